This is an optimization exercise on Yosys and OpenROAD, whose aim is small area, not a production implementation. RTL that was checked went through simulation tests only; none was proved equivalent to the original. Runs are listed by start time; runs that overlapped did not see each other's results, and the first one shown may already differ from the original design. Some runs may be left out. An edit can pass the tests and still lose a function that they never use. For runs 15, 17 and 18, only the layout was checked, not whether the RTL still works. The clock port is modelled as an ideal driver; clocking choices that lean on that would not hold on a real chip. Power is estimated from default activity; no workload was simulated.

$ cat run.sh
#!/bin/bash
# synth_recipe.tcl (not shown) runs the flow's synth.tcl, then flattens the netlist and writes it again
# the make line also repeats each setting of config.mk as NAME=value (left out here)
make -C /OpenROAD-flow-scripts/flow DESIGN_CONFIG=/design/flow/config.mk WORK_HOME=/design/flow/orfs CLKGATE_MAP_FILE= SYNTH_SCRIPT=/design/flow/synth_recipe.tcl finish
$ cat config.mk
export PLATFORM = sky130hd
export DESIGN_NAME = psre
export DESIGN_NICKNAME = psre
export VERILOG_FILES = /design/flow/design.v
export SDC_FILE = /design/flow/constraint.sdc
export NUM_CORES = 4
export LEC_CHECK = 0
export CAP_MARGIN = 20
export CORE_MARGIN = 2
export CORE_UTILIZATION = 40
export SLEW_MARGIN = 20
$ cat constraint.sdc
create_clock -name core_clock -period 10.0 [get_ports {clk}]
set_input_delay 2.0000 -clock core_clock [delete_from_list [all_inputs] [get_ports {clk}]]
set_output_delay 2.0000 -clock core_clock [all_outputs]
set_load 0.01 [all_outputs]
$ cat design.v
module psre (
    input  wire        clk,
    input  wire        rst,             
    input  wire        bind_ok,         
    input  wire        irq_supported,   
    input  wire        polled_fallback, 
    input  wire        ack_latch,       
    input  wire        cmd_valid,
    output wire        cmd_ready,
    input  wire [23:0] cmd,
    output reg         rsp_valid,
    output reg  [23:0] rsp,
    output wire [18:0] line_oe,
    output wire [18:0] line_out,
    input  wire [18:0] line_in,
    input  wire        ack_edge,
    output reg         irq_out,
    output wire        irq_src_en,
    output wire        init_done,
    output wire        init_ok,
    output wire        polled,
    output wire [7:0]  fail_reason,
    output wire [15:0] misuse_count
);
    localparam [4:0] CTRL_INV         = 5'b01011;   
    localparam [4:0] STATUS_INV       = 5'b10000;   
    localparam [1:0] CTRL_RSVD_READ   = 2'b00;
    localparam [2:0] STATUS_RSVD_READ = 3'b000;
    localparam BD  = 4;     
    localparam DET = 18;    
    localparam [3:0] PH_BIND     = 4'd0,
                     PH_REC      = 4'd1,
                     PH_HIGH     = 4'd2,
                     PH_LOW      = 4'd3,
                     PH_RESTORE  = 4'd4,
                     PH_DECIDE   = 4'd5,
                     PH_IRQ      = 4'd6,
                     PH_DEF1     = 4'd7,
                     PH_DEF2     = 4'd8,
                     PH_READY    = 4'd9,
                     PH_FAILED   = 4'd10;
    localparam [3:0] OP_WDATA   = 4'h1,
                     OP_RDATA   = 4'h2,
                     OP_RCTRL   = 4'h3,
                     OP_WCTRL   = 4'h4,
                     OP_FROB    = 4'h5,
                     OP_RSTAT   = 4'h6,
                     OP_IRQEN   = 4'h7,
                     OP_IRQDIS  = 4'h8,
                     OP_DFWD    = 4'h9,
                     OP_DREV    = 4'hA,
                     OP_SAVE    = 4'hB,
                     OP_RESTORE = 4'hC,
                     OP_INITDEF = 4'hD;
    localparam [7:0] ST_OK       = 8'h00,
                     ST_MISUSE   = 8'h01,
                     ST_ILLEGAL  = 8'h02,
                     ST_NOTREADY = 8'h03;
    localparam [2:0] P2_NONE   = 3'd0,
                     P2_F2R    = 3'd1,    
                     P2_R2F    = 3'd2,    
                     P2_DFWD   = 3'd3,
                     P2_DREV   = 3'd4;
    reg [18:0] dir;         
    reg [18:0] lat;         
    reg        dir_flag;    
    reg        irq_gate;
    reg        irq_src;
    reg        irq_avail;
    reg        ack_pend;
    reg [3:0]  phase;
    reg [7:0]  fail_q;
    reg        sav_det_dir, sav_det_lvl, sav_bd_dir, sav_bd_lvl;
    reg        when_high, when_low;
    reg [15:0] misuse_cnt;
    reg        busy;        
    reg [2:0]  p2_kind;
    reg [3:0]  p2_op;
    reg [7:0]  p2_n;        
    reg [7:0]  p2_b;        
    assign line_oe      = dir;
    assign line_out     = lat;
    assign irq_src_en   = irq_src;
    assign init_done    = (phase == PH_READY) || (phase == PH_FAILED);
    assign init_ok      = (phase == PH_READY);
    assign polled       = (phase == PH_READY) && !irq_avail;
    assign fail_reason  = fail_q;
    assign misuse_count = misuse_cnt;
    assign cmd_ready    = !busy;
    function [4:0] map_control;
        input [7:0] x;
        begin
            map_control = {x[5], x[3], x[2], x[1], x[0]} ^ CTRL_INV;
        end
    endfunction
    function [7:0] unmap_control;
        input [4:0] l;
        reg   [4:0] b;
        begin
            b = l ^ CTRL_INV;
            unmap_control = {2'b00, b[4], 1'b0, b[3], b[2], b[1], b[0]};
        end
    endfunction
    function [7:0] unmap_status;
        input [4:0] l;
        begin
            unmap_status = {l ^ STATUS_INV, 3'b000};
        end
    endfunction
    wire [18:0] getval = (dir & lat) | (~dir & line_in);
    wire [7:0] ctrl_view = unmap_control(getval[4:0]) | {CTRL_RSVD_READ, 1'b0, irq_gate, 4'b0000};
    wire [7:0] data_view = getval[12:5];
    wire [7:0] stat_view = unmap_status(getval[17:13]) | {5'b00000, STATUS_RSVD_READ};
    wire [3:0] c_op = cmd[23:20];
    wire [3:0] c_z  = cmd[19:16];
    wire [7:0] c_a  = cmd[15:8];
    wire [7:0] c_b  = cmd[7:0];
    wire uses_a = (c_op == OP_FROB) || (c_op == OP_RESTORE);
    wire uses_b = (c_op == OP_WDATA) || (c_op == OP_WCTRL) ||
                  (c_op == OP_FROB)  || (c_op == OP_RESTORE);
    wire illegal = (c_op == 4'h0) || (c_op == 4'hE) || (c_op == 4'hF) ||
                   (c_z != 4'h0) ||
                   (!uses_a && (c_a != 8'h00)) ||
                   (!uses_b && (c_b != 8'h00));
    wire accept = cmd_valid && cmd_ready;
    wire [7:0] frob_n = (ctrl_view & ~c_a) ^ c_b;
    wire [7:0] wr_n   = (c_op == OP_FROB)    ? frob_n :
                        (c_op == OP_RESTORE) ? c_a : c_b;
    wire dir_changed  = ctrl_view[5] != wr_n[5];
    wire irq_changed  = ctrl_view[4] != wr_n[4];
    task irq_set;
        input en;
        begin
            if (en) begin
                if (!irq_gate) begin
                    irq_gate <= 1'b1;
                    if (irq_avail) begin
                        irq_src <= 1'b1;
                        if (ack_pend) begin
                            ack_pend <= 1'b0;
                            irq_out  <= 1'b1;
                        end
                    end
                end
            end else begin
                if (irq_gate) begin
                    irq_gate <= 1'b0;
                    if (irq_avail)
                        irq_src <= 1'b0;
                end
            end
        end
    endtask
    task count_misuse;
        begin
            if (misuse_cnt != 16'hFFFF)
                misuse_cnt <= misuse_cnt + 16'd1;
        end
    endtask
    always @(posedge clk) begin
        if (rst) begin
            dir         <= 19'd0;
            lat         <= 19'd0;
            dir_flag    <= 1'b0;
            irq_gate    <= 1'b0;
            irq_src     <= 1'b0;
            irq_avail   <= 1'b0;
            ack_pend    <= 1'b0;
            phase       <= PH_BIND;
            fail_q      <= 8'h00;
            sav_det_dir <= 1'b0;
            sav_det_lvl <= 1'b0;
            sav_bd_dir  <= 1'b0;
            sav_bd_lvl  <= 1'b0;
            when_high   <= 1'b0;
            when_low    <= 1'b0;
            misuse_cnt  <= 16'd0;
            busy        <= 1'b0;
            p2_kind     <= P2_NONE;
            p2_op       <= 4'h0;
            p2_n        <= 8'h00;
            p2_b        <= 8'h00;
            rsp_valid   <= 1'b0;
            rsp         <= 24'h000000;
            irq_out     <= 1'b0;
        end else begin
            rsp_valid <= 1'b0;
            irq_out   <= 1'b0;
            case (phase)
                PH_BIND: begin
                    if (!bind_ok) begin
                        fail_q <= 8'h10;
                        phase  <= PH_FAILED;
                    end else begin
                        phase  <= PH_REC;
                    end
                end
                PH_REC: begin
                    sav_det_dir <= dir[DET];
                    sav_det_lvl <= getval[DET];
                    sav_bd_dir  <= dir[BD];
                    sav_bd_lvl  <= getval[BD];
                    phase       <= PH_HIGH;
                end
                PH_HIGH: begin
                    dir[DET] <= 1'b0;
                    lat[BD]  <= 1'b1;
                    dir[BD]  <= 1'b1;
                    phase    <= PH_LOW;
                end
                PH_LOW: begin
                    when_high <= getval[DET];
                    lat[BD]   <= 1'b0;
                    phase     <= PH_RESTORE;
                end
                PH_RESTORE: begin
                    when_low <= getval[DET];
                    if (sav_bd_dir) begin
                        lat[BD] <= sav_bd_lvl;
                        dir[BD] <= 1'b1;
                    end else begin
                        dir[BD] <= 1'b0;
                    end
                    if (sav_det_dir) begin
                        lat[DET] <= sav_det_lvl;
                        dir[DET] <= 1'b1;
                    end else begin
                        dir[DET] <= 1'b0;
                    end
                    phase <= PH_DECIDE;
                end
                PH_DECIDE: begin
                    if (when_high && !when_low) begin
                        phase <= PH_IRQ;
                    end else begin
                        fail_q <= 8'h11;
                        phase  <= PH_FAILED;
                    end
                end
                PH_IRQ: begin
                    if (irq_supported) begin
                        irq_avail <= 1'b1;
                        irq_src   <= 1'b0;
                        phase     <= PH_DEF1;
                    end else if (polled_fallback) begin
                        irq_avail <= 1'b0;
                        phase     <= PH_DEF1;
                    end else begin
                        fail_q <= 8'h12;
                        phase  <= PH_FAILED;
                    end
                end
                PH_DEF1: begin
                    dir[17:13] <= 5'b00000;             
                    dir[12:5]  <= 8'h00;                
                    lat[4:0]   <= map_control(8'h0C);
                    dir[4:0]   <= 5'b11111;
                    phase      <= PH_DEF2;
                end
                PH_DEF2: begin
                    dir_flag  <= 1'b0;
                    lat[12:5] <= 8'h00;
                    dir[12:5] <= 8'hFF;
                    irq_gate  <= 1'b0;
                    phase     <= PH_READY;
                end
                default: ;
            endcase
            if (ack_edge && phase == PH_READY) begin
                if (irq_avail && irq_src)
                    irq_out <= 1'b1;
                else if (irq_avail && ack_latch)
                    ack_pend <= 1'b1;
            end
            if (busy) begin
                busy      <= 1'b0;
                rsp_valid <= 1'b1;
                case (p2_kind)
                    P2_F2R: begin
                        lat[4:0] <= map_control(p2_n);
                        dir_flag <= p2_n[5];
                        if (ctrl_view[4] != p2_n[4])
                            irq_set(p2_n[4]);
                        if (p2_op == OP_RESTORE) begin
                            rsp <= {ST_MISUSE, 16'h0000};
                            count_misuse;
                        end
                    end
                    P2_R2F: begin
                        dir[12:5] <= 8'hFF;
                        if (p2_op == OP_RESTORE)
                            lat[12:5] <= p2_b;
                    end
                    P2_DFWD: begin
                        dir[12:5] <= 8'hFF;
                    end
                    P2_DREV: begin
                        lat[BD]  <= 1'b1 ^ CTRL_INV[4];
                        dir_flag <= 1'b1;
                    end
                    default: ;
                endcase
            end
            else if (accept) begin
                rsp <= 24'h000000;
                if (illegal) begin
                    rsp       <= {ST_ILLEGAL, 16'h0000};
                    rsp_valid <= 1'b1;
                end else if (phase != PH_READY) begin
                    rsp       <= {ST_NOTREADY, 16'h0000};
                    rsp_valid <= 1'b1;
                end else begin
                    p2_op <= c_op;
                    p2_n  <= wr_n;
                    p2_b  <= c_b;
                    case (c_op)
                        OP_WDATA: begin
                            rsp_valid <= 1'b1;
                            if (dir_flag) begin
                                rsp <= {ST_MISUSE, 16'h0000};
                                count_misuse;
                            end else begin
                                lat[12:5] <= c_b;
                            end
                        end
                        OP_RDATA, OP_SAVE: begin
                            rsp_valid <= 1'b1;
                            rsp <= {(dir_flag ? ST_OK : ST_MISUSE),
                                    (c_op == OP_SAVE ? ctrl_view : 8'h00),
                                    data_view};
                            if (!dir_flag)
                                count_misuse;
                        end
                        OP_RCTRL: begin
                            rsp_valid <= 1'b1;
                            rsp <= {ST_OK, 8'h00, ctrl_view};
                        end
                        OP_RSTAT: begin
                            rsp_valid <= 1'b1;
                            rsp <= {ST_OK, 8'h00, stat_view};
                        end
                        OP_WCTRL, OP_FROB, OP_RESTORE: begin
                            if (c_op == OP_FROB)
                                rsp <= {ST_OK, 8'h00, ctrl_view};
                            if (dir_changed && wr_n[5]) begin
                                dir[12:5] <= 8'h00;
                                busy      <= 1'b1;
                                p2_kind   <= P2_F2R;
                            end else begin
                                lat[4:0] <= map_control(wr_n);
                                dir_flag <= wr_n[5];
                                if (irq_changed)
                                    irq_set(wr_n[4]);
                                if (dir_changed) begin
                                    busy    <= 1'b1;
                                    p2_kind <= P2_R2F;
                                end else begin
                                    rsp_valid <= 1'b1;
                                    if (c_op == OP_RESTORE) begin
                                        if (wr_n[5]) begin
                                            rsp <= {ST_MISUSE, 16'h0000};
                                            count_misuse;
                                        end else begin
                                            lat[12:5] <= c_b;
                                        end
                                    end
                                end
                            end
                        end
                        OP_IRQEN: begin
                            rsp_valid <= 1'b1;
                            irq_set(1'b1);
                        end
                        OP_IRQDIS: begin
                            rsp_valid <= 1'b1;
                            irq_set(1'b0);
                        end
                        OP_DFWD: begin
                            lat[BD]  <= 1'b0 ^ CTRL_INV[4];
                            dir_flag <= 1'b0;
                            busy     <= 1'b1;
                            p2_kind  <= P2_DFWD;
                        end
                        OP_DREV: begin
                            dir[12:5] <= 8'h00;
                            busy      <= 1'b1;
                            p2_kind   <= P2_DREV;
                        end
                        OP_INITDEF: begin
                            rsp_valid <= 1'b1;
                            rsp <= {ST_OK, 8'h0C, 8'h00};
                        end
                        default: ;
                    endcase
                end
            end
        end
    end
endmodule
==> results of run 1 <==
-- sequential cells by signal, summed over array words and instances (netlist names), 3 cells and up --
name and cells:
misuse_cnt 16, rsp 16, dir 11, p2_n 6, p2_kind 3, p2_b 8
fail_q 3, lat 14, p2_op 4, phase 4
-- synth_stat cells, drive strengths merged, types with 9 or more instances --
cell type | count | area (µm²)
dfxtp | 99 | 1980
nor2 | 86 | 323
nor2b | 10 | 62.6
xor2 | 9 | 78.8
nand4 | 10 | 62.6
clkbuf | 38 | 153
a22oi | 20 | 150
nand3 | 26 | 130
mux2i | 27 | 270
nor3 | 12 | 60.1
a21oi | 68 | 340
o21ai | 36 | 180
a211oi | 12 | 90.1
buf | 37 | 289
inv | 14 | 52.6
and2 | 9 | 58.8
o22ai | 11 | 68.8
and3 | 12 | 77.6
nand2 | 78 | 300
nand2b | 16 | 100
mux2 | 11 | 124
-- power by group through the flow --
stage          clock network [mW]  registers [mW]  logic [mW]
2_1_floorplan                   0           0.426       0.104
3_3_place_gp                    0           0.434       0.154
3_5_place_dp                    0           0.435       0.154
4_1_cts                     0.345           0.425       0.155
5_1_grt                     0.363           0.429       0.170
6_report                    0.337           0.426       0.156
-- worst max-delay path: cells and delay by family --
| kind | cells | cell delay [ps] |
|---|---|---|
| multiplexers | 1 | 320 |
| AO/OA/AOI/OAI | 2 | 810 |
| AND/OR/NAND/NOR | 4 | 2110 |
| buffers and inverters | 1 | 810 |
-- layout make-up --
cell class	instances	area, µm²	area share [%]
Timing Repair Buffer	129	1260	17.4
Sequential cell	99	1980	27.4
Clock buffer	11	253	3.49
Multi-Input combinational cell	576	3430	47.4
Clock inverter	5	27.5	0.380
Inverter	15	56.3	0.778
Tap cell	184	230	3.18
-- how the worst min path moves through the flow --
| stage | startpoint | to | slack [ps] | cells after the start |
|---|---|---|---|---|
| final | p2_b[7] | p2_b[7] | 460 | 2 |
| after global placement | p2_n[3] | p2_n[3] | 440 | 2 |
| after detailed placement | p2_b[7] | p2_b[7] | 450 | 2 |
| after floorplan | p2_b[0] | p2_b[0] | 430 | 2 |
| after CTS | p2_b[7] | p2_b[7] | 460 | 2 |
| after global routing | p2_b[7] | p2_b[7] | 470 | 2 |
-- per-stage QoR --
step | util, % | setup WS [ps] | area, µm² | hold WS [ps]
after floorplan | - | 5120 | 5900 | 429
after global placement | 48.4 | 3900 | 6950 | 439
after detailed placement | 48.4 | 3870 | 6960 | 448
after CTS | 50.4 | 4230 | 7240 | 458
after global routing | 50.4 | 3920 | 7240 | 471
final | 50.4 | 4190 | 7240 | 455
-- routing by layer --
metal | GRT usage [%] | vias to the layer above
li1 | - | 2802
met1 | 33.2 | 2776
met2 | 36.4 | 200
met3 | 4.04 | 23
met4 | 6.81 | 0
met5 | 0 | -
-- kinds of logic after synthesis --
group	count (synthesis)	share of synthesized area, %
and+or+nand+nor	297	25.3
AOI/OAI and AO/OA	202	22.5
DFF	99	34.1
buffers and inverters	91	8.71
muxes	38	6.77
xor gates and xnor gates	12	1.81
adders and majority gates	4	0.817
other	1	0.0644
==> qor.csv, run 1 <==
metric,value,unit
slew_headroom,31.2,%
cts.root.buffer_cell,sky130_fd_sc_hd__clkbuf_16,
post_layout_nonfiller_instances,1019,
finalHoldViolations,0,
finalNetCount,884,
most_frequently_used_flop_master_after_synthesis,sky130_fd_sc_hd__dfxtp_1,
start_util,40.5,%
r2r_end,misuse_cnt[15],
cellInternalPower,656,µW
antenna-diode-count,0,
die-height,125,µm
asyncSetResetFlopFracSynth,0,%
clock_power_share,36.7,%
via_count_of_the_first_global_routing_pass,5325,
crit_path_cell_trace,"clkdlybuf4s50_1, nor4bb_1, a211oi_1, or4b_4, a221oi_4, and3_2, and3_1, mux2_2",
timing.critical_path.to,misuse_cnt[15],
route.layer.met1.wl,8570,µm
final.min_clock_period,5810,ps
antenna_violating_nets_post_route,0,
worst_hold_path_type,flip-flop to flip-flop,
detail_route.wirelength,18400,µm
power-per-cell-area,127,mW/mm²
cts.hold.buffers_added,0,
design.die.area,0.0155,mm²
fin_skew,7.03,ps
syn_inst,744,
outcome,timing/DRC/antenna clean,
pin_count,144,
vias,5801,
irDropWorstVdd,0.0859,mV
sink_count_of_the_clock_tree,99,
timing.fmax,172,MHz
wl_per_cell,18.0,µm
clkLatencyLatePin,360,ps
chipWidth,125,µm
cts.htree.levels,3,
seq_area_frac_synth,34.1,%
postSynthAreaPerCell,7.82,µm²
startpoint_type,input port,
met3_routed_length,1140,µm
yosysWarningCount,1,
seqPwrFrac,46.3,%
pin_count_of_the_biggest_net_entering_global_routing,98,
layout-drive-gt1-share,6.59,%
globalplace.congestion,0.922,
swShare,28.6,%
final_cell_mix,"sky130_fd_sc_hd__clkdlybuf4s50_1, sky130_fd_sc_hd__dfxtp_1, sky130_fd_sc_hd__nor2_1",
firstDrtPassIters,5,
launch_instance_of_the_worst_register_to_register_path,dir[4],
worst_setup_path_startpoint,cmd[21],
worst_path_max_delay_cell,sky130_fd_sc_hd__nor4bb_1,
cts.path.max_buffers,2,
worst_pin_slew,1030,ps
synth_edf_count,0,
cp_data_required_time,10250,ps
setup.worst_path.end_class,flip-flop,
dr.first_iter.drc_count,425,
dp_hpwl,13300,µm
cts_tree,done,
grt_first_pass_wirelength,29200,µm
post-route-drc-count,0,
mappedNetlistArea,0.00582,mm²
post_cts_buffers,0,
final_max_slew_viol_count,0,
route.met2.wl,8330,µm
final_cycle_utilization_of_the_critical_path,58.1,%
switching_power,263,µW
power.share.combinational,17.0,%
port-buffer-count,120,
grt_setup_unrepaired,no,
reg2reg_slack,6350,ps
fin_setup_tns,0,ps
initial_antenna_violation_count,0,
final_common_cell,sky130_fd_sc_hd__clkdlybuf4s50_1,
core_area,0.0144,mm²
drv.max_cap_violation_count,0,
overall_power_of_the_completed_layout,919,µW
via_per_instance_ratio,5.69,
path_clk_slew,70,ps
final.fill_count,1387,
leakage,2.53,nW
std_cell_rows,44,
crit_path_max_fanout,25,
grt_util_all_layers,23.4,%
critical_path_data_arrival_time,6060,ps
cts_made_buffers,9,
grt_overflow_total,0,
yosys_register_bits,99,
post-place-cells,1003,
synthDistinctLibCells,72,
dr.max_layer_used,met4,
final-setup-viol-count,0,
timing_worst_setup_path_type,input port to flip-flop,
cts.repair.resized,0,
layout-area-overhead-vs-synth,24.4,%
ff2ff_path_depth,12,
worst_path_largest_cell_delay,950,ps
==> run 2: changes to the inputs <==
==> design.v (replaced) <==
module psre (
    input  wire        clk,
    input  wire        rst,             
    input  wire        bind_ok,         
    input  wire        irq_supported,   
    input  wire        polled_fallback, 
    input  wire        ack_latch,       
    input  wire        cmd_valid,
    output wire        cmd_ready,
    input  wire [23:0] cmd,
    output reg         rsp_valid,
    output wire [23:0] rsp,
    output wire [18:0] line_oe,
    output wire [18:0] line_out,
    input  wire [18:0] line_in,
    input  wire        ack_edge,
    output reg         irq_out,
    output wire        irq_src_en,
    output wire        init_done,
    output wire        init_ok,
    output wire        polled,
    output wire [7:0]  fail_reason,
    output wire [15:0] misuse_count
);
    localparam [3:0] OP_WDATA   = 4'h1,
                     OP_RDATA   = 4'h2,
                     OP_RCTRL   = 4'h3,
                     OP_WCTRL   = 4'h4,
                     OP_FROB    = 4'h5,
                     OP_RSTAT   = 4'h6,
                     OP_IRQEN   = 4'h7,
                     OP_IRQDIS  = 4'h8,
                     OP_DFWD    = 4'h9,
                     OP_DREV    = 4'hA,
                     OP_SAVE    = 4'hB,
                     OP_RESTORE = 4'hC,
                     OP_INITDEF = 4'hD;
    reg        done;
    reg  [1:0] ph;
    reg  [3:0] lc;          
    reg        bd;          
    reg  [7:0] ld;          
    reg        pre;         
    reg        gate;        
    reg        pend;        
    reg [15:0] mc;          
    reg  [1:0] rs;          
    reg        ra;          
    reg  [7:0] rb;          
    wire ready = done & (ph == 2'b00);
    assign init_done    = done;
    assign init_ok      = ready;
    assign polled       = ready & ~irq_supported;
    assign fail_reason  = {3'b000, done & (ph != 2'b00), 2'b00,
                           done & ph[1] & bind_ok, done & ph[0]};
    assign irq_src_en   = gate & irq_supported;
    assign misuse_count = mc;
    wire drive_bd = ready | (~done & (ph != 2'b00));
    wire doe      = ready & ~bd & ~pre;
    assign line_oe  = {6'b000000, {8{doe}}, drive_bd, {4{ready}}};
    assign line_out = {6'b000000, ld, bd & ~pre, lc};
    wire [7:0] ctrl_view = {2'b00, bd, gate, ~lc[3], lc[2], ~lc[1], ~lc[0]};
    wire [7:0] data_view = bd ? line_in[12:5] : ld;
    wire [7:0] stat_view = {~line_in[17], line_in[16:13], 3'b000};
    assign rsp = {6'b000000, rs[1] & ~ra, rs[0],
                  2'b00, ra & rs[1] & bd, ra & rs[1] & gate,
                  ra & (~rs[1] | ~lc[3]), ra & (~rs[1] | lc[2]),
                  ra & rs[1] & ~lc[1], ra & rs[1] & ~lc[0],
                  rb};
    wire [3:0] op = cmd[23:20];
    wire [7:0] ca = cmd[15:8];
    wire [7:0] cb = cmd[7:0];
    wire is_wdata = op == OP_WDATA;
    wire is_rdata = op == OP_RDATA;
    wire is_rctrl = op == OP_RCTRL;
    wire is_wctrl = op == OP_WCTRL;
    wire is_frob  = op == OP_FROB;
    wire is_rstat = op == OP_RSTAT;
    wire is_irqen = op == OP_IRQEN;
    wire is_irqdis= op == OP_IRQDIS;
    wire is_dfwd  = op == OP_DFWD;
    wire is_drev  = op == OP_DREV;
    wire is_save  = op == OP_SAVE;
    wire is_rest  = op == OP_RESTORE;
    wire is_idef  = op == OP_INITDEF;
    wire uses_a = is_frob | is_rest;
    wire uses_b = is_wdata | is_wctrl | is_frob | is_rest;
    wire illegal = (op == 4'h0) || (op == 4'hE) || (op == 4'hF) ||
                   (cmd[19:16] != 4'h0) ||
                   (!uses_a && (ca != 8'h00)) ||
                   (!uses_b && (cb != 8'h00));
    wire go = ready & ~illegal;            
    wire       wc = is_wctrl | is_frob | is_rest;
    wire [7:0] wn = is_frob ? ((ctrl_view & ~ca) ^ cb) : is_rest ? ca : cb;
    wire       new_bd = wc ? wn[5] : is_dfwd ? 1'b0 : is_drev ? 1'b1 : bd;
    wire hold = cmd_valid & go & (new_bd != bd) & ~pre;
    assign cmd_ready = ~hold;
    wire acc  = cmd_valid & ~hold;
    wire run  = acc & go;
    wire misuse = (is_wdata & bd) | ((is_rdata | is_save) & ~bd) | (is_rest & ca[5]);
    wire wdat   = (is_wdata & ~bd) | (is_rest & ~ca[5]);
    wire new_gate = wc ? wn[4] : is_irqen ? 1'b1 : is_irqdis ? 1'b0 : gate;
    wire deliver  = run & new_gate & ~gate & pend;
    always @(posedge clk) begin
        if (rst) begin
            done <= 1'b0;
            ph   <= 2'b00;
        end else if (!done) begin
            case (ph)
                2'b00: if (bind_ok) ph <= 2'b01;
                       else begin done <= 1'b1; ph <= 2'b10; end
                2'b01: ph <= {1'b1, line_in[18]};
                2'b10: begin done <= 1'b1; ph <= 2'b01; end
                2'b11: begin
                    done <= 1'b1;
                    if (line_in[18])
                        ph <= 2'b01;
                    else if (irq_supported | polled_fallback)
                        ph <= 2'b00;
                    else
                        ph <= 2'b10;
                end
            endcase
        end
        rsp_valid <= ~rst & acc;
        pre       <= hold;
        irq_out   <= ready & ((ack_edge & gate & irq_supported) | deliver);
        rs <= ~done ? 2'b00 : illegal ? 2'b10 : ~ready ? 2'b11 :
              is_save ? {1'b1, ~bd} : {1'b0, misuse};
        ra <= go & (is_save | is_idef);
        rb <= ~go ? 8'h00 :
              (is_rdata | is_save) ? data_view :
              (is_rctrl | is_frob) ? ctrl_view :
              is_rstat ? stat_view : 8'h00;
        if (!ready) begin
            bd   <= ~done & (ph == 2'b00) & bind_ok;
            lc   <= 4'b0111;                   
            ld   <= 8'h00;
            gate <= 1'b0;
            pend <= 1'b0;
            mc   <= 16'h0000;
        end else begin
            if (run) begin
                if (wc)
                    lc <= {~wn[3], wn[2], ~wn[1], ~wn[0]};
                bd   <= new_bd;
                gate <= new_gate;
                if (wdat)
                    ld <= cb;
                if (misuse && mc != 16'hFFFF)
                    mc <= mc + 16'd1;
                if (deliver)
                    pend <= 1'b0;
            end
            if (ack_edge & irq_supported & ~gate & ack_latch)
                pend <= 1'b1;
        end
    end
endmodule
==> qor.csv, run 2 <==
metric,value,unit
fin_setup_tns,0,ps
design.die.area,0.00859,mm²
largest_reg_flops,16,
final_cycle_utilization_of_the_critical_path,72.2,%
netlist.area_leader.share,29.9,%
seq_area_frac_synth,30.9,%
route.met2.wl,4250,µm
final.min_clock_period,7220,ps
met3_routed_length,546,µm
grt_util_all_layers,20.5,%
pre_cts_ws,2770,ps
postSynthAreaPerCell,8.02,µm²
most_frequently_used_flop_master_after_synthesis,sky130_fd_sc_hd__dfxtp_1,
holdPathEnd,mc[1],
area_contributors_post_synth,"sky130_fd_sc_hd__dfxtp_1, sky130_fd_sc_hd__buf_4, sky130_fd_sc_hd__a21oi_1",
cts.repair.resized,0,
via_count_of_the_first_global_routing_pass,2824,
post-route-drc-count,0,
grt_overflow_total,0,
fin_skew,7.87,ps
die-height,92.7,µm
core_area,0.00769,mm²
detailed_place.area,0.00413,mm²
finish.instance_area,0.00427,mm²
cts_made_buffers,5,
synth_common_cells,"sky130_fd_sc_hd__dfxtp_1, sky130_fd_sc_hd__buf_4, sky130_fd_sc_hd__nor2_1",
sink_count_of_the_clock_tree,48,
launch_instance_of_the_worst_register_to_register_path,ph[0],
startpoint_type,input port,
cellInternalPower,355,µW
yosysWarningCount,1,
via_per_instance_ratio,5.47,
setup.worst_path.end_class,primary output,
synth_edf_count,1,
crit_path_max_fanout,25,
globalplace.congestion,0.844,
detail_route.wirelength,8970,µm
swShare,28.7,%
reg_top3,"mc (16), ld (8), rb (8)",
mappedNetlistArea,0.00315,mm²
hold_ws,510,ps
port-buffer-count,113,
finalNetCount,534,
leakage,1.51,nW
seqPwrFrac,41.4,%
dr.max_layer_used,met4,
cts.path.max_buffers,2,
hold_path.startpoint,mc[1],
start_util,40.9,%
cts.htree.levels,2,
post_layout_nonfiller_instances,582,
initial_antenna_violation_count,0,
layout-drive-gt1-share,4.38,%
post-route-util,55.5,%
worst_pin_slew,845,ps
cts_tree,done,
pin_count_of_the_biggest_net_entering_global_routing,27,
ff2ff_path_depth,8,
critical_path_data_arrival_time,5220,ps
final_common_cell,sky130_fd_sc_hd__clkdlybuf4s50_1,
final_max_slew_viol_count,0,
drv.max_cap_violation_count,0,
post_cts_buffers,0,
pin_count,144,
firstDrtPassIters,4,
worst_hold_path_type,flip-flop to flip-flop,
asyncSetResetFlopFracSynth,0,%
vias,3182,
path_clk_slew,100,ps
cts.root.buffer_cell,sky130_fd_sc_hd__clkbuf_8,
final.setup.worst_slack,2780,ps
dr.first_iter.drc_count,168,
reg2reg_slack,6730,ps
wl_per_cell,15.4,µm
irDropWorstVdd,0.0880,mV
synth_most_common_cell,sky130_fd_sc_hd__dfxtp_1,
hold_path_depth,2,
finalHoldViolations,0,
synth_top_area_cell,sky130_fd_sc_hd__dfxtp_1,
grt_setup_unrepaired,no,
cp_data_required_time,8000,ps
switching_power,143,µW
max_flop_register,mc,
synthDistinctLibCells,57,
timing_worst_setup_path_type,input port to primary output,
antenna_violating_nets_post_route,0,
power-per-cell-area,117,mW/mm²
syn_inst,392,
grt_first_pass_wirelength,14300,µm
cts.hold.buffers_added,0,
overall_power_of_the_completed_layout,498,µW
clkLatencyLatePin,310,ps
outcome,timing/DRC/antenna clean,
post-place-cells,574,
layout-area-overhead-vs-synth,35.6,%
std_cell_rows,32,
r2r_end,mc[15],
slew_headroom,43.5,%
clock_power_share,34.9,%
yosys_register_bits,48,
timing.fmax,138,MHz
power.share.combinational,23.7,%
final_cell_mix,"sky130_fd_sc_hd__clkdlybuf4s50_1, sky130_fd_sc_hd__dfxtp_1, sky130_fd_sc_hd__nor2_1",
final-setup-viol-count,0,
route.layer.met1.wl,4090,µm
dp_hpwl,6660,µm
antenna-diode-count,0,
chipWidth,92.7,µm
run 2: cell count changes after synthesis, moves of 9 or more:
| cell | change |
|---|---|
| sky130_fd_sc_hd__nor2_1 | -48 |
| sky130_fd_sc_hd__mux2i_1 | -12 |
| sky130_fd_sc_hd__o21ai_0 | -26 |
| sky130_fd_sc_hd__or4_1 | +13 |
| sky130_fd_sc_hd__buf_4 | +11 |
| sky130_fd_sc_hd__dfxtp_1 | -52 |
| sky130_fd_sc_hd__a211oi_1 | -9 |
| sky130_fd_sc_hd__nand2_1 | -51 |
| sky130_fd_sc_hd__a21oi_1 | -38 |
| sky130_fd_sc_hd__o22ai_1 | -10 |
| sky130_fd_sc_hd__a22oi_1 | -13 |
| sky130_fd_sc_hd__clkbuf_1 | -26 |
| sky130_fd_sc_hd__o31ai_1 | +13 |
| sky130_fd_sc_hd__nand3_1 | -16 |
run 2: power by group through the flow:
stage | Sequential [mW] | Clock [mW] | Combinational, mW
floorplan | 0.203 | 0 | 0.0851
global placement | 0.211 | 0 | 0.117
detailed placement | 0.211 | 0 | 0.118
CTS | 0.206 | 0.177 | 0.118
global route | 0.208 | 0.186 | 0.130
finish | 0.206 | 0.174 | 0.118
run 2: logic make-up (layout without fill, tap and decap cells):
| logic type | after synthesis | count (layout) | share of synthesized area [%] |
|---|---|---|---|
| AO/OA/AOI/OAI | 95 | 95 | 20.5 |
| XOR/XNOR | 3 | 3 | 0.835 |
| adder cells (fa/ha/maj) | 4 | 4 | 1.59 |
| buffers and inverters | 73 | 137 | 13.8 |
| flip-flops | 48 | 48 | 30.9 |
| multiplexers | 22 | 22 | 7.28 |
| other | 1 | 25 | 0.119 |
| AND/OR/NAND/NOR | 146 | 146 | 25.0 |
run 2: worst max path at each step:
| stage | from | to | slack (ps) |
|---|---|---|---|
| floorplan | cmd[20] | cmd_ready | 4470 |
| global route | cmd[23] | cmd_ready | 2540 |
| global placement | cmd[23] | cmd_ready | 2810 |
| detailed placement | cmd[23] | cmd_ready | 2770 |
| CTS | cmd[23] | cmd_ready | 2770 |
| finish | cmd[23] | cmd_ready | 2780 |
run 2: final cells by class:
cell class | count | area [µm²]
Sequential cell | 48 | 971
Tap cell | 102 | 128
Timing Repair Buffer | 115 | 1150
Clock inverter | 3 | 68.8
Clock buffer | 5 | 68.8
Inverter | 14 | 52.6
Fill cell | 727 | 3420
Multi-Input combinational cell | 295 | 1830
run 2: layer usage:
| metal | vias up | track usage (%) |
|---|---|---|
| met3 | 6 | 3.34 |
| li1 | 1554 | - |
| met2 | 123 | 32.0 |
| met1 | 1499 | 29.8 |
| met5 | - | 0 |
| met4 | 0 | 4.29 |
run 2: critical path, cell delays in order:
cell	delay, ps
sky130_fd_sc_hd__clkdlybuf4s50_1	850
sky130_fd_sc_hd__and2_1	410
sky130_fd_sc_hd__o32a_1	420
sky130_fd_sc_hd__or4_1	670
sky130_fd_sc_hd__nor2b_1	300
sky130_fd_sc_hd__nand2_1	80
sky130_fd_sc_hd__clkdlybuf4s50_1	470
==> run 3: changes to the inputs <==
--- a/config.mk
+++ b/config.mk
@@ -8,4 +8,7 @@
 export CAP_MARGIN = 20
 export CORE_MARGIN = 2
 export CORE_UTILIZATION = 40
+export CTS_BUF_LIST = sky130_fd_sc_hd__clkbuf_8
+export CTS_CLUSTER_DIAMETER = 500
+export CTS_CLUSTER_SIZE = 100
 export SLEW_MARGIN = 20
==> qor.csv, run 3 <==
metric,value,unit
outcome,timing/DRC/antenna clean,
final_cycle_utilization_of_the_critical_path,72.2,%
synth_common_cells,"sky130_fd_sc_hd__dfxtp_1, sky130_fd_sc_hd__buf_4, sky130_fd_sc_hd__nor2_1",
fin_skew,7.87,ps
vias,3182,
synthDistinctLibCells,57,
antenna-diode-count,0,
yosys_register_bits,48,
std_cell_rows,32,
largest_reg_flops,16,
yosysWarningCount,1,
finalNetCount,534,
wl_per_cell,15.4,µm
critical_path_data_arrival_time,5220,ps
synth_edf_count,1,
cts.hold.buffers_added,0,
post_cts_buffers,0,
most_frequently_used_flop_master_after_synthesis,sky130_fd_sc_hd__dfxtp_1,
via_count_of_the_first_global_routing_pass,2824,
worst_path_largest_cell_delay,850,ps
startpoint_type,input port,
die-height,92.7,µm
crit_path_frequent_cell,sky130_fd_sc_hd__clkdlybuf4s50_1,
final_cell_mix,"sky130_fd_sc_hd__clkdlybuf4s50_1, sky130_fd_sc_hd__dfxtp_1, sky130_fd_sc_hd__nor2_1",
final_max_slew_viol_count,0,
irDropWorstVdd,0.0880,mV
finalHoldViolations,0,
pin_count,144,
cp_data_required_time,8000,ps
pre_cts_ws,2770,ps
layout-drive-gt1-share,4.38,%
sink_count_of_the_clock_tree,48,
detail_route.wirelength,8970,µm
cts_tree,done,
seq_area_frac_synth,30.9,%
worst_pin_slew,845,ps
design.die.area,0.00859,mm²
asyncSetResetFlopFracSynth,0,%
synth_most_common_cell,sky130_fd_sc_hd__dfxtp_1,
drv.max_cap_violation_count,0,
dr.first_iter.drc_count,168,
grt_overflow_total,0,
initial_antenna_violation_count,0,
path_clk_slew,100,ps
pin_count_of_the_biggest_net_entering_global_routing,27,
area_contributors_post_synth,"sky130_fd_sc_hd__dfxtp_1, sky130_fd_sc_hd__buf_4, sky130_fd_sc_hd__a21oi_1",
cts.repair.resized,0,
final-setup-viol-count,0,
crit_path_max_fanout,25,
core_area,0.00769,mm²
slew_headroom,43.5,%
path_delay_family,simple AND/OR/NAND/NOR gates,
mappedNetlistArea,0.00315,mm²
final_common_cell,sky130_fd_sc_hd__clkdlybuf4s50_1,
antenna_violating_nets_post_route,0,
critical_path_buf_inv_count,2,
clkLatencyLatePin,310,ps
setup.worst_path.end_class,primary output,
synth_top_area_cell,sky130_fd_sc_hd__dfxtp_1,
grt_setup_unrepaired,no,
firstDrtPassIters,4,
cts.htree.levels,2,
final.min_clock_period,7220,ps
start_util,40.9,%
max_flop_register,mc,
timing.fmax,138,MHz
netlist.area_leader.share,29.9,%
grt_util_all_layers,20.5,%
cts.root.buffer_cell,sky130_fd_sc_hd__clkbuf_8,
syn_inst,392,
dp_hpwl,6660,µm
worst_path_max_delay_cell,sky130_fd_sc_hd__clkdlybuf4s50_1,
via_per_instance_ratio,5.47,
power-per-cell-area,117,mW/mm²
globalplace.congestion,0.844,
cts.path.max_buffers,2,
cts_made_buffers,5,
port-buffer-count,113,
leakage,1.51,nW
reg_top3,"mc (16), ld (8), rb (8)",
worst_hold_path_type,flip-flop to flip-flop,
post-route-drc-count,0,
final.setup.worst_slack,2780,ps
grt_first_pass_wirelength,14300,µm
crit_path_cell_trace,"clkdlybuf4s50_1, and2_1, o32a_1, or4_1, nor2b_1, nand2_1, clkdlybuf4s50_1",
timing_worst_setup_path_type,input port to primary output,
layout-area-overhead-vs-synth,35.6,%
fin_setup_tns,0,ps
postSynthAreaPerCell,8.02,µm²
final.fill_count,727,
chipWidth,92.7,µm
[run 3: logic make-up (layout without fill, tap and decap cells)]
| kind of cell | after synthesis | count (layout) | share of synthesized area [%] |
|---|---|---|---|
| flip-flops | 48 | 48 | 30.9 |
| AO/OA/AOI/OAI | 95 | 95 | 20.5 |
| multiplexers | 22 | 22 | 7.28 |
| adder cells (fa/ha/maj) | 4 | 4 | 1.59 |
| buffers and inverters | 73 | 137 | 13.8 |
| AND/OR/NAND/NOR | 146 | 146 | 25.0 |
| other | 1 | 25 | 0.119 |
| XOR/XNOR | 3 | 3 | 0.835 |
[run 3: report_power, final]
group	internal (mW)	switching [mW]	total (mW)	leakage, nW
sequential	0.195	0.0108	0.206	0.391
combinational	0.0588	0.0591	0.118	1.05
clock	0.101	0.0729	0.174	0.0687
total	0.355	0.143	0.498	1.51
[run 3: worst min-delay path: cells and delay by family (launching register included)]
kind | cells | cell delay (ps)
and+or+nand+nor | 1 | 60
muxes | 1 | 50
DFF | 1 | 350
[run 3: layer usage]
layer  GRT usage, %  vias up  routed length, µm
met5              0        -                  0
met4           4.29        0                 81
met3           3.34        6                546
met2           32.0      123               4250
met1           29.8     1499               4090
li1               -     1554                  -
[run 3: path summary, 6_finish.rpt]
kind | cells past startpoint | start | slack [ps] | endpoint
setup reg to reg | 8 | ph[0] | 6730 | mc[15]
setup / recovery | 7 | cmd[23] | 2780 | cmd_ready
hold / removal | 2 | mc[1] | 510 | mc[1]
hold reg to reg | 2 | mc[1] | 510 | mc[1]
[run 3: through the flow]
stage	hold WS, ps	instances	total power, mW	utilization [%]	area [µm²]
after floorplan	461	416	0.288	-	3240
after global placement	481	574	0.328	53.7	4130
after detailed placement	496	574	0.328	53.7	4130
after CTS	511	582	0.501	55.5	4270
after global routing	530	582	0.523	55.5	4270
final	510	582	0.498	55.5	4270
[run 3: cell type report]
class	instances	area, µm²	area share [%]
Clock inverter	3	68.8	1.61
Clock buffer	5	68.8	1.61
Sequential cell	48	971	22.8
Inverter	14	52.6	1.23
Timing Repair Buffer	115	1150	26.9
Multi-Input combinational cell	295	1830	42.9
Tap cell	102	128	2.99
==> run 4: changes to the inputs <==
--- a/design.v
+++ b/design.v
@@ -101,6 +101,14 @@
     wire wdat   = (is_wdata & ~bd) | (is_rest & ~ca[5]);
     wire new_gate = wc ? wn[4] : is_irqen ? 1'b1 : is_irqdis ? 1'b0 : gate;
     wire deliver  = run & new_gate & ~gate & pend;
+    wire [16:0] mcc;
+    wire [15:0] mcs;
+    assign mcc[0] = run & misuse & ~(&mc);
+    genvar gi;
+    generate for (gi = 0; gi < 16; gi = gi + 1) begin : g_mc
+        assign mcs[gi]     = mc[gi] ^ mcc[gi];
+        assign mcc[gi + 1] = mc[gi] & mcc[gi];
+    end endgenerate
     always @(posedge clk) begin
         if (rst) begin
             done <= 1'b0;
@@ -123,6 +131,7 @@
             endcase
         end
         rsp_valid <= ~rst & acc;
+        mc        <= ready ? mcs : 16'h0000;
         pre       <= hold;
         irq_out   <= ready & ((ack_edge & gate & irq_supported) | deliver);
         rs <= ~done ? 2'b00 : illegal ? 2'b10 : ~ready ? 2'b11 :
@@ -138,7 +147,6 @@
             ld   <= 8'h00;
             gate <= 1'b0;
             pend <= 1'b0;
-            mc   <= 16'h0000;
         end else begin
             if (run) begin
                 if (wc)
@@ -147,8 +155,6 @@
                 gate <= new_gate;
                 if (wdat)
                     ld <= cb;
-                if (misuse && mc != 16'hFFFF)
-                    mc <= mc + 16'd1;
                 if (deliver)
                     pend <= 1'b0;
             end
==> flow/run.sh (new file) <==
#!/bin/bash
# Standard layout, with a clock tree built without dummy loads.
cp standard.sh standard_sh.txt
export CTS_ARGS="-sink_clustering_enable -repair_clock_nets -sink_clustering_size 64 -sink_clustering_max_diameter 500 -buf_list sky130_fd_sc_hd__clkbuf_8 -dont_use_dummy_load"
bash standard.sh > standard.log 2>&1
==> standard.sh (new file) <==
#!/bin/bash
# synth_recipe.tcl (not shown) runs the flow's synth.tcl, then flattens the netlist and writes it again
# the make line also repeats each setting of config.mk as NAME=value (left out here)
make -C /OpenROAD-flow-scripts/flow DESIGN_CONFIG=/design/flow/config.mk WORK_HOME=/design/flow/orfs CLKGATE_MAP_FILE= SYNTH_SCRIPT=/design/flow/synth_recipe.tcl "${@:-finish}"
--- a/config.mk
+++ b/config.mk
@@ -8,7 +8,4 @@
 export CAP_MARGIN = 20
 export CORE_MARGIN = 2
 export CORE_UTILIZATION = 40
-export CTS_BUF_LIST = sky130_fd_sc_hd__clkbuf_8
-export CTS_CLUSTER_DIAMETER = 500
-export CTS_CLUSTER_SIZE = 100
 export SLEW_MARGIN = 20
removed: run.sh
==> qor.csv, run 4 <==
metric,value,unit
outcome,timing/DRC/antenna clean,
yosysWarningCount,1,
final.min_clock_period,7370,ps
core_area,0.00733,mm²
final_common_cell,sky130_fd_sc_hd__clkdlybuf4s50_1,
grt_overflow_total,0,
yosys_register_bits,48,
largest_reg_flops,16,
final.fill_count,654,
mappedNetlistArea,0.00305,mm²
power.share.combinational,26.4,%
critical_path_buf_inv_count,1,
cts.path.max_buffers,2,
cts.htree.levels,2,
via_per_instance_ratio,5.07,
worst_hold_path_type,flip-flop to flip-flop,
grt_util_all_layers,18.4,%
pin_count,144,
netlist.area_leader.share,30.8,%
finalHoldViolations,0,
dr.first_iter.drc_count,75,
grt_setup_unrepaired,no,
leakage,1.63,nW
start_util,41.6,%
switching_power,120,µW
path_clk_slew,90,ps
final-setup-viol-count,0,
fin_skew,13.0,ps
dp_hpwl,5930,µm
final_cycle_utilization_of_the_critical_path,73.7,%
startpoint_type,input port,
detail_route.wirelength,7670,µm
seq_area_frac_synth,31.8,%
synth_most_common_cell,sky130_fd_sc_hd__dfxtp_1,
finalNetCount,508,
post-route-drc-count,0,
antenna-diode-count,0,
setup.worst_path.end_class,flip-flop,
synth_common_cells,"sky130_fd_sc_hd__dfxtp_1, sky130_fd_sc_hd__buf_4, sky130_fd_sc_hd__nor2_1",
timing_worst_setup_path_type,input port to flip-flop,
reg_top3,"mc (16), ld (8), rb (8)",
post_layout_nonfiller_instances,536,
multi_input_logic_area,0.00176,mm²
port-buffer-count,113,
crit_path_max_fanout,19,
swShare,28.8,%
post_cts_buffers,0,
critical_path_data_arrival_time,7570,ps
vias,2719,
drv.max_cap_violation_count,0,
most_frequently_used_flop_master_after_synthesis,sky130_fd_sc_hd__dfxtp_1,
cellInternalPower,298,µW
grt_first_pass_wirelength,12300,µm
final_max_slew_viol_count,0,
launch_instance_of_the_worst_register_to_register_path,bd,
synthDistinctLibCells,60,
clkLatencyLatePin,300,ps
cp_data_required_time,10200,ps
firstDrtPassIters,4,
cts.hold.buffers_added,0,
cts_tree,done,
chipWidth,91.3,µm
die-height,91.3,µm
timing.fmax,136,MHz
regArea,971,µm²
irDropWorstVdd,0.0602,mV
post-route-util,55.8,%
area_contributors_post_synth,"sky130_fd_sc_hd__dfxtp_1, sky130_fd_sc_hd__buf_4, sky130_fd_sc_hd__ha_1",
std_cell_rows,31,
worst_path_max_delay_cell,sky130_fd_sc_hd__clkdlybuf4s50_1,
crit_path_cell_trace,"clkdlybuf4s50_1, nand2b_1, nor2_1, a21boi_2, o211ai_2, nor3_1, ha_1, ha_1, ha_1, ha_1, ha_1, ha_1, ha_1, ha_1, ha_1, ha_1, ha_1, ha_1, ha_1, ha_1, ha_1, xor2_1, and2_1",
slew_headroom,34.4,%
layout-area-overhead-vs-synth,34.1,%
initial_antenna_violation_count,0,
postSynthAreaPerCell,8.74,µm²
max_flop_register,mc,
synth_edf_count,1,
crit_path_frequent_cell,sky130_fd_sc_hd__ha_1,
globalplace.congestion,0.851,
cts_made_buffers,5,
hold_ws,467,ps
antenna_violating_nets_post_route,0,
layout-drive-gt1-share,4.81,%
asyncSetResetFlopFracSynth,0,%
worst_path_largest_cell_delay,840,ps
cts.repair.resized,0,
synth_top_area_cell,sky130_fd_sc_hd__dfxtp_1,
sink_count_of_the_clock_tree,48,
cts.root.buffer_cell,sky130_fd_sc_hd__clkbuf_8,
worst_pin_slew,970,ps
fin_setup_tns,0,ps
via_count_of_the_first_global_routing_pass,2483,
design.die.area,0.00834,mm²
pin_count_of_the_biggest_net_entering_global_routing,47,
syn_inst,349,
clock_power_share,24.5,%
seqPwrFrac,49.1,%
wl_per_cell,14.3,µm
path_delay_family,adder cells,
power-per-cell-area,102,mW/mm²
worst_setup_path_startpoint,cmd[23],
hold_path.startpoint,pend,
post-place-cells,531,
final_cell_mix,"sky130_fd_sc_hd__clkdlybuf4s50_1, sky130_fd_sc_hd__dfxtp_1, sky130_fd_sc_hd__nor2_1",
-- run 4: path summary, 6_finish.rpt --
| check | to | slack, ps | depth (start not counted) |
|---|---|---|---|
| setup / recovery | mc[15] | 2630 | 23 |
| hold / removal | pend | 470 | 2 |
| setup reg to reg | mc[15] | 4790 | 21 |
| hold reg to reg | pend | 470 | 2 |
-- run 4: cells by family (layout without fill, tap and decap cells) --
logic type,after synthesis,after routing,share of synthesized area [%]
simple gates,134,134,24.0
fa+ha+maj,18,18,7.38
buf+inv,64,128,13.6
xor+xnor,4,4,1.76
other cells,1,25,0.123
compound gates,62,62,15.4
mux,18,18,5.94
flops,48,48,31.8
-- run 4: layout make-up --
class,count,area share (%)
Inverter,9,0.825
Multi-Input combinational cell,261,42.9
Timing Repair Buffer,114,27.8
Sequential cell,48,23.7
Clock buffer,5,1.68
Tap cell,99,3.03
-- run 4: stage by stage --
stage          area (µm²)  setup WS [ps]  power (mW)
6_report             4090           2630       0.419
4_1_cts              4090           2610       0.424
3_3_place_gp         4020           2340       0.320
2_1_floorplan        3140           3870       0.285
5_1_grt              4090           2240       0.441
3_5_place_dp         4020           2290       0.320
-- run 4: tightest hold or removal path: cells and delay by family, from the launching register on --
family / cells / cell delay [ps]
flops: 1 / 320
compound gates: 2 / 100
-- run 4: power by group through the flow --
stage / combinational (mW) / clock, mW / sequential (mW)
2_1_floorplan: 0.0822 / 0 / 0.203
3_3_place_gp: 0.110 / 0 / 0.210
3_5_place_dp: 0.110 / 0 / 0.210
4_1_cts: 0.111 / 0.107 / 0.205
5_1_grt: 0.121 / 0.113 / 0.207
6_report: 0.110 / 0.103 / 0.206
-- run 4: per-layer routing --
layer	vias to the layer above	track usage, %	part of all wire (%)
met5	-	0	0
met4	0	5.18	1.6
met3	10	2.82	6.4
met2	115	29.6	45
met1	1256	25.5	47
li1	1338	-	-
==> run 5: changes to the inputs <==
==> flow/run.sh (replaced) <==
#!/bin/bash
# Standard layout, with the smallest buffer on the ports and a clock tree built without dummy loads.
export BUFFER_PORTS_ARGS="-buffer_cell sky130_fd_sc_hd__buf_1"
export CTS_ARGS="-sink_clustering_enable -repair_clock_nets -sink_clustering_size 64 -sink_clustering_max_diameter 500 -buf_list sky130_fd_sc_hd__clkbuf_8 -dont_use_dummy_load"
bash standard.sh > standard.log 2>&1
==> qor.csv, run 5 <==
metric,value,unit
outcome,timing/DRC/antenna clean,
timing_worst_setup_path_type,input port to flip-flop,
crit_path_max_fanout,17,
layout-area-overhead-vs-synth,11.2,%
path_clk_slew,90,ps
worst_pin_slew,1000,ps
final-setup-viol-count,0,
crit_path_cell_trace,"buf_1, nand2b_1, nor2_1, a21boi_2, o211ai_2, nor3_1, ha_1, ha_1, ha_1, ha_1, ha_1, ha_1, ha_1, ha_1, ha_1, ha_1, ha_1, ha_1, ha_1, ha_1, ha_1, xor2_1, and2_1",
postSynthAreaPerCell,8.74,µm²
dr.first_iter.drc_count,82,
finalNetCount,509,
crit_path_frequent_cell,sky130_fd_sc_hd__ha_1,
sink_count_of_the_clock_tree,48,
synth_most_common_cell,sky130_fd_sc_hd__dfxtp_1,
leakage,1.36,nW
antenna_violating_nets_post_route,0,
design.die.area,0.00834,mm²
wl_per_cell,13.2,µm
worst_setup_path_startpoint,cmd[20],
synth_common_cells,"sky130_fd_sc_hd__dfxtp_1, sky130_fd_sc_hd__buf_4, sky130_fd_sc_hd__nor2_1",
cts.repair.resized,0,
core_area,0.00733,mm²
synthDistinctLibCells,60,
chipWidth,91.3,µm
via_count_of_the_first_global_routing_pass,2343,
critical_path_data_arrival_time,7250,ps
ff2ff_path_depth,21,
reg2reg_slack,4840,ps
netlist.area_leader.share,30.8,%
grt_first_pass_wirelength,11600,µm
final_cycle_utilization_of_the_critical_path,70.5,%
port-buffer-count,113,
grt_setup_unrepaired,no,
cts_made_buffers,5,
max_flop_register,mc,
worst_hold_path_type,flip-flop to flip-flop,
final.min_clock_period,7050,ps
irDropWorstVdd,0.0456,mV
reg_top3,"mc (16), ld (8), rb (8)",
final_common_cell,sky130_fd_sc_hd__buf_1,
launch_instance_of_the_worst_register_to_register_path,bd,
antenna-diode-count,0,
post-route-util,46.3,%
fin_setup_tns,0,ps
cp_data_required_time,10200,ps
clkLatencyLatePin,290,ps
die-height,91.3,µm
start_util,41.6,%
post-route-drc-count,0,
timing.fmax,142,MHz
cts.path.max_buffers,2,
pin_count,144,
grt_overflow_total,0,
setup.worst_path.end_class,flip-flop,
pre_cts_ws,2610,ps
worst_path_largest_cell_delay,650,ps
power-per-cell-area,115,mW/mm²
slew_headroom,32.3,%
pin_count_of_the_biggest_net_entering_global_routing,47,
seq_area_frac_synth,31.8,%
initial_antenna_violation_count,0,
timing.critical_path.to,mc[15],
cts.root.buffer_cell,sky130_fd_sc_hd__clkbuf_8,
largest_reg_flops,16,
drv.max_cap_violation_count,0,
area_contributors_post_synth,"sky130_fd_sc_hd__dfxtp_1, sky130_fd_sc_hd__buf_4, sky130_fd_sc_hd__ha_1",
fin_skew,12.1,ps
hold_ws,461,ps
globalplace.congestion,0.829,
final_cell_mix,"sky130_fd_sc_hd__buf_1, sky130_fd_sc_hd__dfxtp_1, sky130_fd_sc_hd__nor2_1",
syn_inst,349,
cts_tree,done,
post_cts_buffers,0,
post_layout_nonfiller_instances,537,
vias,2651,
r2r_end,mc[15],
yosys_register_bits,48,
mappedNetlistArea,0.00305,mm²
final.setup.worst_slack,2950,ps
dp_hpwl,5570,µm
synth_edf_count,1,
std_cell_rows,31,
detail_route.wirelength,7070,µm
asyncSetResetFlopFracSynth,0,%
layout-drive-gt1-share,5.02,%
final_max_slew_viol_count,0,
firstDrtPassIters,4,
grt_util_all_layers,17.2,%
yosysWarningCount,1,
finalHoldViolations,0,
startpoint_type,input port,
synth_top_area_cell,sky130_fd_sc_hd__dfxtp_1,
most_frequently_used_flop_master_after_synthesis,sky130_fd_sc_hd__dfxtp_1,
worst_path_max_delay_cell,sky130_fd_sc_hd__buf_1,
cts.hold.buffers_added,0,
via_per_instance_ratio,4.94,
post-place-cells,532,
cts.htree.levels,2,
[run 5: layout make-up]
cell class | count | area, µm²
fill | 768 | 3940
multi-input combinational | 261 | 1760
sequential | 48 | 971
timing repair buffer | 115 | 439
tap | 99 | 124
clock buffer | 5 | 68.8
inverter | 9 | 33.8
[run 5: through the flow]
stage          power [mW]  cell area, µm²
2_1_floorplan       0.285            3140
3_3_place_gp        0.293            3320
3_5_place_dp        0.294            3320
4_1_cts             0.395            3390
5_1_grt             0.414            3390
6_report            0.391            3390
[run 5: worst max-delay path, delay by kind of cell]
kind	cells	cell delay, ps
XOR/XNOR	1	130
buffers and inverters	1	650
adder cells (fa/ha/maj)	15	2740
AND/OR/NAND/NOR	4	1000
AO/OA/AOI/OAI	2	720
[run 5: metal layers]
| layer | part of all wire, % | wire length (µm) | GRT usage [%] | vias up |
|---|---|---|---|---|
| li1 | - | - | - | 1338 |
| met1 | 47 | 3330 | 24.0 | 1219 |
| met2 | 47 | 3330 | 28.1 | 88 |
| met3 | 4.8 | 336 | 2.32 | 6 |
| met4 | 1.1 | 75 | 4.17 | 0 |
| met5 | 0 | 0 | 0 | - |
[run 5: power breakdown]
| part | internal (mW) | leakage, nW | switching (mW) |
|---|---|---|---|
| Sequential | 0.195 | 0.391 | 0.00980 |
| Combinational | 0.0320 | 0.929 | 0.0518 |
| Clock | 0.0452 | 0.0359 | 0.0565 |
[run 5: how the worst min path moves through the flow]
stage	startpoint	endpoint	slack, ps	cells past startpoint
after detailed placement	pend	pend	450	2
after global placement	pend	pend	450	2
after CTS	pend	pend	460	2
final	pend	pend	460	2
after global routing	pend	pend	480	2
after floorplan	pend	pend	440	2
[run 5: cells by family after synthesis]
kind of cell	share of synthesized area (%)
other cells	0.123
xor+xnor	1.76
compound gates	15.4
simple gates	24.0
fa+ha+maj	7.38
flops	31.8
buf+inv	13.6
mux	5.94
==> run 6: changes to the inputs <==
==> flow/run.sh (replaced) <==
#!/bin/bash
# The standard layout with three changes:
#  - synthesis maps the logic with an area-oriented ABC script (flow/abc_area.script)
#    in place of ORFS's; everything else in synthesis is the standard one
#  - the port buffers are the smallest buffer
#  - the clock tree is built without dummy loads
set -euo pipefail
W=$PWD
rm -rf "$W/scripts_area"
cp -r "$FLOW_HOME/scripts" "$W/scripts_area"
cp "$W/flow/abc_area.script" "$W/scripts_area/abc_area.script"
export BUFFER_PORTS_ARGS="-buffer_cell sky130_fd_sc_hd__buf_1"
export CTS_ARGS="-sink_clustering_enable -repair_clock_nets -sink_clustering_size 64 -sink_clustering_max_diameter 500 -buf_list sky130_fd_sc_hd__clkbuf_8 -dont_use_dummy_load"
bash standard.sh SCRIPTS_DIR="$W/scripts_area" ABC_AREA=1 synth > synth.log 2>&1
bash standard.sh > standard.log 2>&1
==> flow/abc_area.script (new file) <==
strash
&get -n
&deepsyn -T 30
&put
dch -f
amap
topo
==> qor.csv, run 6 <==
metric,value,unit
outcome,timing/DRC/antenna clean,
core_area,0.00603,mm²
power-per-cell-area,138,mW/mm²
pin_count,144,
grt_overflow_total,0,
max_flop_register,mc,
dp_hpwl,5060,µm
via_count_of_the_first_global_routing_pass,2094,
detailed_place.area,0.00285,mm²
finalNetCount,481,
grt_setup_unrepaired,no,
synth_edf_count,1,
detail_route.wirelength,6480,µm
synth_most_common_cell,sky130_fd_sc_hd__dfxtp_1,
multi_input_logic_area,0.00123,mm²
post-route-drc-count,0,
leakage,1.08,nW
worst_pin_slew,1110,ps
final.min_clock_period,7010,ps
via_per_instance_ratio,4.99,
fin_skew,22.0,ps
final_cell_mix,"sky130_fd_sc_hd__buf_1, sky130_fd_sc_hd__dfxtp_1, sky130_fd_sc_hd__nor2_1",
critical_path_data_arrival_time,7190,ps
cts_tree,done,
die-height,83.6,µm
drv.max_cap_violation_count,0,
startpoint_type,input port,
asyncSetResetFlopFracSynth,0,%
firstDrtPassIters,4,
std_cell_rows,28,
seq_area_frac_synth,38.3,%
crit_path_max_fanout,14,
final_max_slew_viol_count,0,
netlist.area_leader.share,37.2,%
chipWidth,83.6,µm
layout-drive-gt1-share,1.22,%
globalplace.congestion,0.839,
cp_data_required_time,10180,ps
clkLatencyLatePin,300,ps
worst_hold_path_type,flip-flop to flip-flop,
dr.first_iter.drc_count,102,
synthDistinctLibCells,33,
wl_per_cell,13.4,µm
cts.repair.resized,0,
pre_cts_ws,2670,ps
grt_util_all_layers,18.2,%
area_contributors_post_synth,"sky130_fd_sc_hd__dfxtp_1, sky130_fd_sc_hd__buf_4, sky130_fd_sc_hd__ha_1",
port-buffer-count,113,
start_util,42.0,%
path_clk_slew,90,ps
initial_antenna_violation_count,0,
final.fill_count,658,
regArea,971,µm²
vias,2421,
setup.worst_path.end_class,flip-flop,
mappedNetlistArea,0.00253,mm²
cts.root.buffer_cell,sky130_fd_sc_hd__clkbuf_8,
grt_first_pass_wirelength,10500,µm
final.setup.worst_slack,2990,ps
synth_top_area_cell,sky130_fd_sc_hd__dfxtp_1,
most_frequently_used_flop_master_after_synthesis,sky130_fd_sc_hd__dfxtp_1,
yosys_register_bits,48,
pin_count_of_the_biggest_net_entering_global_routing,23,
sink_count_of_the_clock_tree,48,
syn_inst,307,
finish.instance_area,0.00292,mm²
finalHoldViolations,0,
postSynthAreaPerCell,8.25,µm²
final_common_cell,sky130_fd_sc_hd__buf_1,
irDropWorstVdd,0.0783,mV
final_cycle_utilization_of_the_critical_path,70.1,%
yosysWarningCount,1,
cts.path.max_buffers,2,
final-setup-viol-count,0,
post_cts_buffers,0,
timing.fmax,143,MHz
slew_headroom,25.3,%
largest_reg_flops,16,
cts_made_buffers,5,
design.die.area,0.00698,mm²
layout-area-overhead-vs-synth,15.2,%
antenna_violating_nets_post_route,0,
fin_setup_tns,0,ps
cts.htree.levels,2,
overall_power_of_the_completed_layout,403,µW
timing_worst_setup_path_type,input port to flip-flop,
antenna-diode-count,0,
cts.hold.buffers_added,0,
reg_top3,"mc (16), ld (8), rb (8)",
synth_common_cells,"sky130_fd_sc_hd__dfxtp_1, sky130_fd_sc_hd__buf_4, sky130_fd_sc_hd__nor2_1",
## run 6: cell types whose count changed after synthesis, moves of 5 or more
| cell | previous run | this run |
|---|---|---|
| sky130_fd_sc_hd__o22ai_1 | 3 | 10 |
| sky130_fd_sc_hd__a21oi_1 | 15 | 7 |
| sky130_fd_sc_hd__clkinv_1 | 0 | 35 |
| sky130_fd_sc_hd__and2_1 | 19 | 0 |
| sky130_fd_sc_hd__inv_1 | 9 | 0 |
| sky130_fd_sc_hd__nand2b_1 | 6 | 0 |
| sky130_fd_sc_hd__nor3_1 | 6 | 15 |
| sky130_fd_sc_hd__clkbuf_1 | 8 | 0 |
| sky130_fd_sc_hd__mux2i_1 | 17 | 0 |
| sky130_fd_sc_hd__a221oi_1 | 2 | 7 |
## run 6: final timing paths
check	slack [ps]	end	startpoint	depth (start not counted)
worst max register to register	4530	mc[15]	ph[0]	23
worst max-delay path	2990	mc[14]	cmd[23]	25
worst min-delay path	480	ld[5]	ld[5]	2
worst min register to register	480	ld[5]	ld[5]	2
## run 6: cell families (layout without fill, tap and decap cells)
logic type / after synthesis / in the layout / synth area share, %
AOI/OAI and AO/OA: 53 / 53 / 14.4
adders and majority gates: 18 / 18 / 8.89
DFF: 48 / 48 / 38.3
and+or+nand+nor: 113 / 113 / 21.4
other: 1 / 25 / 0.148
buffers and inverters: 74 / 153 / 16.7
## run 6: power breakdown
group,total (mW),switching (mW),internal (mW)
clock,0.106,0.0607,0.0453
combinational,0.0929,0.0659,0.0270
sequential,0.204,0.00625,0.198
## run 6: layout make-up
type	instances	share of cell area, %
Timing Repair Buffer	113	14.5
Inverter	35	4.50
Clock buffer	5	2.36
Sequential cell	48	33.3
Tap cell	75	3.22
Multi-Input combinational cell	209	42.1
## run 6: routing by layer
layer	track usage, %	part of all wire, %	vias to the layer above
met4	4.40	1.1	0
met3	4.55	8.1	5
met5	0	0	-
met1	25.7	47	1096
met2	28.0	44	105
li1	-	-	1215
## run 6: through the flow
stage,instances,hold slack (ps),utilization [%]
2_1_floorplan,331,492,-
3_3_place_gp,480,466,47.3
3_5_place_dp,480,464,47.3
4_1_cts,485,477,48.4
5_1_grt,485,504,48.4
6_report,485,477,48.4
## run 6: worst max-delay path, cell delays in order
cell and delay, ps:
sky130_fd_sc_hd__buf_1 450, sky130_fd_sc_hd__clkinv_1 390, sky130_fd_sc_hd__nor2_1 310, sky130_fd_sc_hd__clkinv_1 160, sky130_fd_sc_hd__a221oi_1 290, sky130_fd_sc_hd__or3_1 170, sky130_fd_sc_hd__nor2_1 190, sky130_fd_sc_hd__nand3_1 240
sky130_fd_sc_hd__nor3_1 70, sky130_fd_sc_hd__ha_1 200, sky130_fd_sc_hd__ha_1 180, sky130_fd_sc_hd__ha_1 180, sky130_fd_sc_hd__ha_1 180, sky130_fd_sc_hd__ha_1 180, sky130_fd_sc_hd__ha_1 180, sky130_fd_sc_hd__ha_1 180
sky130_fd_sc_hd__ha_1 180, sky130_fd_sc_hd__ha_1 180, sky130_fd_sc_hd__ha_1 180, sky130_fd_sc_hd__ha_1 180, sky130_fd_sc_hd__ha_1 190, sky130_fd_sc_hd__ha_1 180, sky130_fd_sc_hd__ha_1 180, sky130_fd_sc_hd__ha_1 260
sky130_fd_sc_hd__nor2b_1 120
==> run 7: changes to the inputs <==
--- a/flow/run.sh
+++ b/flow/run.sh
@@ -1,5 +1,5 @@
 #!/bin/bash
-# The standard layout with three changes:
+# The standard layout with these changes:
 #  - synthesis maps the logic with an area-oriented ABC script (flow/abc_area.script)
 #    in place of ORFS's; everything else in synthesis is the standard one
 #  - the port buffers are the smallest buffer
==> qor.csv, run 7 <==
metric,value,unit
outcome,timing/DRC/antenna clean,
crit_path_max_fanout,14,
synthDistinctLibCells,33,
synth_fa_ha_area_share,8.89,%
grt_setup_unrepaired,no,
post_cts_buffers,0,
leakage,1.08,nW
via_count_of_the_first_global_routing_pass,2094,
drv.max_cap_violation_count,0,
synth_most_common_cell,sky130_fd_sc_hd__dfxtp_1,
synth_simple_gate_area_share,21.4,%
layout-drive-gt1-share,1.22,%
final_max_slew_viol_count,0,
setup.worst_path.end_class,flip-flop,
worst_path_max_delay_cell,sky130_fd_sc_hd__buf_1,
critical_path_data_arrival_time,7190,ps
std_cell_rows,28,
slew_headroom,25.3,%
grt_util_all_layers,18.2,%
irDropWorstVdd,0.0783,mV
netlist.area_leader.share,37.2,%
cts.htree.levels,2,
antenna-diode-count,0,
critical_path_buf_inv_count,3,
cts.root.buffer_cell,sky130_fd_sc_hd__clkbuf_8,
final_common_cell,sky130_fd_sc_hd__buf_1,
start_util,42.0,%
grt_first_pass_wirelength,10500,µm
largest_reg_flops,16,
cts.path.max_buffers,2,
most_frequently_used_flop_master_after_synthesis,sky130_fd_sc_hd__dfxtp_1,
startpoint_type,input port,
cp_data_required_time,10180,ps
yosysWarningCount,1,
worst_pin_slew,1110,ps
initial_antenna_violation_count,0,
area_contributors_post_synth,"sky130_fd_sc_hd__dfxtp_1, sky130_fd_sc_hd__buf_4, sky130_fd_sc_hd__ha_1",
dp_hpwl,5060,µm
dr.first_iter.drc_count,102,
finalHoldViolations,0,
design.die.area,0.00698,mm²
finalNetCount,481,
firstDrtPassIters,4,
fin_setup_tns,0,ps
overall_power_of_the_completed_layout,403,µW
synth_comb_area_leader,simple AND/OR/NAND/NOR gates,
worst_hold_path_type,flip-flop to flip-flop,
vias,2421,
postSynthAreaPerCell,8.25,µm²
asyncSetResetFlopFracSynth,0,%
cts.repair.resized,0,
final.min_clock_period,7010,ps
syn_inst,307,
final_cell_mix,"sky130_fd_sc_hd__buf_1, sky130_fd_sc_hd__dfxtp_1, sky130_fd_sc_hd__nor2_1",
pin_count_of_the_biggest_net_entering_global_routing,23,
final-setup-viol-count,0,
die-height,83.6,µm
seq_area_frac_synth,38.3,%
layout-area-overhead-vs-synth,15.2,%
synth_top_area_cell,sky130_fd_sc_hd__dfxtp_1,
power-per-cell-area,138,mW/mm²
synth_edf_count,1,
max_flop_register,mc,
path_delay_family,adder cells,
final.fill_count,658,
timing.fmax,143,MHz
reg_top3,"mc (16), ld (8), rb (8)",
synthMuxAreaShare,0,%
clkLatencyLatePin,300,ps
cts_made_buffers,5,
path_clk_slew,90,ps
core_area,0.00603,mm²
grt_overflow_total,0,
via_per_instance_ratio,4.99,
synth_common_cells,"sky130_fd_sc_hd__dfxtp_1, sky130_fd_sc_hd__buf_4, sky130_fd_sc_hd__nor2_1",
worst_path_largest_cell_delay,450,ps
yosys_register_bits,48,
antenna_violating_nets_post_route,0,
detail_route.wirelength,6480,µm
sink_count_of_the_clock_tree,48,
synth_compound_area_share,14.4,%
timing_worst_setup_path_type,input port to flip-flop,
final_cycle_utilization_of_the_critical_path,70.1,%
chipWidth,83.6,µm
port-buffer-count,113,
wl_per_cell,13.4,µm
post-route-drc-count,0,
globalplace.congestion,0.839,
mappedNetlistArea,0.00253,mm²
yosys.area_share.xor_xnor,0,%
cts_tree,done,
crit_path_frequent_cell,sky130_fd_sc_hd__ha_1,
pin_count,144,
cts.hold.buffers_added,0,
fin_skew,22.0,ps
[run 7: cell counts after synthesis]
No cell type changed its count.
[run 7: metrics by stage]
| step | utilization, % | hold slack, ps | worst slack [ps] | area [µm²] | cells |
|---|---|---|---|---|---|
| finish | 48.4 | 477 | 2990 | 2920 | 485 |
| global route | 48.4 | 504 | 2460 | 2920 | 485 |
| CTS | 48.4 | 477 | 2980 | 2920 | 485 |
| detailed placement | 47.3 | 464 | 2670 | 2850 | 480 |
| global placement | 47.3 | 466 | 2720 | 2850 | 480 |
| floorplan | - | 492 | 3860 | 2620 | 331 |
[run 7: area by class of cell]
cell class              count  area, µm²  area share, %
inverters                  35        131           4.50
clock buffers               5       68.8           2.36
repair buffers            113        424           14.5
flip-flops and latches     48        971           33.3
well taps                  75       93.8           3.22
multi-input cells         209       1230           42.1
[run 7: routing by layer]
metal / global-route usage (%) / vias up / part of all wire, %
met5: 0 / - / 0
met4: 4.40 / 0 / 1.1
met3: 4.55 / 5 / 8.1
met2: 28.0 / 105 / 44
met1: 25.7 / 1096 / 47
li1: - / 1215 / -
[run 7: cells by family after synthesis]
kind of cell,Yosys count
and+or+nand+nor,113
buffers and inverters,74
AOI/OAI and AO/OA,53
DFF,48
adders and majority gates,18
other,1
[run 7: worst min-delay path: stages, from the launching register on]
cell                       delay, ps
sky130_fd_sc_hd__dfxtp_1         320
sky130_fd_sc_hd__clkinv_1         50
sky130_fd_sc_hd__o22ai_1          60
[run 7: worst paths after layout]
| check | start | end | slack, ps | depth (start not counted) |
|---|---|---|---|---|
| setup reg to reg | ph[0] | mc[15] | 4530 | 23 |
| hold reg to reg | ld[5] | ld[5] | 480 | 2 |
| hold / removal | ld[5] | ld[5] | 480 | 2 |
| setup / recovery | cmd[23] | mc[14] | 2990 | 25 |
[run 7: report_power, final]
part	switching [mW]	internal (mW)	total, mW	leakage (nW)
clock	0.0607	0.0453	0.106	0.0359
sequential	0.00625	0.198	0.204	0.391
combinational	0.0659	0.0270	0.0929	0.658
total	0.133	0.270	0.403	1.08
==> run 8: changes to the inputs <==
--- a/flow/run.sh
+++ b/flow/run.sh
@@ -4,6 +4,7 @@
 #    in place of ORFS's; everything else in synthesis is the standard one
 #  - the port buffers are the smallest buffer
 #  - the clock tree is built without dummy loads
+#  - one tie cell drives all the constant outputs (no repair_tie_fanout)
 set -euo pipefail
 W=$PWD
 rm -rf "$W/scripts_area"
@@ -12,4 +13,4 @@
 export BUFFER_PORTS_ARGS="-buffer_cell sky130_fd_sc_hd__buf_1"
 export CTS_ARGS="-sink_clustering_enable -repair_clock_nets -sink_clustering_size 64 -sink_clustering_max_diameter 500 -buf_list sky130_fd_sc_hd__clkbuf_8 -dont_use_dummy_load"
 bash standard.sh SCRIPTS_DIR="$W/scripts_area" ABC_AREA=1 synth > synth.log 2>&1
-bash standard.sh > standard.log 2>&1
+bash standard.sh SKIP_REPAIR_TIE_FANOUT=1 > standard.log 2>&1
==> qor.csv, run 8 <==
metric,value,unit
startpoint_type,input port,
initial_antenna_violation_count,0,
cts.repair.resized,0,
postSynthAreaPerCell,8.25,µm²
grt_first_pass_wirelength,10700,µm
timing_worst_setup_path_type,input port to flip-flop,
crit_path_max_fanout,14,
finalNetCount,457,
pre_cts_ws,2720,ps
largest_reg_flops,16,
most_frequently_used_flop_master_after_synthesis,sky130_fd_sc_hd__dfxtp_1,
final_cell_mix,"sky130_fd_sc_hd__buf_1, sky130_fd_sc_hd__dfxtp_1, sky130_fd_sc_hd__nor2_1",
setup.worst_path.end_class,flip-flop,
final_cycle_utilization_of_the_critical_path,70.2,%
grt_setup_unrepaired,no,
layout-area-overhead-vs-synth,11.6,%
grt_util_all_layers,18.6,%
sink_count_of_the_clock_tree,48,
synth_most_common_cell,sky130_fd_sc_hd__dfxtp_1,
final_max_slew_viol_count,0,
hold_path.startpoint,ld[3],
mappedNetlistArea,0.00253,mm²
cts.htree.levels,2,
worst_pin_slew,1080,ps
globalplace.congestion,0.871,
cts.root.buffer_cell,sky130_fd_sc_hd__clkbuf_8,
wl_per_cell,14.0,µm
cts_made_buffers,5,
path_clk_slew,90,ps
synthDistinctLibCells,33,
layout-drive-gt1-share,1.30,%
multi_input_logic_area,0.00114,mm²
antenna_violating_nets_post_route,0,
asyncSetResetFlopFracSynth,0,%
cp_data_required_time,10190,ps
post-route-drc-count,0,
via_count_of_the_first_global_routing_pass,2207,
pin_count_of_the_biggest_net_entering_global_routing,26,
leakage,1.01,nW
design.die.area,0.00698,mm²
max_flop_register,mc,
critical_path_data_arrival_time,7210,ps
clkLatencyLatePin,300,ps
fin_skew,16.4,ps
synth_top_area_cell,sky130_fd_sc_hd__dfxtp_1,
irDropWorstVdd,0.0732,mV
seq_area_frac_synth,38.3,%
final.fill_count,645,
synth_edf_count,1,
antenna-diode-count,0,
slew_headroom,27.1,%
worst_setup_path_startpoint,cmd[23],
synth_common_cells,"sky130_fd_sc_hd__dfxtp_1, sky130_fd_sc_hd__buf_4, sky130_fd_sc_hd__nor2_1",
fin_setup_tns,0,ps
finish.instance_area,0.00283,mm²
die-height,83.6,µm
grt_overflow_total,0,
firstDrtPassIters,4,
syn_inst,307,
core_area,0.00603,mm²
final_common_cell,sky130_fd_sc_hd__buf_1,
dr.first_iter.drc_count,85,
final-setup-viol-count,0,
port-buffer-count,113,
via_per_instance_ratio,5.13,
final.min_clock_period,7020,ps
yosys_register_bits,48,
reg_top3,"mc (16), ld (8), rb (8)",
pin_count,144,
post_cts_buffers,0,
start_util,42.0,%
netlist.area_leader.share,37.2,%
final.setup.worst_slack,2980,ps
launch_instance_of_the_worst_register_to_register_path,ph[0],
power-per-cell-area,142,mW/mm²
timing.fmax,142,MHz
area_contributors_post_synth,"sky130_fd_sc_hd__dfxtp_1, sky130_fd_sc_hd__buf_4, sky130_fd_sc_hd__ha_1",
cts.hold.buffers_added,0,
overall_power_of_the_completed_layout,402,µW
yosysWarningCount,1,
vias,2366,
cts.path.max_buffers,2,
finalHoldViolations,0,
detail_route.wirelength,6440,µm
outcome,timing/DRC/antenna clean,
chipWidth,83.6,µm
drv.max_cap_violation_count,0,
regArea,971,µm²
std_cell_rows,28,
cts_tree,done,
worst_hold_path_type,flip-flop to flip-flop,
dp_hpwl,5190,µm
detailed_place.area,0.00276,mm²
run 8: metal layers:
| metal | GRT usage (%) | part of all wire (%) | vias to the layer above |
|---|---|---|---|
| met3 | 3.56 | 7.9 | 10 |
| met1 | 26.3 | 46 | 1058 |
| met5 | 0 | 0 | - |
| li1 | - | - | 1195 |
| met2 | 28.5 | 45 | 103 |
| met4 | 6.16 | 1.7 | 0 |
run 8: final timing paths:
check	slack [ps]	depth (start not counted)	end
setup / recovery	2980	25	mc[14]
hold / removal	490	2	ld[3]
setup reg to reg	4650	23	mc[15]
hold reg to reg	490	2	ld[3]
run 8: area by class of cell:
type                    instances  area share (%)
well taps                      75            3.32
multi-input cells             185            40.2
flip-flops and latches         48            34.4
inverters                      35            4.65
clock buffers                   5            2.43
repair buffers                113            15.0
run 8: through the flow:
stage,std cells,hold slack (ps),utilization (%)
5_1_grt,461,509,46.9
4_1_cts,461,487,46.9
3_3_place_gp,456,471,45.8
2_1_floorplan,307,492,-
3_5_place_dp,456,474,45.8
6_report,461,486,46.9
run 8: critical path, stage by stage:
cell	delay, ps
sky130_fd_sc_hd__buf_1	460
sky130_fd_sc_hd__clkinv_1	390
sky130_fd_sc_hd__nor2_1	310
sky130_fd_sc_hd__clkinv_1	170
sky130_fd_sc_hd__a221oi_1	280
sky130_fd_sc_hd__or3_1	180
sky130_fd_sc_hd__nor2_1	170
sky130_fd_sc_hd__nand3_1	220
sky130_fd_sc_hd__nor3_1	70
sky130_fd_sc_hd__ha_1	200
sky130_fd_sc_hd__ha_1	180
sky130_fd_sc_hd__ha_1	180
sky130_fd_sc_hd__ha_1	180
sky130_fd_sc_hd__ha_1	180
sky130_fd_sc_hd__ha_1	180
sky130_fd_sc_hd__ha_1	180
sky130_fd_sc_hd__ha_1	180
sky130_fd_sc_hd__ha_1	190
sky130_fd_sc_hd__ha_1	180
sky130_fd_sc_hd__ha_1	190
sky130_fd_sc_hd__ha_1	190
sky130_fd_sc_hd__ha_1	190
sky130_fd_sc_hd__ha_1	180
sky130_fd_sc_hd__ha_1	260
sky130_fd_sc_hd__nor2b_1	120
run 8: cell families after synthesis:
family	after synthesis	share of synthesized area, %
DFF	48	38.3
buffers and inverters	74	16.7
AOI/OAI and AO/OA	53	14.4
adders and majority gates	18	8.89
and+or+nand+nor	113	21.4
other	1	0.148
run 8: power breakdown:
group | switching, mW | internal [mW] | leakage [nW]
Combinational | 0.0659 | 0.0271 | 0.580
Clock | 0.0595 | 0.0452 | 0.0359
Sequential | 0.00662 | 0.198 | 0.391
==> run 9: changes to the inputs <==
==> flow/run.sh (replaced) <==
#!/bin/bash
# The standard layout with these changes:
#  - synthesis maps the logic with an area-oriented ABC script (flow/abc_area.script)
#    in place of ORFS's, and leaves the adders to ABC (no extract_fa / adder cells);
#    everything else in synthesis is the standard one
#  - the port buffers are the smallest buffer
#  - the clock tree is built without dummy loads, and its root buffer, which only
#    drives the leaf buffers, is a small one (flow/cts_post.tcl)
#  - one tie cell drives all the constant outputs (no repair_tie_fanout)
set -euo pipefail
W=$PWD
rm -rf "$W/scripts_area"
cp -r "$FLOW_HOME/scripts" "$W/scripts_area"
cp "$W/flow/abc_area.script" "$W/scripts_area/abc_area.script"
export BUFFER_PORTS_ARGS="-buffer_cell sky130_fd_sc_hd__buf_1"
export CTS_ARGS="-sink_clustering_enable -repair_clock_nets -sink_clustering_size 64 -sink_clustering_max_diameter 500 -buf_list sky130_fd_sc_hd__clkbuf_8 -dont_use_dummy_load"
export POST_CTS_TCL="$W/flow/cts_post.tcl"
bash standard.sh SCRIPTS_DIR="$W/scripts_area" ABC_AREA=1 ADDER_MAP_FILE= synth > synth.log 2>&1
bash standard.sh SKIP_REPAIR_TIE_FANOUT=1 > standard.log 2>&1
==> flow/cts_post.tcl (new file) <==
# Sourced at the end of ORFS's CTS step (POST_CTS_TCL). The clock tree's root
# buffer only drives the few leaf buffers, so it gets the small clock buffer.
proc psre_small_clock_root { master_name } {
  set block [ord::get_db_block]
  set its [[$block findNet clk] getITerms]
  if { [llength $its] != 1 } { puts "psre_small_clock_root: the clock port drives [llength $its] pins; left as it is"; return }
  set root [[lindex $its 0] getInst]
  if { ![string match "sky130_fd_sc_hd__clkbuf_*" [[$root getMaster] getName]] } { puts "psre_small_clock_root: the clock port does not drive a clock buffer; left as it is"; return }
  set fanout 0
  foreach it [[[$root findITerm X] getNet] getITerms] {
    if { [$it isInputSignal] } { incr fanout }
  }
  if { $fanout > 4 } { puts "psre_small_clock_root: the root drives $fanout pins; left as it is"; return }
  puts "psre_small_clock_root: [$root getName] [[$root getMaster] getName] -> $master_name (fanout $fanout)"
  replace_cell [get_cells [$root getName]] $master_name
  detailed_placement
  check_placement -verbose
  estimate_parasitics -placement
}
psre_small_clock_root sky130_fd_sc_hd__clkbuf_2
==> qor.csv, run 9 <==
metric,value,unit
leakage,0.892,nW
post-place-cells,481,
startpoint_type,input port,
finish.instance_area,0.00281,mm²
final-setup-viol-count,0,
detail_route.wirelength,6870,µm
worst_pin_slew,672,ps
chipWidth,83.0,µm
crit_path_max_fanout,12,
post-route-drc-count,0,
final_cell_mix,"sky130_fd_sc_hd__buf_1, sky130_fd_sc_hd__nor2_1, sky130_fd_sc_hd__dfxtp_1",
std_cell_rows,28,
most_frequently_used_flop_master_after_synthesis,sky130_fd_sc_hd__dfxtp_1,
cts_tree,done,
slew_headroom,54.8,%
dp_hpwl,5300,µm
postSynthAreaPerCell,7.58,µm²
pre_cts_ws,3440,ps
syn_inst,329,
initial_antenna_violation_count,0,
synth_most_common_cell,sky130_fd_sc_hd__nor2_1,
via_per_instance_ratio,5.15,
crit_path_cell_trace,"buf_1, clkinv_1, nor2_1, clkinv_1, nor3_1, a21oi_1, a21oi_1, a21oi_1, o21ai_0, clkinv_1, a221oi_1, nand3_1, buf_1",
met3_routed_length,441,µm
finalHoldViolations,0,
seqPwrFrac,53.3,%
post-route-util,46.8,%
critical_path_data_arrival_time,4550,ps
grt_util_all_layers,19.2,%
synth_edf_count,1,
pin_count_of_the_biggest_net_entering_global_routing,26,
final_max_slew_viol_count,0,
synthDistinctLibCells,34,
swShare,31.7,%
critical_path_buf_inv_count,5,
area_contributors_post_synth,"sky130_fd_sc_hd__dfxtp_1, sky130_fd_sc_hd__buf_4, sky130_fd_sc_hd__nor2_1",
timing_worst_setup_path_type,input port to primary output,
route.layer.met1.wl,3170,µm
synth_top_area_cell,sky130_fd_sc_hd__dfxtp_1,
final_cycle_utilization_of_the_critical_path,65.5,%
wl_per_cell,14.1,µm
cellInternalPower,257,µW
drv.max_cap_violation_count,0,
vias,2504,
fin_skew,17.6,ps
die-height,83.0,µm
max_flop_register,mc,
worst_path_max_delay_cell,sky130_fd_sc_hd__clkinv_1,
globalplace.congestion,0.861,
post_layout_nonfiller_instances,486,
seq_area_frac_synth,38.9,%
yosysWarningCount,1,
final.fill_count,637,
dr.max_layer_used,met4,
sink_count_of_the_clock_tree,48,
power.share.combinational,20.5,%
antenna-diode-count,0,
worst_hold_path_type,flip-flop to flip-flop,
path_delay_family,buffers and inverters,
detailed_place.area,0.00275,mm²
core_area,0.00599,mm²
design.die.area,0.00688,mm²
timing.fmax,153,MHz
clkLatencyLatePin,380,ps
final.setup.worst_slack,3450,ps
power-per-cell-area,134,mW/mm²
irDropWorstVdd,0.0773,mV
clock_power_share,26.2,%
fin_setup_tns,0,ps
start_util,41.6,%
grt_setup_unrepaired,no,
mappedNetlistArea,0.00249,mm²
firstDrtPassIters,4,
final.min_clock_period,6550,ps
asyncSetResetFlopFracSynth,0,%
grt_overflow_total,0,
outcome,timing/DRC/antenna clean,
pin_count,144,
port-buffer-count,113,
dr.first_iter.drc_count,159,
worst_path_largest_cell_delay,390,ps
setup.worst_path.end_class,primary output,
final_common_cell,sky130_fd_sc_hd__buf_1,
route.met2.wl,3200,µm
grt_first_pass_wirelength,10900,µm
yosys_register_bits,48,
layout-drive-gt1-share,2.19,%
switching_power,119,µW
cp_data_required_time,8000,ps
layout-area-overhead-vs-synth,12.4,%
via_count_of_the_first_global_routing_pass,2228,
synth_common_cells,"sky130_fd_sc_hd__nor2_1, sky130_fd_sc_hd__dfxtp_1, sky130_fd_sc_hd__buf_4",
finalNetCount,464,
largest_reg_flops,16,
netlist.area_leader.share,37.7,%
path_clk_slew,100,ps
antenna_violating_nets_post_route,0,
reg_top3,"mc (16), ld (8), rb (8)",
## run 9: changes by cell type after synthesis, sizes merged, moves of 7 or more
cell / change
nor2: +30
a22oi: +7
nor2b: -12
a32o: +8
o22ai: -9
a21oi: +12
ha: -18
## run 9: worst paths after layout
| kind | from | to | slack, ps | cells past startpoint |
|---|---|---|---|---|
| max | cmd[20] | cmd_ready | 3450 | 13 |
| min | mc[2] | mc[2] | 490 | 1 |
| max reg2reg | done | mc[13] | 5910 | 15 |
| min reg2reg | mc[2] | mc[2] | 490 | 1 |
## run 9: layout make-up
class	instances	area, µm²	area share, %
inverter	34	128	4.55
sequential	48	971	34.6
clock buffer	5	60.1	2.14
tap	75	93.8	3.35
timing repair buffer	116	447	15.9
multi-input combinational	208	1110	39.4
## run 9: cell families after synthesis
group | share of synthesized area [%]
compound gates | 19.5
flops | 38.9
buf+inv | 16.9
simple gates | 24.6
other cells | 0.150
## run 9: power groups by stage
| stage | Combinational, mW | Clock, mW | Sequential, mW |
|---|---|---|---|
| detailed placement | 0.0771 | 0 | 0.205 |
| global placement | 0.0768 | 0 | 0.205 |
| finish | 0.0772 | 0.0988 | 0.201 |
| floorplan | 0.0660 | 0 | 0.205 |
| global route | 0.0859 | 0.109 | 0.201 |
## run 9: metrics by stage
step	power (mW)	hold WS, ps
after detailed placement	0.282	450
after floorplan	0.271	431
final	0.377	487
after global routing	0.395	512
after global placement	0.282	449
## run 9: layer usage
layer,track usage [%],vias to the layer above
li1,-,1281
met1,25.8,1139
met2,31.2,77
met3,4.17,7
met4,5.22,0
met5,0,-
==> run 10: changes to the inputs <==
--- a/config.mk
+++ b/config.mk
@@ -5,7 +5,7 @@
 export SDC_FILE = /design/flow/constraint.sdc
 export NUM_CORES = 4
 export LEC_CHECK = 0
-export CAP_MARGIN = 20
+export CAP_MARGIN = 0
 export CORE_MARGIN = 2
 export CORE_UTILIZATION = 40
-export SLEW_MARGIN = 20
+export SLEW_MARGIN = 0
==> qor.csv, run 10 <==
metric,value,unit
asyncSetResetFlopFracSynth,0,%
std_cell_rows,28,
crit_path_max_fanout,12,
reg_top3,"mc (16), ld (8), rb (8)",
vias,2504,
worst_pin_slew,672,ps
netlist.area_leader.share,37.7,%
critical_path_data_arrival_time,4550,ps
outcome,timing/DRC/antenna clean,
via_count_of_the_first_global_routing_pass,2228,
detail_route.wirelength,6870,µm
syn_inst,329,
final_cycle_utilization_of_the_critical_path,65.5,%
leakage,0.892,nW
synth_edf_count,1,
drv.max_cap_violation_count,0,
clkLatencyLatePin,380,ps
start_util,41.6,%
power-per-cell-area,134,mW/mm²
worst_setup_path_startpoint,cmd[20],
pin_count,144,
grt_util_all_layers,19.2,%
fin_skew,17.6,ps
post-route-drc-count,0,
final_common_cell,sky130_fd_sc_hd__buf_1,
finalNetCount,464,
switching_power,119,µW
grt_setup_unrepaired,no,
max_flop_register,mc,
synth_most_common_cell,sky130_fd_sc_hd__nor2_1,
via_per_instance_ratio,5.15,
grt_overflow_total,0,
dr.first_iter.drc_count,159,
finish.instance_area,0.00281,mm²
finalHoldViolations,0,
antenna-diode-count,0,
slew_headroom,54.8,%
sink_count_of_the_clock_tree,48,
core_area,0.00599,mm²
initial_antenna_violation_count,0,
mappedNetlistArea,0.00249,mm²
synthDistinctLibCells,34,
setup.worst_path.end_class,primary output,
synth_top_area_cell,sky130_fd_sc_hd__dfxtp_1,
postSynthAreaPerCell,7.58,µm²
irDropWorstVdd,0.0773,mV
cellInternalPower,257,µW
synth_common_cells,"sky130_fd_sc_hd__nor2_1, sky130_fd_sc_hd__dfxtp_1, sky130_fd_sc_hd__buf_4",
startpoint_type,input port,
antenna_violating_nets_post_route,0,
yosys_register_bits,48,
pin_count_of_the_biggest_net_entering_global_routing,26,
swShare,31.7,%
final-setup-viol-count,0,
seq_area_frac_synth,38.9,%
seqPwrFrac,53.3,%
port-buffer-count,113,
wl_per_cell,14.1,µm
clock_power_share,26.2,%
launch_instance_of_the_worst_register_to_register_path,done,
final.min_clock_period,6550,ps
grt_first_pass_wirelength,10900,µm
final_cell_mix,"sky130_fd_sc_hd__buf_1, sky130_fd_sc_hd__nor2_1, sky130_fd_sc_hd__dfxtp_1",
layout-area-overhead-vs-synth,12.4,%
dp_hpwl,5300,µm
chipWidth,83.0,µm
largest_reg_flops,16,
design.die.area,0.00688,mm²
cp_data_required_time,8000,ps
timing_worst_setup_path_type,input port to primary output,
hold_path.startpoint,mc[2],
layout-drive-gt1-share,2.19,%
worst_hold_path_type,flip-flop to flip-flop,
path_clk_slew,100,ps
final_max_slew_viol_count,0,
timing.fmax,153,MHz
detailed_place.area,0.00275,mm²
firstDrtPassIters,4,
post-route-util,46.8,%
cts_tree,done,
globalplace.congestion,0.861,
fin_setup_tns,0,ps
area_contributors_post_synth,"sky130_fd_sc_hd__dfxtp_1, sky130_fd_sc_hd__buf_4, sky130_fd_sc_hd__nor2_1",
die-height,83.0,µm
most_frequently_used_flop_master_after_synthesis,sky130_fd_sc_hd__dfxtp_1,
power.share.combinational,20.5,%
yosysWarningCount,1,
run 10: cell counts in the layout (fill, tap and decap cells not counted):
No cell type changed its count.
run 10: logic make-up (layout without fill, tap and decap cells):
kind of cell | after synthesis | in the layout | share of synthesized area (%)
and+or+nand+nor | 138 | 138 | 24.6
AOI/OAI and AO/OA | 69 | 69 | 19.5
other | 1 | 1 | 0.150
buffers and inverters | 73 | 155 | 16.9
DFF | 48 | 48 | 38.9
run 10: stage by stage:
step	setup slack, ps	cells	power, mW	hold WS (ps)
after floorplan	4300	329	0.271	431
after global placement	3470	481	0.282	449
after detailed placement	3440	481	0.282	450
after global routing	3170	486	0.395	512
final	3450	486	0.377	487
run 10: layer usage:
| layer | share of wire (%) | track usage (%) | up-vias | wire (µm) |
|---|---|---|---|---|
| met5 | 0 | 0 | - | 0 |
| met4 | 0.89 | 5.22 | 0 | 61 |
| met3 | 6.4 | 4.17 | 7 | 441 |
| met2 | 47 | 31.2 | 77 | 3200 |
| met1 | 46 | 25.8 | 1139 | 3170 |
| li1 | - | - | 1281 | - |
run 10: worst max-delay path, cell delays in order:
cell and delay [ps]:
sky130_fd_sc_hd__buf_1 260, sky130_fd_sc_hd__clkinv_1 390, sky130_fd_sc_hd__nor2_1 250, sky130_fd_sc_hd__clkinv_1 100, sky130_fd_sc_hd__nor3_1 190, sky130_fd_sc_hd__a21oi_1 60, sky130_fd_sc_hd__a21oi_1 140, sky130_fd_sc_hd__a21oi_1 50
sky130_fd_sc_hd__o21ai_0 270, sky130_fd_sc_hd__clkinv_1 130, sky130_fd_sc_hd__a221oi_1 370, sky130_fd_sc_hd__nand3_1 170, sky130_fd_sc_hd__buf_1 170
run 10: final timing paths:
path	endpoint	slack (ps)	cells after the start
worst max-delay path	cmd_ready	3450	13
worst min-delay path	mc[2]	490	1
worst max register to register	mc[13]	5910	15
worst min register to register	mc[2]	490	1
run 10: final cells by class:
class | count | area, µm²
tap | 75 | 93.8
fill | 637 | 3190
sequential | 48 | 971
timing repair buffer | 116 | 447
clock buffer | 5 | 60.1
multi-input combinational | 208 | 1110
inverter | 34 | 128
run 10: power by group through the flow:
| stage | sequential (mW) | clock [mW] | combinational (mW) |
|---|---|---|---|
| 3_5_place_dp | 0.205 | 0 | 0.0771 |
| 5_1_grt | 0.201 | 0.109 | 0.0859 |
| 3_3_place_gp | 0.205 | 0 | 0.0768 |
| 2_1_floorplan | 0.205 | 0 | 0.0660 |
| 6_report | 0.201 | 0.0988 | 0.0772 |
==> run 11: changes to the inputs <==
--- a/design.v
+++ b/design.v
@@ -133,7 +133,7 @@
         rsp_valid <= ~rst & acc;
         mc        <= ready ? mcs : 16'h0000;
         pre       <= hold;
-        irq_out   <= ready & ((ack_edge & gate & irq_supported) | deliver);
+        irq_out   <= ~rst & ready & ((ack_edge & gate & irq_supported) | deliver);
         rs <= ~done ? 2'b00 : illegal ? 2'b10 : ~ready ? 2'b11 :
               is_save ? {1'b1, ~bd} : {1'b0, misuse};
         ra <= go & (is_save | is_idef);
--- a/config.mk
+++ b/config.mk
@@ -5,7 +5,7 @@
 export SDC_FILE = /design/flow/constraint.sdc
 export NUM_CORES = 4
 export LEC_CHECK = 0
-export CAP_MARGIN = 0
+export CAP_MARGIN = 20
 export CORE_MARGIN = 2
 export CORE_UTILIZATION = 40
-export SLEW_MARGIN = 0
+export SLEW_MARGIN = 20
==> qor.csv, run 11 <==
metric,value,unit
outcome,timing/DRC/antenna clean,
max_flop_register,mc,
fin_skew,24.5,ps
synth_most_common_cell,sky130_fd_sc_hd__nor2_1,
firstDrtPassIters,5,
crit_path_max_fanout,9,
final-setup-viol-count,0,
timing.fmax,162,MHz
seq_area_frac_synth,38.6,%
timing.critical_path.depth,10,
hold_ws,483,ps
dr.first_iter.drc_count,187,
clkLatencyLatePin,390,ps
largest_reg_flops,16,
wl_per_cell,13.7,µm
port-buffer-count,113,
synth_top_area_cell,sky130_fd_sc_hd__dfxtp_1,
hold_path_depth,2,
final_max_slew_viol_count,0,
globalplace.congestion,0.872,
leakage,0.909,nW
syn_inst,336,
worst_pin_slew,972,ps
irDropWorstVdd,0.0913,mV
fin_setup_tns,0,ps
finalHoldViolations,0,
via_per_instance_ratio,5.21,
grt_util_all_layers,18.6,%
grt_first_pass_wirelength,10500,µm
setup.worst_path.end_class,primary output,
pin_count_of_the_biggest_net_entering_global_routing,26,
netlist.area_leader.share,37.5,%
drv.max_cap_violation_count,0,
finalNetCount,469,
area_contributors_post_synth,"sky130_fd_sc_hd__dfxtp_1, sky130_fd_sc_hd__buf_4, sky130_fd_sc_hd__nor2_1",
final_cell_mix,"sky130_fd_sc_hd__buf_1, sky130_fd_sc_hd__nor2_1, sky130_fd_sc_hd__clkinv_1",
detail_route.wirelength,6750,µm
path_clk_slew,90,ps
via_count_of_the_first_global_routing_pass,2233,
yosys_register_bits,48,
dp_hpwl,5310,µm
yosysWarningCount,1,
most_frequently_used_flop_master_after_synthesis,sky130_fd_sc_hd__dfxtp_1,
initial_antenna_violation_count,0,
std_cell_rows,28,
layout-area-overhead-vs-synth,11.7,%
antenna_violating_nets_post_route,0,
startpoint_type,input port,
antenna-diode-count,0,
design.die.area,0.00693,mm²
cts_tree,done,
slew_headroom,34.7,%
worst_path_max_delay_cell,sky130_fd_sc_hd__clkinv_1,
crit_path_cell_trace,"buf_1, clkinv_1, nor2_1, clkinv_1, nor3_1, a31oi_1, a31o_1, o32ai_1, nand3_1, buf_1",
final_common_cell,sky130_fd_sc_hd__buf_1,
reg2reg_slack,5670,ps
timing_worst_setup_path_type,input port to primary output,
worst_path_largest_cell_delay,310,ps
reg_top3,"mc (16), ld (8), rb (8)",
core_area,0.00599,mm²
path_delay_family,buffers and inverters,
pin_count,144,
grt_overflow_total,0,
asyncSetResetFlopFracSynth,0,%
final.min_clock_period,6170,ps
power-per-cell-area,134,mW/mm²
layout-drive-gt1-share,1.44,%
start_util,41.9,%
synthDistinctLibCells,36,
mappedNetlistArea,0.00251,mm²
vias,2556,
final.fill_count,651,
post-route-drc-count,0,
critical_path_buf_inv_count,4,
critical_path_data_arrival_time,4170,ps
ff2ff_path_depth,18,
cp_data_required_time,8000,ps
postSynthAreaPerCell,7.48,µm²
synth_edf_count,1,
chipWidth,83.3,µm
worst_hold_path_type,flip-flop to flip-flop,
die-height,83.3,µm
final_cycle_utilization_of_the_critical_path,61.7,%
sink_count_of_the_clock_tree,48,
synth_common_cells,"sky130_fd_sc_hd__nor2_1, sky130_fd_sc_hd__clkinv_1, sky130_fd_sc_hd__dfxtp_1",
grt_setup_unrepaired,no,
## run 11: cell type report
class | instances | area (µm²) | area share (%)
Clock buffer | 5 | 60.1 | 2.14
Sequential cell | 48 | 971 | 34.6
Inverter | 49 | 184 | 6.56
Multi-Input combinational cell | 200 | 1060 | 38.0
Tap cell | 75 | 93.8 | 3.35
Timing Repair Buffer | 114 | 432 | 15.4
## run 11: cell families (layout without fill, tap and decap cells)
logic type	count (synthesis)	in the layout	synth area share [%]
flops	48	48	38.6
simple gates	124	124	21.8
buf+inv	88	168	19.0
compound gates	75	75	20.4
other cells	1	1	0.149
## run 11: report_power, final
group          leakage [nW]  total [mW]  switching, mW  internal (mW)
logic                 0.485      0.0771         0.0540         0.0231
registers             0.391       0.201        0.00467          0.196
clock network        0.0329      0.0986         0.0603         0.0382
total                 0.909       0.377          0.119          0.258
## run 11: worst min-delay path: stages (launching register included)
cell                       delay [ps]
sky130_fd_sc_hd__dfxtp_1          320
sky130_fd_sc_hd__clkinv_1          60
sky130_fd_sc_hd__o22ai_1           60
## run 11: path summary, 6_finish.rpt
check / from / endpoint
max reg2reg: done / mc[14]
min reg2reg: ld[2] / ld[2]
max: cmd[23] / cmd_ready
min: ld[2] / ld[2]
## run 11: metal layers
metal / global-route usage [%] / vias to the layer above / wire length (µm)
met4: 5.07 / 0 / 86
met2: 30.8 / 104 / 3170
met1: 23.3 / 1163 / 2880
li1: - / 1282 / -
met5: 0 / - / 0
met3: 5.96 / 7 / 607
## run 11: metrics by stage
| step | instances | utilization (%) | worst slack, ps | area, µm² | power [mW] |
|---|---|---|---|---|---|
| floorplan | 336 | - | 4350 | 2510 | 0.271 |
| global placement | 486 | 45.8 | 3540 | 2750 | 0.283 |
| detailed placement | 486 | 45.8 | 3520 | 2750 | 0.283 |
| global route | 491 | 46.8 | 3400 | 2810 | 0.396 |
| finish | 491 | 46.8 | 3830 | 2810 | 0.377 |
==> run 12: changes to the inputs <==
--- a/config.mk
+++ b/config.mk
@@ -7,5 +7,5 @@
 export LEC_CHECK = 0
 export CAP_MARGIN = 20
 export CORE_MARGIN = 2
-export CORE_UTILIZATION = 40
+export CORE_UTILIZATION = 55
 export SLEW_MARGIN = 20
==> qor.csv, run 12 <==
metric,value,unit
vias,2536,
die-height,71.6,µm
outcome,timing/DRC/antenna clean,
fin_setup_tns,0,ps
mappedNetlistArea,0.00251,mm²
final_max_slew_viol_count,0,
postSynthAreaPerCell,7.48,µm²
antenna-diode-count,0,
cts_tree,done,
sink_count_of_the_clock_tree,48,
grt_setup_unrepaired,no,
hold_path.startpoint,ld[2],
yosysWarningCount,1,
finalNetCount,469,
synth_top_area_cell,sky130_fd_sc_hd__dfxtp_1,
startpoint_type,input port,
firstDrtPassIters,4,
post-place-cells,463,
detail_route.wirelength,6330,µm
clkLatencyLatePin,370,ps
fin_skew,15.7,ps
power.share.combinational,20.6,%
via_per_instance_ratio,5.42,
detailed_place.area,0.00272,mm²
power-per-cell-area,134,mW/mm²
yosys_register_bits,48,
seq_area_frac_synth,38.6,%
final_cycle_utilization_of_the_critical_path,62.4,%
finish.instance_area,0.00278,mm²
worst_hold_path_type,flip-flop to flip-flop,
timing.fmax,160,MHz
reg_top3,"mc (16), ld (8), rb (8)",
largest_reg_flops,16,
globalplace.congestion,0.934,
area_contributors_post_synth,"sky130_fd_sc_hd__dfxtp_1, sky130_fd_sc_hd__buf_4, sky130_fd_sc_hd__nor2_1",
launch_instance_of_the_worst_register_to_register_path,done,
cellInternalPower,258,µW
dp_hpwl,4940,µm
final.fill_count,432,
path_clk_slew,80,ps
design.die.area,0.00512,mm²
worst_path_largest_cell_delay,400,ps
seqPwrFrac,53.9,%
synth_most_common_cell,sky130_fd_sc_hd__nor2_1,
netlist.area_leader.share,37.5,%
critical_path_data_arrival_time,6500,ps
syn_inst,336,
layout-drive-gt1-share,1.68,%
most_frequently_used_flop_master_after_synthesis,sky130_fd_sc_hd__dfxtp_1,
antenna_violating_nets_post_route,0,
final-setup-viol-count,0,
grt_util_all_layers,24.3,%
grt_first_pass_wirelength,10000,µm
crit_path_cell_trace,"buf_1, clkinv_1, nor2_1, a21oi_1, o21ai_0, o2111ai_1, nor2_1, nand2_1, nor2_1, clkinv_1, nor2b_1, o311a_1, and2_0, nand4_1, nor3b_1, and3_1, and3_1, nand2_1, nor2_1, clkinv_1, o221a_1",
swShare,30.9,%
switching_power,115,µW
post-route-drc-count,0,
finalHoldViolations,0,
timing_worst_setup_path_type,input port to flip-flop,
chipWidth,71.6,µm
wl_per_cell,13.5,µm
worst_setup_path_startpoint,cmd[23],
post_layout_nonfiller_instances,468,
pin_count_of_the_biggest_net_entering_global_routing,26,
dr.first_iter.drc_count,243,
final.min_clock_period,6240,ps
via_count_of_the_first_global_routing_pass,2187,
asyncSetResetFlopFracSynth,0,%
start_util,57.3,%
worst_path_max_delay_cell,sky130_fd_sc_hd__nor2_1,
drv.max_cap_violation_count,0,
clock_power_share,25.5,%
initial_antenna_violation_count,0,
pre_cts_ws,3510,ps
crit_path_frequent_cell,sky130_fd_sc_hd__nor2_1,
irDropWorstVdd,0.0877,mV
setup.worst_path.end_class,flip-flop,
grt_overflow_total,0,
synth_edf_count,1,
slew_headroom,54.8,%
layout-area-overhead-vs-synth,10.7,%
std_cell_rows,24,
synthDistinctLibCells,36,
final.setup.worst_slack,3760,ps
pin_count,144,
port-buffer-count,113,
worst_pin_slew,673,ps
core_area,0.00438,mm²
final_common_cell,sky130_fd_sc_hd__buf_1,
crit_path_max_fanout,9,
final_cell_mix,"sky130_fd_sc_hd__buf_1, sky130_fd_sc_hd__nor2_1, sky130_fd_sc_hd__clkinv_1",
leakage,0.910,nW
reg2reg_slack,5690,ps
synth_common_cells,"sky130_fd_sc_hd__nor2_1, sky130_fd_sc_hd__clkinv_1, sky130_fd_sc_hd__dfxtp_1",
max_flop_register,mc,
cp_data_required_time,10260,ps
-- run 12: cell counts after synthesis --
Identical to the previous run, type by type.
-- run 12: layout make-up --
| cell class | instances | area, µm² | area share, % |
|---|---|---|---|
| well taps | 52 | 65.1 | 2.34 |
| clock buffers | 5 | 60.1 | 2.16 |
| inverters | 49 | 184 | 6.61 |
| repair buffers | 114 | 432 | 15.5 |
| flip-flops and latches | 48 | 971 | 34.9 |
| multi-input cells | 200 | 1070 | 38.5 |
-- run 12: worst paths after layout --
kind	to	depth (start not counted)
setup / recovery	mc[14]	21
hold reg to reg	ld[2]	2
setup reg to reg	mc[14]	18
hold / removal	ld[2]	2
-- run 12: power groups by stage --
stage | Sequential (mW) | Clock [mW] | Combinational (mW)
2_1_floorplan | 0.205 | 0 | 0.0664
3_3_place_gp | 0.205 | 0 | 0.0763
3_5_place_dp | 0.205 | 0 | 0.0763
5_1_grt | 0.202 | 0.105 | 0.0871
6_report | 0.201 | 0.0952 | 0.0770
-- run 12: logic make-up after synthesis --
logic type | synth area share [%]
compound gates | 20.4
simple gates | 21.8
other cells | 0.149
flops | 38.6
buf+inv | 19.0
-- run 12: worst max-delay path: cells and delay by family --
kind            cells  cell delay, ps
simple gates       12            2700
compound gates      5             980
buf+inv             4             820
-- run 12: per-stage QoR --
| step | total power, mW | utilization [%] | hold WS, ps |
|---|---|---|---|
| 2_1_floorplan | 0.271 | - | 469 |
| 5_1_grt | 0.394 | 63.4 | 492 |
| 3_3_place_gp | 0.282 | 62.0 | 465 |
| 6_report | 0.373 | 63.4 | 476 |
| 3_5_place_dp | 0.282 | 62.0 | 466 |
-- run 12: per-layer routing --
metal / vias to the layer above / part of all wire, % / GRT usage [%]
met5: - / 0 / 0
met4: 0 / 0.81 / 4.82
met1: 1130 / 45 / 32.2
li1: 1291 / - / -
met2: 108 / 45 / 39.8
met3: 7 / 9.4 / 7.31
==> run 13: changes to the inputs <==
--- a/design.v
+++ b/design.v
@@ -14,7 +14,7 @@
     output wire [18:0] line_out,
     input  wire [18:0] line_in,
     input  wire        ack_edge,
-    output reg         irq_out,
+    output wire        irq_out,
     output wire        irq_src_en,
     output wire        init_done,
     output wire        init_ok,
@@ -54,6 +54,7 @@
     assign fail_reason  = {3'b000, done & (ph != 2'b00), 2'b00,
                            done & ph[1] & bind_ok, done & ph[0]};
     assign irq_src_en   = gate & irq_supported;
+    assign irq_out      = ready & pend & gate & irq_supported;
     assign misuse_count = mc;
     wire drive_bd = ready | (~done & (ph != 2'b00));
     wire doe      = ready & ~bd & ~pre;
@@ -100,7 +101,6 @@
     wire misuse = (is_wdata & bd) | ((is_rdata | is_save) & ~bd) | (is_rest & ca[5]);
     wire wdat   = (is_wdata & ~bd) | (is_rest & ~ca[5]);
     wire new_gate = wc ? wn[4] : is_irqen ? 1'b1 : is_irqdis ? 1'b0 : gate;
-    wire deliver  = run & new_gate & ~gate & pend;
     wire [16:0] mcc;
     wire [15:0] mcs;
     assign mcc[0] = run & misuse & ~(&mc);
@@ -133,7 +133,6 @@
         rsp_valid <= ~rst & acc;
         mc        <= ready ? mcs : 16'h0000;
         pre       <= hold;
-        irq_out   <= ~rst & ready & ((ack_edge & gate & irq_supported) | deliver);
         rs <= ~done ? 2'b00 : illegal ? 2'b10 : ~ready ? 2'b11 :
               is_save ? {1'b1, ~bd} : {1'b0, misuse};
         ra <= go & (is_save | is_idef);
@@ -155,10 +154,10 @@
                 gate <= new_gate;
                 if (wdat)
                     ld <= cb;
-                if (deliver)
-                    pend <= 1'b0;
             end
-            if (ack_edge & irq_supported & ~gate & ack_latch)
+            if (irq_out)
+                pend <= 1'b0;
+            if (ack_edge & irq_supported & (gate | ack_latch))
                 pend <= 1'b1;
         end
     end
--- a/config.mk
+++ b/config.mk
@@ -7,5 +7,5 @@
 export LEC_CHECK = 0
 export CAP_MARGIN = 20
 export CORE_MARGIN = 2
-export CORE_UTILIZATION = 55
+export CORE_UTILIZATION = 40
 export SLEW_MARGIN = 20
==> qor.csv, run 13 <==
metric,value,unit
dr.first_iter.drc_count,177,
synth_simple_gate_area_share,24.2,%
final_common_cell,sky130_fd_sc_hd__buf_1,
worst_hold_path_type,flip-flop to flip-flop,
final_cell_mix,"sky130_fd_sc_hd__buf_1, sky130_fd_sc_hd__nor2_1, sky130_fd_sc_hd__dfxtp_1",
clkLatencyLatePin,380,ps
layout-drive-gt1-share,1.72,%
start_util,41.7,%
yosys.area_share.xor_xnor,0,%
post-route-drc-count,0,
timing_worst_setup_path_type,input port to primary output,
max_flop_register,mc,
layout-area-overhead-vs-synth,11.8,%
mappedNetlistArea,0.00250,mm²
synthMuxAreaShare,0,%
synth_edf_count,1,
synth_compound_area_share,20.3,%
postSynthAreaPerCell,7.61,µm²
die-height,83.0,µm
netlist.area_leader.share,36.9,%
crit_path_max_fanout,11,
power-per-cell-area,132,mW/mm²
final-setup-viol-count,0,
fin_skew,13.2,ps
outcome,timing/DRC/antenna clean,
design.die.area,0.00689,mm²
chipWidth,83.0,µm
setup.worst_path.end_class,primary output,
slew_headroom,39.7,%
pin_count_of_the_biggest_net_entering_global_routing,26,
finalHoldViolations,0,
sink_count_of_the_clock_tree,47,
timing.fmax,142,MHz
asyncSetResetFlopFracSynth,0,%
antenna_violating_nets_post_route,0,
fin_setup_tns,0,ps
globalplace.congestion,0.896,
via_per_instance_ratio,5.24,
cts_tree,done,
largest_reg_flops,16,
synth_common_cells,"sky130_fd_sc_hd__nor2_1, sky130_fd_sc_hd__dfxtp_1, sky130_fd_sc_hd__buf_4",
yosysWarningCount,1,
synth_comb_area_leader,simple AND/OR/NAND/NOR gates,
detail_route.wirelength,6830,µm
vias,2529,
synthDistinctLibCells,33,
via_count_of_the_first_global_routing_pass,2278,
synth_top_area_cell,sky130_fd_sc_hd__dfxtp_1,
antenna-diode-count,0,
reg_top3,"mc (16), ld (8), rb (8)",
firstDrtPassIters,4,
syn_inst,328,
pin_count,144,
leakage,0.880,nW
worst_pin_slew,897,ps
area_contributors_post_synth,"sky130_fd_sc_hd__dfxtp_1, sky130_fd_sc_hd__buf_4, sky130_fd_sc_hd__nor2_1",
met3_usage,4.37,%
top_usage_layer,met2,
initial_antenna_violation_count,0,
final.min_clock_period,7060,ps
final_max_slew_viol_count,0,
seq_area_frac_synth,38.1,%
synth_most_common_cell,sky130_fd_sc_hd__nor2_1,
groute.layer.met2.usage,29.5,%
grt_setup_unrepaired,no,
irDropWorstVdd,0.0568,mV
cp_data_required_time,8000,ps
finalNetCount,461,
port-buffer-count,113,
grt_util_all_layers,19.5,%
grt_use_met1,27.7,%
dp_hpwl,5350,µm
synth_fa_ha_area_share,0,%
yosys_register_bits,47,
most_frequently_used_flop_master_after_synthesis,sky130_fd_sc_hd__dfxtp_1,
path_clk_slew,80,ps
grt_overflow_total,0,
critical_path_data_arrival_time,5060,ps
std_cell_rows,28,
post-place-cells,478,
grt_first_pass_wirelength,11100,µm
wl_per_cell,14.1,µm
drv.max_cap_violation_count,0,
overall_power_of_the_completed_layout,369,µW
post_layout_nonfiller_instances,483,
startpoint_type,input port,
core_area,0.00599,mm²
final_cycle_utilization_of_the_critical_path,70.6,%
[run 13: worst max-delay path, stage by stage]
cell and delay, ps:
sky130_fd_sc_hd__buf_1 310, sky130_fd_sc_hd__clkinv_1 260, sky130_fd_sc_hd__nor2_1 440, sky130_fd_sc_hd__nor2_1 180
sky130_fd_sc_hd__o22a_1 270, sky130_fd_sc_hd__nor4_1 390, sky130_fd_sc_hd__nand2_1 390, sky130_fd_sc_hd__a2111oi_0 350
sky130_fd_sc_hd__o21ai_0 250, sky130_fd_sc_hd__buf_1 200
[run 13: final cells by class]
type | instances | area [µm²]
inverters | 37 | 139
clock buffers | 5 | 60.1
flip-flops and latches | 47 | 951
well taps | 75 | 93.8
multi-input cells | 205 | 1120
fillers | 675 | 3200
repair buffers | 114 | 432
[run 13: final timing paths]
path	to	from	cells after the start	slack, ps
hold reg to reg	pend	pend	2	470
setup reg to reg	mc[15]	ph[0]	21	4880
setup / recovery	cmd_ready	cmd[20]	10	2940
hold / removal	pend	pend	2	470
[run 13: report_power, final]
| part | total [mW] | switching (mW) | internal [mW] | leakage, nW |
|---|---|---|---|---|
| combinational | 0.0745 | 0.0537 | 0.0208 | 0.465 |
| sequential | 0.197 | 0.00483 | 0.192 | 0.383 |
| clock | 0.0976 | 0.0593 | 0.0383 | 0.0329 |
| total | 0.369 | 0.118 | 0.251 | 0.880 |
[run 13: through the flow]
step | instance area, µm² | setup slack [ps] | hold slack [ps] | utilization (%)
2_1_floorplan | 2500 | 4030 | 444 | -
3_3_place_gp | 2730 | 3040 | 455 | 45.6
3_5_place_dp | 2730 | 3020 | 462 | 45.6
5_1_grt | 2790 | 2540 | 523 | 46.6
6_report | 2790 | 2940 | 473 | 46.6
[run 13: kinds of logic (layout without fill, tap and decap cells)]
group,count (synthesis),after routing
buf+inv,76,156
flops,47,47
simple gates,136,136
compound gates,68,68
other cells,1,1
[run 13: routing by layer]
metal | up-vias | wire [µm]
li1 | 1279 | -
met4 | 0 | 80
met2 | 103 | 3000
met5 | - | 0
met1 | 1141 | 3260
met3 | 6 | 492
==> run 14: changes to the inputs <==
==> flow/abc_area.script (replaced) <==
strash
&get -n
&deepsyn -J 50 -T 120
&put
dch -f
amap
topo
--- a/config.mk
+++ b/config.mk
@@ -8,4 +8,5 @@
 export CAP_MARGIN = 20
 export CORE_MARGIN = 2
 export CORE_UTILIZATION = 40
+export GPL_TIMING_DRIVEN = 0
 export SLEW_MARGIN = 20
==> qor.csv, run 14 <==
metric,value,unit
outcome,timing/DRC/antenna clean,
regArea,951,µm²
cp_data_required_time,8000,ps
met3_usage,3.88,%
wl_per_cell,13.6,µm
timing.fmax,141,MHz
grt_setup_unrepaired,no,
max_flop_register,mc,
sink_count_of_the_clock_tree,47,
cts_tree,done,
antenna_violating_nets_post_route,0,
hold_path_depth,2,
top_usage_layer,met2,
post-route-drc-count,0,
syn_inst,328,
timing_worst_setup_path_type,input port to primary output,
chipWidth,83.0,µm
synth_most_common_cell,sky130_fd_sc_hd__nor2_1,
final_max_slew_viol_count,0,
yosys_register_bits,47,
drv.max_cap_violation_count,0,
reg2reg_slack,4960,ps
irDropWorstVdd,0.0577,mV
r2r_end,mc[14],
holdPathEnd,pend,
launch_instance_of_the_worst_register_to_register_path,ph[0],
multi_input_logic_area,0.00112,mm²
hold_path.startpoint,pend,
dp_hpwl,5620,µm
setup.worst_path.end_class,primary output,
mappedNetlistArea,0.00250,mm²
via_count_of_the_first_global_routing_pass,2299,
final.fill_count,649,
port-buffer-count,113,
critical_path_buf_inv_count,3,
pin_count_of_the_biggest_net_entering_global_routing,26,
grt_overflow_total,0,
worst_pin_slew,926,ps
path_clk_slew,70,ps
worst_path_max_delay_cell,sky130_fd_sc_hd__nor4_1,
asyncSetResetFlopFracSynth,0,%
final.min_clock_period,7110,ps
finalNetCount,500,
vias,2704,
clock_power_share,25.3,%
grt_use_met1,28.4,%
synthDistinctLibCells,33,
fin_skew,11.7,ps
final-setup-viol-count,0,
grt_util_all_layers,19.7,%
start_util,41.7,%
seqPwrFrac,50.4,%
largest_reg_flops,16,
final_cycle_utilization_of_the_critical_path,71.1,%
postSynthAreaPerCell,7.61,µm²
path_delay_family,simple AND/OR/NAND/NOR gates,
switching_power,123,µW
reg_top3,"mc (16), ld (8), rb (8)",
power-per-cell-area,126,mW/mm²
most_frequently_used_flop_master_after_synthesis,sky130_fd_sc_hd__dfxtp_1,
synth_common_cells,"sky130_fd_sc_hd__nor2_1, sky130_fd_sc_hd__dfxtp_1, sky130_fd_sc_hd__buf_4",
area_contributors_post_synth,"sky130_fd_sc_hd__dfxtp_1, sky130_fd_sc_hd__buf_4, sky130_fd_sc_hd__nor2_1",
firstDrtPassIters,5,
synth_edf_count,1,
power.share.combinational,24.3,%
worst_hold_path_type,flip-flop to flip-flop,
grt_first_pass_wirelength,11300,µm
ff2ff_path_depth,19,
dr.first_iter.drc_count,201,
globalplace.congestion,0.881,
design.die.area,0.00689,mm²
worst_path_largest_cell_delay,450,ps
initial_antenna_violation_count,0,
clkLatencyLatePin,380,ps
final_common_cell,sky130_fd_sc_hd__buf_1,
crit_path_max_fanout,11,
groute.layer.met2.usage,30.4,%
layout-drive-gt1-share,10.3,%
leakage,1.09,nW
overall_power_of_the_completed_layout,390,µW
netlist.area_leader.share,36.9,%
seq_area_frac_synth,38.1,%
std_cell_rows,28,
critical_path_data_arrival_time,5110,ps
layout-area-overhead-vs-synth,23.9,%
pin_count,144,
final_cell_mix,"sky130_fd_sc_hd__buf_1, sky130_fd_sc_hd__nor2_1, sky130_fd_sc_hd__dfxtp_1",
core_area,0.00599,mm²
detail_route.wirelength,7090,µm
fin_setup_tns,0,ps
crit_path_cell_trace,"buf_1, clkinv_1, nor2_1, nor2_1, o22a_1, nor4_1, nand2_1, a2111oi_0, o21ai_0, buf_1",
startpoint_type,input port,
via_per_instance_ratio,5.18,
slew_headroom,37.8,%
finalHoldViolations,0,
yosysWarningCount,1,
antenna-diode-count,0,
swShare,31.4,%
synth_top_area_cell,sky130_fd_sc_hd__dfxtp_1,
cellInternalPower,268,µW
die-height,83.0,µm
## run 14: changes by cell type in the layout (fill, tap and decap cells not counted)
cell | previous run | this run
sky130_fd_sc_hd__buf_8 | 0 | 1
sky130_fd_sc_hd__buf_4 | 1 | 39
## run 14: worst reg2reg max path, stage by stage, from the launching register on
cell                       delay, ps
sky130_fd_sc_hd__dfxtp_1         350
sky130_fd_sc_hd__nor2_1          280
sky130_fd_sc_hd__clkinv_1        230
sky130_fd_sc_hd__nor2_2          490
sky130_fd_sc_hd__buf_8           230
sky130_fd_sc_hd__o21ai_0         170
sky130_fd_sc_hd__o21ai_0         390
sky130_fd_sc_hd__nand3_1         320
sky130_fd_sc_hd__nor3_1          460
sky130_fd_sc_hd__nand2_1         130
sky130_fd_sc_hd__nor2_1          200
sky130_fd_sc_hd__nand2_1         140
sky130_fd_sc_hd__nor2_1          170
sky130_fd_sc_hd__and2_0          220
sky130_fd_sc_hd__nand3_1         140
sky130_fd_sc_hd__nor3b_1         350
sky130_fd_sc_hd__nand2_1         140
sky130_fd_sc_hd__nor2_1          190
sky130_fd_sc_hd__nand2_1         120
sky130_fd_sc_hd__a211oi_1        250
## run 14: layer usage
metal	share of wire (%)	up-vias
met3	7.7	9
met1	47	1205
met5	0	-
met4	1.0	0
met2	44	132
li1	-	1358
## run 14: area by class of cell
class / instances / area share (%)
Clock buffer: 5 / 1.94
Tap cell: 75 / 3.04
Buffer: 39 / 9.47
Multi-Input combinational cell: 205 / 36.1
Sequential cell: 47 / 30.8
Inverter: 37 / 4.49
Timing Repair Buffer: 114 / 14.2
## run 14: logic make-up (layout without fill, tap and decap cells)
kind of cell | count (synthesis) | after routing | synth area share [%]
AND/OR/NAND/NOR | 136 | 136 | 24.2
buffers and inverters | 76 | 195 | 17.3
AO/OA/AOI/OAI | 68 | 68 | 20.3
flip-flops | 47 | 47 | 38.1
other | 1 | 1 | 0.150
## run 14: stage by stage
step	hold slack, ps	area [µm²]	setup slack (ps)	utilization (%)	std cells
after floorplan	444	2500	4030	-	328
after global placement	454	3010	2980	50.3	516
after detailed placement	462	3030	2870	50.6	517
after global routing	505	3090	2530	51.6	522
final	470	3090	2890	51.6	522
## run 14: worst max path at each step
stage	from	end	slack (ps)	cells after the start
after global placement	cmd[20]	cmd_ready	2980	10
after floorplan	cmd[16]	cmd_ready	4030	6
after global routing	cmd[20]	cmd_ready	2530	10
after detailed placement	cmd[20]	cmd_ready	2870	10
final	cmd[20]	cmd_ready	2890	10
## run 14: power groups by stage
| stage | sequential (mW) | clock (mW) | combinational (mW) |
|---|---|---|---|
| floorplan | 0.200 | 0 | 0.0626 |
| global placement | 0.201 | 0 | 0.0914 |
| detailed placement | 0.201 | 0 | 0.0942 |
| global route | 0.197 | 0.108 | 0.104 |
| finish | 0.197 | 0.0986 | 0.0948 |
==> run 15: changes to the inputs <==
--- a/design.v
+++ b/design.v
@@ -37,7 +37,7 @@
                      OP_INITDEF = 4'hD;
     reg        done;
     reg  [1:0] ph;
-    reg  [3:0] lc;          
+    reg  [3:0] cl;          
     reg        bd;          
     reg  [7:0] ld;          
     reg        pre;         
@@ -59,14 +59,14 @@
     wire drive_bd = ready | (~done & (ph != 2'b00));
     wire doe      = ready & ~bd & ~pre;
     assign line_oe  = {6'b000000, {8{doe}}, drive_bd, {4{ready}}};
-    assign line_out = {6'b000000, ld, bd & ~pre, lc};
-    wire [7:0] ctrl_view = {2'b00, bd, gate, ~lc[3], lc[2], ~lc[1], ~lc[0]};
+    assign line_out = {6'b000000, ld, bd & ~pre, cl ^ 4'b1011};
+    wire [7:0] ctrl_view = {2'b00, bd, gate, cl};
     wire [7:0] data_view = bd ? line_in[12:5] : ld;
     wire [7:0] stat_view = {~line_in[17], line_in[16:13], 3'b000};
     assign rsp = {6'b000000, rs[1] & ~ra, rs[0],
                   2'b00, ra & rs[1] & bd, ra & rs[1] & gate,
-                  ra & (~rs[1] | ~lc[3]), ra & (~rs[1] | lc[2]),
-                  ra & rs[1] & ~lc[1], ra & rs[1] & ~lc[0],
+                  ra & (~rs[1] | cl[3]), ra & (~rs[1] | cl[2]),
+                  ra & rs[1] & cl[1], ra & rs[1] & cl[0],
                   rb};
     wire [3:0] op = cmd[23:20];
     wire [7:0] ca = cmd[15:8];
@@ -142,14 +142,14 @@
               is_rstat ? stat_view : 8'h00;
         if (!ready) begin
             bd   <= ~done & (ph == 2'b00) & bind_ok;
-            lc   <= 4'b0111;                   
+            cl   <= 4'b1100;                   
             ld   <= 8'h00;
             gate <= 1'b0;
             pend <= 1'b0;
         end else begin
             if (run) begin
                 if (wc)
-                    lc <= {~wn[3], wn[2], ~wn[1], ~wn[0]};
+                    cl <= wn[3:0];
                 bd   <= new_bd;
                 gate <= new_gate;
                 if (wdat)
==> flow/abc_area.script (replaced) <==
strash
&get -n
&deepsyn -T 30
&put
dch -f
amap
topo
--- a/config.mk
+++ b/config.mk
@@ -8,5 +8,4 @@
 export CAP_MARGIN = 20
 export CORE_MARGIN = 2
 export CORE_UTILIZATION = 40
-export GPL_TIMING_DRIVEN = 0
 export SLEW_MARGIN = 20
==> qor.csv, run 15 <==
metric,value,unit
max_flop_register,mc,
yosys_register_bits,47,
die-height,82.8,µm
final_cell_mix,"sky130_fd_sc_hd__buf_1, sky130_fd_sc_hd__nor2_1, sky130_fd_sc_hd__clkinv_1",
regArea,951,µm²
via_count_of_the_first_global_routing_pass,2291,
reg2reg_slack,6120,ps
area_contributors_post_synth,"sky130_fd_sc_hd__dfxtp_1, sky130_fd_sc_hd__buf_4, sky130_fd_sc_hd__nor2_1",
sink_count_of_the_clock_tree,47,
antenna_violating_nets_post_route,0,
grt_util_all_layers,18.6,%
largest_reg_flops,16,
detail_route.wirelength,6550,µm
syn_inst,338,
hold_path_depth,2,
final.min_clock_period,6120,ps
antenna-diode-count,0,
port-buffer-count,113,
yosysWarningCount,1,
chipWidth,82.8,µm
cp_data_required_time,8000,ps
core_area,0.00596,mm²
layout-area-overhead-vs-synth,11.8,%
power-per-cell-area,133,mW/mm²
seq_area_frac_synth,38.2,%
ff2ff_path_depth,17,
slew_headroom,41.5,%
post-route-util,46.7,%
via_per_instance_ratio,5.10,
grt_setup_unrepaired,no,
crit_path_cell_trace,"buf_1, clkinv_1, nor2_1, nor2_1, clkinv_1, a21oi_1, nor4_1, nand4_1, buf_1",
worst_path_max_delay_cell,sky130_fd_sc_hd__nor4_1,
wl_per_cell,13.3,µm
mappedNetlistArea,0.00249,mm²
netlist.area_leader.share,37.0,%
globalplace.congestion,0.816,
launch_instance_of_the_worst_register_to_register_path,bd,
start_util,41.7,%
grt_overflow_total,0,
post-route-drc-count,0,
dp_hpwl,5200,µm
final_cycle_utilization_of_the_critical_path,61.2,%
synth_common_cells,"sky130_fd_sc_hd__nor2_1, sky130_fd_sc_hd__clkinv_1, sky130_fd_sc_hd__dfxtp_1",
crit_path_max_fanout,10,
asyncSetResetFlopFracSynth,0,%
worst_path_largest_cell_delay,530,ps
firstDrtPassIters,5,
vias,2512,
irDropWorstVdd,0.0571,mV
finalNetCount,471,
synth_most_common_cell,sky130_fd_sc_hd__nor2_1,
pin_count_of_the_biggest_net_entering_global_routing,26,
leakage,0.878,nW
critical_path_data_arrival_time,4120,ps
final_max_slew_viol_count,0,
std_cell_rows,28,
final.fill_count,645,
dr.first_iter.drc_count,183,
path_clk_slew,80,ps
synth_top_area_cell,sky130_fd_sc_hd__dfxtp_1,
setup.worst_path.end_class,primary output,
fin_skew,12.7,ps
initial_antenna_violation_count,0,
cts_tree,done,
synth_edf_count,1,
outcome,timing/DRC/antenna clean,
pin_count,144,
finish.instance_area,0.00278,mm²
r2r_end,mc[11],
worst_hold_path_type,flip-flop to flip-flop,
detailed_place.area,0.00272,mm²
timing.fmax,163,MHz
clkLatencyLatePin,370,ps
synthDistinctLibCells,35,
startpoint_type,input port,
final_common_cell,sky130_fd_sc_hd__buf_1,
final-setup-viol-count,0,
hold_path.startpoint,ld[6],
layout-drive-gt1-share,1.67,%
finalHoldViolations,0,
most_frequently_used_flop_master_after_synthesis,sky130_fd_sc_hd__dfxtp_1,
grt_first_pass_wirelength,10700,µm
fin_setup_tns,0,ps
holdPathEnd,ld[6],
multi_input_logic_area,0.00102,mm²
drv.max_cap_violation_count,0,
worst_pin_slew,870,ps
reg_top3,"mc (16), ld (8), rb (8)",
postSynthAreaPerCell,7.36,µm²
timing_worst_setup_path_type,input port to primary output,
design.die.area,0.00686,mm²
run 15: cell types whose count changed after synthesis, moves of 5 or more:
cell,delta
sky130_fd_sc_hd__clkinv_1,+21
sky130_fd_sc_hd__nand2_1,-13
sky130_fd_sc_hd__a32o_1,-7
sky130_fd_sc_hd__o22ai_1,+7
sky130_fd_sc_hd__o211a_1,-6
sky130_fd_sc_hd__or4_1,-6
sky130_fd_sc_hd__a31oi_1,-5
sky130_fd_sc_hd__nand3_1,-5
sky130_fd_sc_hd__nor2_1,+5
run 15: how the worst max path moves through the flow:
stage                        from         to  slack (ps)  cells after the start
after detailed placement  cmd[12]  cmd_ready        3940                      9
final                     cmd[23]  cmd_ready        3880                      9
after global placement    cmd[23]  cmd_ready        3930                      9
after global routing      cmd[23]  cmd_ready        3590                      9
after floorplan           cmd[12]  cmd_ready        4450                      7
run 15: logic make-up (layout without fill, tap and decap cells):
| group | after synthesis | in the layout | share of synthesized area, % |
|---|---|---|---|
| and+or+nand+nor | 128 | 128 | 22.8 |
| DFF | 47 | 47 | 38.2 |
| AOI/OAI and AO/OA | 64 | 64 | 17.9 |
| other | 1 | 1 | 0.151 |
| buffers and inverters | 98 | 178 | 20.8 |
run 15: layout make-up:
cell class | instances | share of cell area, %
Multi-Input combinational cell | 193 | 36.6
Timing Repair Buffer | 115 | 15.8
Inverter | 58 | 7.83
Sequential cell | 47 | 34.2
Clock buffer | 5 | 2.16
Tap cell | 75 | 3.38
run 15: worst max-delay path: cells and delay by family:
kind / cells / cell delay [ps]
simple gates: 4 / 1170
buf+inv: 4 / 880
compound gates: 1 / 70
run 15: through the flow:
stage	cells	power, mW	hold WS [ps]	setup slack (ps)
detailed placement	488	0.277	467	3940
global route	493	0.390	503	3590
finish	493	0.370	475	3880
global placement	488	0.276	465	3930
floorplan	338	0.266	444	4450
run 15: metal layers:
metal	GRT usage, %	routed length, µm	vias to the layer above
li1	-	-	1270
met5	0	0	-
met1	24.2	3030	1135
met4	4.47	48	0
met2	31.8	3060	101
met3	3.58	408	6
run 15: power breakdown:
part	total, mW	switching [mW]	internal [mW]
registers	0.196	0.00395	0.192
logic	0.0762	0.0538	0.0224
clock network	0.0979	0.0595	0.0384
==> run 16: changes to the inputs <==
--- a/design.v
+++ b/design.v
@@ -37,36 +37,37 @@
                      OP_INITDEF = 4'hD;
     reg        done;
     reg  [1:0] ph;
-    reg  [3:0] cl;          
+    reg  [3:0] lc;          
     reg        bd;          
     reg  [7:0] ld;          
-    reg        pre;         
+    wire       pre;         
     reg        gate;        
     reg        pend;        
     reg [15:0] mc;          
     reg  [1:0] rs;          
     reg        ra;          
     reg  [7:0] rb;          
-    wire ready = done & (ph == 2'b00);
+    wire ready = done & ~ph[1];
+    assign pre = done & ph[0];
     assign init_done    = done;
     assign init_ok      = ready;
     assign polled       = ready & ~irq_supported;
-    assign fail_reason  = {3'b000, done & (ph != 2'b00), 2'b00,
-                           done & ph[1] & bind_ok, done & ph[0]};
+    assign fail_reason  = {3'b000, done & ph[1], 2'b00,
+                           done & ph[1] & ~ph[0] & bind_ok, done & ph[1] & ph[0]};
     assign irq_src_en   = gate & irq_supported;
     assign irq_out      = ready & pend & gate & irq_supported;
     assign misuse_count = mc;
     wire drive_bd = ready | (~done & (ph != 2'b00));
     wire doe      = ready & ~bd & ~pre;
     assign line_oe  = {6'b000000, {8{doe}}, drive_bd, {4{ready}}};
-    assign line_out = {6'b000000, ld, bd & ~pre, cl ^ 4'b1011};
-    wire [7:0] ctrl_view = {2'b00, bd, gate, cl};
+    assign line_out = {6'b000000, ld, bd & ~pre, lc};
+    wire [7:0] ctrl_view = {2'b00, bd, gate, ~lc[3], lc[2], ~lc[1], ~lc[0]};
     wire [7:0] data_view = bd ? line_in[12:5] : ld;
     wire [7:0] stat_view = {~line_in[17], line_in[16:13], 3'b000};
     assign rsp = {6'b000000, rs[1] & ~ra, rs[0],
                   2'b00, ra & rs[1] & bd, ra & rs[1] & gate,
-                  ra & (~rs[1] | cl[3]), ra & (~rs[1] | cl[2]),
-                  ra & rs[1] & cl[1], ra & rs[1] & cl[0],
+                  ra & (~rs[1] | ~lc[3]), ra & (~rs[1] | lc[2]),
+                  ra & rs[1] & ~lc[1], ra & rs[1] & ~lc[0],
                   rb};
     wire [3:0] op = cmd[23:20];
     wire [7:0] ca = cmd[15:8];
@@ -118,21 +119,21 @@
                 2'b00: if (bind_ok) ph <= 2'b01;
                        else begin done <= 1'b1; ph <= 2'b10; end
                 2'b01: ph <= {1'b1, line_in[18]};
-                2'b10: begin done <= 1'b1; ph <= 2'b01; end
+                2'b10: begin done <= 1'b1; ph <= 2'b11; end
                 2'b11: begin
                     done <= 1'b1;
                     if (line_in[18])
-                        ph <= 2'b01;
+                        ph <= 2'b11;
                     else if (irq_supported | polled_fallback)
                         ph <= 2'b00;
                     else
                         ph <= 2'b10;
                 end
             endcase
-        end
+        end else if (!ph[1])
+            ph[0] <= hold;              
         rsp_valid <= ~rst & acc;
         mc        <= ready ? mcs : 16'h0000;
-        pre       <= hold;
         rs <= ~done ? 2'b00 : illegal ? 2'b10 : ~ready ? 2'b11 :
               is_save ? {1'b1, ~bd} : {1'b0, misuse};
         ra <= go & (is_save | is_idef);
@@ -142,14 +143,14 @@
               is_rstat ? stat_view : 8'h00;
         if (!ready) begin
             bd   <= ~done & (ph == 2'b00) & bind_ok;
-            cl   <= 4'b1100;                   
+            lc   <= 4'b0111;                   
             ld   <= 8'h00;
             gate <= 1'b0;
             pend <= 1'b0;
         end else begin
             if (run) begin
                 if (wc)
-                    cl <= wn[3:0];
+                    lc <= {~wn[3], wn[2], ~wn[1], ~wn[0]};
                 bd   <= new_bd;
                 gate <= new_gate;
                 if (wdat)
==> qor.csv, run 16 <==
metric,value,unit
swShare,29.2,%
cts_tree,done,
crit_path_cell_trace,"buf_1, or4_1, nor2_1, a21oi_1, nor3_1, a21oi_1, a2111oi_0, clkinv_1, nor2_1, o221ai_1, nand3_1, buf_1",
synth_fa_ha_area_share,0,%
multi_input_logic_area,0.00106,mm²
switching_power,100,µW
synth_edf_count,1,
timing.fmax,155,MHz
final.min_clock_period,6470,ps
drv.max_cap_violation_count,0,
most_frequently_used_flop_master_after_synthesis,sky130_fd_sc_hd__dfxtp_1,
synth_common_cells,"sky130_fd_sc_hd__nor2_1, sky130_fd_sc_hd__dfxtp_1, sky130_fd_sc_hd__clkinv_1",
synth_simple_gate_area_share,23.5,%
area_contributors_post_synth,"sky130_fd_sc_hd__dfxtp_1, sky130_fd_sc_hd__buf_4, sky130_fd_sc_hd__nor2_1",
chipWidth,82.1,µm
mappedNetlistArea,0.00244,mm²
worst_path_largest_cell_delay,540,ps
layout-area-overhead-vs-synth,12.0,%
firstDrtPassIters,5,
detail_route.wirelength,6340,µm
cp_data_required_time,8000,ps
port-buffer-count,113,
synth_top_area_cell,sky130_fd_sc_hd__dfxtp_1,
pin_count_of_the_biggest_net_entering_global_routing,26,
synth_comb_area_leader,simple AND/OR/NAND/NOR gates,
sink_count_of_the_clock_tree,46,
yosys_register_bits,46,
synth_compound_area_share,19.7,%
synthDistinctLibCells,34,
grt_overflow_total,0,
core_area,0.00592,mm²
final.fill_count,649,
wl_per_cell,13.2,µm
path_delay_family,simple AND/OR/NAND/NOR gates,
worst_path_max_delay_cell,sky130_fd_sc_hd__or4_1,
yosysWarningCount,1,
clkLatencyLatePin,360,ps
finalNetCount,458,
worst_hold_path_type,flip-flop to flip-flop,
max_flop_register,mc,
final_max_slew_viol_count,0,
netlist.area_leader.share,37.0,%
dp_hpwl,5020,µm
final_cycle_utilization_of_the_critical_path,64.7,%
launch_instance_of_the_worst_register_to_register_path,bd,
antenna_violating_nets_post_route,0,
synth_most_common_cell,sky130_fd_sc_hd__nor2_1,
antenna-diode-count,0,
hold_path.startpoint,mc[6],
yosys.area_share.xor_xnor,0,%
critical_path_buf_inv_count,3,
fin_setup_tns,0,ps
power-per-cell-area,126,mW/mm²
startpoint_type,input port,
pin_count,144,
slew_headroom,38.7,%
syn_inst,325,
detailed_place.area,0.00267,mm²
path_clk_slew,90,ps
clock_power_share,27.3,%
asyncSetResetFlopFracSynth,0,%
grt_first_pass_wirelength,9380,µm
largest_reg_flops,16,
regArea,931,µm²
ff2ff_path_depth,18,
start_util,41.2,%
grt_setup_unrepaired,no,
globalplace.congestion,0.890,
layout-drive-gt1-share,1.48,%
outcome,timing/DRC/antenna clean,
reg2reg_slack,6100,ps
post-route-util,46.1,%
hold_path_depth,2,
post-place-cells,475,
dr.first_iter.drc_count,190,
grt_util_all_layers,17.9,%
worst_pin_slew,913,ps
holdPathEnd,mc[6],
std_cell_rows,28,
via_count_of_the_first_global_routing_pass,2048,
power.share.combinational,17.2,%
via_per_instance_ratio,5.15,
overall_power_of_the_completed_layout,343,µW
finalHoldViolations,0,
seq_area_frac_synth,38.2,%
r2r_end,mc[14],
timing_worst_setup_path_type,input port to primary output,
setup.worst_path.end_class,primary output,
fin_skew,18.3,ps
crit_path_max_fanout,4,
vias,2471,
final_cell_mix,"sky130_fd_sc_hd__buf_1, sky130_fd_sc_hd__nor2_1, sky130_fd_sc_hd__dfxtp_1",
postSynthAreaPerCell,7.50,µm²
finish.instance_area,0.00273,mm²
cellInternalPower,243,µW
seqPwrFrac,55.4,%
critical_path_data_arrival_time,4470,ps
reg_top3,"mc (16), ld (8), rb (8)",
leakage,0.850,nW
design.die.area,0.00673,mm²
final-setup-viol-count,0,
post_layout_nonfiller_instances,480,
initial_antenna_violation_count,0,
die-height,82.1,µm
post-route-drc-count,0,
final_common_cell,sky130_fd_sc_hd__buf_1,
irDropWorstVdd,0.0496,mV
synthMuxAreaShare,0,%
-- run 16: through the flow --
| stage | hold WS, ps | setup WS, ps |
|---|---|---|
| 3_5_place_dp | 483 | 3560 |
| 3_3_place_gp | 480 | 3540 |
| 5_1_grt | 524 | 3240 |
| 2_1_floorplan | 490 | 4140 |
| 6_report | 493 | 3530 |
-- run 16: area by class of cell --
| class | instances | share of cell area [%] |
|---|---|---|
| clock buffers | 5 | 2.20 |
| inverters | 42 | 5.77 |
| multi-input cells | 198 | 38.7 |
| flip-flops and latches | 46 | 34.1 |
| well taps | 75 | 3.44 |
| repair buffers | 114 | 15.8 |
-- run 16: worst max path at each step --
stage	startpoint	slack (ps)	cells after the start	endpoint
final	cmd[5]	3530	12	cmd_ready
after global routing	cmd[23]	3240	11	cmd_ready
after detailed placement	cmd[5]	3560	12	cmd_ready
after global placement	cmd[5]	3540	12	cmd_ready
after floorplan	cmd[5]	4140	10	cmd_ready
-- run 16: routing by layer --
metal  up-vias  track usage (%)  wire length (µm)
met1      1118             23.1              2950
met3         8             4.95               423
met2        88             29.5              2890
li1       1257                -                 -
met5         -                0                 0
met4         0             4.67                72
-- run 16: logic make-up after synthesis --
family / after synthesis
AO/OA/AOI/OAI: 71
flip-flops: 46
AND/OR/NAND/NOR: 126
buffers and inverters: 81
other: 1
-- run 16: power by group through the flow --
stage	Sequential, mW	Combinational [mW]	Clock [mW]
2_1_floorplan	0.194	0.0509	0
3_3_place_gp	0.194	0.0588	0
3_5_place_dp	0.194	0.0588	0
5_1_grt	0.190	0.0664	0.106
6_report	0.190	0.0591	0.0937
-- run 16: worst register-to-register path: stages (launching register included) --
cell and delay (ps):
sky130_fd_sc_hd__edfxtp_1 410, sky130_fd_sc_hd__clkinv_1 240, sky130_fd_sc_hd__nor3_1 230, sky130_fd_sc_hd__nand2_1 60, sky130_fd_sc_hd__o21ai_0 60, sky130_fd_sc_hd__o21ai_0 130, sky130_fd_sc_hd__o21ai_0 150, sky130_fd_sc_hd__o221ai_1 260
sky130_fd_sc_hd__nor2b_1 230, sky130_fd_sc_hd__o311ai_0 260, sky130_fd_sc_hd__nor3_1 410, sky130_fd_sc_hd__nand2_1 140, sky130_fd_sc_hd__nor2_1 190, sky130_fd_sc_hd__nand2_1 120, sky130_fd_sc_hd__nor2b_1 210, sky130_fd_sc_hd__and3_1 240
sky130_fd_sc_hd__nand3_1 80, sky130_fd_sc_hd__nor3b_1 250, sky130_fd_sc_hd__nor3_1 80
==> run 17: changes to the inputs <==
--- a/design.v
+++ b/design.v
@@ -37,7 +37,7 @@
                      OP_INITDEF = 4'hD;
     reg        done;
     reg  [1:0] ph;
-    reg  [3:0] lc;          
+    reg  [3:0] cl;          
     reg        bd;          
     reg  [7:0] ld;          
     wire       pre;         
@@ -60,14 +60,14 @@
     wire drive_bd = ready | (~done & (ph != 2'b00));
     wire doe      = ready & ~bd & ~pre;
     assign line_oe  = {6'b000000, {8{doe}}, drive_bd, {4{ready}}};
-    assign line_out = {6'b000000, ld, bd & ~pre, lc};
-    wire [7:0] ctrl_view = {2'b00, bd, gate, ~lc[3], lc[2], ~lc[1], ~lc[0]};
+    assign line_out = {6'b000000, ld, bd & ~pre, cl ^ 4'b1011};
+    wire [7:0] ctrl_view = {2'b00, bd, gate, cl};
     wire [7:0] data_view = bd ? line_in[12:5] : ld;
     wire [7:0] stat_view = {~line_in[17], line_in[16:13], 3'b000};
     assign rsp = {6'b000000, rs[1] & ~ra, rs[0],
                   2'b00, ra & rs[1] & bd, ra & rs[1] & gate,
-                  ra & (~rs[1] | ~lc[3]), ra & (~rs[1] | lc[2]),
-                  ra & rs[1] & ~lc[1], ra & rs[1] & ~lc[0],
+                  ra & (~rs[1] | cl[3]), ra & (~rs[1] | cl[2]),
+                  ra & rs[1] & cl[1], ra & rs[1] & cl[0],
                   rb};
     wire [3:0] op = cmd[23:20];
     wire [7:0] ca = cmd[15:8];
@@ -143,14 +143,14 @@
               is_rstat ? stat_view : 8'h00;
         if (!ready) begin
             bd   <= ~done & (ph == 2'b00) & bind_ok;
-            lc   <= 4'b0111;                   
+            cl   <= 4'b1100;                   
             ld   <= 8'h00;
             gate <= 1'b0;
             pend <= 1'b0;
         end else begin
             if (run) begin
                 if (wc)
-                    lc <= {~wn[3], wn[2], ~wn[1], ~wn[0]};
+                    cl <= wn[3:0];
                 bd   <= new_bd;
                 gate <= new_gate;
                 if (wdat)
==> qor.csv, run 17 <==
metric,value,unit
fin_setup_tns,0,ps
drv.max_cap_violation_count,0,
synth_most_common_cell,sky130_fd_sc_hd__nor2_1,
port-buffer-count,113,
seq_area_frac_synth,37.5,%
layout-area-overhead-vs-synth,11.8,%
cts_tree,done,
crit_path_cell_trace,"buf_1, clkinv_1, nor2_1, o21a_1, nor2_1, a41o_1, a31oi_1, nor2_1, a211oi_1, nand3_1, buf_1",
worst_hold_path_type,flip-flop to flip-flop,
final.fill_count,659,
timing.fmax,155,MHz
worst_pin_slew,624,ps
reg_top3,"mc (16), ld (8), rb (8)",
syn_inst,336,
worst_path_max_delay_cell,sky130_fd_sc_hd__buf_1,
post-route-util,46.6,%
std_cell_rows,28,
timing_worst_setup_path_type,input port to primary output,
dr.first_iter.drc_count,125,
critical_path_data_arrival_time,4430,ps
synth_common_cells,"sky130_fd_sc_hd__nor2_1, sky130_fd_sc_hd__clkinv_1, sky130_fd_sc_hd__dfxtp_1",
max_flop_register,mc,
grt_setup_unrepaired,no,
final_cycle_utilization_of_the_critical_path,64.3,%
pin_count,144,
power-per-cell-area,137,mW/mm²
seqPwrFrac,50.8,%
design.die.area,0.00685,mm²
firstDrtPassIters,4,
synth_edf_count,1,
largest_reg_flops,16,
start_util,41.7,%
leakage,0.902,nW
finish.instance_area,0.00278,mm²
via_count_of_the_first_global_routing_pass,2105,
switching_power,126,µW
swShare,33.1,%
cellInternalPower,255,µW
final_cell_mix,"sky130_fd_sc_hd__buf_1, sky130_fd_sc_hd__nor2_1, sky130_fd_sc_hd__clkinv_1",
netlist.area_leader.share,36.3,%
multi_input_logic_area,0.00107,mm²
final-setup-viol-count,0,
sink_count_of_the_clock_tree,46,
clock_power_share,24.9,%
dp_hpwl,5280,µm
final.min_clock_period,6430,ps
area_contributors_post_synth,"sky130_fd_sc_hd__dfxtp_1, sky130_fd_sc_hd__buf_4, sky130_fd_sc_hd__nor2_1",
grt_overflow_total,0,
antenna-diode-count,0,
yosysWarningCount,1,
irDropWorstVdd,0.0772,mV
finalHoldViolations,0,
die-height,82.8,µm
detail_route.wirelength,6860,µm
chipWidth,82.8,µm
post_layout_nonfiller_instances,491,
detailed_place.area,0.00272,mm²
initial_antenna_violation_count,0,
globalplace.congestion,0.904,
post-route-drc-count,0,
layout-drive-gt1-share,1.68,%
asyncSetResetFlopFracSynth,0,%
crit_path_max_fanout,10,
vias,2513,
via_per_instance_ratio,5.12,
final_max_slew_viol_count,0,
finalNetCount,469,
postSynthAreaPerCell,7.39,µm²
path_clk_slew,80,ps
power.share.combinational,24.3,%
wl_per_cell,14.0,µm
crit_path_frequent_cell,sky130_fd_sc_hd__nor2_1,
most_frequently_used_flop_master_after_synthesis,sky130_fd_sc_hd__dfxtp_1,
slew_headroom,58.1,%
grt_first_pass_wirelength,10200,µm
startpoint_type,input port,
reg2reg_slack,6130,ps
regArea,931,µm²
final_common_cell,sky130_fd_sc_hd__buf_1,
antenna_violating_nets_post_route,0,
outcome,timing/DRC/antenna clean,
setup.worst_path.end_class,primary output,
cp_data_required_time,8000,ps
post-place-cells,486,
synth_top_area_cell,sky130_fd_sc_hd__dfxtp_1,
worst_path_largest_cell_delay,340,ps
synthDistinctLibCells,34,
yosys_register_bits,46,
clkLatencyLatePin,370,ps
mappedNetlistArea,0.00248,mm²
grt_util_all_layers,19.7,%
fin_skew,19.6,ps
pin_count_of_the_biggest_net_entering_global_routing,26,
core_area,0.00596,mm²
[run 17: changes by cell type after synthesis, sizes merged, moves of 5 or more]
cell,previous run,this run
o221ai,3,9
nor3,25,10
o22ai,2,7
a21oi,8,16
nand2,16,27
clkinv,42,48
o21ai,22,14
[run 17: final cells by class]
| cell class | count | area share [%] |
|---|---|---|
| Clock buffer | 5 | 2.16 |
| Inverter | 48 | 6.49 |
| Multi-Input combinational cell | 202 | 38.6 |
| Sequential cell | 46 | 33.5 |
| Tap cell | 75 | 3.38 |
| Timing Repair Buffer | 115 | 15.8 |
[run 17: per-layer routing]
layer | vias to the layer above | wire (µm) | GRT usage, %
met1 | 1128 | 3100 | 26.0
met5 | - | 0 | 0
met3 | 8 | 531 | 4.55
met4 | 0 | 82 | 5.08
met2 | 101 | 3140 | 32.4
li1 | 1276 | - | -
[run 17: stage by stage]
stage | hold slack [ps] | setup WS [ps] | power [mW]
2_1_floorplan | 435 | 4560 | 0.278
3_3_place_gp | 445 | 3690 | 0.290
3_5_place_dp | 465 | 3640 | 0.291
5_1_grt | 493 | 3300 | 0.406
6_report | 482 | 3570 | 0.381
[run 17: logic make-up after synthesis]
logic type	count (synthesis)	synth area share (%)
AOI/OAI and AO/OA	77	21.2
and+or+nand+nor	124	21.8
other	1	0.151
DFF	46	37.5
buffers and inverters	88	19.4
[run 17: worst paths after layout]
check	cells past startpoint	end	from
hold reg to reg	2	pend	pend
hold / removal	2	pend	pend
setup reg to reg	20	mc[15]	done
setup / recovery	11	cmd_ready	cmd[23]
[run 17: critical path, delay by kind of cell]
kind	cells	cell delay (ps)
compound gates	4	950
simple gates	4	630
buf+inv	3	840
[run 17: power by group through the flow]
stage / Clock, mW / Combinational [mW] / Sequential (mW)
after floorplan: 0 / 0.0799 / 0.198
after detailed placement: 0 / 0.0925 / 0.198
after global routing: 0.104 / 0.107 / 0.195
after global placement: 0 / 0.0919 / 0.198
final: 0.0948 / 0.0927 / 0.194
==> run 18: changes to the inputs <==
--- a/design.v
+++ b/design.v
@@ -37,7 +37,7 @@
                      OP_INITDEF = 4'hD;
     reg        done;
     reg  [1:0] ph;
-    reg  [3:0] cl;          
+    reg  [3:0] lc;          
     reg        bd;          
     reg  [7:0] ld;          
     wire       pre;         
@@ -60,14 +60,14 @@
     wire drive_bd = ready | (~done & (ph != 2'b00));
     wire doe      = ready & ~bd & ~pre;
     assign line_oe  = {6'b000000, {8{doe}}, drive_bd, {4{ready}}};
-    assign line_out = {6'b000000, ld, bd & ~pre, cl ^ 4'b1011};
-    wire [7:0] ctrl_view = {2'b00, bd, gate, cl};
+    assign line_out = {6'b000000, ld, bd & ~pre, lc};
+    wire [7:0] ctrl_view = {2'b00, bd, gate, ~lc[3], lc[2], ~lc[1], ~lc[0]};
     wire [7:0] data_view = bd ? line_in[12:5] : ld;
     wire [7:0] stat_view = {~line_in[17], line_in[16:13], 3'b000};
     assign rsp = {6'b000000, rs[1] & ~ra, rs[0],
                   2'b00, ra & rs[1] & bd, ra & rs[1] & gate,
-                  ra & (~rs[1] | cl[3]), ra & (~rs[1] | cl[2]),
-                  ra & rs[1] & cl[1], ra & rs[1] & cl[0],
+                  ra & (~rs[1] | ~lc[3]), ra & (~rs[1] | lc[2]),
+                  ra & rs[1] & ~lc[1], ra & rs[1] & ~lc[0],
                   rb};
     wire [3:0] op = cmd[23:20];
     wire [7:0] ca = cmd[15:8];
@@ -133,7 +133,7 @@
         end else if (!ph[1])
             ph[0] <= hold;              
         rsp_valid <= ~rst & acc;
-        mc        <= ready ? mcs : 16'h0000;
+        mc        <= done ? mcs : 16'h0000;
         rs <= ~done ? 2'b00 : illegal ? 2'b10 : ~ready ? 2'b11 :
               is_save ? {1'b1, ~bd} : {1'b0, misuse};
         ra <= go & (is_save | is_idef);
@@ -141,16 +141,16 @@
               (is_rdata | is_save) ? data_view :
               (is_rctrl | is_frob) ? ctrl_view :
               is_rstat ? stat_view : 8'h00;
-        if (!ready) begin
-            bd   <= ~done & (ph == 2'b00) & bind_ok;
-            cl   <= 4'b1100;                   
+        if (!done) begin
+            bd   <= (ph == 2'b00) & bind_ok;
+            lc   <= 4'b0111;                   
             ld   <= 8'h00;
             gate <= 1'b0;
             pend <= 1'b0;
         end else begin
             if (run) begin
                 if (wc)
-                    cl <= wn[3:0];
+                    lc <= {~wn[3], wn[2], ~wn[1], ~wn[0]};
                 bd   <= new_bd;
                 gate <= new_gate;
                 if (wdat)
@@ -158,7 +158,7 @@
             end
             if (irq_out)
                 pend <= 1'b0;
-            if (ack_edge & irq_supported & (gate | ack_latch))
+            if (ack_edge & ready & irq_supported & (gate | ack_latch))
                 pend <= 1'b1;
         end
     end
==> qor.csv, run 18 <==
metric,value,unit
outcome,timing/DRC/antenna clean,
post-place-cells,487,
slew_headroom,32.0,%
switching_power,104,µW
cts_tree,done,
yosysWarningCount,1,
dr.first_iter.drc_count,112,
crit_path_max_fanout,12,
asyncSetResetFlopFracSynth,0,%
worst_hold_path_type,flip-flop to flip-flop,
globalplace.congestion,0.853,
drv.max_cap_violation_count,0,
sink_count_of_the_clock_tree,46,
startpoint_type,input port,
power-per-cell-area,124,mW/mm²
leakage,0.872,nW
reg_top3,"mc (16), ld (8), rb (8)",
final_cell_mix,"sky130_fd_sc_hd__buf_1, sky130_fd_sc_hd__nor2_1, sky130_fd_sc_hd__dfxtp_1",
cellInternalPower,243,µW
pin_count_of_the_biggest_net_entering_global_routing,26,
synth_edf_count,1,
setup.worst_path.end_class,primary output,
critical_path_data_arrival_time,4520,ps
irDropWorstVdd,0.0891,mV
final.fill_count,646,
seqPwrFrac,54.8,%
via_count_of_the_first_global_routing_pass,2365,
antenna_violating_nets_post_route,0,
dp_hpwl,5310,µm
overall_power_of_the_completed_layout,348,µW
detailed_place.area,0.00275,mm²
post-route-drc-count,0,
timing.fmax,153,MHz
clkLatencyLatePin,380,ps
vias,2550,
post-route-util,46.8,%
hold_ws,473,ps
postSynthAreaPerCell,7.46,µm²
grt_util_all_layers,19.7,%
most_frequently_used_flop_master_after_synthesis,sky130_fd_sc_hd__dfxtp_1,
layout-area-overhead-vs-synth,12.0,%
finish.instance_area,0.00281,mm²
clock_power_share,27.4,%
fin_skew,23.4,ps
start_util,41.8,%
largest_reg_flops,16,
die-height,83.1,µm
via_per_instance_ratio,5.18,
initial_antenna_violation_count,0,
core_area,0.00599,mm²
final-setup-viol-count,0,
worst_pin_slew,1010,ps
timing_worst_setup_path_type,input port to primary output,
final_cycle_utilization_of_the_critical_path,65.2,%
finalNetCount,470,
syn_inst,336,
port-buffer-count,113,
pre_cts_ws,3500,ps
swShare,30.0,%
seq_area_frac_synth,37.2,%
finalHoldViolations,0,
cp_data_required_time,8000,ps
synth_common_cells,"sky130_fd_sc_hd__nor2_1, sky130_fd_sc_hd__dfxtp_1, sky130_fd_sc_hd__clkinv_1",
final.setup.worst_slack,3480,ps
detail_route.wirelength,6800,µm
layout-drive-gt1-share,1.68,%
path_clk_slew,90,ps
firstDrtPassIters,4,
synth_top_area_cell,sky130_fd_sc_hd__dfxtp_1,
std_cell_rows,28,
power.share.combinational,17.8,%
grt_first_pass_wirelength,11300,µm
design.die.area,0.00691,mm²
area_contributors_post_synth,"sky130_fd_sc_hd__dfxtp_1, sky130_fd_sc_hd__buf_4, sky130_fd_sc_hd__nor2_1",
wl_per_cell,13.8,µm
netlist.area_leader.share,36.0,%
fin_setup_tns,0,ps
mappedNetlistArea,0.00250,mm²
yosys_register_bits,46,
grt_setup_unrepaired,no,
synth_most_common_cell,sky130_fd_sc_hd__nor2_1,
synthDistinctLibCells,38,
grt_overflow_total,0,
max_flop_register,mc,
post_layout_nonfiller_instances,492,
antenna-diode-count,0,
final_max_slew_viol_count,0,
final.min_clock_period,6520,ps
chipWidth,83.1,µm
pin_count,144,
final_common_cell,sky130_fd_sc_hd__buf_1,
run 18: cell count changes after synthesis, moves of 4 or more:
cell and change:
sky130_fd_sc_hd__or2_0 +4, sky130_fd_sc_hd__o21a_1 -6, sky130_fd_sc_hd__nand3_1 -6, sky130_fd_sc_hd__a221o_1 +5, sky130_fd_sc_hd__nor3_1 +8, sky130_fd_sc_hd__nand2_1 -6
sky130_fd_sc_hd__o22ai_1 -4, sky130_fd_sc_hd__o221ai_1 -9, sky130_fd_sc_hd__nor4_1 +8, sky130_fd_sc_hd__clkinv_1 -5
run 18: area by class of cell:
cell class	instances	area [µm²]	share of cell area, %
Multi-Input combinational cell	208	1120	39.9
Sequential cell	46	931	33.2
Timing Repair Buffer	115	439	15.7
Inverter	43	161	5.75
Tap cell	75	93.8	3.35
Clock buffer	5	60.1	2.14
run 18: worst paths after layout:
path                to    start  slack, ps  cells past startpoint
max          cmd_ready  cmd[20]       3480                     11
min              mc[3]    mc[3]        470                      2
max reg2reg     mc[13]     done       6010                     16
min reg2reg      mc[3]    mc[3]        470                      2
run 18: cells by family (layout without fill, tap and decap cells):
kind of cell	count (synthesis)	count (layout)	share of synthesized area (%)
AOI/OAI and AO/OA	70	70	19.0
buffers and inverters	82	163	18.1
DFF	46	46	37.2
other	1	1	0.150
and+or+nand+nor	137	137	25.5
run 18: critical path: stages:
cell,delay [ps]
sky130_fd_sc_hd__buf_1,330
sky130_fd_sc_hd__clkinv_1,430
sky130_fd_sc_hd__nor2_1,250
sky130_fd_sc_hd__clkinv_1,150
sky130_fd_sc_hd__a21oi_1,180
sky130_fd_sc_hd__o21ai_0,90
sky130_fd_sc_hd__a31oi_1,270
sky130_fd_sc_hd__o21ai_0,120
sky130_fd_sc_hd__a21oi_1,290
sky130_fd_sc_hd__nand3_1,220
sky130_fd_sc_hd__buf_1,180
run 18: power groups by stage:
stage / Combinational [mW] / Sequential [mW] / Clock (mW)
5_1_grt: 0.0697 / 0.191 / 0.107
2_1_floorplan: 0.0509 / 0.195 / 0
6_report: 0.0619 / 0.190 / 0.0951
3_5_place_dp: 0.0617 / 0.195 / 0
3_3_place_gp: 0.0616 / 0.195 / 0
run 18: layer usage:
metal  up-vias  share of wire (%)  wire length (µm)  GRT usage [%]
li1       1298                  -                 -              -
met1      1158                 45              3070           25.3
met2        88                 47              3190           33.7
met3         6                7.4               504           5.17
met4         0               0.62                42           3.43
met5         -                  0                 0              0

[static timing again, ports no longer ideal]
In the flow no input, the clock included, has a driving cell. The finished layouts below were timed again as built, in two steps.
Step 1 assumes that a clkbuf_16 drives the clock port and a buf_2 every other input.
Step 2 adds t to the input delays and takes it off the output delays; t is the mean of the earliest and latest rising clock arrival at the registers after step 1. Input paths then give back, and output paths get back, about the clock's delay inside the block.
Slacks: ideal / step 1 / step 2; pairs: ideal / step 1.
run | t (ns) | setup slack, ns | worst register clock-pin slew, ns | worst slew at a driven data input, ns
run 1 | 0.393 | 4.191 / 4.200 / 3.807 | 0.07 / 0.07 | 0.04
run 2 | 0.333 | 2.778 / 2.743 / 2.743 | 0.10 / 0.10 | 0.05
run 3 | 0.333 | 2.778 / 2.743 / 2.743 | 0.10 / 0.10 | 0.05
run 4 | 0.317 | 2.634 / 2.638 / 2.321 | 0.09 / 0.09 | 0.04
run 5 | 0.318 | 2.954 / 2.960 / 2.642 | 0.09 / 0.09 | 0.04
run 6 | 0.321 | 2.994 / 3.000 / 2.679 | 0.09 / 0.09 | 0.05
run 7 | 0.321 | 2.994 / 3.000 / 2.679 | 0.09 / 0.09 | 0.05
run 8 | 0.326 | 2.977 / 2.978 / 2.652 | 0.09 / 0.09 | 0.04
run 9 | 0.399 | 3.446 / 3.425 / 3.425 | 0.10 / 0.10 | 0.04
run 10 | 0.399 | 3.446 / 3.425 / 3.425 | 0.10 / 0.10 | 0.04
run 11 | 0.407 | 3.826 / 3.802 / 3.489 | 0.09 / 0.09 | 0.05
run 12 | 0.387 | 3.757 / 3.753 / 3.366 | 0.09 / 0.09 | 0.04
run 13 | 0.405 | 2.945 / 2.922 / 2.922 | 0.09 / 0.09 | 0.04
run 14 | 0.406 | 2.891 / 2.869 / 2.869 | 0.08 / 0.08 | 0.04
run 15 | 0.389 | 3.877 / 3.844 / 3.844 | 0.09 / 0.09 | 0.04
run 16 | 0.378 | 3.530 / 3.509 / 3.509 | 0.09 / 0.09 | 0.04
run 17 | 0.389 | 3.567 / 3.535 / 3.535 | 0.09 / 0.09 | 0.05
run 18 | 0.392 | 3.481 / 3.459 / 3.459 | 0.09 / 0.09 | 0.04
After both steps setup and hold are still met in every run listed. For run 12, which loses most, drivers alone change the setup slack by -0.004 ns; drivers and shift together by -0.391 ns.
